This is an optimization exercise on Yosys and OpenROAD, whose aim is small area, a short achievable clock period and few clock cycles per item, not a production implementation.
RTL that was checked went through simulation tests only; none was proved equivalent to the original.
Runs are listed by start time; runs that overlapped did not see each other's results, and the first one shown may already differ from the original design.
Not every run is shown, and edits may drop behaviour that the tests do not exercise.
The RTL of runs 2 to 4, 10, 13, 17, 18, 21 and 22 was laid out without a check of its function.

[flow/config.mk]
export PLATFORM = sky130hd
export DESIGN_NAME = golay_codec
export DESIGN_NICKNAME = golay_codec
export VERILOG_FILES = /design/flow/design.v
export SDC_FILE = /design/flow/constraint.sdc
export NUM_CORES = 4
export LEC_CHECK = 0
export CAP_MARGIN = 20
export CORE_MARGIN = 2
export CORE_UTILIZATION = 40
export SLEW_MARGIN = 20
[flow/constraint.sdc]
create_clock -name core_clock -period 10.0 [get_ports {clk}]
set_input_delay 2.0000 -clock core_clock [delete_from_list [all_inputs] [get_ports {clk}]]
set_output_delay 2.0000 -clock core_clock [all_outputs]
set_load 0.01 [all_outputs]
[flow/design.v]
module golay_parity (
    input  wire [11:0] m,
    output reg  [11:0] p
);
    localparam [143:0] A24 = {
        12'b011111111111, 12'b110001110110, 12'b100011101101, 12'b100111011010,
        12'b101110110100, 12'b111101101000, 12'b111011010001, 12'b110110100011,
        12'b101101000111, 12'b111010001110, 12'b110100011101, 12'b101000111011
    };
    integer c;
    always @(*) begin
        for (c = 0; c < 12; c = c + 1)
            p[c] = ^(m & A24[12*c +: 12]);
    end
endmodule
module golay_dec24 (
    input  wire [23:0] w,       
    output reg  [23:0] c,       
    output reg         fail     
);
    localparam [143:0] A24 = {
        12'b011111111111,    
        12'b110001110110,    
        12'b100011101101,    
        12'b100111011010,    
        12'b101110110100,    
        12'b111101101000,    
        12'b111011010001,    
        12'b110110100011,    
        12'b101101000111,    
        12'b111010001110,    
        12'b110100011101,    
        12'b101000111011     
    };
    function [11:0] mul_at;
        input [11:0] v;
        integer j;
        begin
            for (j = 0; j < 12; j = j + 1)
                mul_at[j] = ^(v & A24[12*j +: 12]);
        end
    endfunction
    function [3:0] weight;
        input [11:0] v;
        integer i;
        begin
            weight = 4'd0;
            for (i = 0; i < 12; i = i + 1)
                weight = weight + {3'd0, v[i]};
        end
    endfunction
    reg [11:0] s;       
    reg [11:0] sa;      
    reg [23:0] e;       
    reg        found;
    integer    j;
    always @(*) begin
        s     = w[11:0] ^ mul_at(w[23:12]);
        sa    = mul_at(s);
        e     = 24'd0;
        found = 1'b0;
        if (weight(s) <= 4'd3) begin
            e     = {12'd0, s};
            found = 1'b1;
        end else begin
            for (j = 11; j >= 0; j = j - 1) begin
                if (weight(s ^ A24[12*j +: 12]) <= 4'd2) begin
                    e     = 24'd0;
                    e[12 + j] = 1'b1;
                    e[11:0]   = s ^ A24[12*j +: 12];
                    found = 1'b1;
                end
            end
            if (!found) begin
                if (weight(sa) <= 4'd3) begin
                    e     = {sa, 12'd0};
                    found = 1'b1;
                end else begin
                    for (j = 11; j >= 0; j = j - 1) begin
                        if (weight(sa ^ A24[12*j +: 12]) <= 4'd2) begin
                            e     = 24'd0;
                            e[j]  = 1'b1;
                            e[23:12] = sa ^ A24[12*j +: 12];
                            found = 1'b1;
                        end
                    end
                end
            end
        end
        fail = !found;
        c    = found ? (w ^ e) : w;
    end
endmodule
module golay_codec (
    input  wire        clk,
    input  wire        rst,         
    input  wire        in_valid,
    output wire        in_ready,
    input  wire [1:0]  in_op,       
    input  wire [23:0] in_word,
    output reg         out_valid,
    input  wire        out_ready,
    output reg  [23:0] out_word,
    output reg         out_fail
);
    localparam OP_ENC24 = 2'd0;
    localparam OP_ENC23 = 2'd1;
    localparam OP_DEC24 = 2'd2;
    localparam OP_DEC23 = 2'd3;
    wire [11:0] msg = in_word[11:0];
    wire [11:0] parity;
    golay_parity u_parity (.m(msg), .p(parity));
    wire        ext_bit = ~(^in_word[22:0]);
    wire [23:0] dec_in  = (in_op == OP_DEC23) ? {ext_bit, in_word[22:0]} : in_word;
    wire [23:0] dec_out;
    wire        dec_fail;
    golay_dec24 u_dec (.w(dec_in), .c(dec_out), .fail(dec_fail));
    reg [23:0] result;
    reg        result_fail;
    always @(*) begin
        result_fail = 1'b0;
        case (in_op)
            OP_ENC24: result = {parity, msg};
            OP_ENC23: result = {1'b0, parity[10:0], msg};
            OP_DEC24: begin
                result      = dec_out;
                result_fail = dec_fail;
            end
            default: begin
                result      = {1'b0, dec_out[22:0]};
                result_fail = dec_fail;
            end
        endcase
    end
    assign in_ready = !out_valid || out_ready;
    always @(posedge clk) begin
        if (rst)
            out_valid <= 1'b0;
        else if (in_ready)
            out_valid <= in_valid;
    end
    always @(posedge clk) begin
        if (in_valid && in_ready) begin
            out_word <= result;
            out_fail <= result_fail;
        end
    end
endmodule
[flow/run.sh]
#!/bin/bash
# synth_recipe.tcl (not shown) runs the flow's synth.tcl, then flattens the netlist and writes it again
# the make line also repeats each setting of config.mk as NAME=value (left out here)
make -C /OpenROAD-flow-scripts/flow DESIGN_CONFIG=/design/flow/config.mk WORK_HOME=/design/flow/orfs CLKGATE_MAP_FILE= SYNTH_SCRIPT=/design/flow/synth_recipe.tcl finish
==> results of run 1 <==
-- critical path: cells and delay by family --
family | cells | cell delay [ns]
AOI/OAI and AO/OA | 3 | 0.49
buffers and inverters | 9 | 1.59
adders and majority gates | 5 | 2.22
xor gates and xnor gates | 8 | 1.99
and+or+nand+nor | 8 | 1.43
-- final cells by class --
cell class,count,area (um2)
Clock buffer,3,75.1
Clock inverter,1,30.0
Fill cell,2613,13100
Inverter,201,768
Multi-Input combinational cell,993,10300
Sequential cell,26,771
Tap cell,384,480
Timing Repair Buffer,371,3000
-- Yosys cell counts, types with 3 or more instances --
cell	number	area share
nand3_1	21	0.0091
o31ai_1	8	0.0052
o21bai_1	5	0.0033
o311ai_0	4	0.0030
xor2_1	43	0.033
o21ai_0	66	0.029
xnor3_1	18	0.035
o211ai_1	6	0.0039
clkbuf_1	27	0.0088
a31o_2	3	0.0023
xnor2_2	6	0.0085
nor3_1	24	0.010
ha_1	98	0.11
nand2_1	63	0.020
a21boi_0	3	0.0020
nor4_1	5	0.0027
edfxtp_1	25	0.065
o41ai_1	3	0.0023
mux2i_1	9	0.0078
nand4_1	4	0.0022
nor2_1	75	0.024
xnor2_1	116	0.088
o32ai_1	4	0.0030
inv_1	201	0.065
a21o_1	6	0.0039
buf_2	11	0.0048
nand2b_1	19	0.010
buf_4	4	0.0026
or3_1	17	0.0092
a31oi_1	21	0.011
and2_1	9	0.0049
a21oi_1	69	0.030
a211oi_1	12	0.0078
nor2b_1	20	0.011
o21a_1	6	0.0039
fa_1	179	0.31
or2_2	8	0.0043
xnor3_2	3	0.0062
-- stage by stage --
step	setup TNS, ns	worst slack, ns	std cells
3_3_place_gp	-4.49	-0.489	1960
4_1_cts	-0.0229	-0.0229	1966
3_5_place_dp	-6.63	-0.538	1960
2_1_floorplan	-0.0582	-0.0246	1264
6_report	0	0.290	1979
5_1_grt	-0.254	-0.0416	1979
-- cell families after synthesis --
family | share of synthesized area
xor+xnor | 0.181
buf+inv | 0.0828
flops | 0.0667
fa+ha+maj | 0.416
simple gates | 0.117
mux | 0.00975
compound gates | 0.127
-- cells in the final DEF (no fill, tap or decap), types with 6 or more instances in the layout --
cell             netlist  final
buf_4                  4    307
inv_1                201    195
fa_1                 179    175
xnor2_1              116    100
ha_1                  98     96
nor2_1                75     72
a21oi_1               69     67
nand2_1               63     62
o21ai_0               66     60
clkdlybuf4s50_1        0     49
xor2_1                43     35
edfxtp_1              25     25
nor3_1                24     21
nor2b_1               20     20
nand2b_1              19     19
nand3_1               21     19
a31oi_1               21     17
xnor3_1               18     15
xnor2_2                6     15
or3_1                 17     13
a211oi_1              12     11
and2_1                 9     10
xnor2_4                2      9
xor2_2                 1      8
mux2i_1                9      8
or2_2                  8      8
o31ai_1                8      7
xnor3_2                3      6
a21o_1                 6      6
o21a_1                 6      6
o21ai_1                2      6
o211ai_1               6      6
dlymetal6s2s_1         0      6
-- routing by layer --
layer,vias up,track usage
li1,4801,-
met1,5055,0.361
met2,367,0.463
met3,88,0.0308
met4,0,0.0942
met5,-,0
-- path summary, 6_finish.rpt --
path,from,to,slack (ns),cells past startpoint
worst max-delay path,in_word[2],out_word[6],0.29,33
worst min-delay path,out_valid,out_valid,0.54,2
worst max register to register,out_valid,out_word[23],8.77,3
worst min register to register,out_valid,out_valid,0.54,2
-- sequential cells by signal (all words and copies together), names as in the netlist --
| register | count |
|---|---|
| out_fail | 1 |
| out_word | 24 |
| out_valid | 1 |
-- repair_timing --
item / 4_1_cts / 5_1_grt
gates resized for setup: 9 / 73
pin swaps: 2 / 29
setup buffers: 2 / 13
setup endpoints to repair: 13 / 24
==> impl_metrics.yaml, run 1 <==
clock_tree:
  cts_root_buf: "clkbuf_16"
  htreeDepth: 1
  holdBufCountCts: 0
  clkTransAtPathRegs_ns: 0.07
  cts_sinks: 26
  cts_tree: "done"
  numCtsBuffers: 3
  clock_latency_ns: 0.27
  cts_buffer_depth: 2
placed_design:
  dpl_cell_area_mm2: 0.0148
  place_congestion: 1.00
  dp_hpwl_um: 34600
  numPortBuffers: 56
routing:
  drt_iter0_drc: 686
  drc: 0
  drt_wl_total_um: 40200
  via_count: 10311
  postRouteAntennaNets: 0
  vias_per_cell: 5.21
  dr.pass1.iters: 5
  route.met3.wl_um: 2340
  top_layer: "met4"
  routedWlPerCell_um: 20.3
  m1WireLength_um: 17100
  route.met2.wl_um: 19200
floorplanning:
  row_count: 62
  coreArea_mm2: 0.0285
  die_w_um: 174
  die_h_um: 174
  initial_core_util: 0.405
  die_area_mm2: 0.0302
  ios: 57
global_routing:
  grt_usage: 0.272
  grt_pass1_wl_um: 62800
  antenna_found_initial: 0
  grt_pass1_vias: 10777
  grt_max_degree: 26
  grt-ovfl-total: 0
setup_path:
  arrival_ns: 9.73
  critical-path-max-stage-delay_ns: 0.57
  critPathKind: "primary input to flip-flop"
  crit_path_start_kind: "primary input"
  end_kind: "flip-flop"
  critical_path.slowest_cell: "clkdlybuf4s50_1"
  cp.required_ns: 10.02
  worst-path-max-fanout: 7
finish:
  utilization: 0.541
  final_layout_size_suffix_gt1_frac: 0.261
  diodes: 0
  fin_nets: 1903
  fin_area_mm2: 0.0155
  syn2layout_area_growth_pct: 33.8
synthesis:
  postSynthRegisterBits: 26
  async_flop_share: 0
  ys.flop_type: "edfxtp_1"
  synth_nets: 1571
  ys_types: 69
  synth_edf_count: 25
  synth_seq_area_share: 0.0667
  yosys_warnings: 3
  syn_area_mm2: 0.0115
  synth_area_per_cell_um2: 9.14
  netlist_instances: 1264
timing:
  maxSlewViolCount: 0
  holdWs_ns: 0.538
  rsz0062_at_grt: "yes"
  fin_skew_ns: 0.00823
  fin_crit_sh: 0.971
  final-setup-viol-count: 0
  tightest_slew_ns: 0.768
  min_period_ns: 9.71
  final-hold-violation-count: 0
  slew_headroom: 0.484
  max_freq_mhz: 103
min_path:
  hold_class: "flip-flop to flip-flop"
outcome:
  status: "timing/DRC/antenna clean"
flow_run:
  maxCapViolCount: 0
Testbench counts, summed over its fixed seeds: cycles 16,008, items 16,000.
Power of run 1 is left out: the tool's default activity adds up to more than one toggle a clock period on the data nets, which glitch-free logic cannot reach.
==> run 2, diff against run 1 <==
==> flow/design.v (replaced) <==
module golay_parity (
    input  wire [11:0] m,
    output reg  [11:0] p
);
    localparam [143:0] A24 = {
        12'b011111111111, 12'b110001110110, 12'b100011101101, 12'b100111011010,
        12'b101110110100, 12'b111101101000, 12'b111011010001, 12'b110110100011,
        12'b101101000111, 12'b111010001110, 12'b110100011101, 12'b101000111011
    };
    integer c;
    always @(*) begin
        for (c = 0; c < 12; c = c + 1)
            p[c] = ^(m & A24[12*c +: 12]);
    end
endmodule
module golay_weight (
    input  wire [11:0] v,
    output wire [4:0]  ge       
);
    wire [3:1] t0 = {v[0] & v[1] & v[2], (v[0] & v[1]) | (v[0] & v[2]) | (v[1] & v[2]), v[0] | v[1] | v[2]};
    wire [3:1] t1 = {v[3] & v[4] & v[5], (v[3] & v[4]) | (v[3] & v[5]) | (v[4] & v[5]), v[3] | v[4] | v[5]};
    wire [3:1] t2 = {v[6] & v[7] & v[8], (v[6] & v[7]) | (v[6] & v[8]) | (v[7] & v[8]), v[6] | v[7] | v[8]};
    wire [3:1] t3 = {v[9] & v[10] & v[11], (v[9] & v[10]) | (v[9] & v[11]) | (v[10] & v[11]), v[9] | v[10] | v[11]};
    wire [6:1] h0;
    assign h0[1] = t1[1] | t0[1];
    assign h0[2] = t1[2] | (t0[1] & t1[1]) | t0[2];
    assign h0[3] = t1[3] | (t0[1] & t1[2]) | (t0[2] & t1[1]) | t0[3];
    assign h0[4] = (t0[1] & t1[3]) | (t0[2] & t1[2]) | (t0[3] & t1[1]);
    assign h0[5] = (t0[2] & t1[3]) | (t0[3] & t1[2]);
    assign h0[6] = (t0[3] & t1[3]);
    wire [6:1] h1;
    assign h1[1] = t3[1] | t2[1];
    assign h1[2] = t3[2] | (t2[1] & t3[1]) | t2[2];
    assign h1[3] = t3[3] | (t2[1] & t3[2]) | (t2[2] & t3[1]) | t2[3];
    assign h1[4] = (t2[1] & t3[3]) | (t2[2] & t3[2]) | (t2[3] & t3[1]);
    assign h1[5] = (t2[2] & t3[3]) | (t2[3] & t3[2]);
    assign h1[6] = (t2[3] & t3[3]);
    assign ge = {
                 (h0[5] & h1[6]) | (h0[6] & h1[5]), 
                 (h0[3] & h1[6]) | (h0[4] & h1[5]) | (h0[5] & h1[4]) | (h0[6] & h1[3]), 
                 (h0[1] & h1[6]) | (h0[2] & h1[5]) | (h0[3] & h1[4]) | (h0[4] & h1[3]) | (h0[5] & h1[2]) | (h0[6] & h1[1]), 
                 h1[5] | (h0[1] & h1[4]) | (h0[2] & h1[3]) | (h0[3] & h1[2]) | (h0[4] & h1[1]) | h0[5], 
                 h1[4] | (h0[1] & h1[3]) | (h0[2] & h1[2]) | (h0[3] & h1[1]) | h0[4]};
endmodule
module golay_dec24 (
    input  wire [11:0] s,       
    input  wire [11:0] sa,      
    input  wire [4:0]  ws,      
    input  wire [4:0]  wa,      
    output wire [23:0] e,       
    output wire        fail     
);
    function near5;
        input [4:0] v;
        input ge5, ge7, ge9;
        reg o, a, g1, g2, g3;
        begin
            o  = v[0] | v[1];
            a  = v[0] & v[1];
            g1 = v[2] | v[3] | v[4];
            g2 = (v[2] & v[3]) | (v[2] & v[4]) | (v[3] & v[4]);
            g3 = v[2] & v[3] & v[4];
            near5 = (~(o | g1) & ge5)
                  | (~(a | g2 | (o & g1)) & ge7)
                  | (~(g3 | (a & g1) | (o & g2)) & ge9);
        end
    endfunction
    wire [11:0] b2;
    assign b2[0] = near5({s[2], s[6], s[7], s[8], s[10]}, ws[1], ws[2], ws[3]);
    assign b2[1] = near5({s[1], s[5], s[6], s[7], s[9]}, ws[1], ws[2], ws[3]);
    assign b2[2] = near5({s[0], s[4], s[5], s[6], s[8]}, ws[1], ws[2], ws[3]);
    assign b2[3] = near5({s[3], s[4], s[5], s[7], s[10]}, ws[1], ws[2], ws[3]);
    assign b2[4] = near5({s[2], s[3], s[4], s[6], s[9]}, ws[1], ws[2], ws[3]);
    assign b2[5] = near5({s[1], s[2], s[3], s[5], s[8]}, ws[1], ws[2], ws[3]);
    assign b2[6] = near5({s[0], s[1], s[2], s[4], s[7]}, ws[1], ws[2], ws[3]);
    assign b2[7] = near5({s[0], s[1], s[3], s[6], s[10]}, ws[1], ws[2], ws[3]);
    assign b2[8] = near5({s[0], s[2], s[5], s[9], s[10]}, ws[1], ws[2], ws[3]);
    assign b2[9] = near5({s[1], s[4], s[8], s[9], s[10]}, ws[1], ws[2], ws[3]);
    assign b2[10] = near5({s[0], s[3], s[7], s[8], s[9]}, ws[1], ws[2], ws[3]);
    assign b2[11] = (~s[11] & ws[3]) | (s[11] & ws[4]);
    wire [11:0] b4;
    assign b4[0] = near5({sa[2], sa[6], sa[7], sa[8], sa[10]}, wa[1], wa[2], wa[3]);
    assign b4[1] = near5({sa[1], sa[5], sa[6], sa[7], sa[9]}, wa[1], wa[2], wa[3]);
    assign b4[2] = near5({sa[0], sa[4], sa[5], sa[6], sa[8]}, wa[1], wa[2], wa[3]);
    assign b4[3] = near5({sa[3], sa[4], sa[5], sa[7], sa[10]}, wa[1], wa[2], wa[3]);
    assign b4[4] = near5({sa[2], sa[3], sa[4], sa[6], sa[9]}, wa[1], wa[2], wa[3]);
    assign b4[5] = near5({sa[1], sa[2], sa[3], sa[5], sa[8]}, wa[1], wa[2], wa[3]);
    assign b4[6] = near5({sa[0], sa[1], sa[2], sa[4], sa[7]}, wa[1], wa[2], wa[3]);
    assign b4[7] = near5({sa[0], sa[1], sa[3], sa[6], sa[10]}, wa[1], wa[2], wa[3]);
    assign b4[8] = near5({sa[0], sa[2], sa[5], sa[9], sa[10]}, wa[1], wa[2], wa[3]);
    assign b4[9] = near5({sa[1], sa[4], sa[8], sa[9], sa[10]}, wa[1], wa[2], wa[3]);
    assign b4[10] = near5({sa[0], sa[3], sa[7], sa[8], sa[9]}, wa[1], wa[2], wa[3]);
    assign b4[11] = (~sa[11] & wa[3]) | (sa[11] & wa[4]);
    wire lo = ~ws[0] | (|b2);     
    wire hi = ~wa[0] | (|b4);     
    assign fail = ~(lo | hi);
    assign e[0] = (s[0] ? (~ws[0] | b2[2] | b2[6] | b2[7] | b2[8] | b2[10]) : (b2[0] | b2[1] | b2[3] | b2[4] | b2[5] | b2[9] | b2[11])) | b4[0];
    assign e[1] = (s[1] ? (~ws[0] | b2[1] | b2[5] | b2[6] | b2[7] | b2[9]) : (b2[0] | b2[2] | b2[3] | b2[4] | b2[8] | b2[10] | b2[11])) | b4[1];
    assign e[2] = (s[2] ? (~ws[0] | b2[0] | b2[4] | b2[5] | b2[6] | b2[8]) : (b2[1] | b2[2] | b2[3] | b2[7] | b2[9] | b2[10] | b2[11])) | b4[2];
    assign e[3] = (s[3] ? (~ws[0] | b2[3] | b2[4] | b2[5] | b2[7] | b2[10]) : (b2[0] | b2[1] | b2[2] | b2[6] | b2[8] | b2[9] | b2[11])) | b4[3];
    assign e[4] = (s[4] ? (~ws[0] | b2[2] | b2[3] | b2[4] | b2[6] | b2[9]) : (b2[0] | b2[1] | b2[5] | b2[7] | b2[8] | b2[10] | b2[11])) | b4[4];
    assign e[5] = (s[5] ? (~ws[0] | b2[1] | b2[2] | b2[3] | b2[5] | b2[8]) : (b2[0] | b2[4] | b2[6] | b2[7] | b2[9] | b2[10] | b2[11])) | b4[5];
    assign e[6] = (s[6] ? (~ws[0] | b2[0] | b2[1] | b2[2] | b2[4] | b2[7]) : (b2[3] | b2[5] | b2[6] | b2[8] | b2[9] | b2[10] | b2[11])) | b4[6];
    assign e[7] = (s[7] ? (~ws[0] | b2[0] | b2[1] | b2[3] | b2[6] | b2[10]) : (b2[2] | b2[4] | b2[5] | b2[7] | b2[8] | b2[9] | b2[11])) | b4[7];
    assign e[8] = (s[8] ? (~ws[0] | b2[0] | b2[2] | b2[5] | b2[9] | b2[10]) : (b2[1] | b2[3] | b2[4] | b2[6] | b2[7] | b2[8] | b2[11])) | b4[8];
    assign e[9] = (s[9] ? (~ws[0] | b2[1] | b2[4] | b2[8] | b2[9] | b2[10]) : (b2[0] | b2[2] | b2[3] | b2[5] | b2[6] | b2[7] | b2[11])) | b4[9];
    assign e[10] = (s[10] ? (~ws[0] | b2[0] | b2[3] | b2[7] | b2[8] | b2[9]) : (b2[1] | b2[2] | b2[4] | b2[5] | b2[6] | b2[10] | b2[11])) | b4[10];
    assign e[11] = (s[11] ? (~ws[0] | b2[11]) : (b2[0] | b2[1] | b2[2] | b2[3] | b2[4] | b2[5] | b2[6] | b2[7] | b2[8] | b2[9] | b2[10])) | b4[11];
    assign e[12] = (sa[0] ? (~wa[0] | b4[2] | b4[6] | b4[7] | b4[8] | b4[10]) : (b4[0] | b4[1] | b4[3] | b4[4] | b4[5] | b4[9] | b4[11])) | b2[0];
    assign e[13] = (sa[1] ? (~wa[0] | b4[1] | b4[5] | b4[6] | b4[7] | b4[9]) : (b4[0] | b4[2] | b4[3] | b4[4] | b4[8] | b4[10] | b4[11])) | b2[1];
    assign e[14] = (sa[2] ? (~wa[0] | b4[0] | b4[4] | b4[5] | b4[6] | b4[8]) : (b4[1] | b4[2] | b4[3] | b4[7] | b4[9] | b4[10] | b4[11])) | b2[2];
    assign e[15] = (sa[3] ? (~wa[0] | b4[3] | b4[4] | b4[5] | b4[7] | b4[10]) : (b4[0] | b4[1] | b4[2] | b4[6] | b4[8] | b4[9] | b4[11])) | b2[3];
    assign e[16] = (sa[4] ? (~wa[0] | b4[2] | b4[3] | b4[4] | b4[6] | b4[9]) : (b4[0] | b4[1] | b4[5] | b4[7] | b4[8] | b4[10] | b4[11])) | b2[4];
    assign e[17] = (sa[5] ? (~wa[0] | b4[1] | b4[2] | b4[3] | b4[5] | b4[8]) : (b4[0] | b4[4] | b4[6] | b4[7] | b4[9] | b4[10] | b4[11])) | b2[5];
    assign e[18] = (sa[6] ? (~wa[0] | b4[0] | b4[1] | b4[2] | b4[4] | b4[7]) : (b4[3] | b4[5] | b4[6] | b4[8] | b4[9] | b4[10] | b4[11])) | b2[6];
    assign e[19] = (sa[7] ? (~wa[0] | b4[0] | b4[1] | b4[3] | b4[6] | b4[10]) : (b4[2] | b4[4] | b4[5] | b4[7] | b4[8] | b4[9] | b4[11])) | b2[7];
    assign e[20] = (sa[8] ? (~wa[0] | b4[0] | b4[2] | b4[5] | b4[9] | b4[10]) : (b4[1] | b4[3] | b4[4] | b4[6] | b4[7] | b4[8] | b4[11])) | b2[8];
    assign e[21] = (sa[9] ? (~wa[0] | b4[1] | b4[4] | b4[8] | b4[9] | b4[10]) : (b4[0] | b4[2] | b4[3] | b4[5] | b4[6] | b4[7] | b4[11])) | b2[9];
    assign e[22] = (sa[10] ? (~wa[0] | b4[0] | b4[3] | b4[7] | b4[8] | b4[9]) : (b4[1] | b4[2] | b4[4] | b4[5] | b4[6] | b4[10] | b4[11])) | b2[10];
    assign e[23] = (sa[11] ? (~wa[0] | b4[11]) : (b4[0] | b4[1] | b4[2] | b4[3] | b4[4] | b4[5] | b4[6] | b4[7] | b4[8] | b4[9] | b4[10])) | b2[11];
endmodule
module golay_codec (
    input  wire        clk,
    input  wire        rst,         
    input  wire        in_valid,
    output wire        in_ready,
    input  wire [1:0]  in_op,       
    input  wire [23:0] in_word,
    output reg         out_valid,
    input  wire        out_ready,
    output reg  [23:0] out_word,
    output reg         out_fail
);
    wire adv = !out_valid || out_ready;
    reg         k_v;
    reg  [1:0]  k_op;
    reg  [23:0] k_w;
    assign in_ready = !k_v;
    wire take = in_valid && !k_v;
    reg         r_v;
    reg  [1:0]  r_op;
    reg  [23:0] r_w;
    always @(posedge clk) begin
        if (rst)
            k_v <= 1'b0;
        else
            k_v <= k_v ? !adv : (take && !adv);
    end
    always @(posedge clk) begin
        if (!k_v) begin
            k_op <= in_op;
            k_w  <= in_word;
        end
    end
    always @(posedge clk) begin
        if (rst)
            r_v <= 1'b0;
        else if (adv)
            r_v <= k_v || take;
    end
    always @(posedge clk) begin
        if (adv) begin
            r_op <= k_v ? k_op : in_op;
            r_w  <= k_v ? k_w  : in_word;
        end
    end
    wire        r_dec = r_op[1];
    wire        r_o23 = r_op[0];
    wire        r_w23 = r_o23 ? ~(^r_w[22:0]) : r_w[23];
    wire [11:0] r_wh  = {12{r_dec}} & {r_w23, r_w[22:12]};
    wire [11:0] r_hA, r_lA;
    golay_parity u_ph (.m(r_wh), .p(r_hA));
    golay_parity u_pl (.m(r_w[11:0]), .p(r_lA));
    wire [11:0] r_s  = r_w[11:0] ^ r_hA;
    wire [11:0] r_sa = r_wh ^ r_lA;
    wire [4:0] r_ws, r_wa;
    golay_weight u_ws (.v(r_s),  .ge(r_ws));
    golay_weight u_wa (.v(r_sa), .ge(r_wa));
    wire [23:0] r_e;
    wire        r_dfail;
    golay_dec24 u_dec (.s(r_s), .sa(r_sa), .ws(r_ws), .wa(r_wa), .e(r_e), .fail(r_dfail));
    wire [23:0] r_c      = {r_wh, r_w[11:0]} ^ ({24{r_dec}} & r_e);
    wire [23:0] result      = {(r_dec ? r_c[23] : r_sa[11]) & ~r_o23, r_dec ? r_c[22:12] : r_sa[10:0], r_c[11:0]};
    wire        result_fail = r_dec & r_dfail;
    always @(posedge clk) begin
        if (rst)
            out_valid <= 1'b0;
        else if (adv)
            out_valid <= r_v;
    end
    always @(posedge clk) begin
        if (adv) begin
            out_word <= result;
            out_fail <= result_fail;
        end
    end
endmodule
--- a/flow/config.mk
+++ b/flow/config.mk
@@ -8,4 +8,5 @@
 export CAP_MARGIN = 20
 export CORE_MARGIN = 2
 export CORE_UTILIZATION = 40
+export SETUP_SLACK_MARGIN = 4.5
 export SLEW_MARGIN = 20
==> run 2 against run 1 <==
Net effect:
- still clean on timing, DRC and antenna
- utilization increased by 8.3 points
- die area fell by 25%
- critical path depth fell by 11
- synthesized cell count down 18%
- sequential share of layout area is 11 points higher
- critical path type is now flip-flop to flip-flop
==> impl_metrics.yaml, run 2 <==
global_routing:
  antenna_found_initial: 0
  grt_pass1_vias: 9319
  grt_pass1_wl_um: 53100
  grt-ovfl-total: 0
  grt_max_degree: 66
  grt_usage: 0.307
finish:
  final_cell_mix: "buf_4 (208), nand2_1 (106), nor2_1 (58), o21ai_0 (58), xnor2_1 (57)"
  fin_nets: 1304
  diodes: 0
  utilization: 0.624
  largestRegisters: "k_w x24, out_word x24, r_w x24"
  syn2layout_area_growth_pct: 53.5
  fin_area_mm2: 0.0131
  final_layout_size_suffix_gt1_frac: 0.412
  final_common_cell: "buf_4"
setup_path:
  r2r_setup_slack_ns: 4.21
  path_buf_inv: 4
  r2r-start: "r_w[3]"
  cp.required_ns: 10.10
  path_delay_family: "compound AO/OA/AOI/OAI gates"
  crit_path_cell_trace: "buf_4, xnor3_2, xnor2_2, xnor2_2, buf_4, xnor2_4, mux2i_4, buf_12, xnor2_4, mux2_4, o221a_4, a211o_1, a22o_4, a32oi_4, nand3_4, buf_4, a22o_1, a21oi_4, nand2_2, or4_4, o221ai_4, xnor2_2"
  worst-path-max-fanout: 8
  r2r_cells: 22
  crit_path_start_kind: "flip-flop"
  critPathKind: "flip-flop to flip-flop"
  critical-path-max-stage-delay_ns: 0.53
  critical_path.slowest_cell: "or4_4"
  r2r_end: "out_word[1]"
  arrival_ns: 5.89
  end_kind: "flip-flop"
clock_tree:
  clock_latency_ns: 0.36
  holdBufCountCts: 0
  htreeDepth: 3
  cts_root_buf: "clkbuf_16"
  cts_sinks: 80
  cts_tree: "done"
  cts_buffer_depth: 2
  numCtsBuffers: 9
  clkTransAtPathRegs_ns: 0.07
flow_run:
  maxCapViolCount: 0
outcome:
  status: "timing/DRC/antenna clean"
floorplanning:
  row_count: 53
  die_w_um: 150
  die_area_mm2: 0.0225
  initial_core_util: 0.406
  die_h_um: 150
  ios: 57
  coreArea_mm2: 0.0210
timing:
  slew_headroom: 0.294
  fin_ws_ns: 4.21
  max_freq_mhz: 173
  setup_tns_ns: 0
  rsz0062_at_grt: "yes"
  tightest_slew_ns: 1.05
  maxSlewViolCount: 0
  final-hold-violation-count: 0
  min_period_ns: 5.79
  fin_skew_ns: 0.0161
  final-setup-viol-count: 0
  fin_crit_sh: 0.579
placed_design:
  post-place-ws_ns: 2.64
  numPortBuffers: 56
  dp_hpwl_um: 21600
  place_congestion: 0.990
  dpl_cell_area_mm2: 0.00933
routing:
  vias_per_cell: 6.59
  routedWlPerCell_um: 24.2
  dr.pass1.iters: 8
  via_count: 10241
  drt_wl_total_um: 37600
  postRouteAntennaNets: 0
  drc: 0
  drt_iter0_drc: 1298
synthesis:
  synth.largest_area_cell: "edfxtp_1"
  synth_seq_area_share: 0.247
  synth.area.top_cells: "edfxtp_1 (18%), xnor2_1 (7.8%), dfxtp_1 (6.8%), nand2_1 (5.3%), xor2_1 (5.2%)"
  yosysTopAreaCellShare: 0.179
  synth_area_per_cell_um2: 8.23
  synth_nets: 1068
  postSynthRegisterBits: 80
  yosys_warnings: 3
  async_flop_share: 0
  yosys-top-cells-count: "nand2_1 (120), xnor2_1 (76), o21ai_0 (73)"
  yosys.cell_count.top_type: "nand2_1"
  ys_types: 88
  netlist_instances: 1038
  syn_area_mm2: 0.00854
  ys.flop_type: "edfxtp_1"
  synth_edf_count: 51
min_path:
  hold_depth: 2
  min_to: "out_valid"
  hp-start: "r_v"
  hold_class: "flip-flop to flip-flop"
## run 2: cell types whose count changed after synthesis, sizes merged, moves of 25 or more
cell | previous run | this run
inv | 201 | 12
fa | 179 | 0
ha | 98 | 0
nand2 | 63 | 120
xnor2 | 124 | 82
mux2 | 2 | 32
dfxtp | 1 | 29
edfxtp | 25 | 51
clkbuf | 27 | 52
## run 2: cells by family after synthesis
kind of cell / after synthesis / share of synthesized area
AOI/OAI and AO/OA: 310 / 0.250
xor gates and xnor gates: 152 / 0.195
adders and majority gates: 5 / 0.00586
buffers and inverters: 88 / 0.0439
DFF: 80 / 0.247
muxes: 36 / 0.0488
and+or+nand+nor: 367 / 0.209
## run 2: worst max path at each step
stage | from | endpoint | depth (start not counted) | slack (ns)
finish | r_w[3] | out_word[1] | 22 | 4.21
floorplan | r_w[11] | out_word[19] | 19 | 4.51
global placement | r_w[11] | out_word[6] | 16 | 2.67
detailed placement | r_w[11] | out_word[6] | 16 | 2.64
CTS | r_w[12] | out_word[1] | 21 | 4.25
global route | r_w[10] | out_word[3] | 23 | 4.05
## run 2: layout make-up
class / instances / area (um2)
Clock inverter: 7 / 83.8
Tap cell: 275 / 344
Timing Repair Buffer: 295 / 2500
Fill cell: 1657 / 7910
Clock buffer: 9 / 225
Sequential cell: 80 / 2110
Multi-Input combinational cell: 875 / 7790
Timing Repair inverter: 1 / 5.00
Inverter: 12 / 48.8
## run 2: repair_timing
item,CTS,global route
pin swaps,67,79
endpoints found under the setup margin,25,25
resized for setup,178,161
setup buffers,118,97
cloned,7,2
## run 2: layer usage
metal	part of all wire	global-route usage	vias to the layer above
met5	0	0	-
met2	0.44	0.481	842
met1	0.37	0.402	4777
met4	0.071	0.161	0
met3	0.11	0.0591	224
li1	-	-	4398
## run 2: worst min-delay path, delay by kind of cell (launching register included)
family,cells,cell delay [ns]
buf+inv,1,0.04
compound gates,1,0.05
flops,1,0.31
## run 2: per-stage QoR
stage | std cells | hold WS [ns]
after global placement | 1314 | 0.449
after CTS | 1455 | 0.439
final | 1554 | 0.439
after detailed placement | 1314 | 0.439
after global routing | 1554 | 0.474
after floorplan | 1038 | 0.420
Power of run 2 is left out for the same reason.
==> run 3, diff against run 2 <==
--- a/flow/design.v
+++ b/flow/design.v
@@ -173,20 +173,41 @@
     golay_parity u_pl (.m(r_w[11:0]), .p(r_lA));
     wire [11:0] r_s  = r_w[11:0] ^ r_hA;
     wire [11:0] r_sa = r_wh ^ r_lA;
-    wire [4:0] r_ws, r_wa;
-    golay_weight u_ws (.v(r_s),  .ge(r_ws));
-    golay_weight u_wa (.v(r_sa), .ge(r_wa));
-    wire [23:0] r_e;
-    wire        r_dfail;
-    golay_dec24 u_dec (.s(r_s), .sa(r_sa), .ws(r_ws), .wa(r_wa), .e(r_e), .fail(r_dfail));
-    wire [23:0] r_c      = {r_wh, r_w[11:0]} ^ ({24{r_dec}} & r_e);
-    wire [23:0] result      = {(r_dec ? r_c[23] : r_sa[11]) & ~r_o23, r_dec ? r_c[22:12] : r_sa[10:0], r_c[11:0]};
-    wire        result_fail = r_dec & r_dfail;
+    reg         m_v;
+    reg  [1:0]  m_op;
+    reg  [23:0] m_w;
+    reg  [11:0] m_s, m_sa;
+    always @(posedge clk) begin
+        if (rst)
+            m_v <= 1'b0;
+        else if (adv)
+            m_v <= r_v;
+    end
+    always @(posedge clk) begin
+        if (adv) begin
+            m_op <= r_op;
+            m_w  <= {r_wh, r_w[11:0]};
+            m_s  <= r_s;
+            m_sa <= r_sa;
+        end
+    end
+    wire        m_dec = m_op[1];
+    wire        m_o23 = m_op[0];
+    wire [11:0] m_wh  = m_w[23:12];
+    wire [4:0] m_ws, m_wa;
+    golay_weight u_ws (.v(m_s),  .ge(m_ws));
+    golay_weight u_wa (.v(m_sa), .ge(m_wa));
+    wire [23:0] m_e;
+    wire        m_dfail;
+    golay_dec24 u_dec (.s(m_s), .sa(m_sa), .ws(m_ws), .wa(m_wa), .e(m_e), .fail(m_dfail));
+    wire [23:0] m_c      = {m_wh, m_w[11:0]} ^ ({24{m_dec}} & m_e);
+    wire [23:0] result      = {(m_dec ? m_c[23] : m_sa[11]) & ~m_o23, m_dec ? m_c[22:12] : m_sa[10:0], m_c[11:0]};
+    wire        result_fail = m_dec & m_dfail;
     always @(posedge clk) begin
         if (rst)
             out_valid <= 1'b0;
         else if (adv)
-            out_valid <= r_v;
+            out_valid <= m_v;
     end
     always @(posedge clk) begin
         if (adv) begin
--- a/flow/config.mk
+++ b/flow/config.mk
@@ -8,5 +8,5 @@
 export CAP_MARGIN = 20
 export CORE_MARGIN = 2
 export CORE_UTILIZATION = 40
-export SETUP_SLACK_MARGIN = 4.5
+export SETUP_SLACK_MARGIN = 5
 export SLEW_MARGIN = 20
==> run 3 against run 2 <==
Net effect:
- fmax grew 29%
- first-iteration DRC count shrank 26%
- via count shrank 21%
- area after synthesis grew 14%
- final area shrank 16%
- register-to-register slack gained 1.3 ns
- utilization shrank 17 points
- routed wire length shrank 29%
==> impl_metrics.yaml, run 3 <==
timing:
  min_period_ns: 4.48
  maxSlewViolCount: 0
  holdWs_ns: 0.458
  max_freq_mhz: 223
  setup_tns_ns: 0
  fin_skew_ns: 0.0131
  final-hold-violation-count: 0
  slew_headroom: 0.301
  rsz0062_at_grt: "no"
  tightest_slew_ns: 1.05
  final-setup-viol-count: 0
  fin_crit_sh: 0.448
setup_path:
  crit_path_start_kind: "flip-flop"
  r2r-start: "m_sa[1]"
  arrival_ns: 4.62
  r2r_setup_slack_ns: 5.52
  critPathKind: "flip-flop to flip-flop"
  cp.required_ns: 10.14
  r2r_cells: 10
  worst-path-max-fanout: 25
  end_kind: "flip-flop"
  r2r_end: "out_word[23]"
finish:
  diodes: 0
  final_cell_mix: "edfxtp_1 (101), xnor2_1 (83), nor2_1 (83), nand2_1 (63), clkdlybuf4s50_1 (56)"
  fin_nets: 1056
  syn2layout_area_growth_pct: 13.3
  final_common_cell: "edfxtp_1"
  final_layout_size_suffix_gt1_frac: 0.123
  instances_no_fill: 1363
  fillers: 2314
clock_tree:
  holdBufCountCts: 0
  numCtsBuffers: 17
  htreeDepth: 4
  cts_sinks: 131
  cts_resized: 0
  clock_latency_ns: 0.42
  clkTransAtPathRegs_ns: 0.06
  cts_setup_buffers: 0
  cts_root_buf: "clkbuf_16"
  cts_tree: "done"
  cts_buffer_depth: 2
floorplanning:
  die_area_mm2: 0.0256
  row_count: 57
  die_w_um: 160
  die_h_um: 160
  ios: 57
  initial_core_util: 0.404
  coreArea_mm2: 0.0241
placed_design:
  dp_hpwl_um: 19300
  dp.cells: 1331
  numPortBuffers: 56
  place_congestion: 0.984
routing:
  routedWlPerCell_um: 19.6
  drt_wl_total_um: 26700
  postRouteAntennaNets: 0
  via_count: 8141
  drt_iter0_drc: 961
  vias_per_cell: 5.97
  drc: 0
  dr.pass1.iters: 5
flow_run:
  maxCapViolCount: 0
global_routing:
  grt_pass1_wl_um: 42200
  grt-ovfl-total: 0
  grt_pass1_vias: 7461
  grt_max_degree: 76
  antenna_found_initial: 1
  grt_usage: 0.208
synthesis:
  async_flop_share: 0
  synth_area_per_cell_um2: 9.53
  yosys.area_share.xor_xnor: 0.116
  yosys.cell_count.top_type: "edfxtp_1"
  yosys_warnings: 3
  ys_types: 106
  yosys.area_share.simple: 0.200
  synth.largest_area_cell: "edfxtp_1"
  netlist_instances: 1022
  synth.area.top_cells: "edfxtp_1 (31%), xnor2_1 (7.5%), dfxtp_1 (6.2%), xor2_1 (3.5%), nor2_1 (3.2%)"
  syn_area_mm2: 0.00974
  ys.flop_type: "edfxtp_1"
  yosysTopAreaCellShare: 0.312
  synth_nets: 1052
  postSynthRegisterBits: 131
  synthMuxAreaShare: 0.0384
  synth_seq_area_share: 0.373
  synth_adder_area_share: 0.0189
  yosys-top-cells-count: "edfxtp_1 (101), nor2_1 (83), xnor2_1 (83)"
  synth_comb_area_leader: "compound AO/OA/AOI/OAI gates"
  synth_edf_count: 101
  synth_compound_area_frac: 0.211
min_path:
  min_to: "m_v"
  hp-start: "m_v"
  hold_depth: 2
  hold_class: "flip-flop to flip-flop"
outcome:
  status: "timing/DRC/antenna clean"
## run 3: cell types whose count changed after synthesis, moves of 13 or more
cell / delta
a22o_1: -13
edfxtp_1: +50
nand2_1: -57
o21ai_0: -42
xnor3_1: -14
## run 3: per-stage QoR
stage	utilization	area [um2]	worst slack (ns)
floorplan	-	9740	5.48
finish	0.458	11000	5.52
detailed placement	0.433	10400	5.63
global route	0.458	11000	5.32
global placement	0.433	10400	5.63
CTS	0.458	11000	5.63
## run 3: cell type report
type,count,area [um2],area share
Clock buffer,18,439,0.0398
Clock inverter,14,145,0.0132
Inverter,15,58.8,0.00533
Multi-Input combinational cell,792,5690,0.516
Sequential cell,131,3630,0.329
Tap cell,324,405,0.0367
Timing Repair Buffer,69,658,0.0597
## run 3: layer usage
layer | vias to the layer above | routed length, um | global-route usage
met5 | - | 17 | 0
li1 | 3894 | - | -
met3 | 60 | 2060 | 0.0475
met1 | 3813 | 12000 | 0.287
met4 | 2 | 752 | 0.0872
met2 | 372 | 11900 | 0.315
## run 3: cell families after synthesis
| family | after synthesis |
|---|---|
| and+or+nand+nor | 363 |
| AOI/OAI and AO/OA | 252 |
| DFF | 131 |
| xor gates and xnor gates | 125 |
| buffers and inverters | 99 |
| muxes | 34 |
| adders and majority gates | 18 |
## run 3: worst max-delay path, stage by stage, from the launching register on
cell and delay, ns:
edfxtp_1 0.71, maj3_2 0.49, or3_4 0.44, o2bb2ai_4 0.19, o22ai_2 0.19, or2_1 0.41
a221oi_4 0.62, nand4_1 0.20, nor4_1 0.56, mux2i_1 0.25, nand2_1 0.13
## run 3: worst max path at each step
stage                   start      endpoint  slack, ns  depth (start not counted)
CTS                   m_sa[1]  out_word[23]       5.63                         10
global route          m_sa[1]  out_word[23]       5.32                         10
finish                m_sa[1]  out_word[23]       5.52                         10
detailed placement    m_sa[1]  out_word[23]       5.63                         10
floorplan           out_ready       m_op[0]       5.48                          2
global placement      m_sa[1]  out_word[23]       5.63                         10
Power of run 3 is not shown: the default activity estimate is doubtful for this run.
==> run 4, diff against run 3 <==
==> flow/flow/run.sh (new file) <==
#!/bin/bash
set -euo pipefail
MARGIN=$(cat flow/margin.txt)
bash standard.sh SETUP_SLACK_MARGIN=$MARGIN finish > flow_standard.log 2>&1
==> flow/flow/margin.txt (new file) <==
6.8
==> flow/standard.sh (new file) <==
#!/bin/bash
# synth_recipe.tcl (not shown) runs the flow's synth.tcl, then flattens the netlist and writes it again
# the make line also repeats each setting of config.mk as NAME=value (left out here)
make -C /OpenROAD-flow-scripts/flow DESIGN_CONFIG=/design/flow/config.mk WORK_HOME=/design/flow/orfs CLKGATE_MAP_FILE= SYNTH_SCRIPT=/design/flow/synth_recipe.tcl "${@:-finish}"
--- a/flow/config.mk
+++ b/flow/config.mk
@@ -8,5 +8,4 @@
 export CAP_MARGIN = 20
 export CORE_MARGIN = 2
 export CORE_UTILIZATION = 40
-export SETUP_SLACK_MARGIN = 5
 export SLEW_MARGIN = 20
removed: flow/run.sh
==> run 4 against run 3 <==
Net effect:
- first-iteration DRC count down 2.5%
- sequential share of layout area down 6.0 points
- die area unchanged
- final cell count up 13%
- routed wire length up 25%
- worst hold slack better by 0.0039 ns
- critical endpoint is now out_word[0]
==> impl_metrics.yaml, run 4 <==
outcome:
  status: "timing/DRC/antenna clean"
routing:
  vias_per_cell: 6.14
  drt_iter0_drc: 937
  routedWlPerCell_um: 21.7
  dr.pass1.iters: 6
  drt_wl_total_um: 33400
  drc: 0
  postRouteAntennaNets: 0
  via_count: 9444
setup_path:
  cp.required_ns: 10.15
  r2r_setup_slack_ns: 6.32
  r2r_end: "out_word[0]"
  end_kind: "flip-flop"
  critical_path.slowest_cell: "edfxtp_1"
  path_depth: 13
  crit_path_start_kind: "flip-flop"
  path_buf_inv: 3
  worst-path-max-fanout: 6
  crit_path_cell_trace: "buf_6, a31o_1, a31o_2, a221o_1, a221oi_4, nand2_4, buf_12, a221oi_4, buf_6, nand4_1, nor4_1, nor3_1, xor2_1"
  path_delay_family: "compound AO/OA/AOI/OAI gates"
  r2r_cells: 13
  arrival_ns: 3.83
  critPathKind: "flip-flop to flip-flop"
  r2r-start: "m_s[2]"
  critical-path-max-stage-delay_ns: 0.46
placed_design:
  post-place-ws_ns: 5.46
  dp_hpwl_um: 19200
  place_congestion: 0.892
  numPortBuffers: 56
finish:
  final_common_cell: "buf_4"
  diodes: 0
  syn2layout_area_growth_pct: 38.5
  fin_nets: 1231
  final_cell_mix: "buf_4 (148), edfxtp_1 (101), nor2_1 (81), xnor2_1 (74), a21oi_1 (46)"
  utilization: 0.559
  seqCellArea_mm2: 0.00363
  final_layout_size_suffix_gt1_frac: 0.352
  fillers: 2086
  multiInputGateArea_mm2: 0.00668
clock_tree:
  htreeDepth: 4
  cts_sinks: 131
  cts_buffer_depth: 2
  numCtsBuffers: 17
  clock_latency_ns: 0.42
  cts_tree: "done"
  cts_root_buf: "clkbuf_16"
  holdBufCountCts: 0
  clkTransAtPathRegs_ns: 0.06
synthesis:
  yosys_warnings: 3
  synth.area.top_cells: "edfxtp_1 (31%), xnor2_1 (7.5%), dfxtp_1 (6.2%), xor2_1 (3.5%), nor2_1 (3.2%)"
  netlist_instances: 1022
  yosys-top-cells-count: "edfxtp_1 (101), nor2_1 (83), xnor2_1 (83)"
  syn_area_mm2: 0.00974
  synth_area_per_cell_um2: 9.53
  async_flop_share: 0
  ys_types: 106
  synth_nets: 1052
  synth_edf_count: 101
  postSynthRegisterBits: 131
  yosysTopAreaCellShare: 0.312
  synth_seq_area_share: 0.373
  ys.flop_type: "edfxtp_1"
  yosys.cell_count.top_type: "edfxtp_1"
  synth.largest_area_cell: "edfxtp_1"
floorplanning:
  die_area_mm2: 0.0256
  die_w_um: 160
  initial_core_util: 0.404
  coreArea_mm2: 0.0241
  ios: 57
  row_count: 57
  die_h_um: 160
global_routing:
  use_met2: 0.393
  grt_pass1_wl_um: 51000
  grt-ovfl-total: 0
  grt_pass1_vias: 8985
  grt_util_met1: 0.341
  grt_usage: 0.255
  busiest_layer: "met2"
  grt_use_met3: 0.0522
  grt_max_degree: 56
  antenna_found_initial: 0
timing:
  final-setup-viol-count: 0
  slew_headroom: 0.499
  final-hold-violation-count: 0
  holdWs_ns: 0.462
  maxSlewViolCount: 0
  tightest_slew_ns: 0.752
  min_period_ns: 3.68
  fin_crit_sh: 0.368
  setup_tns_ns: 0
  fin_ws_ns: 6.32
  rsz0062_at_grt: "yes"
  fin_skew_ns: 0.00983
  max_freq_mhz: 272
min_path:
  hold_depth: 2
  hold_class: "flip-flop to flip-flop"
  min_to: "m_v"
  hp-start: "m_v"
flow_run:
  maxCapViolCount: 0
## run 4: cell types whose count changed in the layout (fill, tap and decap cells not counted), moves of 10 or more
cell and change:
buf_4 +135, buf_6 +28, dlygate4sd2_1 +27, nand2_1 -19, nand2_2 +13, nor4_1 -10
clkdlybuf4s50_1 -27, nor3_1 -12
## run 4: cell families after synthesis
kind of cell / after synthesis / share of synthesized area
AOI/OAI and AO/OA: 252 / 0.211
xor gates and xnor gates: 125 / 0.116
adders and majority gates: 18 / 0.0189
buffers and inverters: 99 / 0.0427
DFF: 131 / 0.373
muxes: 34 / 0.0384
and+or+nand+nor: 363 / 0.200
## run 4: worst reg2reg max path: cells and delay by family (launching register included)
family,cells,cell delay [ns]
AOI/OAI and AO/OA,5,1.42
and+or+nand+nor,4,0.82
buffers and inverters,3,0.53
DFF,1,0.46
xor gates and xnor gates,1,0.19
## run 4: timing repair
item | CTS | global route
setup endpoints to repair | 165 | 92
pin swaps | 59 | 36
setup buffers | 140 | 35
cloned | 4 | 0
resized for setup | 154 | 44
## run 4: stage by stage
stage / cells / instance area [um2]
after global placement: 1327 / 10700
after global routing: 1538 / 13500
after detailed placement: 1327 / 10700
after CTS: 1503 / 13000
final: 1538 / 13500
after floorplan: 1022 / 9990
## run 4: worst max-delay path by stage
stage	start	end	slack, ns
detailed placement	out_ready	out_word[22]	5.46
global placement	out_ready	m_v	5.49
floorplan	out_ready	m_op[0]	5.94
finish	m_s[2]	out_word[0]	6.32
CTS	m_s[11]	out_word[4]	6.39
global route	m_s[6]	out_word[1]	6.29
## run 4: final cells by class
| type | count | area share |
|---|---|---|
| clock buffers | 20 | 0.0347 |
| repair buffers | 241 | 0.157 |
| clock inverters | 12 | 0.00677 |
| well taps | 324 | 0.0301 |
| multi-input cells | 792 | 0.496 |
| repair inverters | 3 | 0.00167 |
| inverters | 15 | 0.00445 |
| flip-flops and latches | 131 | 0.270 |
## run 4: per-layer routing
metal	vias to the layer above	wire length (um)
li1	4242	-
met1	4422	13600
met2	634	14800
met3	146	3160
met4	0	1840
met5	-	0
Power of run 4 is left out: the tool's default activity adds up to more than one toggle a clock period on the data nets, which glitch-free logic cannot reach.
==> run 5, diff against run 4 <==
--- a/flow/design.v
+++ b/flow/design.v
@@ -131,48 +131,17 @@
     output reg  [23:0] out_word,
     output reg         out_fail
 );
+    wire        i_dec = in_op[1];
+    wire        i_o23 = in_op[0];
+    wire        i_w23 = i_o23 ? ~(^in_word[22:0]) : in_word[23];
+    wire [11:0] i_wh  = {12{i_dec}} & {i_w23, in_word[22:12]};
+    wire [11:0] i_hA, i_lA;
+    golay_parity u_ph (.m(i_wh), .p(i_hA));
+    golay_parity u_pl (.m(in_word[11:0]), .p(i_lA));
+    wire [11:0] i_s  = in_word[11:0] ^ i_hA;
+    wire [11:0] i_sa = i_wh ^ i_lA;
     wire adv = !out_valid || out_ready;
-    reg         k_v;
-    reg  [1:0]  k_op;
-    reg  [23:0] k_w;
-    assign in_ready = !k_v;
-    wire take = in_valid && !k_v;
-    reg         r_v;
-    reg  [1:0]  r_op;
-    reg  [23:0] r_w;
-    always @(posedge clk) begin
-        if (rst)
-            k_v <= 1'b0;
-        else
-            k_v <= k_v ? !adv : (take && !adv);
-    end
-    always @(posedge clk) begin
-        if (!k_v) begin
-            k_op <= in_op;
-            k_w  <= in_word;
-        end
-    end
-    always @(posedge clk) begin
-        if (rst)
-            r_v <= 1'b0;
-        else if (adv)
-            r_v <= k_v || take;
-    end
-    always @(posedge clk) begin
-        if (adv) begin
-            r_op <= k_v ? k_op : in_op;
-            r_w  <= k_v ? k_w  : in_word;
-        end
-    end
-    wire        r_dec = r_op[1];
-    wire        r_o23 = r_op[0];
-    wire        r_w23 = r_o23 ? ~(^r_w[22:0]) : r_w[23];
-    wire [11:0] r_wh  = {12{r_dec}} & {r_w23, r_w[22:12]};
-    wire [11:0] r_hA, r_lA;
-    golay_parity u_ph (.m(r_wh), .p(r_hA));
-    golay_parity u_pl (.m(r_w[11:0]), .p(r_lA));
-    wire [11:0] r_s  = r_w[11:0] ^ r_hA;
-    wire [11:0] r_sa = r_wh ^ r_lA;
+    assign in_ready = adv;
     reg         m_v;
     reg  [1:0]  m_op;
     reg  [23:0] m_w;
@@ -181,14 +150,14 @@
         if (rst)
             m_v <= 1'b0;
         else if (adv)
-            m_v <= r_v;
+            m_v <= in_valid;
     end
     always @(posedge clk) begin
         if (adv) begin
-            m_op <= r_op;
-            m_w  <= {r_wh, r_w[11:0]};
-            m_s  <= r_s;
-            m_sa <= r_sa;
+            m_op <= in_op;
+            m_w  <= {i_wh, in_word[11:0]};
+            m_s  <= i_s;
+            m_sa <= i_sa;
         end
     end
     wire        m_dec = m_op[1];
==> flow/flow/margin.txt (replaced) <==
5.7
==> run 5 against run 4 <==
Net effect:
- fmax fell by 16%
- via count down 19%
- still clean on timing, DRC and antenna
- clock-buffer cell count is 11 lower
- worst hold slack got worse by 0.018 ns
- clock skew is 0.00089 ns lower
==> impl_metrics.yaml, run 5 <==
timing:
  fin_crit_sh: 0.438
  min_period_ns: 4.38
  maxSlewViolCount: 0
  setup_tns_ns: 0
  tightest_slew_ns: 1.01
  max_freq_mhz: 228
  slew_headroom: 0.325
  final-hold-violation-count: 0
  rsz0062_at_grt: "yes"
  final-setup-viol-count: 0
  fin_skew_ns: 0.00894
clock_tree:
  numCtsBuffers: 9
  clkTransAtPathRegs_ns: 0.07
  cts_sinks: 77
  cts_buffer_depth: 2
  htreeDepth: 3
  cts_root_buf: "clkbuf_16"
  cts_tree: "done"
  holdBufCountCts: 0
  clock_latency_ns: 0.34
synthesis:
  yosys.area_share.simple: 0.240
  yosys-top-cells-count: "xnor2_1 (105), nor2_1 (84), edfxtp_1 (75)"
  synth_nets: 934
  ys.flop_type: "edfxtp_1"
  yosys.cell_count.top_type: "xnor2_1"
  syn_area_mm2: 0.00774
  synth_comb_area_leader: "simple AND/OR/NAND/NOR gates"
  synth.largest_area_cell: "edfxtp_1"
  yosys.area_share.xor_xnor: 0.157
  ys_types: 87
  postSynthRegisterBits: 77
  netlist_instances: 904
  synth_area_per_cell_um2: 8.56
  synth_adder_area_share: 0.0276
  synth_edf_count: 75
  async_flop_share: 0
  yosysTopAreaCellShare: 0.291
  yosys_warnings: 3
  synth_compound_area_frac: 0.229
  synth_seq_area_share: 0.296
  synthMuxAreaShare: 0.00437
  synth.area.top_cells: "edfxtp_1 (29%), xnor2_1 (12%), nor2_1 (4.1%), nor3_1 (3.3%), clkbuf_1 (3.3%)"
outcome:
  status: "timing/DRC/antenna clean"
floorplanning:
  initial_core_util: 0.411
  row_count: 50
  die_area_mm2: 0.0205
  coreArea_mm2: 0.0188
  ios: 57
  die_h_um: 143
  die_w_um: 143
setup_path:
  cp.required_ns: 10.09
  crit_path_start_kind: "primary input"
  crit_path_cell_trace: "buf_12, xnor2_2, xnor3_2, xnor2_4, xor3_1, mux2i_4, xnor2_4, xor2_2, xnor2_1, nand2_1, xnor2_1"
  critPathKind: "primary input to flip-flop"
  path_delay_family: "XOR/XNOR gates"
  worst-path-max-fanout: 4
  critical-path-max-stage-delay_ns: 0.50
  path_buf_inv: 1
  arrival_ns: 4.48
  end_kind: "flip-flop"
  critical_path.slowest_cell: "xnor3_2"
finish:
  largestRegisters: "m_w x24, out_word x24"
  diodes: 0
  final_layout_size_suffix_gt1_frac: 0.179
  seqCellArea_mm2: 0.00229
  fillers: 1744
  syn2layout_area_growth_pct: 21.3
  utilization: 0.498
  final_cell_mix: "xnor2_1 (90), nor2_1 (83), edfxtp_1 (75), buf_4 (66)"
  fin_nets: 990
  multiInputGateArea_mm2: 0.00541
  final_common_cell: "xnor2_1"
routing:
  routedWlPerCell_um: 21.0
  postRouteAntennaNets: 0
  drt_wl_total_um: 25700
  via_count: 7632
  vias_per_cell: 6.23
  drc: 0
  drt_iter0_drc: 917
  dr.pass1.iters: 6
global_routing:
  grt_use_met3: 0.0379
  grt_usage: 0.250
  antenna_found_initial: 0
  grt-ovfl-total: 0
  use_met2: 0.389
  grt_util_met1: 0.356
  grt_pass1_wl_um: 39500
  busiest_layer: "met2"
  grt_pass1_vias: 6796
  grt_max_degree: 60
flow_run:
  maxCapViolCount: 0
placed_design:
  dp_hpwl_um: 17700
  place_congestion: 0.967
  numPortBuffers: 56
min_path:
  hold_class: "flip-flop to flip-flop"
==> run 5: changes by cell type in the layout (fill, tap and decap cells not counted), sizes merged, moves of 9 or more <==
cell / previous run / this run
nor3: 35 / 51
o211ai: 6 / 19
xor2: 39 / 21
o22ai: 8 / 17
o21ai: 35 / 50
mux2: 27 / 0
dfxtp: 30 / 2
edfxtp: 101 / 75
nand2: 65 / 39
dlygate4sd2: 27 / 3
xnor2: 84 / 106
a21oi: 53 / 15
buf: 185 / 77
==> run 5: repair_timing <==
item | CTS | global route
pin swaps | 17 | 21
cloned | 1 | 0
setup endpoints to repair | 30 | 25
hold endpoints to repair | 0 | 0
resized for setup | 91 | 49
setup buffers | 25 | 21
==> run 5: cell type report <==
type | count | share of cell area
repair buffers | 121 | 0.109
flip-flops and latches | 77 | 0.244
multi-input cells | 738 | 0.577
inverters | 13 | 0.00520
well taps | 260 | 0.0347
clock buffers | 9 | 0.0240
clock inverters | 7 | 0.00666
==> run 5: path summary, 6_finish.rpt <==
kind	from	endpoint	slack [ns]	depth (start not counted)
min	m_v	out_valid	0.44	2
max	in_word[6]	m_s[8]	5.62	11
max reg2reg	m_sa[6]	out_word[22]	5.78	10
min reg2reg	m_v	out_valid	0.44	2
==> run 5: kinds of logic after synthesis <==
logic type      after synthesis
xor+xnor                    131
fa+ha+maj                    21
simple gates                347
mux                           3
buf+inv                      90
flops                        77
compound gates              235
==> run 5: per-stage QoR <==
step           cells  area, um2  setup WS, ns  hold slack (ns)
5_1_grt         1225       9390          5.50            0.486
4_1_cts         1204       9160          5.52            0.444
3_3_place_gp    1162       8560          4.56            0.431
6_report        1225       9390          5.62            0.444
3_5_place_dp    1162       8560          4.56            0.434
2_1_floorplan    904       7870          5.38            0.419
==> run 5: worst reg2reg max path: stages (launching register included) <==
cell and delay, ns:
edfxtp_1 0.60, or2_2 0.43, o21ai_1 0.21, a221o_1 0.31, o22a_1 0.38, a31oi_1 0.16
a311o_1 0.43, or4_1 0.61, nor4_4 0.31, nor3_1 0.10, or3b_1 0.41
==> run 5: layer usage <==
metal  vias up  share of wire
met5         -              0
met2       406           0.46
met1      3606           0.43
li1       3572              -
met4         0          0.024
met3        48          0.091
Testbench counts for the RTL of run 5, summed over its fixed seeds: cycles 16,016, items 16,000.
Power of run 5 is not shown: the default activity estimate is doubtful for this run.
==> run 6, diff against run 5 <==
==> flow/run.sh (new file) <==
#!/bin/bash
# synth_recipe.tcl (not shown) runs the flow's synth.tcl, then flattens the netlist and writes it again
# the make line also repeats each setting of config.mk as NAME=value (left out here)
make -C /OpenROAD-flow-scripts/flow DESIGN_CONFIG=/design/flow/config.mk WORK_HOME=/design/flow/orfs CLKGATE_MAP_FILE= SYNTH_SCRIPT=/design/flow/synth_recipe.tcl finish
--- a/flow/config.mk
+++ b/flow/config.mk
@@ -8,4 +8,5 @@
 export CAP_MARGIN = 20
 export CORE_MARGIN = 2
 export CORE_UTILIZATION = 40
+export SETUP_SLACK_MARGIN = 5
 export SLEW_MARGIN = 20
removed: flow/flow/run.sh
removed: flow/flow/margin.txt
removed: flow/standard.sh
==> run 6 against run 5 <==
Net effect:
- global-route usage fell by 1.7 points
- non-clock buffer count fell by 49
- via count fell by 4.6%
- utilization fell by 3.0 points
- highest routed layer unchanged
- critical endpoint is now m_s[5]
- clock skew fell by 0.0016 ns
- die area did not move
- critical path type unchanged
- setup slack got worse by 0.50 ns
==> impl_metrics.yaml, run 6 <==
timing:
  fin_crit_sh: 0.488
  setup_tns_ns: 0
  maxSlewViolCount: 0
  final-setup-viol-count: 0
  min_period_ns: 4.88
  max_freq_mhz: 205
  final-hold-violation-count: 0
  tightest_slew_ns: 1.04
  fin_skew_ns: 0.00734
  slew_headroom: 0.303
  rsz0062_at_grt: "yes"
finish:
  fin_nets: 940
  fillers: 1786
  syn2layout_area_growth_pct: 14.0
  diodes: 0
  final_cell_mix: "xnor2_1 (99), nor2_1 (84), edfxtp_1 (75), nor3_1 (50)"
  final_common_cell: "xnor2_1"
  multiInputGateArea_mm2: 0.00517
  largestRegisters: "m_w x24, out_word x24"
  final_layout_size_suffix_gt1_frac: 0.0874
  seqCellArea_mm2: 0.00229
setup_path:
  r2r-start: "m_s[7]"
  r2r_setup_slack_ns: 5.31
  worst-path-max-fanout: 5
  cp.required_ns: 10.08
  cp-endpoint: "m_s[5]"
  arrival_ns: 4.97
  r2r_end: "out_word[9]"
  crit_path_start_kind: "primary input"
  crit_path_start: "in_word[21]"
  r2r_cells: 10
  critPathKind: "primary input to flip-flop"
  end_kind: "flip-flop"
synthesis:
  yosys-top-cells-count: "xnor2_1 (105), nor2_1 (84), edfxtp_1 (75)"
  async_flop_share: 0
  yosysTopAreaCellShare: 0.291
  synth_nets: 934
  ys_types: 87
  synth_edf_count: 75
  synth_seq_area_share: 0.296
  syn_area_mm2: 0.00774
  ys.flop_type: "edfxtp_1"
  synth.area.top_cells: "edfxtp_1 (29%), xnor2_1 (12%), nor2_1 (4.1%), nor3_1 (3.3%), clkbuf_1 (3.3%)"
  postSynthRegisterBits: 77
  synth_area_per_cell_um2: 8.56
  synth.largest_area_cell: "edfxtp_1"
  netlist_instances: 904
  yosys_warnings: 3
  yosys.cell_count.top_type: "xnor2_1"
floorplanning:
  coreArea_mm2: 0.0188
  die_h_um: 143
  die_area_mm2: 0.0205
  die_w_um: 143
  initial_core_util: 0.411
  ios: 57
  row_count: 50
global_routing:
  grt_pass1_vias: 6410
  grt_max_degree: 65
  grt_pass1_wl_um: 37000
  antenna_found_initial: 0
  grt-ovfl-total: 0
  grt_use_met3: 0.0379
  grt_util_met1: 0.345
  use_met2: 0.354
  grt_usage: 0.233
  busiest_layer: "met2"
clock_tree:
  cts_root_buf: "clkbuf_16"
  cts_sinks: 77
  clkTransAtPathRegs_ns: 0.06
  holdBufCountCts: 0
  clock_latency_ns: 0.35
  cts_buffer_depth: 2
  numCtsBuffers: 9
  cts_tree: "done"
  htreeDepth: 3
placed_design:
  dp_hpwl_um: 16800
  numPortBuffers: 56
  place_congestion: 0.934
outcome:
  status: "timing/DRC/antenna clean"
routing:
  drt_wl_total_um: 23700
  via_count: 7284
  postRouteAntennaNets: 0
  vias_per_cell: 6.20
  drc: 0
  dr.pass1.iters: 6
  drt_iter0_drc: 834
  routedWlPerCell_um: 20.2
min_path:
  hold_class: "flip-flop to flip-flop"
flow_run:
  maxCapViolCount: 0
[run 6: cell counts after synthesis]
No cell type changed its count.
[run 6: per-stage QoR]
step	hold slack [ns]	utilization	std cells	instance area (um2)	worst slack, ns
6_report	0.452	0.468	1175	8820	5.12
5_1_grt	0.482	0.468	1175	8820	4.99
4_1_cts	0.459	0.466	1173	8780	5.00
3_5_place_dp	0.450	0.447	1155	8420	4.27
3_3_place_gp	0.446	0.447	1155	8420	4.35
2_1_floorplan	0.419	-	904	7750	4.94
[run 6: cells by family after synthesis]
| group | after synthesis | share of synthesized area |
|---|---|---|
| AND/OR/NAND/NOR | 347 | 0.240 |
| AO/OA/AOI/OAI | 235 | 0.229 |
| XOR/XNOR | 131 | 0.157 |
| buffers and inverters | 90 | 0.0469 |
| flip-flops | 77 | 0.296 |
| adder cells (fa/ha/maj) | 21 | 0.0276 |
| multiplexers | 3 | 0.00437 |
[run 6: final cells by class]
type,instances,area share
clock buffer,9,0.0255
clock inverter,7,0.00908
inverter,13,0.00553
multi-input combinational,737,0.586
sequential,77,0.260
tap,260,0.0369
timing repair buffer,72,0.0767
[run 6: layer usage]
layer / part of all wire / wire length [um]
met5: 0 / 0
met4: 0.013 / 305
met2: 0.45 / 10700
met3: 0.066 / 1570
met1: 0.47 / 11100
[run 6: timing repair]
item,CTS,global route
setup buffers,2,2
resized for setup,11,11
setup endpoints to repair,10,7
pin swaps,2,4
[run 6: worst min-delay path by stage]
stage | slack (ns) | to | startpoint | cells after the start
3_5_place_dp | 0.45 | out_valid | m_v | 2
6_report | 0.45 | out_valid | m_v | 2
2_1_floorplan | 0.42 | out_valid | m_v | 2
4_1_cts | 0.46 | out_valid | m_v | 2
5_1_grt | 0.48 | out_valid | m_v | 2
3_3_place_gp | 0.45 | out_valid | m_v | 2
[run 6: critical path, cell delays in order]
cell and delay [ns]:
dlygate4sd2_1 0.39, xnor2_2 0.18, xnor3_1 0.40, xnor3_1 0.45, xor3_1 0.42, mux2i_4 0.25, xnor2_2 0.22, xor2_2 0.27
xnor2_1 0.15, nand2_1 0.08, xnor2_1 0.16
Power of run 6 is not shown: the default activity estimate is doubtful for this run.
==> run 7, diff against run 6 <==
--- a/flow/design.v
+++ b/flow/design.v
@@ -94,30 +94,33 @@
     wire lo = ~ws[0] | (|b2);     
     wire hi = ~wa[0] | (|b4);     
     assign fail = ~(lo | hi);
-    assign e[0] = (s[0] ? (~ws[0] | b2[2] | b2[6] | b2[7] | b2[8] | b2[10]) : (b2[0] | b2[1] | b2[3] | b2[4] | b2[5] | b2[9] | b2[11])) | b4[0];
-    assign e[1] = (s[1] ? (~ws[0] | b2[1] | b2[5] | b2[6] | b2[7] | b2[9]) : (b2[0] | b2[2] | b2[3] | b2[4] | b2[8] | b2[10] | b2[11])) | b4[1];
-    assign e[2] = (s[2] ? (~ws[0] | b2[0] | b2[4] | b2[5] | b2[6] | b2[8]) : (b2[1] | b2[2] | b2[3] | b2[7] | b2[9] | b2[10] | b2[11])) | b4[2];
-    assign e[3] = (s[3] ? (~ws[0] | b2[3] | b2[4] | b2[5] | b2[7] | b2[10]) : (b2[0] | b2[1] | b2[2] | b2[6] | b2[8] | b2[9] | b2[11])) | b4[3];
-    assign e[4] = (s[4] ? (~ws[0] | b2[2] | b2[3] | b2[4] | b2[6] | b2[9]) : (b2[0] | b2[1] | b2[5] | b2[7] | b2[8] | b2[10] | b2[11])) | b4[4];
-    assign e[5] = (s[5] ? (~ws[0] | b2[1] | b2[2] | b2[3] | b2[5] | b2[8]) : (b2[0] | b2[4] | b2[6] | b2[7] | b2[9] | b2[10] | b2[11])) | b4[5];
-    assign e[6] = (s[6] ? (~ws[0] | b2[0] | b2[1] | b2[2] | b2[4] | b2[7]) : (b2[3] | b2[5] | b2[6] | b2[8] | b2[9] | b2[10] | b2[11])) | b4[6];
-    assign e[7] = (s[7] ? (~ws[0] | b2[0] | b2[1] | b2[3] | b2[6] | b2[10]) : (b2[2] | b2[4] | b2[5] | b2[7] | b2[8] | b2[9] | b2[11])) | b4[7];
-    assign e[8] = (s[8] ? (~ws[0] | b2[0] | b2[2] | b2[5] | b2[9] | b2[10]) : (b2[1] | b2[3] | b2[4] | b2[6] | b2[7] | b2[8] | b2[11])) | b4[8];
-    assign e[9] = (s[9] ? (~ws[0] | b2[1] | b2[4] | b2[8] | b2[9] | b2[10]) : (b2[0] | b2[2] | b2[3] | b2[5] | b2[6] | b2[7] | b2[11])) | b4[9];
-    assign e[10] = (s[10] ? (~ws[0] | b2[0] | b2[3] | b2[7] | b2[8] | b2[9]) : (b2[1] | b2[2] | b2[4] | b2[5] | b2[6] | b2[10] | b2[11])) | b4[10];
-    assign e[11] = (s[11] ? (~ws[0] | b2[11]) : (b2[0] | b2[1] | b2[2] | b2[3] | b2[4] | b2[5] | b2[6] | b2[7] | b2[8] | b2[9] | b2[10])) | b4[11];
-    assign e[12] = (sa[0] ? (~wa[0] | b4[2] | b4[6] | b4[7] | b4[8] | b4[10]) : (b4[0] | b4[1] | b4[3] | b4[4] | b4[5] | b4[9] | b4[11])) | b2[0];
-    assign e[13] = (sa[1] ? (~wa[0] | b4[1] | b4[5] | b4[6] | b4[7] | b4[9]) : (b4[0] | b4[2] | b4[3] | b4[4] | b4[8] | b4[10] | b4[11])) | b2[1];
-    assign e[14] = (sa[2] ? (~wa[0] | b4[0] | b4[4] | b4[5] | b4[6] | b4[8]) : (b4[1] | b4[2] | b4[3] | b4[7] | b4[9] | b4[10] | b4[11])) | b2[2];
-    assign e[15] = (sa[3] ? (~wa[0] | b4[3] | b4[4] | b4[5] | b4[7] | b4[10]) : (b4[0] | b4[1] | b4[2] | b4[6] | b4[8] | b4[9] | b4[11])) | b2[3];
-    assign e[16] = (sa[4] ? (~wa[0] | b4[2] | b4[3] | b4[4] | b4[6] | b4[9]) : (b4[0] | b4[1] | b4[5] | b4[7] | b4[8] | b4[10] | b4[11])) | b2[4];
-    assign e[17] = (sa[5] ? (~wa[0] | b4[1] | b4[2] | b4[3] | b4[5] | b4[8]) : (b4[0] | b4[4] | b4[6] | b4[7] | b4[9] | b4[10] | b4[11])) | b2[5];
-    assign e[18] = (sa[6] ? (~wa[0] | b4[0] | b4[1] | b4[2] | b4[4] | b4[7]) : (b4[3] | b4[5] | b4[6] | b4[8] | b4[9] | b4[10] | b4[11])) | b2[6];
-    assign e[19] = (sa[7] ? (~wa[0] | b4[0] | b4[1] | b4[3] | b4[6] | b4[10]) : (b4[2] | b4[4] | b4[5] | b4[7] | b4[8] | b4[9] | b4[11])) | b2[7];
-    assign e[20] = (sa[8] ? (~wa[0] | b4[0] | b4[2] | b4[5] | b4[9] | b4[10]) : (b4[1] | b4[3] | b4[4] | b4[6] | b4[7] | b4[8] | b4[11])) | b2[8];
-    assign e[21] = (sa[9] ? (~wa[0] | b4[1] | b4[4] | b4[8] | b4[9] | b4[10]) : (b4[0] | b4[2] | b4[3] | b4[5] | b4[6] | b4[7] | b4[11])) | b2[9];
-    assign e[22] = (sa[10] ? (~wa[0] | b4[0] | b4[3] | b4[7] | b4[8] | b4[9]) : (b4[1] | b4[2] | b4[4] | b4[5] | b4[6] | b4[10] | b4[11])) | b2[10];
-    assign e[23] = (sa[11] ? (~wa[0] | b4[11]) : (b4[0] | b4[1] | b4[2] | b4[3] | b4[4] | b4[5] | b4[6] | b4[7] | b4[8] | b4[9] | b4[10])) | b2[11];
+    wire [11:0] m2, m4;
+    assign m2[0] = b2[0] | b2[1] | b2[3] | b2[4] | b2[5] | b2[9] | b2[11];
+    assign m4[0] = b4[0] | b4[1] | b4[3] | b4[4] | b4[5] | b4[9] | b4[11];
+    assign m2[1] = b2[0] | b2[2] | b2[3] | b2[4] | b2[8] | b2[10] | b2[11];
+    assign m4[1] = b4[0] | b4[2] | b4[3] | b4[4] | b4[8] | b4[10] | b4[11];
+    assign m2[2] = b2[1] | b2[2] | b2[3] | b2[7] | b2[9] | b2[10] | b2[11];
+    assign m4[2] = b4[1] | b4[2] | b4[3] | b4[7] | b4[9] | b4[10] | b4[11];
+    assign m2[3] = b2[0] | b2[1] | b2[2] | b2[6] | b2[8] | b2[9] | b2[11];
+    assign m4[3] = b4[0] | b4[1] | b4[2] | b4[6] | b4[8] | b4[9] | b4[11];
+    assign m2[4] = b2[0] | b2[1] | b2[5] | b2[7] | b2[8] | b2[10] | b2[11];
+    assign m4[4] = b4[0] | b4[1] | b4[5] | b4[7] | b4[8] | b4[10] | b4[11];
+    assign m2[5] = b2[0] | b2[4] | b2[6] | b2[7] | b2[9] | b2[10] | b2[11];
+    assign m4[5] = b4[0] | b4[4] | b4[6] | b4[7] | b4[9] | b4[10] | b4[11];
+    assign m2[6] = b2[3] | b2[5] | b2[6] | b2[8] | b2[9] | b2[10] | b2[11];
+    assign m4[6] = b4[3] | b4[5] | b4[6] | b4[8] | b4[9] | b4[10] | b4[11];
+    assign m2[7] = b2[2] | b2[4] | b2[5] | b2[7] | b2[8] | b2[9] | b2[11];
+    assign m4[7] = b4[2] | b4[4] | b4[5] | b4[7] | b4[8] | b4[9] | b4[11];
+    assign m2[8] = b2[1] | b2[3] | b2[4] | b2[6] | b2[7] | b2[8] | b2[11];
+    assign m4[8] = b4[1] | b4[3] | b4[4] | b4[6] | b4[7] | b4[8] | b4[11];
+    assign m2[9] = b2[0] | b2[2] | b2[3] | b2[5] | b2[6] | b2[7] | b2[11];
+    assign m4[9] = b4[0] | b4[2] | b4[3] | b4[5] | b4[6] | b4[7] | b4[11];
+    assign m2[10] = b2[1] | b2[2] | b2[4] | b2[5] | b2[6] | b2[10] | b2[11];
+    assign m4[10] = b4[1] | b4[2] | b4[4] | b4[5] | b4[6] | b4[10] | b4[11];
+    assign m2[11] = b2[0] | b2[1] | b2[2] | b2[3] | b2[4] | b2[5] | b2[6] | b2[7] | b2[8] | b2[9] | b2[10];
+    assign m4[11] = b4[0] | b4[1] | b4[2] | b4[3] | b4[4] | b4[5] | b4[6] | b4[7] | b4[8] | b4[9] | b4[10];
+    assign e[11:0]  = ({12{lo}} & (s  ^ m2)) | b4;
+    assign e[23:12] = ({12{hi}} & (sa ^ m4)) | b2;
 endmodule
 module golay_codec (
     input  wire        clk,
@@ -166,12 +169,14 @@
     wire [4:0] m_ws, m_wa;
     golay_weight u_ws (.v(m_s),  .ge(m_ws));
     golay_weight u_wa (.v(m_sa), .ge(m_wa));
+    wire [4:0]  m_ws_g = m_dec ? m_ws : 5'b00001;
+    wire [4:0]  m_wa_g = m_dec ? m_wa : 5'b00000;
     wire [23:0] m_e;
     wire        m_dfail;
-    golay_dec24 u_dec (.s(m_s), .sa(m_sa), .ws(m_ws), .wa(m_wa), .e(m_e), .fail(m_dfail));
-    wire [23:0] m_c      = {m_wh, m_w[11:0]} ^ ({24{m_dec}} & m_e);
-    wire [23:0] result      = {(m_dec ? m_c[23] : m_sa[11]) & ~m_o23, m_dec ? m_c[22:12] : m_sa[10:0], m_c[11:0]};
-    wire        result_fail = m_dec & m_dfail;
+    golay_dec24 u_dec (.s(m_s), .sa(m_sa), .ws(m_ws_g), .wa(m_wa_g), .e(m_e), .fail(m_dfail));
+    wire [23:0] m_c      = {m_wh, m_w[11:0]} ^ m_e;
+    wire [23:0] result      = {m_c[23] & ~m_o23, m_c[22:0]};
+    wire        result_fail = m_dfail;
     always @(posedge clk) begin
         if (rst)
             out_valid <= 1'b0;
==> flow/flow/run.sh (new file) <==
#!/bin/bash
set -euo pipefail
export MY_ABC_SCRIPT=$PWD/flow/abc.script
MARGIN=$(cat flow/margin.txt)
bash standard.sh SYNTH_SCRIPT=$PWD/flow/synth.tcl SETUP_SLACK_MARGIN=$MARGIN finish > flow_standard.log 2>&1
==> flow/flow/abc.script (new file) <==
strash
&get -n
&fraig -x
&put
scorr
dc2
dretime
strash
&get -n
&dch -f
&nf {D}
&put
buffer -c
topo
stime -c
upsize -c
dnsize -c
==> flow/flow/margin.txt (new file) <==
5.6
==> flow/flow/synth.tcl (new file) <==
# The standard synthesis script (synth_recipe.tcl), with one change: ABC
# maps the logic with flow/abc.script instead of ORFS's abc_speed.script.
# Registers are mapped before ABC runs, so they are the standard ones.
proc synth {args} { yosys synth -nofsm -noshare {*}$args }
proc abc {args} {
  set i [lsearch -exact $args -script]
  if {$i >= 0} { lset args [expr {$i + 1}] $::env(MY_ABC_SCRIPT) }
  yosys abc {*}$args
}
source $::env(SCRIPTS_DIR)/synth.tcl
# left out here: clear keep_hierarchy, flatten, clean up, hide names made inside functions, write 1_2_yosys.v
==> flow/standard.sh (new file) <==
#!/bin/bash
# synth_recipe.tcl (not shown) runs the flow's synth.tcl, then flattens the netlist and writes it again
# the make line also repeats each setting of config.mk as NAME=value (left out here)
make -C /OpenROAD-flow-scripts/flow DESIGN_CONFIG=/design/flow/config.mk WORK_HOME=/design/flow/orfs CLKGATE_MAP_FILE= SYNTH_SCRIPT=/design/flow/synth_recipe.tcl "${@:-finish}"
--- a/flow/config.mk
+++ b/flow/config.mk
@@ -8,5 +8,4 @@
 export CAP_MARGIN = 20
 export CORE_MARGIN = 2
 export CORE_UTILIZATION = 40
-export SETUP_SLACK_MARGIN = 5
 export SLEW_MARGIN = 20
removed: flow/run.sh
==> run 7 against run 6 <==
Net effect:
- still clean
- clock-buffer cell count unchanged
- sequential cell count did not move
- clock skew shrank 0.0011 ns
- routed wire length shrank 1.9%
- via count down 7.2%
- register-to-register slack improved by 0.40 ns
- setup slack gained 0.51 ns
- critical path depth shrank 8
- final area decreased by 0.58%
- fmax is 12% higher
- worst hold slack worse by 0.0024 ns
- highest routed layer unchanged
==> impl_metrics.yaml, run 7 <==
floorplanning:
  coreArea_mm2: 0.0166
  ios: 57
  die_w_um: 134
  die_area_mm2: 0.0180
  initial_core_util: 0.409
  row_count: 47
  die_h_um: 134
global_routing:
  grt_pass1_wl_um: 35400
  grt_max_degree: 53
  grt-ovfl-total: 0
  grt_usage: 0.252
  grt_pass1_vias: 6362
  antenna_found_initial: 0
timing:
  maxSlewViolCount: 0
  tightest_slew_ns: 0.760
  final-hold-violation-count: 0
  max_freq_mhz: 229
  fin_crit_sh: 0.437
  fin_skew_ns: 0.00621
  slew_headroom: 0.492
  fin_ws_ns: 5.63
  rsz0062_at_grt: "yes"
  final-setup-viol-count: 0
  min_period_ns: 4.37
  setup_tns_ns: 0
placed_design:
  numPortBuffers: 56
  post-place-ws_ns: 4.53
  dp_hpwl_um: 15400
  place_congestion: 0.960
finish:
  final_common_cell: "xnor2_1"
  largestRegisters: "m_w x24, out_word x24"
  final_layout_size_suffix_gt1_frac: 0.217
  utilization: 0.529
  diodes: 0
  final_cell_mix: "xnor2_1 (110), buf_4 (89), nand2_1 (76), edfxtp_1 (75), nor2_1 (40)"
  syn2layout_area_growth_pct: 29.2
  fin_nets: 905
routing:
  vias_per_cell: 6.15
  postRouteAntennaNets: 0
  via_count: 6763
  drt_wl_total_um: 23300
  drt_iter0_drc: 684
  drc: 0
  routedWlPerCell_um: 21.2
  dr.pass1.iters: 5
synthesis:
  yosys-top-cells-count: "xnor2_1 (116), nand2_1 (76), edfxtp_1 (75)"
  synth_seq_area_share: 0.338
  synth_area_per_cell_um2: 8.71
  postSynthRegisterBits: 77
  yosys_warnings: 3
  synth.largest_area_cell: "edfxtp_1"
  synth_edf_count: 75
  synth_nets: 809
  syn_area_mm2: 0.00679
  ys_types: 59
  async_flop_share: 0
  yosys.cell_count.top_type: "xnor2_1"
  synth.area.top_cells: "edfxtp_1 (33%), xnor2_1 (15%), maj3_1 (4.3%), nand2_1 (4.2%), xor2_1 (3.6%)"
  netlist_instances: 779
  ys.flop_type: "edfxtp_1"
  yosysTopAreaCellShare: 0.332
min_path:
  hold_class: "flip-flop to flip-flop"
  hp-start: "m_v"
clock_tree:
  cts_buffer_depth: 2
  cts_sinks: 77
  cts_tree: "done"
  cts_root_buf: "clkbuf_16"
  numCtsBuffers: 9
  clkTransAtPathRegs_ns: 0.06
  htreeDepth: 3
  clock_latency_ns: 0.33
setup_path:
  worst-path-max-fanout: 2
  critical-path-max-stage-delay_ns: 0.15
  critPathKind: "primary input to output pin"
  critical_path.slowest_cell: "nand2b_4"
  cp.required_ns: 8.00
  path_common_cell: "buf_6"
  r2r-start: "m_sa[2]"
  end_kind: "output pin"
  crit_path_start_kind: "primary input"
  crit_path_cell_trace: "buf_6, nand2b_4, buf_6"
  crit_path_start: "out_ready"
  arrival_ns: 2.37
flow_run:
  maxCapViolCount: 0
outcome:
  status: "timing/DRC/antenna clean"
==> run 7: changes by cell type in the layout (fill, tap and decap cells not counted), sizes merged, moves of 14 or more <==
cell           previous run  this run
buf                      16        92
nor2                     84        41
nand2                    39        76
a21oi                    15        43
o211ai                   19         3
clkdlybuf4s50            47        32
and2                     15         1
==> run 7: path summary, 6_finish.rpt <==
| path | to | slack, ns | depth (start not counted) |
|---|---|---|---|
| hold / removal | out_valid | 0.45 | 2 |
| hold reg to reg | out_valid | 0.45 | 2 |
| setup / recovery | in_ready | 5.63 | 3 |
| setup reg to reg | out_word[22] | 5.71 | 13 |
==> run 7: metal layers <==
layer / up-vias / GRT usage / wire length, um
li1: 3079 / - / -
met1: 3248 / 0.314 / 9350
met2: 348 / 0.438 / 11400
met3: 88 / 0.0317 / 1540
met4: 0 / 0.109 / 986
met5: - / 0 / 0
==> run 7: logic make-up after synthesis <==
family          Yosys count  synth area share
simple gates            241             0.171
mux                       6           0.00885
buf+inv                  76            0.0476
xor+xnor                144             0.186
compound gates          206             0.206
flops                    77             0.338
fa+ha+maj                29            0.0428
==> run 7: final cells by class <==
| type | count | area (um2) |
|---|---|---|
| clock inverters | 7 | 71.3 |
| inverters | 14 | 52.6 |
| flip-flops and latches | 77 | 2290 |
| clock buffers | 9 | 225 |
| well taps | 220 | 275 |
| repair buffers | 146 | 1250 |
| fillers | 1518 | 7820 |
| multi-input cells | 627 | 4600 |
==> run 7: critical path, delay by kind of cell <==
family / cells / cell delay (ns)
and+or+nand+nor: 1 / 0.15
buffers and inverters: 2 / 0.21
==> run 7: what timing repair did <==
action | CTS | global route
hold buffers | 0 | 0
pin swaps | 14 | 19
gates cloned | 1 | 0
setup endpoints to repair | 38 | 33
setup buffers | 44 | 42
gates resized for setup | 64 | 51
==> run 7: metrics by stage <==
| stage | area, um2 | hold WS (ns) | std cells |
|---|---|---|---|
| after floorplan | 6810 | 0.419 | 779 |
| after global placement | 7400 | 0.430 | 997 |
| after detailed placement | 7400 | 0.445 | 997 |
| after CTS | 8290 | 0.457 | 1058 |
| after global routing | 8770 | 0.468 | 1100 |
| final | 8770 | 0.449 | 1100 |
Testbench counts for the RTL of run 7, summed over its fixed seeds: cycles 16,016, items 16,000.
Power of run 7 is not shown: the default activity estimate is doubtful for this run.
==> run 8, diff against run 7 <==
--- a/flow/config.mk
+++ b/flow/config.mk
@@ -7,5 +7,5 @@
 export LEC_CHECK = 0
 export CAP_MARGIN = 20
 export CORE_MARGIN = 2
-export CORE_UTILIZATION = 40
+export CORE_UTILIZATION = 60
 export SLEW_MARGIN = 20
==> run 8 against run 7 <==
Net effect:
- still clean on timing, DRC and antenna
- register-to-register slack lost 0.06 ns
- routed wire length grew 1.3%
- clock skew increased by 0.0029 ns
- setup slack got worse by 0.045 ns
- worst hold slack improved by 0.021 ns
- synthesized cell count stayed put
- clock-buffer cell count did not move
- critical path depth up 9
- via count rose by 5.7%
- first-iteration DRC count grew 55%
- largest cell class unchanged
==> impl_metrics.yaml, run 8 <==
outcome:
  status: "timing/DRC/antenna clean"
finish:
  diodes: 0
  final_cell_mix: "xnor2_1 (112), buf_4 (100), nand2_1 (76), edfxtp_1 (75), nor2_1 (39)"
  fillers: 685
  seqCellArea_mm2: 0.00229
  syn2layout_area_growth_pct: 27.7
  final_layout_size_suffix_gt1_frac: 0.213
  multiInputGateArea_mm2: 0.00455
  final_common_cell: "xnor2_1"
  largestRegisters: "m_w x24, out_word x24"
  fin_nets: 917
synthesis:
  synth_nets: 809
  synth.area.top_cells: "edfxtp_1 (33%), xnor2_1 (15%), maj3_1 (4.3%), nand2_1 (4.2%), xor2_1 (3.6%)"
  ys.flop_type: "edfxtp_1"
  yosys.cell_count.top_type: "xnor2_1"
  yosys_warnings: 3
  synth_area_per_cell_um2: 8.71
  ys_types: 59
  synth_edf_count: 75
  syn_area_mm2: 0.00679
  synth_seq_area_share: 0.338
  async_flop_share: 0
  synth.largest_area_cell: "edfxtp_1"
  yosys-top-cells-count: "xnor2_1 (116), nand2_1 (76), edfxtp_1 (75)"
  yosysTopAreaCellShare: 0.332
  netlist_instances: 779
  postSynthRegisterBits: 77
timing:
  tightest_slew_ns: 1.03
  final-hold-violation-count: 0
  min_period_ns: 4.41
  final-setup-viol-count: 0
  slew_headroom: 0.315
  rsz0062_at_grt: "no"
  max_freq_mhz: 227
  setup_tns_ns: 0
  fin_skew_ns: 0.00913
  fin_crit_sh: 0.441
  maxSlewViolCount: 0
routing:
  postRouteAntennaNets: 0
  drc: 0
  dr.pass1.iters: 9
  drt_wl_total_um: 23600
  drt_iter0_drc: 1061
  routedWlPerCell_um: 22.9
  vias_per_cell: 6.94
  via_count: 7146
floorplanning:
  die_w_um: 110
  die_area_mm2: 0.0122
  die_h_um: 110
  initial_core_util: 0.621
  coreArea_mm2: 0.0109
  ios: 57
  row_count: 38
global_routing:
  grt_max_degree: 40
  grt_pass1_vias: 6641
  grt-ovfl-total: 0
  grt_pass1_wl_um: 34900
  antenna_found_initial: 0
  grt_usage: 0.380
clock_tree:
  cts_root_buf: "clkbuf_16"
  numCtsBuffers: 9
  clock_latency_ns: 0.34
  cts_tree: "done"
  cts_sinks: 77
  cts_buffer_depth: 2
  htreeDepth: 3
  holdBufCountCts: 0
  clkTransAtPathRegs_ns: 0.06
flow_run:
  maxCapViolCount: 0
setup_path:
  end_kind: "flip-flop"
  worst-path-max-fanout: 5
  arrival_ns: 4.49
  cp.required_ns: 10.08
  critPathKind: "primary input to flip-flop"
  crit_path_start_kind: "primary input"
placed_design:
  dp_hpwl_um: 14000
  place_congestion: 0.917
  numPortBuffers: 56
min_path:
  hold_class: "flip-flop to flip-flop"
## run 8: path summary, 6_finish.rpt
| path | cells after the start | start | slack (ns) | to |
|---|---|---|---|---|
| worst max register to register | 14 | m_s[7] | 5.65 | out_word[5] |
| worst min register to register | 2 | m_v | 0.47 | out_valid |
| worst min-delay path | 2 | m_v | 0.47 | out_valid |
| worst max-delay path | 12 | in_word[18] | 5.59 | m_s[1] |
## run 8: area by class of cell
type / count / area share
clock inverters: 5 / 0.00895
repair buffers: 156 / 0.149
multi-input cells: 629 / 0.525
clock buffers: 9 / 0.0260
flip-flops and latches: 77 / 0.264
inverters: 14 / 0.00606
well taps: 140 / 0.0202
## run 8: logic make-up (layout without fill, tap and decap cells)
family	Yosys count	in the layout	share of synthesized area
flip-flops	77	77	0.338
XOR/XNOR	144	144	0.186
multiplexers	6	6	0.00885
buffers and inverters	76	184	0.0476
adder cells (fa/ha/maj)	29	29	0.0428
AO/OA/AOI/OAI	206	206	0.206
AND/OR/NAND/NOR	241	244	0.171
## run 8: routing by layer
layer	vias to the layer above	wire (um)	GRT usage
met5	-	0	0
met4	0	1100	0.172
met1	3351	8530	0.469
li1	3108	-	-
met3	126	2480	0.0835
met2	561	11500	0.638
## run 8: per-stage QoR
stage	std cells	area, um2	worst slack (ns)	util	hold slack [ns]
after global routing	1030	8670	5.56	0.793	0.511
after detailed placement	917	7300	4.05	0.668	0.440
final	1030	8670	5.59	0.793	0.471
after floorplan	779	6810	5.38	-	0.419
after global placement	917	7300	4.07	0.668	0.430
after CTS	992	8270	5.58	0.756	0.453
## run 8: repair_timing
action / in CTS / in global routing
setup buffers: 58 / 38
resized for setup: 61 / 59
cloned: 3 / 0
pin swaps: 19 / 16
endpoints found under the setup margin: 38 / 37
## run 8: critical path, stage by stage
cell and delay (ns):
buf_4 0.14, xor2_2 0.18, xor2_1 0.17, xnor2_1 0.31, xnor2_1 0.22, xor2_1 0.30, xnor2_2 0.16, a21oi_4 0.30
nor2_1 0.16, a21oi_4 0.21, xnor2_1 0.21, xnor2_1 0.12
Power of run 8 is not shown: the default activity estimate is doubtful for this run.
==> run 9, diff against run 8 <==
==> flow/flow/run.sh (replaced) <==
#!/bin/bash
set -euo pipefail
export MY_ABC_SCRIPT=$PWD/flow/abc.script
MARGIN=$(cat flow/margin.txt)
bash standard.sh SYNTH_SCRIPT=$PWD/flow/synth.tcl SETUP_SLACK_MARGIN=$MARGIN \
  "BUFFER_PORTS_ARGS=-buffer_cell sky130_fd_sc_hd__buf_1" finish > flow_standard.log 2>&1
--- a/flow/config.mk
+++ b/flow/config.mk
@@ -7,5 +7,6 @@
 export LEC_CHECK = 0
 export CAP_MARGIN = 20
 export CORE_MARGIN = 2
-export CORE_UTILIZATION = 60
+export CORE_UTILIZATION = 40
+export CTS_BUF_LIST = sky130_fd_sc_hd__clkbuf_4 sky130_fd_sc_hd__clkbuf_8
 export SLEW_MARGIN = 20
==> run 9 against run 8 <==
Net effect:
- register-to-register slack worse by 0.03 ns
- clock-buffer cell count is 1 higher
- first-iteration DRC count is 38% lower
- sequential cell count stayed put
- fmax is 0.57% higher
- synthesized cell count stayed put
- largest cell class unchanged
- setup slack better by 0.025 ns
- non-clock buffer count is 13 lower
- clock skew is 0.0068 ns higher
- die area is 48% higher
- critical path depth is 9 lower
- worst hold slack worse by 0.016 ns
- still clean
==> impl_metrics.yaml, run 9 <==
synthesis:
  synth.area.top_cells: "edfxtp_1 (33%), xnor2_1 (15%), maj3_1 (4.3%), nand2_1 (4.2%), xor2_1 (3.6%)"
  synth_edf_count: 75
  ys_types: 59
  synth_area_per_cell_um2: 8.71
  synth_nets: 809
  synth.largest_area_cell: "edfxtp_1"
  ys.flop_type: "edfxtp_1"
  syn_area_mm2: 0.00679
  postSynthRegisterBits: 77
  yosysTopAreaCellShare: 0.332
  yosys.area_share.simple: 0.171
  yosys.area_share.xor_xnor: 0.186
  synthMuxAreaShare: 0.00885
  synth_comb_area_leader: "compound AO/OA/AOI/OAI gates"
  netlist_instances: 779
  synth_compound_area_frac: 0.206
  synth_seq_area_share: 0.338
  yosys_warnings: 3
  async_flop_share: 0
  synth_adder_area_share: 0.0428
  yosys-top-cells-count: "xnor2_1 (116), nand2_1 (76), edfxtp_1 (75)"
  yosys.cell_count.top_type: "xnor2_1"
setup_path:
  r2r_setup_slack_ns: 5.62
  r2r_cells: 13
  critical_path.slowest_cell: "nand2b_4"
  crit_path_cell_trace: "buf_1, nand2b_4, buf_6"
  critical-path-max-stage-delay_ns: 0.17
  r2r-start: "m_sa[0]"
  path_buf_inv: 2
  r2r_end: "out_word[14]"
  critPathKind: "primary input to output pin"
  end_kind: "output pin"
  arrival_ns: 2.39
  crit_path_start_kind: "primary input"
  crit_path_start: "out_ready"
  worst-path-max-fanout: 2
  path_delay_family: "buffers and inverters"
  cp.required_ns: 8.00
finish:
  largestRegisters: "m_w x24, out_word x24"
  fillers: 1587
  syn2layout_area_growth_pct: 21.0
  multiInputGateArea_mm2: 0.00446
  fin_nets: 902
  final_layout_size_suffix_gt1_frac: 0.195
  seqCellArea_mm2: 0.00229
  fin_area_mm2: 0.00822
  final_common_cell: "xnor2_1"
  diodes: 0
  final_cell_mix: "xnor2_1 (115), buf_4 (85), nand2_1 (76), edfxtp_1 (75), buf_1 (47)"
routing:
  dr.pass1.iters: 5
  routedWlPerCell_um: 19.6
  postRouteAntennaNets: 0
  vias_per_cell: 6.01
  drc: 0
  via_count: 6592
  drt_iter0_drc: 656
  drt_wl_total_um: 21500
placed_design:
  place_congestion: 0.964
  dpl_cell_area_mm2: 0.00706
  numPortBuffers: 56
  dp_hpwl_um: 14200
global_routing:
  grt_pass1_vias: 5871
  grt_usage: 0.228
  grt_pass1_wl_um: 32000
  antenna_found_initial: 0
  grt_max_degree: 45
  grt-ovfl-total: 0
clock_tree:
  cts_tree: "done"
  clock_latency_ns: 0.35
  clkTransAtPathRegs_ns: 0.09
  holdBufCountCts: 0
  numCtsBuffers: 9
  cts_sinks: 77
  cts_root_buf: "clkbuf_8"
  cts_buffer_depth: 2
  htreeDepth: 3
floorplanning:
  die_area_mm2: 0.0180
  die_h_um: 134
  die_w_um: 134
  coreArea_mm2: 0.0166
  ios: 57
  row_count: 47
  initial_core_util: 0.409
timing:
  min_period_ns: 4.39
  max_freq_mhz: 228
  final-setup-viol-count: 0
  tightest_slew_ns: 0.893
  final-hold-violation-count: 0
  fin_skew_ns: 0.0160
  slew_headroom: 0.405
  fin_crit_sh: 0.439
  maxSlewViolCount: 0
  setup_tns_ns: 0
  rsz0062_at_grt: "no"
min_path:
  hp-start: "m_v"
  hold_depth: 2
  hold_class: "flip-flop to flip-flop"
  min_to: "out_valid"
flow_run:
  maxCapViolCount: 0
outcome:
  status: "timing/DRC/antenna clean"
## run 9: cell count changes in the layout (fill, tap and decap cells not counted), moves of 6 or more
cell             before  now
buf_1                 0   47
clkdlybuf4s50_1      32    0
buf_4               100   85
clkbuf_8              0   10
clkbuf_16             9    0
dlymetal6s2s_1        8    0
buf_2                 2    8
## run 9: what timing repair did
item	CTS	global route
setup endpoints to repair	30	29
gates resized for setup	30	29
pin swaps	10	7
gates cloned	1	1
setup buffers	38	44
## run 9: cell type report
class                      instances  share of cell area
tap                              220              0.0335
inverter                          14             0.00640
sequential                        77               0.279
clock buffer                      10              0.0168
multi-input combinational        627               0.543
timing repair buffer             143               0.107
clock inverter                     6              0.0145
## run 9: kinds of logic (layout without fill, tap and decap cells)
| family | Yosys count | in the layout |
|---|---|---|
| AND/OR/NAND/NOR | 241 | 242 |
| AO/OA/AOI/OAI | 206 | 206 |
| XOR/XNOR | 144 | 144 |
| flip-flops | 77 | 77 |
| buffers and inverters | 76 | 173 |
| adder cells (fa/ha/maj) | 29 | 29 |
| multiplexers | 6 | 6 |
## run 9: worst register-to-register path, cell delays in order (launching register included)
cell      delay [ns]
edfxtp_1        0.49
or3_1           0.53
a211oi_1        0.42
o221ai_1        0.20
o41ai_2         0.49
buf_4           0.25
nor3_1          0.09
a311oi_2        0.35
nand3_1         0.22
nor4_2          0.33
nand4_1         0.13
buf_4           0.26
a21boi_1        0.29
xnor2_1         0.11
## run 9: worst max path at each step
stage / cells past startpoint / slack, ns / endpoint
CTS: 3 / 5.60 / in_ready
finish: 3 / 5.61 / in_ready
detailed placement: 11 / 4.38 / out_word[13]
global route: 14 / 5.53 / out_word[14]
floorplan: 1 / 5.38 / in_ready
global placement: 11 / 4.34 / out_word[13]
## run 9: per-layer routing
layer  part of all wire  vias to the layer above  track usage
met5                  0                        -            0
met4              0.044                        0        0.106
met3              0.087                       68       0.0389
met2               0.46                      370        0.365
met1               0.41                     3068        0.302
li1                   -                     3086            -
## run 9: metrics by stage
step                      std cells  hold slack, ns  worst slack [ns]   util
final                          1097           0.455              5.61  0.495
after global routing           1097           0.502              5.53  0.495
after CTS                      1052           0.461              5.60  0.467
after detailed placement        997           0.447              4.38  0.426
after global placement          997           0.445              4.34  0.426
after floorplan                 779           0.419              5.38      -
Power of run 9 is not shown: the default activity estimate is doubtful for this run.
==> run 10, diff against run 9 <==
--- a/flow/design.v
+++ b/flow/design.v
@@ -137,7 +137,7 @@
     wire        i_dec = in_op[1];
     wire        i_o23 = in_op[0];
     wire        i_w23 = i_o23 ? ~(^in_word[22:0]) : in_word[23];
-    wire [11:0] i_wh  = {12{i_dec}} & {i_w23, in_word[22:12]};
+    wire [11:0] i_wh  = {i_w23, in_word[22:12]};
     wire [11:0] i_hA, i_lA;
     golay_parity u_ph (.m(i_wh), .p(i_hA));
     golay_parity u_pl (.m(in_word[11:0]), .p(i_lA));
==> run 10 against run 9 <==
Net effect:
- final cell count down 0.64%
- clock skew down 0.0083 ns
- worst hold slack better by 0.0019 ns
- first-iteration DRC count up 13%
- sequential cell count unchanged
- via count up 0.49%
==> impl_metrics.yaml, run 10 <==
setup_path:
  crit_path_cell_trace: "or3_4, a211oi_4, a21oi_2, or4_4, o21a_4, a311o_2, or3_4, or3b_4, nor4b_4, buf_6, buf_6, o21ai_2, xor2_1"
  cp.required_ns: 10.10
  worst-path-max-fanout: 5
  path_delay_family: "simple AND/OR/NAND/NOR gates"
  path_buf_inv: 2
  critical_path.slowest_cell: "or4_4"
  crit_path_start_kind: "flip-flop"
  arrival_ns: 4.61
  r2r_cells: 13
  critPathKind: "flip-flop to flip-flop"
  path_depth: 13
  critical-path-max-stage-delay_ns: 0.56
  end_kind: "flip-flop"
timing:
  maxSlewViolCount: 0
  fin_crit_sh: 0.451
  tightest_slew_ns: 0.957
  final-setup-viol-count: 0
  fin_skew_ns: 0.00764
  min_period_ns: 4.51
  max_freq_mhz: 222
  setup_tns_ns: 0
  holdWs_ns: 0.457
  slew_headroom: 0.362
  final-hold-violation-count: 0
  rsz0062_at_grt: "yes"
finish:
  multiInputGateArea_mm2: 0.00453
  final_common_cell: "xnor2_1"
  fin_nets: 895
  instances_no_fill: 1090
  fillers: 1554
  largestRegisters: "m_w x24, out_word x24"
  final_layout_size_suffix_gt1_frac: 0.261
  utilization: 0.514
  seqCellArea_mm2: 0.00229
  final_cell_mix: "xnor2_1 (122), buf_4 (95), edfxtp_1 (75), nor2_1 (51), buf_1 (42)"
  diodes: 0
  syn2layout_area_growth_pct: 26.1
synthesis:
  synth.largest_area_cell: "edfxtp_1"
  synth.area.top_cells: "edfxtp_1 (34%), xnor2_1 (16%), xor2_1 (5.7%), maj3_1 (3.3%), a21oi_1 (3.2%)"
  async_flop_share: 0
  ys_types: 64
  netlist_instances: 743
  postSynthRegisterBits: 77
  ys.flop_type: "edfxtp_1"
  yosys.cell_count.top_type: "xnor2_1"
  yosys-top-cells-count: "xnor2_1 (125), edfxtp_1 (75), nor2_1 (53)"
  synth_nets: 773
  synth_seq_area_share: 0.342
  yosys_warnings: 3
  synth_edf_count: 75
  syn_area_mm2: 0.00671
  yosysTopAreaCellShare: 0.336
  synth_area_per_cell_um2: 9.03
global_routing:
  grt_max_degree: 40
  grt_pass1_vias: 5985
  grt_usage: 0.247
  antenna_found_initial: 1
  grt-ovfl-total: 0
  grt_pass1_wl_um: 34100
min_path:
  hold_depth: 2
  hold_class: "flip-flop to flip-flop"
routing:
  postRouteAntennaNets: 0
  via_count: 6624
  drt_wl_total_um: 23300
  drt_iter0_drc: 741
  drc: 0
  dr.pass1.iters: 6
  vias_per_cell: 6.08
  routedWlPerCell_um: 21.4
floorplanning:
  coreArea_mm2: 0.0165
  row_count: 47
  die_area_mm2: 0.0178
  die_h_um: 134
  ios: 57
  initial_core_util: 0.407
  die_w_um: 134
placed_design:
  numPortBuffers: 56
  place_congestion: 0.948
  dp_hpwl_um: 14400
  dp.cells: 963
outcome:
  status: "timing/DRC/antenna clean"
clock_tree:
  htreeDepth: 3
  cts_tree: "done"
  clock_latency_ns: 0.36
  cts_buffer_depth: 2
  cts_root_buf: "clkbuf_8"
  numCtsBuffers: 9
  clkTransAtPathRegs_ns: 0.08
  cts_sinks: 77
  holdBufCountCts: 0
flow_run:
  maxCapViolCount: 0
[run 10: cell types whose count changed in the layout (fill, tap and decap cells not counted), moves of 8 or more]
cell,change
nand2_1,-35
or3_1,-8
buf_6,+14
buf_4,+10
nor2_1,+12
inv_1,-9
xor2_1,+16
[run 10: routing by layer]
metal	share of wire	track usage	vias up
li1	-	-	2987
met1	0.41	0.340	3185
met2	0.47	0.408	388
met3	0.082	0.0369	64
met4	0.030	0.0662	0
met5	0	0	-
[run 10: kinds of logic after synthesis]
kind of cell	after synthesis	synth area share
buffers and inverters	65	0.0421
AO/OA/AOI/OAI	191	0.192
flip-flops	77	0.342
adder cells (fa/ha/maj)	25	0.0379
multiplexers	1	0.00149
AND/OR/NAND/NOR	215	0.164
XOR/XNOR	169	0.221
[run 10: per-stage QoR]
stage	worst slack, ns	cell area, um2
6_report	5.49	8460
5_1_grt	5.39	8460
4_1_cts	5.51	7980
3_5_place_dp	4.36	6980
3_3_place_gp	4.39	6980
2_1_floorplan	5.38	6720
[run 10: cell type report]
cell class / count / area share
clock buffers: 9 / 0.0146
inverters: 5 / 0.00222
flip-flops and latches: 77 / 0.271
well taps: 220 / 0.0325
clock inverters: 7 / 0.00887
repair buffers: 168 / 0.136
multi-input cells: 604 / 0.535
[run 10: worst min-delay path, cell delays in order (launching register included)]
cell,delay (ns)
dfxtp_1,0.32
inv_1,0.05
a21oi_1,0.05
[run 10: worst paths after layout]
check / from / endpoint / slack, ns
max reg2reg: m_s[10] / out_word[6] / 5.49
min: m_v / out_valid / 0.46
max: m_s[10] / out_word[6] / 5.49
min reg2reg: m_v / out_valid / 0.46
[run 10: timing repair]
item                                    in CTS  in global routing
setup buffers                               76                 31
endpoints found under the setup margin      30                 29
cloned                                       4                  0
endpoints found under the hold margin        0                  0
resized for setup                           47                 45
pin swaps                                   22                 32
Power of run 10 is not shown: the default activity estimate is doubtful for this run.
==> run 11, diff against run 10 <==
--- a/flow/design.v
+++ b/flow/design.v
@@ -94,33 +94,30 @@
     wire lo = ~ws[0] | (|b2);     
     wire hi = ~wa[0] | (|b4);     
     assign fail = ~(lo | hi);
-    wire [11:0] m2, m4;
-    assign m2[0] = b2[0] | b2[1] | b2[3] | b2[4] | b2[5] | b2[9] | b2[11];
-    assign m4[0] = b4[0] | b4[1] | b4[3] | b4[4] | b4[5] | b4[9] | b4[11];
-    assign m2[1] = b2[0] | b2[2] | b2[3] | b2[4] | b2[8] | b2[10] | b2[11];
-    assign m4[1] = b4[0] | b4[2] | b4[3] | b4[4] | b4[8] | b4[10] | b4[11];
-    assign m2[2] = b2[1] | b2[2] | b2[3] | b2[7] | b2[9] | b2[10] | b2[11];
-    assign m4[2] = b4[1] | b4[2] | b4[3] | b4[7] | b4[9] | b4[10] | b4[11];
-    assign m2[3] = b2[0] | b2[1] | b2[2] | b2[6] | b2[8] | b2[9] | b2[11];
-    assign m4[3] = b4[0] | b4[1] | b4[2] | b4[6] | b4[8] | b4[9] | b4[11];
-    assign m2[4] = b2[0] | b2[1] | b2[5] | b2[7] | b2[8] | b2[10] | b2[11];
-    assign m4[4] = b4[0] | b4[1] | b4[5] | b4[7] | b4[8] | b4[10] | b4[11];
-    assign m2[5] = b2[0] | b2[4] | b2[6] | b2[7] | b2[9] | b2[10] | b2[11];
-    assign m4[5] = b4[0] | b4[4] | b4[6] | b4[7] | b4[9] | b4[10] | b4[11];
-    assign m2[6] = b2[3] | b2[5] | b2[6] | b2[8] | b2[9] | b2[10] | b2[11];
-    assign m4[6] = b4[3] | b4[5] | b4[6] | b4[8] | b4[9] | b4[10] | b4[11];
-    assign m2[7] = b2[2] | b2[4] | b2[5] | b2[7] | b2[8] | b2[9] | b2[11];
-    assign m4[7] = b4[2] | b4[4] | b4[5] | b4[7] | b4[8] | b4[9] | b4[11];
-    assign m2[8] = b2[1] | b2[3] | b2[4] | b2[6] | b2[7] | b2[8] | b2[11];
-    assign m4[8] = b4[1] | b4[3] | b4[4] | b4[6] | b4[7] | b4[8] | b4[11];
-    assign m2[9] = b2[0] | b2[2] | b2[3] | b2[5] | b2[6] | b2[7] | b2[11];
-    assign m4[9] = b4[0] | b4[2] | b4[3] | b4[5] | b4[6] | b4[7] | b4[11];
-    assign m2[10] = b2[1] | b2[2] | b2[4] | b2[5] | b2[6] | b2[10] | b2[11];
-    assign m4[10] = b4[1] | b4[2] | b4[4] | b4[5] | b4[6] | b4[10] | b4[11];
-    assign m2[11] = b2[0] | b2[1] | b2[2] | b2[3] | b2[4] | b2[5] | b2[6] | b2[7] | b2[8] | b2[9] | b2[10];
-    assign m4[11] = b4[0] | b4[1] | b4[2] | b4[3] | b4[4] | b4[5] | b4[6] | b4[7] | b4[8] | b4[9] | b4[10];
-    assign e[11:0]  = ({12{lo}} & (s  ^ m2)) | b4;
-    assign e[23:12] = ({12{hi}} & (sa ^ m4)) | b2;
+    assign e[0] = (s[0] ? (~ws[0] | b2[2] | b2[6] | b2[7] | b2[8] | b2[10]) : (b2[0] | b2[1] | b2[3] | b2[4] | b2[5] | b2[9] | b2[11])) | b4[0];
+    assign e[1] = (s[1] ? (~ws[0] | b2[1] | b2[5] | b2[6] | b2[7] | b2[9]) : (b2[0] | b2[2] | b2[3] | b2[4] | b2[8] | b2[10] | b2[11])) | b4[1];
+    assign e[2] = (s[2] ? (~ws[0] | b2[0] | b2[4] | b2[5] | b2[6] | b2[8]) : (b2[1] | b2[2] | b2[3] | b2[7] | b2[9] | b2[10] | b2[11])) | b4[2];
+    assign e[3] = (s[3] ? (~ws[0] | b2[3] | b2[4] | b2[5] | b2[7] | b2[10]) : (b2[0] | b2[1] | b2[2] | b2[6] | b2[8] | b2[9] | b2[11])) | b4[3];
+    assign e[4] = (s[4] ? (~ws[0] | b2[2] | b2[3] | b2[4] | b2[6] | b2[9]) : (b2[0] | b2[1] | b2[5] | b2[7] | b2[8] | b2[10] | b2[11])) | b4[4];
+    assign e[5] = (s[5] ? (~ws[0] | b2[1] | b2[2] | b2[3] | b2[5] | b2[8]) : (b2[0] | b2[4] | b2[6] | b2[7] | b2[9] | b2[10] | b2[11])) | b4[5];
+    assign e[6] = (s[6] ? (~ws[0] | b2[0] | b2[1] | b2[2] | b2[4] | b2[7]) : (b2[3] | b2[5] | b2[6] | b2[8] | b2[9] | b2[10] | b2[11])) | b4[6];
+    assign e[7] = (s[7] ? (~ws[0] | b2[0] | b2[1] | b2[3] | b2[6] | b2[10]) : (b2[2] | b2[4] | b2[5] | b2[7] | b2[8] | b2[9] | b2[11])) | b4[7];
+    assign e[8] = (s[8] ? (~ws[0] | b2[0] | b2[2] | b2[5] | b2[9] | b2[10]) : (b2[1] | b2[3] | b2[4] | b2[6] | b2[7] | b2[8] | b2[11])) | b4[8];
+    assign e[9] = (s[9] ? (~ws[0] | b2[1] | b2[4] | b2[8] | b2[9] | b2[10]) : (b2[0] | b2[2] | b2[3] | b2[5] | b2[6] | b2[7] | b2[11])) | b4[9];
+    assign e[10] = (s[10] ? (~ws[0] | b2[0] | b2[3] | b2[7] | b2[8] | b2[9]) : (b2[1] | b2[2] | b2[4] | b2[5] | b2[6] | b2[10] | b2[11])) | b4[10];
+    assign e[11] = (s[11] ? (~ws[0] | b2[11]) : (b2[0] | b2[1] | b2[2] | b2[3] | b2[4] | b2[5] | b2[6] | b2[7] | b2[8] | b2[9] | b2[10])) | b4[11];
+    assign e[12] = (sa[0] ? (~wa[0] | b4[2] | b4[6] | b4[7] | b4[8] | b4[10]) : (b4[0] | b4[1] | b4[3] | b4[4] | b4[5] | b4[9] | b4[11])) | b2[0];
+    assign e[13] = (sa[1] ? (~wa[0] | b4[1] | b4[5] | b4[6] | b4[7] | b4[9]) : (b4[0] | b4[2] | b4[3] | b4[4] | b4[8] | b4[10] | b4[11])) | b2[1];
+    assign e[14] = (sa[2] ? (~wa[0] | b4[0] | b4[4] | b4[5] | b4[6] | b4[8]) : (b4[1] | b4[2] | b4[3] | b4[7] | b4[9] | b4[10] | b4[11])) | b2[2];
+    assign e[15] = (sa[3] ? (~wa[0] | b4[3] | b4[4] | b4[5] | b4[7] | b4[10]) : (b4[0] | b4[1] | b4[2] | b4[6] | b4[8] | b4[9] | b4[11])) | b2[3];
+    assign e[16] = (sa[4] ? (~wa[0] | b4[2] | b4[3] | b4[4] | b4[6] | b4[9]) : (b4[0] | b4[1] | b4[5] | b4[7] | b4[8] | b4[10] | b4[11])) | b2[4];
+    assign e[17] = (sa[5] ? (~wa[0] | b4[1] | b4[2] | b4[3] | b4[5] | b4[8]) : (b4[0] | b4[4] | b4[6] | b4[7] | b4[9] | b4[10] | b4[11])) | b2[5];
+    assign e[18] = (sa[6] ? (~wa[0] | b4[0] | b4[1] | b4[2] | b4[4] | b4[7]) : (b4[3] | b4[5] | b4[6] | b4[8] | b4[9] | b4[10] | b4[11])) | b2[6];
+    assign e[19] = (sa[7] ? (~wa[0] | b4[0] | b4[1] | b4[3] | b4[6] | b4[10]) : (b4[2] | b4[4] | b4[5] | b4[7] | b4[8] | b4[9] | b4[11])) | b2[7];
+    assign e[20] = (sa[8] ? (~wa[0] | b4[0] | b4[2] | b4[5] | b4[9] | b4[10]) : (b4[1] | b4[3] | b4[4] | b4[6] | b4[7] | b4[8] | b4[11])) | b2[8];
+    assign e[21] = (sa[9] ? (~wa[0] | b4[1] | b4[4] | b4[8] | b4[9] | b4[10]) : (b4[0] | b4[2] | b4[3] | b4[5] | b4[6] | b4[7] | b4[11])) | b2[9];
+    assign e[22] = (sa[10] ? (~wa[0] | b4[0] | b4[3] | b4[7] | b4[8] | b4[9]) : (b4[1] | b4[2] | b4[4] | b4[5] | b4[6] | b4[10] | b4[11])) | b2[10];
+    assign e[23] = (sa[11] ? (~wa[0] | b4[11]) : (b4[0] | b4[1] | b4[2] | b4[3] | b4[4] | b4[5] | b4[6] | b4[7] | b4[8] | b4[9] | b4[10])) | b2[11];
 endmodule
 module golay_codec (
     input  wire        clk,
==> run 11 against run 10 <==
Net effect:
- critical path depth fell by 10
- sequential cell count is the same
- final area fell by 6.0%
- sequential share of layout area is 1.7 points higher
- global-route usage is 0.73 points lower
- routed wire length fell by 5.9%
==> impl_metrics.yaml, run 11 <==
floorplanning:
  die_w_um: 136
  ios: 57
  initial_core_util: 0.405
  die_h_um: 136
  row_count: 48
  die_area_mm2: 0.0184
  coreArea_mm2: 0.0171
clock_tree:
  clkTransAtPathRegs_ns: 0.08
  numCtsBuffers: 9
  cts_tree: "done"
  cts_sinks: 77
  clock_latency_ns: 0.36
  holdBufCountCts: 0
  htreeDepth: 3
  cts_root_buf: "clkbuf_8"
  cts_buffer_depth: 2
global_routing:
  use_met2: 0.375
  grt_pass1_vias: 5995
  grt-ovfl-total: 0
  grt_pass1_wl_um: 34000
  antenna_found_initial: 0
  grt_usage: 0.240
  grt_max_degree: 40
  busiest_layer: "met2"
  grt_util_met1: 0.338
  grt_use_met3: 0.0393
synthesis:
  synth_compound_area_frac: 0.207
  yosys.area_share.xor_xnor: 0.192
  synth_nets: 815
  synthMuxAreaShare: 0.00289
  ys_types: 66
  synth_seq_area_share: 0.331
  syn_area_mm2: 0.00693
  yosys.area_share.simple: 0.178
  yosys.cell_count.top_type: "xnor2_1"
  yosys_warnings: 3
  yosysTopAreaCellShare: 0.325
  postSynthRegisterBits: 77
  netlist_instances: 785
  synth.largest_area_cell: "edfxtp_1"
  synth_area_per_cell_um2: 8.82
  synth_comb_area_leader: "compound AO/OA/AOI/OAI gates"
  ys.flop_type: "edfxtp_1"
  synth.area.top_cells: "edfxtp_1 (33%), xnor2_1 (14%), xor2_1 (4.3%), maj3_1 (3.9%), a21oi_1 (3.8%)"
  synth_edf_count: 75
  async_flop_share: 0
  synth_adder_area_share: 0.0390
  yosys-top-cells-count: "xnor2_1 (113), edfxtp_1 (75), nor2_1 (68)"
setup_path:
  crit_path_start_kind: "primary input"
  cp.required_ns: 8.00
  critical_path.slowest_cell: "nand2b_4"
  crit_path_cell_trace: "buf_6, nand2b_4, buf_6"
  path_common_cell: "buf_6"
  critPathKind: "primary input to output pin"
  critical-path-max-stage-delay_ns: 0.14
  worst-path-max-fanout: 4
  arrival_ns: 2.37
  r2r_cells: 11
  end_kind: "output pin"
routing:
  postRouteAntennaNets: 0
  drc: 0
  drt_wl_total_um: 22000
  vias_per_cell: 6.15
  dr.pass1.iters: 5
  via_count: 6571
  drt_iter0_drc: 513
  routedWlPerCell_um: 20.5
finish:
  fin_nets: 869
  final_common_cell: "xnor2_1"
  utilization: 0.464
  diodes: 0
  fillers: 1668
  largestRegisters: "m_w x24, out_word x24"
  final_cell_mix: "xnor2_1 (112), edfxtp_1 (75), nor2_1 (68), a21oi_1 (53), buf_4 (50)"
  final_layout_size_suffix_gt1_frac: 0.143
  instances_no_fill: 1069
  syn2layout_area_growth_pct: 14.8
timing:
  min_period_ns: 4.37
  setup_tns_ns: 0
  final-setup-viol-count: 0
  fin_skew_ns: 0.0128
  slew_headroom: 0.308
  rsz0062_at_grt: "no"
  maxSlewViolCount: 0
  tightest_slew_ns: 1.04
  fin_crit_sh: 0.437
  final-hold-violation-count: 0
  max_freq_mhz: 229
placed_design:
  place_congestion: 0.940
  dp.cells: 1001
  numPortBuffers: 56
  dp_hpwl_um: 14200
min_path:
  hold_depth: 2
  hold_class: "flip-flop to flip-flop"
outcome:
  status: "timing/DRC/antenna clean"
flow_run:
  maxCapViolCount: 0
## run 11: cell types whose count changed in the layout (fill, tap and decap cells not counted), moves of 8 or more
cell	delta
buf_4	-45
nand2_1	-12
buf_6	-13
a21oi_1	+12
xnor2_1	-10
buf_2	-8
nor2_1	+17
xor2_1	-9
or3_1	+8
nor3_1	+13
## run 11: layout make-up
| cell class | instances | area, um2 | area share |
|---|---|---|---|
| clock inverter | 7 | 114 | 0.0143 |
| multi-input combinational | 630 | 4470 | 0.562 |
| sequential | 77 | 2290 | 0.288 |
| clock buffer | 9 | 124 | 0.0156 |
| inverter | 12 | 45.0 | 0.00567 |
| timing repair buffer | 109 | 623 | 0.0784 |
| tap | 225 | 282 | 0.0354 |
## run 11: metal layers
| layer | routed length, um | share of wire |
|---|---|---|
| met1 | 9620 | 0.44 |
| met2 | 10000 | 0.46 |
| met3 | 1760 | 0.080 |
| met4 | 540 | 0.025 |
| met5 | 0 | 0 |
## run 11: worst max-delay path, delay by kind of cell
kind	cells	cell delay (ns)
buffers and inverters	2	0.24
AND/OR/NAND/NOR	1	0.14
## run 11: kinds of logic (layout without fill, tap and decap cells)
kind of cell	count (synthesis)	after routing
and+or+nand+nor	241	244
AOI/OAI and AO/OA	208	208
xor gates and xnor gates	149	149
adders and majority gates	27	27
muxes	2	2
buffers and inverters	81	137
DFF	77	77
## run 11: final timing paths
kind,endpoint,slack (ns),startpoint
max reg2reg,out_word[7],5.65,m_s[3]
min reg2reg,out_valid,0.46,m_v
min,out_valid,0.46,m_v
max,in_ready,5.63,out_ready
## run 11: repair_timing
item	in CTS	in global routing
pin swaps	3	1
cloned	3	0
endpoints found under the setup margin	26	12
gates resized for setup	11	20
setup buffers	37	12
## run 11: per-stage QoR
step | worst slack (ns) | hold WS, ns | cell area, um2
after detailed placement | 4.88 | 0.439 | 7180
after global placement | 4.89 | 0.448 | 7180
after CTS | 5.63 | 0.458 | 7760
final | 5.63 | 0.457 | 7950
after global routing | 5.57 | 0.501 | 7950
after floorplan | 5.38 | 0.419 | 6950
Testbench counts for the RTL of run 11, summed over its fixed seeds: cycles 16,016, items 16,000.
Power of run 11 is not shown: the default activity estimate is doubtful for this run.
==> run 12, diff against run 11 <==
--- a/flow/config.mk
+++ b/flow/config.mk
@@ -10,3 +10,4 @@
 export CORE_UTILIZATION = 40
 export CTS_BUF_LIST = sky130_fd_sc_hd__clkbuf_4 sky130_fd_sc_hd__clkbuf_8
 export SLEW_MARGIN = 20
+export TNS_END_PERCENT = 30
==> run 12 against run 11 <==
Net effect:
- largest cell class unchanged
- worst hold slack barely moved
- register-to-register slack is essentially flat
- synthesized cell count stayed put
- still clean on timing, DRC and antenna
- final cell count fell by 0.56%
- die area did not move
- sequential share of layout area grew 0.25 points
- clock skew is 0.0013 ns higher
==> impl_metrics.yaml, run 12 <==
outcome:
  status: "timing/DRC/antenna clean"
setup_path:
  path_delay_family: "buffers and inverters"
  critical-path-max-stage-delay_ns: 0.14
  worst-path-max-fanout: 4
  r2r_cells: 11
  critPathKind: "primary input to output pin"
  arrival_ns: 2.37
  crit_path_start_kind: "primary input"
  cp.required_ns: 8.00
  r2r_setup_slack_ns: 5.65
  crit_path_cell_trace: "buf_6, nand2b_4, buf_6"
  path_common_cell: "buf_6"
  path_buf_inv: 2
  critical_path.slowest_cell: "nand2b_4"
  end_kind: "output pin"
  r2r-start: "m_s[9]"
  r2r_end: "out_word[7]"
synthesis:
  synth_seq_area_share: 0.331
  ys_types: 66
  ys.flop_type: "edfxtp_1"
  synth.area.top_cells: "edfxtp_1 (33%), xnor2_1 (14%), xor2_1 (4.3%), maj3_1 (3.9%), a21oi_1 (3.8%)"
  async_flop_share: 0
  synth_area_per_cell_um2: 8.82
  yosys.cell_count.top_type: "xnor2_1"
  synth_edf_count: 75
  netlist_instances: 785
  synth_nets: 815
  yosysTopAreaCellShare: 0.325
  synth.largest_area_cell: "edfxtp_1"
  syn_area_mm2: 0.00693
  yosys-top-cells-count: "xnor2_1 (113), edfxtp_1 (75), nor2_1 (68)"
  yosys_warnings: 3
  postSynthRegisterBits: 77
timing:
  fin_crit_sh: 0.437
  fin_skew_ns: 0.0141
  rsz0062_at_grt: "yes"
  final-setup-viol-count: 0
  max_freq_mhz: 229
  slew_headroom: 0.316
  final-hold-violation-count: 0
  maxSlewViolCount: 0
  tightest_slew_ns: 1.03
  min_period_ns: 4.37
  setup_tns_ns: 0
floorplanning:
  die_h_um: 136
  initial_core_util: 0.405
  row_count: 48
  die_area_mm2: 0.0184
  die_w_um: 136
  coreArea_mm2: 0.0171
  ios: 57
placed_design:
  dpl_cell_area_mm2: 0.00718
  place_congestion: 0.940
  dp_hpwl_um: 14200
  numPortBuffers: 56
  dp.cells: 1001
finish:
  largestRegisters: "m_w x24, out_word x24"
  fin_nets: 863
  instances_no_fill: 1063
  final_layout_size_suffix_gt1_frac: 0.130
  fillers: 1669
  syn2layout_area_growth_pct: 13.8
  final_common_cell: "xnor2_1"
  final_cell_mix: "xnor2_1 (112), edfxtp_1 (75), nor2_1 (68), a21oi_1 (53), buf_1 (48)"
  seqCellArea_mm2: 0.00229
  fin_area_mm2: 0.00788
  diodes: 0
  multiInputGateArea_mm2: 0.00444
min_path:
  hold_class: "flip-flop to flip-flop"
  hp-start: "m_v"
  hold_depth: 2
  min_to: "out_valid"
clock_tree:
  cts_buffer_depth: 2
  clock_latency_ns: 0.36
  holdBufCountCts: 0
  clkTransAtPathRegs_ns: 0.08
  numCtsBuffers: 9
  cts_tree: "done"
  cts_sinks: 77
  cts_root_buf: "clkbuf_8"
  htreeDepth: 3
global_routing:
  grt_pass1_wl_um: 34000
  antenna_found_initial: 0
  grt_max_degree: 40
  grt-ovfl-total: 0
  grt_usage: 0.240
  grt_pass1_vias: 5987
routing:
  routedWlPerCell_um: 20.5
  drc: 0
  postRouteAntennaNets: 0
  via_count: 6555
  drt_wl_total_um: 21800
  drt_iter0_drc: 541
  vias_per_cell: 6.17
  dr.pass1.iters: 5
flow_run:
  maxCapViolCount: 0
==> run 12: worst max path at each step <==
stage                         to  slack [ns]         from  cells past startpoint
detailed placement  out_word[14]        4.88      m_sa[7]                     10
floorplan               in_ready        5.38    out_ready                      1
global route         out_word[7]        5.53      m_s[11]                     11
finish                  in_ready        5.63    out_ready                      3
global placement        in_ready        4.89    out_ready                      3
CTS                       m_s[4]        5.58  in_word[13]                     11
==> run 12: what timing repair did <==
item	4_1_cts	5_1_grt
setup buffers	36	7
endpoints found under the setup margin	26	14
cloned	3	0
gates resized for setup	10	15
pin swaps	3	1
==> run 12: kinds of logic (layout without fill, tap and decap cells) <==
family,Yosys count,after routing,synth area share
AOI/OAI and AO/OA,208,208,0.207
buffers and inverters,81,131,0.0491
muxes,2,2,0.00289
adders and majority gates,27,27,0.0390
DFF,77,77,0.331
and+or+nand+nor,241,244,0.178
xor gates and xnor gates,149,149,0.192
==> run 12: layout make-up <==
cell class              count  area share
inverters                  12     0.00572
multi-input cells         630       0.564
repair buffers            103      0.0737
clock inverters             7      0.0144
clock buffers               9      0.0157
well taps                 225      0.0357
flip-flops and latches     77       0.291
==> run 12: metal layers <==
metal / GRT usage / vias to the layer above / share of wire
li1: - / 3038 / -
met1: 0.337 / 3101 / 0.43
met5: 0 / - / 0
met2: 0.376 / 361 / 0.46
met3: 0.0400 / 55 / 0.083
met4: 0.0775 / 0 / 0.026
==> run 12: stage by stage <==
step,setup slack (ns),hold WS (ns),util
after global placement,4.89,0.448,0.419
final,5.63,0.457,0.460
after CTS,5.58,0.458,0.453
after detailed placement,4.88,0.439,0.419
after global routing,5.53,0.501,0.460
after floorplan,5.38,0.419,-
==> run 12: worst reg2reg max path, delay by kind of cell (launching register included) <==
family | cells | cell delay, ns
XOR/XNOR | 1 | 0.11
buffers and inverters | 1 | 0.24
AND/OR/NAND/NOR | 3 | 1.41
AO/OA/AOI/OAI | 6 | 1.85
flip-flops | 1 | 0.48
Power of run 12 is not shown: the default activity estimate is doubtful for this run.
==> run 13, diff against run 12 <==
--- a/flow/design.v
+++ b/flow/design.v
@@ -131,17 +131,48 @@
     output reg  [23:0] out_word,
     output reg         out_fail
 );
-    wire        i_dec = in_op[1];
-    wire        i_o23 = in_op[0];
-    wire        i_w23 = i_o23 ? ~(^in_word[22:0]) : in_word[23];
-    wire [11:0] i_wh  = {i_w23, in_word[22:12]};
-    wire [11:0] i_hA, i_lA;
-    golay_parity u_ph (.m(i_wh), .p(i_hA));
-    golay_parity u_pl (.m(in_word[11:0]), .p(i_lA));
-    wire [11:0] i_s  = in_word[11:0] ^ i_hA;
-    wire [11:0] i_sa = i_wh ^ i_lA;
     wire adv = !out_valid || out_ready;
-    assign in_ready = adv;
+    reg         k_v;
+    reg  [1:0]  k_op;
+    reg  [23:0] k_w;
+    assign in_ready = !k_v;
+    wire take = in_valid && !k_v;
+    reg         r_v;
+    reg  [1:0]  r_op;
+    reg  [23:0] r_w;
+    always @(posedge clk) begin
+        if (rst)
+            k_v <= 1'b0;
+        else
+            k_v <= k_v ? !adv : (take && !adv);
+    end
+    always @(posedge clk) begin
+        if (!k_v) begin
+            k_op <= in_op;
+            k_w  <= in_word;
+        end
+    end
+    always @(posedge clk) begin
+        if (rst)
+            r_v <= 1'b0;
+        else if (adv)
+            r_v <= k_v || take;
+    end
+    always @(posedge clk) begin
+        if (adv) begin
+            r_op <= k_v ? k_op : in_op;
+            r_w  <= k_v ? k_w  : in_word;
+        end
+    end
+    wire        r_dec = r_op[1];
+    wire        r_o23 = r_op[0];
+    wire        r_w23 = r_o23 ? ~(^r_w[22:0]) : r_w[23];
+    wire [11:0] r_wh  = {r_w23, r_w[22:12]};
+    wire [11:0] r_hA, r_lA;
+    golay_parity u_ph (.m(r_wh), .p(r_hA));
+    golay_parity u_pl (.m(r_w[11:0]), .p(r_lA));
+    wire [11:0] r_s  = r_w[11:0] ^ r_hA;
+    wire [11:0] r_sa = r_wh ^ r_lA;
     reg         m_v;
     reg  [1:0]  m_op;
     reg  [23:0] m_w;
@@ -150,14 +181,14 @@
         if (rst)
             m_v <= 1'b0;
         else if (adv)
-            m_v <= in_valid;
+            m_v <= r_v;
     end
     always @(posedge clk) begin
         if (adv) begin
-            m_op <= in_op;
-            m_w  <= {i_wh, in_word[11:0]};
-            m_s  <= i_s;
-            m_sa <= i_sa;
+            m_op <= r_op;
+            m_w  <= {r_wh, r_w[11:0]};
+            m_s  <= r_s;
+            m_sa <= r_sa;
         end
     end
     wire        m_dec = m_op[1];
==> flow/flow/margin.txt (replaced) <==
6.9
--- a/flow/config.mk
+++ b/flow/config.mk
@@ -10,4 +10,3 @@
 export CORE_UTILIZATION = 40
 export CTS_BUF_LIST = sky130_fd_sc_hd__clkbuf_4 sky130_fd_sc_hd__clkbuf_8
 export SLEW_MARGIN = 20
-export TNS_END_PERCENT = 30
==> run 13 against run 12 <==
Net effect:
- via count grew 30%
- fmax grew 11%
- sequential cell count grew 54
- routed wire length grew 41%
- die area grew 27%
- setup slack gained 0.45 ns
- non-clock buffer count grew 142
- clock-buffer cell count grew 12
- sequential share of layout area grew 0.88 points
- critical path type is now flip-flop to flip-flop
- largest cell class unchanged
==> impl_metrics.yaml, run 13 <==
global_routing:
  grt-ovfl-total: 0
  grt_pass1_wl_um: 44200
  grt_usage: 0.242
  grt_pass1_vias: 7674
  grt_max_degree: 62
  antenna_found_initial: 0
clock_tree:
  clock_latency_ns: 0.46
  cts_tree: "done"
  cts_sinks: 131
  numCtsBuffers: 17
  cts_root_buf: "clkbuf_8"
  cts_buffer_depth: 2
  holdBufCountCts: 0
  clkTransAtPathRegs_ns: 0.09
  htreeDepth: 4
floorplanning:
  die_h_um: 153
  die_w_um: 153
  ios: 57
  row_count: 54
  die_area_mm2: 0.0233
  coreArea_mm2: 0.0218
  initial_core_util: 0.407
timing:
  fin_skew_ns: 0.0167
  rsz0062_at_grt: "yes"
  setup_tns_ns: 0
  slew_headroom: 0.181
  maxSlewViolCount: 0
  fin_crit_sh: 0.392
  min_period_ns: 3.92
  max_freq_mhz: 255
  final-hold-violation-count: 0
  tightest_slew_ns: 1.23
  final-setup-viol-count: 0
placed_design:
  dp.cells: 1168
  place_congestion: 0.957
  dp_hpwl_um: 17000
  numPortBuffers: 56
setup_path:
  worst-path-max-fanout: 6
  end_kind: "flip-flop"
  r2r_setup_slack_ns: 6.08
  crit_path_start_kind: "flip-flop"
  cp.required_ns: 10.26
  critPathKind: "flip-flop to flip-flop"
  arrival_ns: 4.19
finish:
  final_cell_mix: "buf_4 (152), edfxtp_1 (101), xnor2_1 (100), nor2_1 (69), buf_1 (56)"
  final_common_cell: "buf_4"
  fillers: 1838
  instances_no_fill: 1384
  diodes: 0
  syn2layout_area_growth_pct: 36.9
  final_layout_size_suffix_gt1_frac: 0.379
  fin_nets: 1121
synthesis:
  synth_adder_area_share: 0.0254
  yosys.cell_count.top_type: "xnor2_1"
  synth.largest_area_cell: "edfxtp_1"
  ys_types: 80
  synth.area.top_cells: "edfxtp_1 (34%), xnor2_1 (10%), dfxtp_1 (6.8%), xor2_1 (4.2%), mux2_2 (3.3%)"
  ys.flop_type: "edfxtp_1"
  yosys_warnings: 3
  yosys.area_share.simple: 0.182
  yosys.area_share.xor_xnor: 0.151
  synth_nets: 923
  yosysTopAreaCellShare: 0.342
  synthMuxAreaShare: 0.0331
  synth_compound_area_frac: 0.159
  synth_edf_count: 101
  async_flop_share: 0
  synth_comb_area_leader: "simple AND/OR/NAND/NOR gates"
  synth_area_per_cell_um2: 9.92
  syn_area_mm2: 0.00886
  synth_seq_area_share: 0.410
  netlist_instances: 893
  yosys-top-cells-count: "xnor2_1 (103), edfxtp_1 (101), nor2_1 (75)"
  postSynthRegisterBits: 131
flow_run:
  maxCapViolCount: 0
routing:
  drt_iter0_drc: 1162
  drt_wl_total_um: 30700
  dr.pass1.iters: 7
  vias_per_cell: 6.17
  postRouteAntennaNets: 0
  routedWlPerCell_um: 22.2
  drc: 0
  via_count: 8545
min_path:
  hold_class: "flip-flop to flip-flop"
outcome:
  status: "timing/DRC/antenna clean"
## run 13: worst paths after layout
check | depth (start not counted) | end | start
worst max-delay path | 15 | out_word[9] | m_s[7]
worst min register to register | 0 | m_op[1] | r_op[1]
worst max register to register | 15 | out_word[9] | m_s[7]
worst min-delay path | 0 | m_op[1] | r_op[1]
## run 13: cell families after synthesis
family / after synthesis
simple gates: 296
flops: 131
buf+inv: 77
fa+ha+maj: 22
compound gates: 193
mux: 26
xor+xnor: 148
## run 13: timing repair
| action | 4_1_cts | 5_1_grt |
|---|---|---|
| gates cloned | 4 | 2 |
| endpoints found under the setup margin | 90 | 90 |
| pin swaps | 70 | 67 |
| setup buffers | 133 | 45 |
| resized for setup | 108 | 83 |
## run 13: layout make-up
cell class	instances	area, um2	share of cell area
clock buffers	21	270	0.0223
clock inverters	11	151	0.0125
flip-flops and latches	131	3630	0.300
repair buffers	245	1810	0.150
inverters	9	33.8	0.00279
multi-input cells	687	5870	0.484
well taps	280	350	0.0289
## run 13: critical path, cell delays in order (launching register included)
cell and delay [ns]:
edfxtp_1 0.48, buf_4 0.17, maj3_2 0.37, a22oi_2 0.26
buf_4 0.16, a22oi_2 0.05, o41ai_2 0.32, buf_4 0.25
buf_12 0.12, o22ai_1 0.12, a31oi_4 0.27, buf_4 0.20
nand2_1 0.23, nor4_4 0.28, o21bai_1 0.14, xor2_1 0.30
## run 13: per-stage QoR
step	utilization	worst slack [ns]	instance area, um2	hold WS [ns]
floorplan	-	6.58	9040	0.400
global placement	0.428	5.60	9320	0.442
detailed placement	0.428	5.48	9320	0.428
CTS	0.521	6.32	11300	0.448
global route	0.557	5.94	12100	0.473
finish	0.557	6.08	12100	0.445
## run 13: routing by layer
metal	routed length [um]	track usage
met1	11600	0.315
met4	2030	0.105
met3	2880	0.0401
met2	14200	0.398
met5	0	0
Power of run 13 is not shown: the default activity estimate is doubtful for this run.
==> run 14, diff against run 13 <==
--- a/flow/design.v
+++ b/flow/design.v
@@ -131,48 +131,17 @@
     output reg  [23:0] out_word,
     output reg         out_fail
 );
+    wire        i_dec = in_op[1];
+    wire        i_o23 = in_op[0];
+    wire        i_w23 = i_o23 ? ~(^in_word[22:0]) : in_word[23];
+    wire [11:0] i_wh  = {i_w23, in_word[22:12]};
+    wire [11:0] i_hA, i_lA;
+    golay_parity u_ph (.m(i_wh), .p(i_hA));
+    golay_parity u_pl (.m(in_word[11:0]), .p(i_lA));
+    wire [11:0] i_s  = in_word[11:0] ^ i_hA;
+    wire [11:0] i_sa = i_wh ^ i_lA;
     wire adv = !out_valid || out_ready;
-    reg         k_v;
-    reg  [1:0]  k_op;
-    reg  [23:0] k_w;
-    assign in_ready = !k_v;
-    wire take = in_valid && !k_v;
-    reg         r_v;
-    reg  [1:0]  r_op;
-    reg  [23:0] r_w;
-    always @(posedge clk) begin
-        if (rst)
-            k_v <= 1'b0;
-        else
-            k_v <= k_v ? !adv : (take && !adv);
-    end
-    always @(posedge clk) begin
-        if (!k_v) begin
-            k_op <= in_op;
-            k_w  <= in_word;
-        end
-    end
-    always @(posedge clk) begin
-        if (rst)
-            r_v <= 1'b0;
-        else if (adv)
-            r_v <= k_v || take;
-    end
-    always @(posedge clk) begin
-        if (adv) begin
-            r_op <= k_v ? k_op : in_op;
-            r_w  <= k_v ? k_w  : in_word;
-        end
-    end
-    wire        r_dec = r_op[1];
-    wire        r_o23 = r_op[0];
-    wire        r_w23 = r_o23 ? ~(^r_w[22:0]) : r_w[23];
-    wire [11:0] r_wh  = {r_w23, r_w[22:12]};
-    wire [11:0] r_hA, r_lA;
-    golay_parity u_ph (.m(r_wh), .p(r_hA));
-    golay_parity u_pl (.m(r_w[11:0]), .p(r_lA));
-    wire [11:0] r_s  = r_w[11:0] ^ r_hA;
-    wire [11:0] r_sa = r_wh ^ r_lA;
+    assign in_ready = adv;
     reg         m_v;
     reg  [1:0]  m_op;
     reg  [23:0] m_w;
@@ -181,14 +150,14 @@
         if (rst)
             m_v <= 1'b0;
         else if (adv)
-            m_v <= r_v;
+            m_v <= in_valid;
     end
     always @(posedge clk) begin
         if (adv) begin
-            m_op <= r_op;
-            m_w  <= {r_wh, r_w[11:0]};
-            m_s  <= r_s;
-            m_sa <= r_sa;
+            m_op <= in_op;
+            m_w  <= {i_wh, in_word[11:0]};
+            m_s  <= i_s;
+            m_sa <= i_sa;
         end
     end
     wire        m_dec = m_op[1];
==> flow/flow/margin.txt (replaced) <==
5.4
--- a/flow/config.mk
+++ b/flow/config.mk
@@ -10,3 +10,4 @@
 export CORE_UTILIZATION = 40
 export CTS_BUF_LIST = sky130_fd_sc_hd__clkbuf_4 sky130_fd_sc_hd__clkbuf_8
 export SLEW_MARGIN = 20
+export TNS_END_PERCENT = 30
==> run 14 against run 13 <==
Net effect:
- routed wire length is 30% lower
- worst hold slack better by 0.013 ns
- clock skew is 0.0058 ns lower
- area after synthesis is 22% lower
- final area is 35% lower
==> impl_metrics.yaml, run 14 <==
floorplanning:
  initial_core_util: 0.405
  die_h_um: 136
  ios: 57
  row_count: 48
  die_w_um: 136
  die_area_mm2: 0.0184
  coreArea_mm2: 0.0171
setup_path:
  critPathKind: "primary input to output pin"
  r2r_end: "out_word[14]"
  r2r-start: "m_sa[9]"
  end_kind: "output pin"
  r2r_cells: 12
  cp.required_ns: 8.00
  worst-path-max-fanout: 4
  r2r_setup_slack_ns: 5.56
  arrival_ns: 2.61
  crit_path_start_kind: "primary input"
min_path:
  hold_depth: 2
  hold_class: "flip-flop to flip-flop"
  min_to: "out_valid"
  hp-start: "m_v"
clock_tree:
  cts_sinks: 77
  clkTransAtPathRegs_ns: 0.07
  cts_buffer_depth: 2
  clock_latency_ns: 0.36
  htreeDepth: 3
  numCtsBuffers: 9
  cts_root_buf: "clkbuf_8"
  cts_tree: "done"
  holdBufCountCts: 0
synthesis:
  syn_area_mm2: 0.00693
  synth_seq_area_share: 0.331
  async_flop_share: 0
  yosys.area_share.simple: 0.178
  synth_edf_count: 75
  synth_comb_area_leader: "compound AO/OA/AOI/OAI gates"
  yosys.area_share.xor_xnor: 0.192
  postSynthRegisterBits: 77
  synth_nets: 815
  synth_adder_area_share: 0.0390
  yosysTopAreaCellShare: 0.325
  yosys-top-cells-count: "xnor2_1 (113), edfxtp_1 (75), nor2_1 (68)"
  synth_compound_area_frac: 0.207
  yosys.cell_count.top_type: "xnor2_1"
  netlist_instances: 785
  synth_area_per_cell_um2: 8.82
  ys_types: 66
  ys.flop_type: "edfxtp_1"
  synth.area.top_cells: "edfxtp_1 (33%), xnor2_1 (14%), xor2_1 (4.3%), maj3_1 (3.9%), a21oi_1 (3.8%)"
  synth.largest_area_cell: "edfxtp_1"
  synthMuxAreaShare: 0.00289
  yosys_warnings: 3
finish:
  syn2layout_area_growth_pct: 14.1
  fillers: 1653
  final_cell_mix: "xnor2_1 (113), edfxtp_1 (75), nor2_1 (68), buf_1 (56), buf_4 (56)"
  final_common_cell: "xnor2_1"
  final_layout_size_suffix_gt1_frac: 0.122
  diodes: 0
  fin_nets: 875
  largestRegisters: "m_w x24, out_word x24"
  instances_no_fill: 1075
  fin_area_mm2: 0.00790
global_routing:
  grt_max_degree: 40
  antenna_found_initial: 0
  grt_pass1_vias: 5698
  grt-ovfl-total: 0
  grt_pass1_wl_um: 31900
  grt_usage: 0.222
placed_design:
  numPortBuffers: 56
  place_congestion: 0.946
  dp.cells: 1001
  dp_hpwl_um: 14100
  dpl_cell_area_mm2: 0.00717
timing:
  min_period_ns: 4.61
  final-setup-viol-count: 0
  max_freq_mhz: 217
  fin_crit_sh: 0.461
  fin_skew_ns: 0.0108
  rsz0062_at_grt: "yes"
  maxSlewViolCount: 0
  slew_headroom: 0.222
  setup_tns_ns: 0
  tightest_slew_ns: 1.15
  final-hold-violation-count: 0
routing:
  postRouteAntennaNets: 0
  drt_iter0_drc: 554
  via_count: 6514
  drc: 0
  dr.pass1.iters: 5
  vias_per_cell: 6.06
  routedWlPerCell_um: 19.9
  drt_wl_total_um: 21400
flow_run:
  maxCapViolCount: 0
outcome:
  status: "timing/DRC/antenna clean"
run 14: worst max-delay path: stages:
cell and delay [ns]:
buf_1 0.26, nand2b_4 0.20, buf_1 0.15
run 14: final cells by class:
type,count,area [um2],share of cell area
Clock buffer,9,124,0.0157
Tap cell,225,282,0.0356
Sequential cell,77,2290,0.290
Multi-Input combinational cell,630,4350,0.550
Clock inverter,7,146,0.0185
Inverter,12,45.0,0.00570
Timing Repair Buffer,115,666,0.0842
run 14: worst max-delay path by stage:
| stage | from | slack [ns] | end | cells past startpoint |
|---|---|---|---|---|
| floorplan | out_ready | 5.38 | in_ready | 1 |
| global placement | out_ready | 4.91 | in_ready | 3 |
| detailed placement | out_ready | 4.89 | in_ready | 3 |
| CTS | m_sa[7] | 5.31 | out_word[14] | 11 |
| global route | in_word[2] | 5.27 | m_s[2] | 11 |
| finish | out_ready | 5.39 | in_ready | 3 |
run 14: per-stage QoR:
step                      hold slack (ns)  worst slack, ns  utilization
after CTS                           0.459             5.31        0.437
after global placement              0.443             4.91        0.419
after detailed placement            0.440             4.89        0.419
after floorplan                     0.419             5.38            -
final                               0.458             5.39        0.462
after global routing                0.488             5.27        0.462
run 14: what timing repair did:
action,CTS,global route
resized for setup,0,2
setup endpoints to repair,6,24
cloned,3,0
hold endpoints to repair,0,0
pin swaps,0,2
setup buffers,1,54
run 14: cells by family after synthesis:
family,count (synthesis)
and+or+nand+nor,241
DFF,77
muxes,2
adders and majority gates,27
AOI/OAI and AO/OA,208
buffers and inverters,81
xor gates and xnor gates,149
run 14: layer usage:
metal / wire length (um) / GRT usage / part of all wire
met3: 1660 / 0.0318 / 0.078
met2: 10100 / 0.366 / 0.48
met4: 430 / 0.0642 / 0.020
met1: 9110 / 0.304 / 0.43
met5: 0 / 0 / 0
Testbench counts for the RTL of run 14, summed over its fixed seeds: cycles 16,016, items 16,000.
Power of run 14 is not shown: the default activity estimate is doubtful for this run.
==> run 15, diff against run 14 <==
==> flow/flow/abc.script (replaced) <==
strash
&get -n
&fraig -x
&put
scorr
dc2
dretime
strash
&get -n
&dch
&nf {D}
&put
buffer -c
topo
stime -c
upsize -c
dnsize -c
==> flow/flow/margin.txt (replaced) <==
5.6
==> run 15 against run 14 <==
Net effect:
- die area is 0.24% lower
- sequential cell count unchanged
- critical path type unchanged
- area after synthesis decreased by 0.25%
- global-route usage is 0.18 points higher
- worst hold slack improved by 0.034 ns
==> impl_metrics.yaml, run 15 <==
synthesis:
  netlist_instances: 783
  synth.largest_area_cell: "edfxtp_1"
  yosys-top-cells-count: "xnor2_1 (109), nor2_1 (90), edfxtp_1 (75)"
  syn_area_mm2: 0.00691
  synth_nets: 813
  postSynthRegisterBits: 77
  yosys.cell_count.top_type: "xnor2_1"
  async_flop_share: 0
  synth_area_per_cell_um2: 8.82
  synth_edf_count: 75
  ys_types: 67
  yosysTopAreaCellShare: 0.326
  synth_seq_area_share: 0.332
  ys.flop_type: "edfxtp_1"
  yosys_warnings: 3
  synth.area.top_cells: "edfxtp_1 (33%), xnor2_1 (14%), nor2_1 (4.9%), xor2_1 (4.8%), nor3_1 (4.1%)"
global_routing:
  grt_pass1_wl_um: 31800
  antenna_found_initial: 0
  grt_usage: 0.224
  grt_pass1_vias: 5682
  grt_max_degree: 39
  grt-ovfl-total: 0
floorplanning:
  die_w_um: 135
  coreArea_mm2: 0.0171
  initial_core_util: 0.404
  row_count: 48
  ios: 57
  die_area_mm2: 0.0183
  die_h_um: 135
timing:
  fin_crit_sh: 0.461
  setup_tns_ns: 0
  min_period_ns: 4.61
  rsz0062_at_grt: "yes"
  slew_headroom: 0.304
  final-setup-viol-count: 0
  maxSlewViolCount: 0
  tightest_slew_ns: 1.03
  max_freq_mhz: 217
  final-hold-violation-count: 0
  fin_skew_ns: 0.0140
routing:
  vias_per_cell: 6.08
  via_count: 6584
  routedWlPerCell_um: 20.0
  drt_wl_total_um: 21600
  postRouteAntennaNets: 0
  drc: 0
  dr.pass1.iters: 9
  drt_iter0_drc: 783
clock_tree:
  numCtsBuffers: 9
  cts_tree: "done"
  cts_sinks: 77
  clock_latency_ns: 0.36
  cts_root_buf: "clkbuf_8"
  holdBufCountCts: 0
  clkTransAtPathRegs_ns: 0.08
  cts_buffer_depth: 2
  htreeDepth: 3
finish:
  largestRegisters: "m_w x24, out_word x24"
  fin_area_mm2: 0.00802
  fin_nets: 883
  final_layout_size_suffix_gt1_frac: 0.155
  final_cell_mix: "xnor2_1 (109), nor2_1 (90), edfxtp_1 (75), buf_4 (67), nor3_1 (56)"
  final_common_cell: "xnor2_1"
  diodes: 0
  syn2layout_area_growth_pct: 16.0
  instances_no_fill: 1083
placed_design:
  dp_hpwl_um: 14000
  dpl_cell_area_mm2: 0.00716
  numPortBuffers: 56
  place_congestion: 0.912
  dp.cells: 1003
setup_path:
  critical-path-max-stage-delay_ns: 0.15
  worst-path-max-fanout: 2
  path_common_cell: "buf_6"
  critPathKind: "primary input to output pin"
  arrival_ns: 2.61
  cp.required_ns: 8.00
  critical_path.slowest_cell: "clkbuf_16"
  crit_path_start_kind: "primary input"
  end_kind: "output pin"
  crit_path_cell_trace: "buf_6, nor2b_4, clkinvlp_4, clkbuf_16, buf_6"
outcome:
  status: "timing/DRC/antenna clean"
min_path:
  hold_class: "flip-flop to flip-flop"
flow_run:
  maxCapViolCount: 0
[run 15: cell types whose count changed after synthesis, sizes merged, moves of 5 or more]
cell / before / now
o21ai: 48 / 40
nor2: 68 / 90
inv: 12 / 7
nor3: 48 / 56
or3: 18 / 12
nand2: 29 / 23
nand4: 10 / 15
a311o: 3 / 10
[run 15: cell families (layout without fill, tap and decap cells)]
family / Yosys count / after routing / share of synthesized area
AOI/OAI and AO/OA: 201 / 201 / 0.207
muxes: 1 / 1 / 0.00145
xor gates and xnor gates: 148 / 148 / 0.190
adders and majority gates: 24 / 24 / 0.0355
and+or+nand+nor: 256 / 256 / 0.185
buffers and inverters: 76 / 151 / 0.0493
DFF: 77 / 77 / 0.332
[run 15: path summary, 6_finish.rpt]
path	start	endpoint	slack, ns	cells past startpoint
worst max-delay path	out_ready	in_ready	5.39	5
worst min-delay path	m_v	out_valid	0.49	2
worst max register to register	m_sa[6]	out_word[18]	5.68	11
worst min register to register	m_v	out_valid	0.49	2
[run 15: routing by layer]
metal	vias up	GRT usage	wire (um)
li1	3073	-	-
met4	0	0.0885	737
met3	53	0.0303	1850
met5	-	0	0
met2	391	0.343	9590
met1	3067	0.320	9450
[run 15: layout make-up]
class / count / area, um2
tap: 225 / 282
sequential: 77 / 2290
fill: 1648 / 9100
timing repair buffer: 128 / 873
clock buffer: 10 / 131
multi-input combinational: 630 / 4340
inverter: 7 / 30.0
clock inverter: 6 / 70.1
[run 15: what timing repair did]
action / CTS / global route
pin swaps: 0 / 2
endpoints found under the setup margin: 11 / 22
endpoints found under the hold margin: 0 / 0
gates resized for setup: 14 / 5
setup buffers: 7 / 54
gates cloned: 3 / 0
[run 15: stage by stage]
step                worst slack [ns]  utilization  hold slack, ns
finish                          5.39        0.468           0.493
global placement                4.78        0.418           0.477
global route                    5.38        0.468           0.531
floorplan                       4.95            -           0.441
CTS                             5.39        0.443           0.485
detailed placement              4.78        0.418           0.466
[run 15: critical path: cells and delay by family]
kind | cells | cell delay (ns)
buffers and inverters | 4 | 0.47
AND/OR/NAND/NOR | 1 | 0.13
Power of run 15 is not shown: the default activity estimate is doubtful for this run.
==> run 16, diff against run 15 <==
--- a/flow/design.v
+++ b/flow/design.v
@@ -1,17 +1,63 @@
 module golay_parity (
     input  wire [11:0] m,
-    output reg  [11:0] p
-);
-    localparam [143:0] A24 = {
-        12'b011111111111, 12'b110001110110, 12'b100011101101, 12'b100111011010,
-        12'b101110110100, 12'b111101101000, 12'b111011010001, 12'b110110100011,
-        12'b101101000111, 12'b111010001110, 12'b110100011101, 12'b101000111011
-    };
-    integer c;
-    always @(*) begin
-        for (c = 0; c < 12; c = c + 1)
-            p[c] = ^(m & A24[12*c +: 12]);
-    end
+    output wire [11:0] p
+);
+    wire x12 = m[1] ^ m[11];
+    wire x13 = m[4] ^ m[7];
+    wire x14 = m[5] ^ m[8];
+    wire x15 = m[0] ^ m[3];
+    wire x16 = m[2] ^ m[9];
+    wire x17 = m[6] ^ m[10];
+    wire x18 = m[4] ^ x12;
+    wire x19 = m[10] ^ x12;
+    wire x20 = m[9] ^ m[11];
+    wire x21 = x14 ^ x16;
+    wire x22 = m[6] ^ x12;
+    wire x23 = m[2] ^ m[11];
+    wire x24 = m[7] ^ x19;
+    wire x25 = x15 ^ x23;
+    wire x26 = x13 ^ x21;
+    wire x27 = x17 ^ x20;
+    wire x28 = m[8] ^ x22;
+    wire x29 = m[5] ^ x18;
+    wire x30 = m[8] ^ x25;
+    wire x31 = m[0] ^ x13;
+    wire x32 = x14 ^ x27;
+    wire x33 = m[0] ^ x14;
+    wire x34 = m[7] ^ x25;
+    wire x35 = m[3] ^ x16;
+    wire x36 = m[1] ^ x15;
+    wire x37 = m[0] ^ x16;
+    wire x38 = x24 ^ x33;
+    wire x39 = m[3] ^ x32;
+    wire x40 = x27 ^ x31;
+    wire x41 = m[9] ^ x15;
+    wire x42 = x28 ^ x37;
+    wire x43 = m[11] ^ x26;
+    wire x44 = m[5] ^ m[6];
+    wire x45 = x24 ^ x35;
+    wire x46 = x34 ^ x44;
+    wire x47 = x17 ^ x36;
+    wire x48 = x26 ^ x47;
+    wire x49 = x29 ^ x41;
+    wire x50 = m[2] ^ x17;
+    wire x51 = x29 ^ x50;
+    wire x52 = m[3] ^ x13;
+    wire x53 = m[4] ^ m[10];
+    wire x54 = x28 ^ x52;
+    wire x55 = x30 ^ x53;
+    assign p[0] = x49;
+    assign p[1] = x55;
+    assign p[2] = x45;
+    assign p[3] = x42;
+    assign p[4] = x38;
+    assign p[5] = x40;
+    assign p[6] = x39;
+    assign p[7] = x43;
+    assign p[8] = x54;
+    assign p[9] = x46;
+    assign p[10] = x51;
+    assign p[11] = x48;
 endmodule
 module golay_weight (
     input  wire [11:0] v,
==> run 16 against run 15 <==
Net effect:
- global-route usage increased by 1.5 points
- fmax increased by 0.28%
- final cell count decreased by 0.55%
- critical path type unchanged
- critical endpoint unchanged
- largest cell class unchanged
==> impl_metrics.yaml, run 16 <==
outcome:
  status: "timing/DRC/antenna clean"
setup_path:
  path_common_cell: "buf_6"
  arrival_ns: 2.60
  critPathKind: "primary input to output pin"
  crit_path_start_kind: "primary input"
  cp.required_ns: 8.00
  r2r_cells: 9
  critical-path-max-stage-delay_ns: 0.15
  worst-path-max-fanout: 2
  crit_path_cell_trace: "buf_6, nor2b_4, clkinvlp_4, clkbuf_16, buf_6"
  critical_path.slowest_cell: "clkbuf_16"
  end_kind: "output pin"
min_path:
  hold_class: "flip-flop to flip-flop"
  hold_depth: 2
synthesis:
  netlist_instances: 798
  synth_seq_area_share: 0.325
  yosys.cell_count.top_type: "xnor2_1"
  yosys_warnings: 2
  synth_area_per_cell_um2: 8.84
  synth.largest_area_cell: "edfxtp_1"
  ys.flop_type: "edfxtp_1"
  synth_edf_count: 75
  yosys-top-cells-count: "xnor2_1 (95), edfxtp_1 (75), xor2_1 (54)"
  synth.area.top_cells: "edfxtp_1 (32%), xnor2_1 (12%), xor2_1 (6.7%), o21ai_0 (3.8%), nor3_1 (3.3%)"
  yosysTopAreaCellShare: 0.319
  ys_types: 73
  syn_area_mm2: 0.00706
  postSynthRegisterBits: 77
  synth_nets: 828
  async_flop_share: 0
placed_design:
  dp_hpwl_um: 14600
  place_congestion: 0.922
  numPortBuffers: 56
routing:
  vias_per_cell: 6.16
  dr.pass1.iters: 5
  drc: 0
  routedWlPerCell_um: 20.5
  drt_iter0_drc: 723
  via_count: 6631
  postRouteAntennaNets: 0
  drt_wl_total_um: 22100
global_routing:
  grt_pass1_vias: 6044
  use_met2: 0.384
  antenna_found_initial: 0
  grt-ovfl-total: 0
  grt_use_met3: 0.0478
  grt_usage: 0.239
  busiest_layer: "met2"
  grt_max_degree: 39
  grt_util_met1: 0.327
  grt_pass1_wl_um: 34400
clock_tree:
  cts_tree: "done"
  clock_latency_ns: 0.38
  holdBufCountCts: 0
  cts_root_buf: "clkbuf_8"
  clkTransAtPathRegs_ns: 0.07
  numCtsBuffers: 9
  cts_buffer_depth: 2
  htreeDepth: 3
  cts_sinks: 77
finish:
  fin_nets: 877
  syn2layout_area_growth_pct: 13.8
  seqCellArea_mm2: 0.00229
  final_layout_size_suffix_gt1_frac: 0.138
  final_common_cell: "xnor2_1"
  multiInputGateArea_mm2: 0.00455
  final_cell_mix: "xnor2_1 (95), edfxtp_1 (75), nand2_1 (53), o21ai_0 (53), xor2_1 (52)"
  fillers: 1701
  largestRegisters: "m_w x24, out_word x24"
  diodes: 0
timing:
  max_freq_mhz: 218
  final-hold-violation-count: 0
  fin_skew_ns: 0.0177
  min_period_ns: 4.60
  fin_crit_sh: 0.460
  maxSlewViolCount: 0
  rsz0062_at_grt: "yes"
  slew_headroom: 0.367
  tightest_slew_ns: 0.947
  final-setup-viol-count: 0
  setup_tns_ns: 0
floorplanning:
  row_count: 48
  die_area_mm2: 0.0187
  initial_core_util: 0.408
  die_w_um: 137
  ios: 57
  die_h_um: 137
  coreArea_mm2: 0.0173
flow_run:
  maxCapViolCount: 0
## run 16: changes by cell type after synthesis, moves of 7 or more
cell      previous run  this run
nor3_1              56        46
a32oi_1             14         6
xnor2_1            109        95
buf_2               13        20
clkbuf_1            41        29
o21ai_0             37        53
a311o_1              9         1
a31oi_1              4        11
xor2_1              38        54
a21oi_1             49        32
nor2_1              90        49
and2_1               4        12
nand2_1             23        53
## run 16: cell families (layout without fill, tap and decap cells)
family	Yosys count	count (layout)	share of synthesized area
DFF	77	77	0.325
buffers and inverters	77	131	0.0525
and+or+nand+nor	270	270	0.203
AOI/OAI and AO/OA	201	201	0.200
adders and majority gates	24	24	0.0346
xor gates and xnor gates	149	149	0.185
## run 16: worst paths after layout
check,from,end,slack (ns)
worst max-delay path,out_ready,in_ready,5.40
worst min-delay path,m_v,out_valid,0.48
worst max register to register,m_s[7],out_word[4],5.62
worst min register to register,m_v,out_valid,0.48
## run 16: cell type report
cell class	instances	area share
multi-input cells	644	0.567
flip-flops and latches	77	0.285
repair buffers	104	0.0849
well taps	225	0.0351
clock buffers	12	0.0190
inverters	11	0.00561
clock inverters	4	0.00327
## run 16: layer usage
metal / vias up / part of all wire
met5: - / 0
met4: 0 / 0.024
met3: 44 / 0.086
met2: 314 / 0.47
met1: 3189 / 0.42
li1: 3084 / -
## run 16: critical path, delay by kind of cell
family	cells	cell delay, ns
buffers and inverters	4	0.46
AND/OR/NAND/NOR	1	0.13
## run 16: per-stage QoR
step	std cells	setup WS (ns)	hold WS (ns)	area [um2]	utilization
after floorplan	798	4.95	0.441	7080	-
after global placement	1020	4.76	0.471	7300	0.422
after detailed placement	1020	4.75	0.466	7300	0.422
after CTS	1058	5.38	0.484	7870	0.455
after global routing	1077	5.38	0.522	8030	0.464
final	1077	5.40	0.477	8030	0.464
## run 16: what timing repair did
action / in CTS / in global routing
pin swaps: 3 / 0
gates cloned: 3 / 0
gates resized for setup: 26 / 8
endpoints found under the setup margin: 31 / 28
setup buffers: 19 / 19
Testbench counts for the RTL of run 16, summed over its fixed seeds: cycles 16,016, items 16,000.
Power of run 16 is not shown: the default activity estimate is doubtful for this run.
==> run 17, diff against run 16 <==
--- a/flow/design.v
+++ b/flow/design.v
@@ -140,30 +140,56 @@
     wire lo = ~ws[0] | (|b2);     
     wire hi = ~wa[0] | (|b4);     
     assign fail = ~(lo | hi);
-    assign e[0] = (s[0] ? (~ws[0] | b2[2] | b2[6] | b2[7] | b2[8] | b2[10]) : (b2[0] | b2[1] | b2[3] | b2[4] | b2[5] | b2[9] | b2[11])) | b4[0];
-    assign e[1] = (s[1] ? (~ws[0] | b2[1] | b2[5] | b2[6] | b2[7] | b2[9]) : (b2[0] | b2[2] | b2[3] | b2[4] | b2[8] | b2[10] | b2[11])) | b4[1];
-    assign e[2] = (s[2] ? (~ws[0] | b2[0] | b2[4] | b2[5] | b2[6] | b2[8]) : (b2[1] | b2[2] | b2[3] | b2[7] | b2[9] | b2[10] | b2[11])) | b4[2];
-    assign e[3] = (s[3] ? (~ws[0] | b2[3] | b2[4] | b2[5] | b2[7] | b2[10]) : (b2[0] | b2[1] | b2[2] | b2[6] | b2[8] | b2[9] | b2[11])) | b4[3];
-    assign e[4] = (s[4] ? (~ws[0] | b2[2] | b2[3] | b2[4] | b2[6] | b2[9]) : (b2[0] | b2[1] | b2[5] | b2[7] | b2[8] | b2[10] | b2[11])) | b4[4];
-    assign e[5] = (s[5] ? (~ws[0] | b2[1] | b2[2] | b2[3] | b2[5] | b2[8]) : (b2[0] | b2[4] | b2[6] | b2[7] | b2[9] | b2[10] | b2[11])) | b4[5];
-    assign e[6] = (s[6] ? (~ws[0] | b2[0] | b2[1] | b2[2] | b2[4] | b2[7]) : (b2[3] | b2[5] | b2[6] | b2[8] | b2[9] | b2[10] | b2[11])) | b4[6];
-    assign e[7] = (s[7] ? (~ws[0] | b2[0] | b2[1] | b2[3] | b2[6] | b2[10]) : (b2[2] | b2[4] | b2[5] | b2[7] | b2[8] | b2[9] | b2[11])) | b4[7];
-    assign e[8] = (s[8] ? (~ws[0] | b2[0] | b2[2] | b2[5] | b2[9] | b2[10]) : (b2[1] | b2[3] | b2[4] | b2[6] | b2[7] | b2[8] | b2[11])) | b4[8];
-    assign e[9] = (s[9] ? (~ws[0] | b2[1] | b2[4] | b2[8] | b2[9] | b2[10]) : (b2[0] | b2[2] | b2[3] | b2[5] | b2[6] | b2[7] | b2[11])) | b4[9];
-    assign e[10] = (s[10] ? (~ws[0] | b2[0] | b2[3] | b2[7] | b2[8] | b2[9]) : (b2[1] | b2[2] | b2[4] | b2[5] | b2[6] | b2[10] | b2[11])) | b4[10];
-    assign e[11] = (s[11] ? (~ws[0] | b2[11]) : (b2[0] | b2[1] | b2[2] | b2[3] | b2[4] | b2[5] | b2[6] | b2[7] | b2[8] | b2[9] | b2[10])) | b4[11];
-    assign e[12] = (sa[0] ? (~wa[0] | b4[2] | b4[6] | b4[7] | b4[8] | b4[10]) : (b4[0] | b4[1] | b4[3] | b4[4] | b4[5] | b4[9] | b4[11])) | b2[0];
-    assign e[13] = (sa[1] ? (~wa[0] | b4[1] | b4[5] | b4[6] | b4[7] | b4[9]) : (b4[0] | b4[2] | b4[3] | b4[4] | b4[8] | b4[10] | b4[11])) | b2[1];
-    assign e[14] = (sa[2] ? (~wa[0] | b4[0] | b4[4] | b4[5] | b4[6] | b4[8]) : (b4[1] | b4[2] | b4[3] | b4[7] | b4[9] | b4[10] | b4[11])) | b2[2];
-    assign e[15] = (sa[3] ? (~wa[0] | b4[3] | b4[4] | b4[5] | b4[7] | b4[10]) : (b4[0] | b4[1] | b4[2] | b4[6] | b4[8] | b4[9] | b4[11])) | b2[3];
-    assign e[16] = (sa[4] ? (~wa[0] | b4[2] | b4[3] | b4[4] | b4[6] | b4[9]) : (b4[0] | b4[1] | b4[5] | b4[7] | b4[8] | b4[10] | b4[11])) | b2[4];
-    assign e[17] = (sa[5] ? (~wa[0] | b4[1] | b4[2] | b4[3] | b4[5] | b4[8]) : (b4[0] | b4[4] | b4[6] | b4[7] | b4[9] | b4[10] | b4[11])) | b2[5];
-    assign e[18] = (sa[6] ? (~wa[0] | b4[0] | b4[1] | b4[2] | b4[4] | b4[7]) : (b4[3] | b4[5] | b4[6] | b4[8] | b4[9] | b4[10] | b4[11])) | b2[6];
-    assign e[19] = (sa[7] ? (~wa[0] | b4[0] | b4[1] | b4[3] | b4[6] | b4[10]) : (b4[2] | b4[4] | b4[5] | b4[7] | b4[8] | b4[9] | b4[11])) | b2[7];
-    assign e[20] = (sa[8] ? (~wa[0] | b4[0] | b4[2] | b4[5] | b4[9] | b4[10]) : (b4[1] | b4[3] | b4[4] | b4[6] | b4[7] | b4[8] | b4[11])) | b2[8];
-    assign e[21] = (sa[9] ? (~wa[0] | b4[1] | b4[4] | b4[8] | b4[9] | b4[10]) : (b4[0] | b4[2] | b4[3] | b4[5] | b4[6] | b4[7] | b4[11])) | b2[9];
-    assign e[22] = (sa[10] ? (~wa[0] | b4[0] | b4[3] | b4[7] | b4[8] | b4[9]) : (b4[1] | b4[2] | b4[4] | b4[5] | b4[6] | b4[10] | b4[11])) | b2[10];
-    assign e[23] = (sa[11] ? (~wa[0] | b4[11]) : (b4[0] | b4[1] | b4[2] | b4[3] | b4[4] | b4[5] | b4[6] | b4[7] | b4[8] | b4[9] | b4[10])) | b2[11];
+    wire any2 = |b2;
+    wire any4 = |b4;
+    wire z0_0 = b2[2] | b2[6] | b2[7] | b2[8] | b2[10];
+    assign e[0] = (s[0] ? (~ws[0] | z0_0) : (any2 & ~z0_0)) | b4[0];
+    wire z0_1 = b2[1] | b2[5] | b2[6] | b2[7] | b2[9];
+    assign e[1] = (s[1] ? (~ws[0] | z0_1) : (any2 & ~z0_1)) | b4[1];
+    wire z0_2 = b2[0] | b2[4] | b2[5] | b2[6] | b2[8];
+    assign e[2] = (s[2] ? (~ws[0] | z0_2) : (any2 & ~z0_2)) | b4[2];
+    wire z0_3 = b2[3] | b2[4] | b2[5] | b2[7] | b2[10];
+    assign e[3] = (s[3] ? (~ws[0] | z0_3) : (any2 & ~z0_3)) | b4[3];
+    wire z0_4 = b2[2] | b2[3] | b2[4] | b2[6] | b2[9];
+    assign e[4] = (s[4] ? (~ws[0] | z0_4) : (any2 & ~z0_4)) | b4[4];
+    wire z0_5 = b2[1] | b2[2] | b2[3] | b2[5] | b2[8];
+    assign e[5] = (s[5] ? (~ws[0] | z0_5) : (any2 & ~z0_5)) | b4[5];
+    wire z0_6 = b2[0] | b2[1] | b2[2] | b2[4] | b2[7];
+    assign e[6] = (s[6] ? (~ws[0] | z0_6) : (any2 & ~z0_6)) | b4[6];
+    wire z0_7 = b2[0] | b2[1] | b2[3] | b2[6] | b2[10];
+    assign e[7] = (s[7] ? (~ws[0] | z0_7) : (any2 & ~z0_7)) | b4[7];
+    wire z0_8 = b2[0] | b2[2] | b2[5] | b2[9] | b2[10];
+    assign e[8] = (s[8] ? (~ws[0] | z0_8) : (any2 & ~z0_8)) | b4[8];
+    wire z0_9 = b2[1] | b2[4] | b2[8] | b2[9] | b2[10];
+    assign e[9] = (s[9] ? (~ws[0] | z0_9) : (any2 & ~z0_9)) | b4[9];
+    wire z0_10 = b2[0] | b2[3] | b2[7] | b2[8] | b2[9];
+    assign e[10] = (s[10] ? (~ws[0] | z0_10) : (any2 & ~z0_10)) | b4[10];
+    wire z0_11 = b2[11];
+    assign e[11] = (s[11] ? (~ws[0] | z0_11) : (any2 & ~z0_11)) | b4[11];
+    wire z12_0 = b4[2] | b4[6] | b4[7] | b4[8] | b4[10];
+    assign e[12] = (sa[0] ? (~wa[0] | z12_0) : (any4 & ~z12_0)) | b2[0];
+    wire z12_1 = b4[1] | b4[5] | b4[6] | b4[7] | b4[9];
+    assign e[13] = (sa[1] ? (~wa[0] | z12_1) : (any4 & ~z12_1)) | b2[1];
+    wire z12_2 = b4[0] | b4[4] | b4[5] | b4[6] | b4[8];
+    assign e[14] = (sa[2] ? (~wa[0] | z12_2) : (any4 & ~z12_2)) | b2[2];
+    wire z12_3 = b4[3] | b4[4] | b4[5] | b4[7] | b4[10];
+    assign e[15] = (sa[3] ? (~wa[0] | z12_3) : (any4 & ~z12_3)) | b2[3];
+    wire z12_4 = b4[2] | b4[3] | b4[4] | b4[6] | b4[9];
+    assign e[16] = (sa[4] ? (~wa[0] | z12_4) : (any4 & ~z12_4)) | b2[4];
+    wire z12_5 = b4[1] | b4[2] | b4[3] | b4[5] | b4[8];
+    assign e[17] = (sa[5] ? (~wa[0] | z12_5) : (any4 & ~z12_5)) | b2[5];
+    wire z12_6 = b4[0] | b4[1] | b4[2] | b4[4] | b4[7];
+    assign e[18] = (sa[6] ? (~wa[0] | z12_6) : (any4 & ~z12_6)) | b2[6];
+    wire z12_7 = b4[0] | b4[1] | b4[3] | b4[6] | b4[10];
+    assign e[19] = (sa[7] ? (~wa[0] | z12_7) : (any4 & ~z12_7)) | b2[7];
+    wire z12_8 = b4[0] | b4[2] | b4[5] | b4[9] | b4[10];
+    assign e[20] = (sa[8] ? (~wa[0] | z12_8) : (any4 & ~z12_8)) | b2[8];
+    wire z12_9 = b4[1] | b4[4] | b4[8] | b4[9] | b4[10];
+    assign e[21] = (sa[9] ? (~wa[0] | z12_9) : (any4 & ~z12_9)) | b2[9];
+    wire z12_10 = b4[0] | b4[3] | b4[7] | b4[8] | b4[9];
+    assign e[22] = (sa[10] ? (~wa[0] | z12_10) : (any4 & ~z12_10)) | b2[10];
+    wire z12_11 = b4[11];
+    assign e[23] = (sa[11] ? (~wa[0] | z12_11) : (any4 & ~z12_11)) | b2[11];
 endmodule
 module golay_codec (
     input  wire        clk,
==> flow/flow/run.sh (replaced) <==
#!/bin/bash
set -euo pipefail
export MY_ABC_SCRIPT=$PWD/flow/abc.script
MARGIN=$(cat flow/margin.txt)
bash standard.sh SYNTH_SCRIPT=$PWD/flow/synth.tcl SETUP_SLACK_MARGIN=$MARGIN \
  "BUFFER_PORTS_ARGS=-buffer_cell sky130_fd_sc_hd__buf_1" \
  PRE_IO_PLACEMENT_TCL=$PWD/flow/io.tcl finish > flow_standard.log 2>&1
==> flow/flow/io.tcl (new file) <==
# Keep the out_ready and in_ready pins next to each other: in_ready is
# combinational in out_ready, so the wire between them is on that path.
set_io_pin_constraint -group -order -pin_names {out_ready in_ready}
==> run 17 against run 16 <==
Net effect:
- clock skew hardly changed
- area after synthesis is 3.5% lower
- sequential share of layout area hardly changed
- via count is 1.8% lower
- still clean
- non-clock buffer count is 31 higher
- utilization is 1.9 points higher
==> impl_metrics.yaml, run 17 <==
outcome:
  status: "timing/DRC/antenna clean"
routing:
  drt_wl_total_um: 22000
  postRouteAntennaNets: 0
  dr.pass1.iters: 9
  vias_per_cell: 6.17
  routedWlPerCell_um: 20.8
  via_count: 6509
  drt_iter0_drc: 645
  drc: 0
setup_path:
  crit_path_cell_trace: "buf_6, nor2b_4, clkinvlp_4, buf_6"
  critPathKind: "primary input to output pin"
  cp.required_ns: 8.00
  path_delay_family: "buffers and inverters"
  critical_path.slowest_cell: "nor2b_4"
  critical-path-max-stage-delay_ns: 0.13
  arrival_ns: 2.45
  end_kind: "output pin"
  crit_path_start_kind: "primary input"
  worst-path-max-fanout: 2
  path_buf_inv: 3
  path_common_cell: "buf_6"
finish:
  fin_nets: 860
  fin_area_mm2: 0.00804
  final_layout_size_suffix_gt1_frac: 0.189
  utilization: 0.483
  final_cell_mix: "xnor2_1 (97), buf_4 (77), edfxtp_1 (75), xor2_1 (50)"
  final_common_cell: "xnor2_1"
  diodes: 0
  largestRegisters: "m_w x24, out_word x24"
  syn2layout_area_growth_pct: 18.1
synthesis:
  ys.flop_type: "edfxtp_1"
  syn_area_mm2: 0.00681
  yosys.cell_count.top_type: "xnor2_1"
  async_flop_share: 0
  synth_seq_area_share: 0.337
  synth_nets: 783
  synth.largest_area_cell: "edfxtp_1"
  yosys_warnings: 2
  ys_types: 64
  synth.area.top_cells: "edfxtp_1 (33%), xnor2_1 (12%), xor2_1 (6.7%), maj3_1 (3.4%), o21ai_0 (3.2%)"
  yosys-top-cells-count: "xnor2_1 (97), edfxtp_1 (75), xor2_1 (52)"
  netlist_instances: 753
  synth_area_per_cell_um2: 9.04
  postSynthRegisterBits: 77
  yosysTopAreaCellShare: 0.331
  synth_edf_count: 75
global_routing:
  grt_pass1_vias: 6106
  grt_pass1_wl_um: 33600
  grt-ovfl-total: 0
  antenna_found_initial: 0
  grt_max_degree: 77
  grt_usage: 0.238
clock_tree:
  clock_latency_ns: 0.37
  cts_sinks: 77
  htreeDepth: 3
  numCtsBuffers: 9
  clkTransAtPathRegs_ns: 0.09
  cts_root_buf: "clkbuf_8"
  cts_buffer_depth: 2
  cts_tree: "done"
floorplanning:
  row_count: 47
  die_h_um: 134
  die_w_um: 134
  initial_core_util: 0.409
  die_area_mm2: 0.0181
  coreArea_mm2: 0.0166
  ios: 57
placed_design:
  place_congestion: 0.867
  dpl_cell_area_mm2: 0.00705
  dp_hpwl_um: 14400
  numPortBuffers: 56
timing:
  fin_crit_sh: 0.445
  tightest_slew_ns: 0.955
  maxSlewViolCount: 0
  rsz0062_at_grt: "yes"
  setup_tns_ns: 0
  max_freq_mhz: 225
  min_period_ns: 4.45
  slew_headroom: 0.363
  final-setup-viol-count: 0
  fin_skew_ns: 0.0181
  final-hold-violation-count: 0
min_path:
  hold_class: "flip-flop to flip-flop"
flow_run:
  maxCapViolCount: 0
==> run 17: changes by cell type after synthesis, sizes merged, moves of 5 or more <==
cell    delta
o311ai    +16
nand2     -15
clkbuf    +14
buf       -11
o21ai     -11
nand3     +10
a31oi      -9
nor4       -9
nand4      -7
a41oi      -5
and4       -5
inv        -5
nand3b     -5
==> run 17: per-stage QoR <==
stage               std cells  worst slack, ns  hold WS (ns)
floorplan                 753             4.95         0.441
global placement          964             4.87         0.449
detailed placement        964             4.87         0.486
CTS                      1022             5.55         0.504
global route             1055             5.38         0.559
finish                   1055             5.55         0.499
==> run 17: layer usage <==
layer  vias up  wire (um)  track usage  part of all wire
met5         -          0            0                 0
met4         0        703       0.0994             0.032
met3        54       1970       0.0398             0.090
met2       396      10200        0.376              0.46
met1      3091       9110        0.324              0.41
li1       2968          -            -                 -
==> run 17: cell type report <==
cell class                      count  area, um2
Clock buffer                        9        124
Clock inverter                      7       88.8
Fill cell                        1556       8600
Inverter                            6       26.3
Multi-Input combinational cell    601       4400
Sequential cell                    77       2290
Tap cell                          220        275
Timing Repair Buffer              135        841
==> run 17: kinds of logic (layout without fill, tap and decap cells) <==
family	after synthesis	in the layout	synth area share
adder cells (fa/ha/maj)	23	23	0.0338
XOR/XNOR	149	149	0.192
AO/OA/AOI/OAI	190	190	0.207
AND/OR/NAND/NOR	239	239	0.184
buffers and inverters	75	157	0.0474
flip-flops	77	77	0.337
==> run 17: path summary, 6_finish.rpt <==
path / endpoint / depth (start not counted) / slack, ns / from
max: in_ready / 4 / 5.55 / out_ready
min: out_valid / 2 / 0.50 / m_v
max reg2reg: out_word[22] / 12 / 5.60 / m_sa[6]
min reg2reg: out_valid / 2 / 0.50 / m_v
==> run 17: timing repair <==
item	in CTS	in global routing
resized for setup	15	29
setup buffers	42	33
pin swaps	4	11
setup endpoints to repair	32	32
hold buffers	0	0
==> run 17: tightest hold or removal path, cell delays in order, from the launching register on <==
cell and delay (ns):
dfxtp_1 0.34, nor2_1 0.05, nor2_1 0.07
Power of run 17 is not shown: the default activity estimate is doubtful for this run.
==> run 18, diff against run 17 <==
==> flow/flow/run.sh (replaced) <==
#!/bin/bash
set -euo pipefail
export MY_ABC_SCRIPT=$PWD/flow/abc.script
MARGIN=$(cat flow/margin.txt)
bash standard.sh SYNTH_SCRIPT=$PWD/flow/synth.tcl SETUP_SLACK_MARGIN=$MARGIN \
  "BUFFER_PORTS_ARGS=-buffer_cell sky130_fd_sc_hd__buf_1" finish > flow_standard.log 2>&1
removed: flow/flow/io.tcl
==> run 18 against run 17 <==
Net effect:
- final cell count is 0.38% lower
- critical path depth stayed put
- sequential cell count stayed put
==> impl_metrics.yaml, run 18 <==
finish:
  multiInputGateArea_mm2: 0.00432
  fillers: 1565
  fin_nets: 856
  final_layout_size_suffix_gt1_frac: 0.171
  syn2layout_area_growth_pct: 16.2
  diodes: 0
  largestRegisters: "m_w x24, out_word x24"
  final_cell_mix: "xnor2_1 (97), edfxtp_1 (75), buf_4 (75), nor2_1 (50), xor2_1 (50)"
  seqCellArea_mm2: 0.00229
  final_common_cell: "xnor2_1"
clock_tree:
  clkTransAtPathRegs_ns: 0.09
  htreeDepth: 3
  cts_buffer_depth: 2
  numCtsBuffers: 9
  clock_latency_ns: 0.36
  cts_root_buf: "clkbuf_8"
  cts_sinks: 77
  cts_tree: "done"
  holdBufCountCts: 0
synthesis:
  synth_edf_count: 75
  yosys_warnings: 2
  yosysTopAreaCellShare: 0.331
  async_flop_share: 0
  yosys.area_share.simple: 0.184
  synth_compound_area_frac: 0.207
  syn_area_mm2: 0.00681
  synthMuxAreaShare: 0
  yosys-top-cells-count: "xnor2_1 (97), edfxtp_1 (75), xor2_1 (52)"
  yosys.cell_count.top_type: "xnor2_1"
  ys_types: 64
  synth_comb_area_leader: "compound AO/OA/AOI/OAI gates"
  postSynthRegisterBits: 77
  synth.largest_area_cell: "edfxtp_1"
  synth_seq_area_share: 0.337
  ys.flop_type: "edfxtp_1"
  yosys.area_share.xor_xnor: 0.192
  synth_nets: 783
  netlist_instances: 753
  synth_area_per_cell_um2: 9.04
  synth_adder_area_share: 0.0338
  synth.area.top_cells: "edfxtp_1 (33%), xnor2_1 (12%), xor2_1 (6.7%), maj3_1 (3.4%), o21ai_0 (3.2%)"
routing:
  drc: 0
  dr.pass1.iters: 5
  postRouteAntennaNets: 0
  drt_wl_total_um: 21500
  routedWlPerCell_um: 20.4
  drt_iter0_drc: 722
  via_count: 6422
  vias_per_cell: 6.11
floorplanning:
  row_count: 47
  die_w_um: 134
  coreArea_mm2: 0.0166
  die_h_um: 134
  ios: 57
  die_area_mm2: 0.0181
  initial_core_util: 0.409
min_path:
  hp-start: "m_v"
  hold_class: "flip-flop to flip-flop"
timing:
  fin_skew_ns: 0.0136
  tightest_slew_ns: 0.964
  slew_headroom: 0.357
  final-hold-violation-count: 0
  setup_tns_ns: 0
  rsz0062_at_grt: "yes"
  final-setup-viol-count: 0
  max_freq_mhz: 224
  maxSlewViolCount: 0
  fin_crit_sh: 0.446
  min_period_ns: 4.46
global_routing:
  grt-ovfl-total: 0
  busiest_layer: "met2"
  grt_pass1_wl_um: 33100
  grt_util_met1: 0.315
  grt_usage: 0.234
  grt_max_degree: 77
  use_met2: 0.382
  antenna_found_initial: 0
  grt_use_met3: 0.0342
  grt_pass1_vias: 5995
setup_path:
  worst-path-max-fanout: 2
  critPathKind: "primary input to output pin"
  cp.required_ns: 8.00
  r2r-start: "m_s[0]"
  crit_path_start: "out_ready"
  r2r_setup_slack_ns: 5.70
  end_kind: "output pin"
  arrival_ns: 2.46
  crit_path_start_kind: "primary input"
placed_design:
  place_congestion: 0.865
  dp_hpwl_um: 14500
  numPortBuffers: 56
flow_run:
  maxCapViolCount: 0
outcome:
  status: "timing/DRC/antenna clean"
-- run 18: layout make-up --
class,count,share of cell area
repair buffers,131,0.0996
flip-flops and latches,77,0.290
well taps,220,0.0348
clock inverters,7,0.0109
multi-input cells,601,0.546
clock buffers,9,0.0157
inverters,6,0.00332
-- run 18: logic make-up after synthesis --
kind of cell,Yosys count
AND/OR/NAND/NOR,239
AO/OA/AOI/OAI,190
XOR/XNOR,149
flip-flops,77
buffers and inverters,75
adder cells (fa/ha/maj),23
-- run 18: path summary, 6_finish.rpt --
| path | endpoint | cells past startpoint |
|---|---|---|
| worst max register to register | out_word[11] | 13 |
| worst min register to register | out_valid | 2 |
| worst min-delay path | out_valid | 2 |
| worst max-delay path | in_ready | 4 |
-- run 18: per-stage QoR --
stage	cells	instance area [um2]	util	hold slack [ns]	setup WS, ns
2_1_floorplan	753	6840	-	0.441	4.95
3_3_place_gp	964	7050	0.424	0.452	4.89
3_5_place_dp	964	7050	0.424	0.475	4.88
4_1_cts	1029	7680	0.462	0.503	5.54
5_1_grt	1051	7910	0.475	0.543	5.52
6_report	1051	7910	0.475	0.495	5.54
-- run 18: critical path, stage by stage --
cell	delay, ns
clkbuf_2	0.10
nor2b_4	0.14
clkinvlp_4	0.10
buf_6	0.12
-- run 18: routing by layer --
metal,part of all wire,wire [um]
met4,0.030,639
met1,0.42,8980
met5,0,0
met3,0.088,1890
met2,0.46,9960
-- run 18: timing repair --
action / 4_1_cts / 5_1_grt
pin swaps: 6 / 3
endpoints found under the setup margin: 32 / 31
resized for setup: 10 / 18
setup buffers: 49 / 22
Power of run 18 is not shown: the default activity estimate is doubtful for this run.
==> run 19, diff against run 18 <==
==> flow/design.v: back to that of run 16 <==
==> flow/flow/abc.script (replaced) <==
strash
&get -n
&fraig -x
&put
scorr
dc2
dretime
strash
&get -n
&dch -f
&nf {D}
&put
buffer -c
topo
stime -c
upsize -c
dnsize -c
==> run 19 against run 18 <==
Net effect:
- largest cell class unchanged
- fmax grew 1.1%
- sequential cell count is the same
- final cell count is 2.2% higher
- critical path depth is 1 lower
- clock-buffer cell count unchanged
- critical path type unchanged
==> impl_metrics.yaml, run 19 <==
routing:
  dr.pass1.iters: 6
  postRouteAntennaNets: 0
  drt_wl_total_um: 21400
  via_count: 6481
  vias_per_cell: 6.03
  drc: 0
  routedWlPerCell_um: 19.9
  drt_iter0_drc: 554
global_routing:
  grt_pass1_vias: 5702
  antenna_found_initial: 0
  grt_pass1_wl_um: 32100
  grt_usage: 0.224
  grt-ovfl-total: 0
  grt_max_degree: 40
synthesis:
  yosys.area_share.simple: 0.208
  yosysTopAreaCellShare: 0.320
  synth_comb_area_leader: "simple AND/OR/NAND/NOR gates"
  synth_area_per_cell_um2: 8.81
  synth_edf_count: 75
  synth_nets: 830
  synth.area.top_cells: "edfxtp_1 (32%), xnor2_1 (12%), xor2_1 (6.5%), o21ai_0 (4.2%), nor3_1 (3.3%)"
  synth_adder_area_share: 0.0375
  yosys-top-cells-count: "xnor2_1 (97), edfxtp_1 (75), nand2_1 (60)"
  postSynthRegisterBits: 77
  yosys_warnings: 2
  async_flop_share: 0
  ys.flop_type: "edfxtp_1"
  synthMuxAreaShare: 0.00142
  netlist_instances: 800
  yosys.area_share.xor_xnor: 0.185
  synth_seq_area_share: 0.325
  yosys.cell_count.top_type: "xnor2_1"
  synth_compound_area_frac: 0.194
  synth.largest_area_cell: "edfxtp_1"
  ys_types: 73
  syn_area_mm2: 0.00705
setup_path:
  arrival_ns: 2.41
  crit_path_start_kind: "primary input"
  path_delay_family: "buffers and inverters"
  critPathKind: "primary input to output pin"
  worst-path-max-fanout: 4
  end_kind: "output pin"
  crit_path_cell_trace: "buf_6, nand2b_4, buf_6"
  cp.required_ns: 8.00
  critical-path-max-stage-delay_ns: 0.16
  path_common_cell: "buf_6"
  critical_path.slowest_cell: "nand2b_4"
  path_buf_inv: 2
finish:
  diodes: 0
  fillers: 1683
  multiInputGateArea_mm2: 0.00453
  final_cell_mix: "xnor2_1 (97), edfxtp_1 (75), nand2_1 (60), o21ai_0 (58)"
  utilization: 0.459
  syn2layout_area_growth_pct: 12.4
  final_common_cell: "xnor2_1"
  largestRegisters: "m_w x24, out_word x24"
  final_layout_size_suffix_gt1_frac: 0.139
  fin_nets: 874
  instances_no_fill: 1074
  seqCellArea_mm2: 0.00229
timing:
  max_freq_mhz: 227
  rsz0062_at_grt: "yes"
  final-setup-viol-count: 0
  maxSlewViolCount: 0
  final-hold-violation-count: 0
  slew_headroom: 0.329
  fin_skew_ns: 0.00921
  tightest_slew_ns: 1.01
  min_period_ns: 4.41
  setup_tns_ns: 0
  fin_crit_sh: 0.441
clock_tree:
  htreeDepth: 3
  cts_root_buf: "clkbuf_8"
  clkTransAtPathRegs_ns: 0.08
  cts_buffer_depth: 2
  clock_latency_ns: 0.38
  cts_tree: "done"
  numCtsBuffers: 9
  cts_sinks: 77
placed_design:
  place_congestion: 0.947
  numPortBuffers: 56
  dp.cells: 1018
  dp_hpwl_um: 14200
min_path:
  hold_class: "flip-flop to flip-flop"
outcome:
  status: "timing/DRC/antenna clean"
flow_run:
  maxCapViolCount: 0
floorplanning:
  die_h_um: 137
  ios: 57
  coreArea_mm2: 0.0172
  row_count: 48
  initial_core_util: 0.409
  die_area_mm2: 0.0187
  die_w_um: 137
## run 19: cell types whose count changed after synthesis, moves of 7 or more
| cell | previous run | this run |
|---|---|---|
| nand2_1 | 38 | 60 |
| nor4_1 | 2 | 18 |
| o21ai_0 | 43 | 59 |
| o311ai_1 | 13 | 0 |
| and2_1 | 16 | 4 |
| a21oi_1 | 29 | 40 |
| or3_1 | 17 | 7 |
| nand4_1 | 2 | 9 |
| nor3_1 | 40 | 47 |
## run 19: area by class of cell
type / instances / area share
inverter: 8 / 0.00379
clock buffer: 9 / 0.0156
multi-input combinational: 648 / 0.573
timing repair buffer: 100 / 0.0708
sequential: 77 / 0.289
clock inverter: 7 / 0.0122
tap: 225 / 0.0356
## run 19: path summary, 6_finish.rpt
| check | start | end | slack [ns] | cells after the start |
|---|---|---|---|---|
| setup / recovery | out_ready | in_ready | 5.59 | 3 |
| hold / removal | m_v | out_valid | 0.45 | 2 |
| setup reg to reg | m_s[9] | out_word[8] | 5.76 | 10 |
| hold reg to reg | m_v | out_valid | 0.45 | 2 |
## run 19: logic make-up after synthesis
group,count (synthesis)
compound gates,195
xor+xnor,149
fa+ha+maj,26
buf+inv,78
flops,77
mux,1
simple gates,274
## run 19: per-layer routing
layer	global-route usage	part of all wire	up-vias
li1	-	-	3065
met1	0.322	0.44	3032
met2	0.344	0.45	336
met3	0.0222	0.075	48
met4	0.0909	0.029	0
met5	0	0	-
## run 19: worst register-to-register path, delay by kind of cell (launching register included)
family / cells / cell delay, ns
AO/OA/AOI/OAI: 5 / 1.67
XOR/XNOR: 1 / 0.21
adder cells (fa/ha/maj): 1 / 0.47
flip-flops: 1 / 0.70
AND/OR/NAND/NOR: 3 / 0.94
## run 19: through the flow
| stage | cell area, um2 | hold slack (ns) | setup slack, ns |
|---|---|---|---|
| 2_1_floorplan | 7070 | 0.419 | 5.38 |
| 3_3_place_gp | 7300 | 0.438 | 4.85 |
| 3_5_place_dp | 7320 | 0.442 | 4.85 |
| 4_1_cts | 7690 | 0.454 | 5.35 |
| 5_1_grt | 7920 | 0.491 | 5.58 |
| 6_report | 7920 | 0.447 | 5.59 |
## run 19: timing repair
| item | in CTS | in global routing |
|---|---|---|
| hold buffers | 0 | 0 |
| cloned | 3 | 0 |
| endpoints found under the setup margin | 24 | 29 |
| pin swaps | 5 | 2 |
| setup buffers | 12 | 25 |
| resized for setup | 6 | 17 |
Testbench counts for the RTL of run 19, summed over its fixed seeds: cycles 16,016, items 16,000.
Power of run 19 is not shown: the default activity estimate is doubtful for this run.
==> run 20, diff against run 19 <==
==> flow/flow/abc.script (replaced) <==
strash
&get -n
&fraig -x
&put
scorr
dc2
dretime
strash
&get -n
&dch -f
&nf {D}
&put
topo
==> run 20 against run 19 <==
Net effect:
- setup slack improved by 0.026 ns
- die area fell by 7.7%
- via count rose by 4.7%
- sequential share of layout area barely moved
- global-route usage rose by 2.8 points
- area after synthesis fell by 8.0%
- final cell count rose by 0.37%
- critical path type unchanged
==> impl_metrics.yaml, run 20 <==
finish:
  diodes: 0
  fillers: 1513
  final_layout_size_suffix_gt1_frac: 0.128
  final_common_cell: "xnor2_1"
  utilization: 0.499
  fin_area_mm2: 0.00792
  largestRegisters: "m_w x24, out_word x24"
  final_cell_mix: "xnor2_1 (96), edfxtp_1 (75), o21ai_0 (61), nand2_1 (61), buf_4 (56)"
  fin_nets: 887
  syn2layout_area_growth_pct: 22.2
global_routing:
  grt_usage: 0.252
  grt-ovfl-total: 0
  grt_pass1_wl_um: 34300
  grt_max_degree: 40
  grt_pass1_vias: 6102
  antenna_found_initial: 0
routing:
  routedWlPerCell_um: 21.4
  drt_wl_total_um: 23000
  via_count: 6784
  dr.pass1.iters: 6
  drc: 0
  drt_iter0_drc: 773
  vias_per_cell: 6.29
  postRouteAntennaNets: 0
setup_path:
  path_delay_family: "buffers and inverters"
  critical_path.slowest_cell: "nand2b_4"
  end_kind: "output pin"
  path_buf_inv: 2
  crit_path_cell_trace: "buf_6, nand2b_4, buf_6"
  path_common_cell: "buf_6"
  critPathKind: "primary input to output pin"
  arrival_ns: 2.38
  cp.required_ns: 8.00
  critical-path-max-stage-delay_ns: 0.14
  worst-path-max-fanout: 4
  crit_path_start_kind: "primary input"
timing:
  max_freq_mhz: 228
  fin_crit_sh: 0.438
  fin_skew_ns: 0.00918
  final-hold-violation-count: 0
  slew_headroom: 0.339
  rsz0062_at_grt: "yes"
  maxSlewViolCount: 0
  final-setup-viol-count: 0
  setup_tns_ns: 0
  fin_ws_ns: 5.62
  tightest_slew_ns: 0.991
  min_period_ns: 4.38
synthesis:
  yosys_warnings: 2
  synth_edf_count: 75
  yosys.cell_count.top_type: "xnor2_1"
  synth_nets: 760
  netlist_instances: 730
  ys_types: 47
  synth.largest_area_cell: "edfxtp_1"
  yosysTopAreaCellShare: 0.347
  yosys-top-cells-count: "xnor2_1 (97), edfxtp_1 (75), o21ai_0 (62)"
  async_flop_share: 0
  synth_area_per_cell_um2: 8.88
  ys.flop_type: "edfxtp_1"
  synth.area.top_cells: "edfxtp_1 (35%), xnor2_1 (13%), xor2_1 (7.0%), o21ai_0 (4.8%), maj3_1 (4.0%)"
  synth_seq_area_share: 0.353
  syn_area_mm2: 0.00648
  postSynthRegisterBits: 77
floorplanning:
  die_area_mm2: 0.0172
  die_h_um: 131
  row_count: 46
  die_w_um: 131
  coreArea_mm2: 0.0159
  initial_core_util: 0.408
  ios: 57
clock_tree:
  clkTransAtPathRegs_ns: 0.08
  numCtsBuffers: 9
  htreeDepth: 3
  clock_latency_ns: 0.37
  cts_sinks: 77
  holdBufCountCts: 0
  cts_buffer_depth: 2
  cts_root_buf: "clkbuf_8"
  cts_tree: "done"
placed_design:
  dpl_cell_area_mm2: 0.00709
  place_congestion: 0.907
  dp_hpwl_um: 15400
  numPortBuffers: 56
  post-place-ws_ns: 4.82
flow_run:
  maxCapViolCount: 0
outcome:
  status: "timing/DRC/antenna clean"
min_path:
  hold_class: "flip-flop to flip-flop"
==> run 20: changes by cell type after synthesis, moves of 4 or more <==
cell | previous run | this run
clkbuf_1 | 43 | 0
buf_2 | 16 | 0
clkinv_1 | 0 | 8
inv_1 | 8 | 0
buf_1 | 7 | 0
nor3_1 | 47 | 52
o41ai_1 | 1 | 6
o41ai_2 | 5 | 0
a311oi_1 | 2 | 6
a311oi_2 | 4 | 0
and2_0 | 0 | 4
and2_1 | 4 | 0
or3_1 | 7 | 11
or3_4 | 4 | 0
==> run 20: worst register-to-register path: stages (launching register included) <==
cell       delay, ns
edfxtp_1        0.65
maj3_1          0.55
a22oi_1         0.38
o221ai_1        0.27
o41ai_4         0.49
buf_4           0.22
a2111oi_0       0.08
nor2_2          0.43
nand2_1         0.18
nor4_1          0.30
nand3_1         0.15
nor4_2          0.41
==> run 20: cell families after synthesis <==
family,synth area share
xor+xnor,0.201
flops,0.353
buf+inv,0.00463
mux,0.00154
fa+ha+maj,0.0401
simple gates,0.210
compound gates,0.189
==> run 20: path summary, 6_finish.rpt <==
| check | start | end | slack, ns | cells past startpoint |
|---|---|---|---|---|
| max | out_ready | in_ready | 5.62 | 3 |
| min | m_v | out_valid | 0.45 | 2 |
| max reg2reg | m_sa[4] | out_fail | 5.64 | 11 |
| min reg2reg | m_v | out_valid | 0.45 | 2 |
==> run 20: stage by stage <==
stage | cells | hold WS [ns]
2_1_floorplan | 730 | 0.414
5_1_grt | 1078 | 0.477
3_5_place_dp | 1014 | 0.435
6_report | 1078 | 0.449
3_3_place_gp | 1014 | 0.428
4_1_cts | 1041 | 0.448
==> run 20: routing by layer <==
metal,GRT usage,vias up,share of wire
met2,0.426,399,0.47
met1,0.321,3225,0.40
met3,0.0424,72,0.088
met5,0,-,0
met4,0.0990,0,0.038
li1,-,3088,-
==> run 20: what timing repair did <==
item	in CTS	in global routing
endpoints found under the setup margin	32	32
resized for setup	31	12
gates cloned	3	0
pin swaps	1	1
setup buffers	8	37
==> run 20: area by class of cell <==
| type | instances | area (um2) | share of cell area |
|---|---|---|---|
| Sequential cell | 77 | 2290 | 0.289 |
| Clock inverter | 5 | 108 | 0.0136 |
| Multi-Input combinational cell | 648 | 4430 | 0.559 |
| Tap cell | 216 | 270 | 0.0341 |
| Clock buffer | 11 | 139 | 0.0175 |
| Timing Repair Buffer | 113 | 657 | 0.0829 |
| Inverter | 8 | 30.0 | 0.00379 |
Power of run 20 is not shown: the default activity estimate is doubtful for this run.
==> run 21, diff against run 20 <==
==> flow/design.v: back to that of run 17 <==
==> run 21 against run 20 <==
Net effect:
- still clean
- non-clock buffer count grew 29
- setup slack worse by 0.034 ns
- via count fell by 2.1%
- global-route usage is 0.052 points higher
- die area decreased by 1.4%
- critical path type unchanged
- highest routed layer unchanged
==> impl_metrics.yaml, run 21 <==
synthesis:
  ys_types: 53
  synthMuxAreaShare: 0.00157
  postSynthRegisterBits: 77
  synth.largest_area_cell: "edfxtp_1"
  synth_comb_area_leader: "compound AO/OA/AOI/OAI gates"
  syn_area_mm2: 0.00639
  synth_nets: 719
  synth_adder_area_share: 0.0360
  synth_seq_area_share: 0.358
  synth_area_per_cell_um2: 9.28
  yosys_warnings: 2
  synth.area.top_cells: "edfxtp_1 (35%), xnor2_1 (14%), xor2_1 (6.3%), o21ai_0 (3.8%), maj3_1 (3.6%)"
  yosysTopAreaCellShare: 0.352
  yosys.area_share.simple: 0.175
  yosys.cell_count.top_type: "xnor2_1"
  async_flop_share: 0
  synth_compound_area_frac: 0.222
  ys.flop_type: "edfxtp_1"
  synth_edf_count: 75
  netlist_instances: 689
  yosys.area_share.xor_xnor: 0.204
  yosys-top-cells-count: "xnor2_1 (103), edfxtp_1 (75), o21ai_0 (48)"
setup_path:
  end_kind: "output pin"
  cp.required_ns: 8.00
  critical-path-max-stage-delay_ns: 0.15
  critPathKind: "primary input to output pin"
  critical_path.slowest_cell: "nand2b_4"
  path_buf_inv: 2
  crit_path_cell_trace: "buf_2, nand2b_4, clkbuf_2"
  crit_path_start_kind: "primary input"
  worst-path-max-fanout: 4
  path_delay_family: "buffers and inverters"
  arrival_ns: 2.42
clock_tree:
  cts_buffer_depth: 2
  cts_sinks: 77
  clkTransAtPathRegs_ns: 0.09
  clock_latency_ns: 0.37
  cts_root_buf: "clkbuf_8"
  cts_tree: "done"
  holdBufCountCts: 0
  numCtsBuffers: 9
  htreeDepth: 3
finish:
  final_cell_mix: "xnor2_1 (103), buf_4 (81), edfxtp_1 (75), buf_1 (50), o21ai_0 (47)"
  largestRegisters: "m_w x24, out_word x24"
  diodes: 0
  syn2layout_area_growth_pct: 26.2
  fillers: 1495
  final_layout_size_suffix_gt1_frac: 0.178
  fin_nets: 875
  final_common_cell: "xnor2_1"
timing:
  final-setup-viol-count: 0
  final-hold-violation-count: 0
  setup_tns_ns: 0
  slew_headroom: 0.314
  fin_skew_ns: 0.0142
  rsz0062_at_grt: "yes"
  tightest_slew_ns: 1.03
  maxSlewViolCount: 0
  min_period_ns: 4.42
  max_freq_mhz: 226
  fin_crit_sh: 0.442
routing:
  routedWlPerCell_um: 20.7
  dr.pass1.iters: 8
  drt_wl_total_um: 22000
  postRouteAntennaNets: 0
  drt_iter0_drc: 834
  drc: 0
  via_count: 6644
  vias_per_cell: 6.23
floorplanning:
  initial_core_util: 0.406
  row_count: 46
  die_h_um: 130
  coreArea_mm2: 0.0158
  ios: 57
  die_w_um: 130
  die_area_mm2: 0.0170
global_routing:
  grt_use_met3: 0.0362
  grt-ovfl-total: 0
  antenna_found_initial: 0
  busiest_layer: "met2"
  grt_util_met1: 0.344
  use_met2: 0.418
  grt_pass1_wl_um: 33100
  grt_pass1_vias: 6071
  grt_usage: 0.252
  grt_max_degree: 40
placed_design:
  numPortBuffers: 56
  dp_hpwl_um: 14100
  place_congestion: 0.980
outcome:
  status: "timing/DRC/antenna clean"
flow_run:
  maxCapViolCount: 0
min_path:
  hold_class: "flip-flop to flip-flop"
-- run 21: metrics by stage --
step | util | worst slack (ns) | hold WS (ns) | cell area [um2] | instances
4_1_cts | 0.482 | 5.54 | 0.458 | 7590 | 1017
5_1_grt | 0.512 | 5.52 | 0.490 | 8070 | 1066
6_report | 0.512 | 5.58 | 0.453 | 8070 | 1066
3_3_place_gp | 0.443 | 4.53 | 0.429 | 6980 | 967
2_1_floorplan | - | 5.38 | 0.414 | 6450 | 689
3_5_place_dp | 0.443 | 4.41 | 0.446 | 6980 | 967
-- run 21: tightest hold or removal path, cell delays in order, from the launching register on --
cell,delay [ns]
dfxtp_1,0.32
clkinv_1,0.04
a21oi_1,0.05
-- run 21: per-layer routing --
metal | share of wire | vias to the layer above | wire, um
met1 | 0.41 | 3152 | 9040
met2 | 0.47 | 394 | 10300
li1 | - | 3010 | -
met4 | 0.039 | 0 | 857
met5 | 0 | - | 0
met3 | 0.084 | 88 | 1850
-- run 21: layout make-up --
type                            count  area, um2  share of cell area
Inverter                            6       22.5             0.00279
Multi-Input combinational cell    609       4390               0.544
Clock buffer                       10        131              0.0163
Timing Repair Buffer              142        866               0.107
Tap cell                          216        270              0.0335
Clock inverter                      6       93.8              0.0116
Sequential cell                    77       2290               0.284
-- run 21: logic make-up after synthesis --
| family | count (synthesis) |
|---|---|
| buf+inv | 6 |
| compound gates | 210 |
| xor+xnor | 149 |
| mux | 1 |
| flops | 77 |
| simple gates | 223 |
| fa+ha+maj | 23 |
-- run 21: worst paths after layout --
kind / from / to / slack (ns) / cells after the start
worst max-delay path: out_ready / in_ready / 5.58 / 3
worst min-delay path: m_v / out_valid / 0.45 / 2
worst max register to register: m_s[7] / out_word[10] / 5.61 / 12
worst min register to register: m_v / out_valid / 0.45 / 2
-- run 21: what timing repair did --
action / 4_1_cts / 5_1_grt
gates cloned: 3 / 0
setup buffers: 31 / 49
resized for setup: 22 / 26
pin swaps: 6 / 2
endpoints found under the setup margin: 32 / 29
Power of run 21 is not shown: the default activity estimate is doubtful for this run.
==> run 22, diff against run 21 <==
--- a/flow/design.v
+++ b/flow/design.v
@@ -140,56 +140,30 @@
     wire lo = ~ws[0] | (|b2);     
     wire hi = ~wa[0] | (|b4);     
     assign fail = ~(lo | hi);
-    wire any2 = |b2;
-    wire any4 = |b4;
-    wire z0_0 = b2[2] | b2[6] | b2[7] | b2[8] | b2[10];
-    assign e[0] = (s[0] ? (~ws[0] | z0_0) : (any2 & ~z0_0)) | b4[0];
-    wire z0_1 = b2[1] | b2[5] | b2[6] | b2[7] | b2[9];
-    assign e[1] = (s[1] ? (~ws[0] | z0_1) : (any2 & ~z0_1)) | b4[1];
-    wire z0_2 = b2[0] | b2[4] | b2[5] | b2[6] | b2[8];
-    assign e[2] = (s[2] ? (~ws[0] | z0_2) : (any2 & ~z0_2)) | b4[2];
-    wire z0_3 = b2[3] | b2[4] | b2[5] | b2[7] | b2[10];
-    assign e[3] = (s[3] ? (~ws[0] | z0_3) : (any2 & ~z0_3)) | b4[3];
-    wire z0_4 = b2[2] | b2[3] | b2[4] | b2[6] | b2[9];
-    assign e[4] = (s[4] ? (~ws[0] | z0_4) : (any2 & ~z0_4)) | b4[4];
-    wire z0_5 = b2[1] | b2[2] | b2[3] | b2[5] | b2[8];
-    assign e[5] = (s[5] ? (~ws[0] | z0_5) : (any2 & ~z0_5)) | b4[5];
-    wire z0_6 = b2[0] | b2[1] | b2[2] | b2[4] | b2[7];
-    assign e[6] = (s[6] ? (~ws[0] | z0_6) : (any2 & ~z0_6)) | b4[6];
-    wire z0_7 = b2[0] | b2[1] | b2[3] | b2[6] | b2[10];
-    assign e[7] = (s[7] ? (~ws[0] | z0_7) : (any2 & ~z0_7)) | b4[7];
-    wire z0_8 = b2[0] | b2[2] | b2[5] | b2[9] | b2[10];
-    assign e[8] = (s[8] ? (~ws[0] | z0_8) : (any2 & ~z0_8)) | b4[8];
-    wire z0_9 = b2[1] | b2[4] | b2[8] | b2[9] | b2[10];
-    assign e[9] = (s[9] ? (~ws[0] | z0_9) : (any2 & ~z0_9)) | b4[9];
-    wire z0_10 = b2[0] | b2[3] | b2[7] | b2[8] | b2[9];
-    assign e[10] = (s[10] ? (~ws[0] | z0_10) : (any2 & ~z0_10)) | b4[10];
-    wire z0_11 = b2[11];
-    assign e[11] = (s[11] ? (~ws[0] | z0_11) : (any2 & ~z0_11)) | b4[11];
-    wire z12_0 = b4[2] | b4[6] | b4[7] | b4[8] | b4[10];
-    assign e[12] = (sa[0] ? (~wa[0] | z12_0) : (any4 & ~z12_0)) | b2[0];
-    wire z12_1 = b4[1] | b4[5] | b4[6] | b4[7] | b4[9];
-    assign e[13] = (sa[1] ? (~wa[0] | z12_1) : (any4 & ~z12_1)) | b2[1];
-    wire z12_2 = b4[0] | b4[4] | b4[5] | b4[6] | b4[8];
-    assign e[14] = (sa[2] ? (~wa[0] | z12_2) : (any4 & ~z12_2)) | b2[2];
-    wire z12_3 = b4[3] | b4[4] | b4[5] | b4[7] | b4[10];
-    assign e[15] = (sa[3] ? (~wa[0] | z12_3) : (any4 & ~z12_3)) | b2[3];
-    wire z12_4 = b4[2] | b4[3] | b4[4] | b4[6] | b4[9];
-    assign e[16] = (sa[4] ? (~wa[0] | z12_4) : (any4 & ~z12_4)) | b2[4];
-    wire z12_5 = b4[1] | b4[2] | b4[3] | b4[5] | b4[8];
-    assign e[17] = (sa[5] ? (~wa[0] | z12_5) : (any4 & ~z12_5)) | b2[5];
-    wire z12_6 = b4[0] | b4[1] | b4[2] | b4[4] | b4[7];
-    assign e[18] = (sa[6] ? (~wa[0] | z12_6) : (any4 & ~z12_6)) | b2[6];
-    wire z12_7 = b4[0] | b4[1] | b4[3] | b4[6] | b4[10];
-    assign e[19] = (sa[7] ? (~wa[0] | z12_7) : (any4 & ~z12_7)) | b2[7];
-    wire z12_8 = b4[0] | b4[2] | b4[5] | b4[9] | b4[10];
-    assign e[20] = (sa[8] ? (~wa[0] | z12_8) : (any4 & ~z12_8)) | b2[8];
-    wire z12_9 = b4[1] | b4[4] | b4[8] | b4[9] | b4[10];
-    assign e[21] = (sa[9] ? (~wa[0] | z12_9) : (any4 & ~z12_9)) | b2[9];
-    wire z12_10 = b4[0] | b4[3] | b4[7] | b4[8] | b4[9];
-    assign e[22] = (sa[10] ? (~wa[0] | z12_10) : (any4 & ~z12_10)) | b2[10];
-    wire z12_11 = b4[11];
-    assign e[23] = (sa[11] ? (~wa[0] | z12_11) : (any4 & ~z12_11)) | b2[11];
+    assign e[0] = (s[0] ? (~ws[0] | b2[2] | b2[6] | b2[7] | b2[8] | b2[10]) : (b2[0] | b2[1] | b2[3] | b2[4] | b2[5] | b2[9] | b2[11])) | b4[0];
+    assign e[1] = (s[1] ? (~ws[0] | b2[1] | b2[5] | b2[6] | b2[7] | b2[9]) : (b2[0] | b2[2] | b2[3] | b2[4] | b2[8] | b2[10] | b2[11])) | b4[1];
+    assign e[2] = (s[2] ? (~ws[0] | b2[0] | b2[4] | b2[5] | b2[6] | b2[8]) : (b2[1] | b2[2] | b2[3] | b2[7] | b2[9] | b2[10] | b2[11])) | b4[2];
+    assign e[3] = (s[3] ? (~ws[0] | b2[3] | b2[4] | b2[5] | b2[7] | b2[10]) : (b2[0] | b2[1] | b2[2] | b2[6] | b2[8] | b2[9] | b2[11])) | b4[3];
+    assign e[4] = (s[4] ? (~ws[0] | b2[2] | b2[3] | b2[4] | b2[6] | b2[9]) : (b2[0] | b2[1] | b2[5] | b2[7] | b2[8] | b2[10] | b2[11])) | b4[4];
+    assign e[5] = (s[5] ? (~ws[0] | b2[1] | b2[2] | b2[3] | b2[5] | b2[8]) : (b2[0] | b2[4] | b2[6] | b2[7] | b2[9] | b2[10] | b2[11])) | b4[5];
+    assign e[6] = (s[6] ? (~ws[0] | b2[0] | b2[1] | b2[2] | b2[4] | b2[7]) : (b2[3] | b2[5] | b2[6] | b2[8] | b2[9] | b2[10] | b2[11])) | b4[6];
+    assign e[7] = (s[7] ? (~ws[0] | b2[0] | b2[1] | b2[3] | b2[6] | b2[10]) : (b2[2] | b2[4] | b2[5] | b2[7] | b2[8] | b2[9] | b2[11])) | b4[7];
+    assign e[8] = (s[8] ? (~ws[0] | b2[0] | b2[2] | b2[5] | b2[9] | b2[10]) : (b2[1] | b2[3] | b2[4] | b2[6] | b2[7] | b2[8] | b2[11])) | b4[8];
+    assign e[9] = (s[9] ? (~ws[0] | b2[1] | b2[4] | b2[8] | b2[9] | b2[10]) : (b2[0] | b2[2] | b2[3] | b2[5] | b2[6] | b2[7] | b2[11])) | b4[9];
+    assign e[10] = (s[10] ? (~ws[0] | b2[0] | b2[3] | b2[7] | b2[8] | b2[9]) : (b2[1] | b2[2] | b2[4] | b2[5] | b2[6] | b2[10] | b2[11])) | b4[10];
+    assign e[11] = (s[11] ? (~ws[0] | b2[11]) : (b2[0] | b2[1] | b2[2] | b2[3] | b2[4] | b2[5] | b2[6] | b2[7] | b2[8] | b2[9] | b2[10])) | b4[11];
+    assign e[12] = (sa[0] ? (~wa[0] | b4[2] | b4[6] | b4[7] | b4[8] | b4[10]) : (b4[0] | b4[1] | b4[3] | b4[4] | b4[5] | b4[9] | b4[11])) | b2[0];
+    assign e[13] = (sa[1] ? (~wa[0] | b4[1] | b4[5] | b4[6] | b4[7] | b4[9]) : (b4[0] | b4[2] | b4[3] | b4[4] | b4[8] | b4[10] | b4[11])) | b2[1];
+    assign e[14] = (sa[2] ? (~wa[0] | b4[0] | b4[4] | b4[5] | b4[6] | b4[8]) : (b4[1] | b4[2] | b4[3] | b4[7] | b4[9] | b4[10] | b4[11])) | b2[2];
+    assign e[15] = (sa[3] ? (~wa[0] | b4[3] | b4[4] | b4[5] | b4[7] | b4[10]) : (b4[0] | b4[1] | b4[2] | b4[6] | b4[8] | b4[9] | b4[11])) | b2[3];
+    assign e[16] = (sa[4] ? (~wa[0] | b4[2] | b4[3] | b4[4] | b4[6] | b4[9]) : (b4[0] | b4[1] | b4[5] | b4[7] | b4[8] | b4[10] | b4[11])) | b2[4];
+    assign e[17] = (sa[5] ? (~wa[0] | b4[1] | b4[2] | b4[3] | b4[5] | b4[8]) : (b4[0] | b4[4] | b4[6] | b4[7] | b4[9] | b4[10] | b4[11])) | b2[5];
+    assign e[18] = (sa[6] ? (~wa[0] | b4[0] | b4[1] | b4[2] | b4[4] | b4[7]) : (b4[3] | b4[5] | b4[6] | b4[8] | b4[9] | b4[10] | b4[11])) | b2[6];
+    assign e[19] = (sa[7] ? (~wa[0] | b4[0] | b4[1] | b4[3] | b4[6] | b4[10]) : (b4[2] | b4[4] | b4[5] | b4[7] | b4[8] | b4[9] | b4[11])) | b2[7];
+    assign e[20] = (sa[8] ? (~wa[0] | b4[0] | b4[2] | b4[5] | b4[9] | b4[10]) : (b4[1] | b4[3] | b4[4] | b4[6] | b4[7] | b4[8] | b4[11])) | b2[8];
+    assign e[21] = (sa[9] ? (~wa[0] | b4[1] | b4[4] | b4[8] | b4[9] | b4[10]) : (b4[0] | b4[2] | b4[3] | b4[5] | b4[6] | b4[7] | b4[11])) | b2[9];
+    assign e[22] = (sa[10] ? (~wa[0] | b4[0] | b4[3] | b4[7] | b4[8] | b4[9]) : (b4[1] | b4[2] | b4[4] | b4[5] | b4[6] | b4[10] | b4[11])) | b2[10];
+    assign e[23] = (sa[11] ? (~wa[0] | b4[11]) : (b4[0] | b4[1] | b4[2] | b4[3] | b4[4] | b4[5] | b4[6] | b4[7] | b4[8] | b4[9] | b4[10])) | b2[11];
 endmodule
 module golay_codec (
     input  wire        clk,
@@ -213,7 +187,14 @@
     wire [11:0] i_s  = in_word[11:0] ^ i_hA;
     wire [11:0] i_sa = i_wh ^ i_lA;
     wire adv = !out_valid || out_ready;
-    assign in_ready = adv;
+    reg  o_empty;
+    always @(posedge clk) begin
+        if (rst)
+            o_empty <= 1'b1;
+        else if (adv)
+            o_empty <= !m_v;
+    end
+    assign in_ready = o_empty || out_ready;
     reg         m_v;
     reg  [1:0]  m_op;
     reg  [23:0] m_w;
==> flow/flow/abc.script (replaced) <==
strash
&get -n
&fraig -x
&put
scorr
dc2
dretime
strash
&get -n
&dch -f
&nf {D}
&put
buffer -c
topo
stime -c
upsize -c
dnsize -c
==> run 22 against run 21 <==
Net effect:
- clock-buffer cell count is the same
- critical endpoint unchanged
- utilization shrank 4.9 points
- largest cell class unchanged
- sequential cell count grew 1
- routed wire length shrank 6.6%
- critical path type unchanged
==> impl_metrics.yaml, run 22 <==
setup_path:
  arrival_ns: 2.42
  critical-path-max-stage-delay_ns: 0.23
  r2r_end: "out_word[22]"
  r2r-start: "m_sa[7]"
  critPathKind: "primary input to output pin"
  critical_path.slowest_cell: "or2_4"
  cp.required_ns: 8.00
  r2r_cells: 12
  crit_path_start_kind: "primary input"
  worst-path-max-fanout: 2
  end_kind: "output pin"
  crit_path_start: "out_ready"
  r2r_setup_slack_ns: 5.73
  crit_path_cell_trace: "buf_1, or2_4, buf_6"
floorplanning:
  die_w_um: 136
  ios: 57
  coreArea_mm2: 0.0171
  die_area_mm2: 0.0184
  die_h_um: 136
  row_count: 48
  initial_core_util: 0.405
synthesis:
  synth.largest_area_cell: "edfxtp_1"
  syn_area_mm2: 0.00693
  ys.flop_type: "edfxtp_1"
  synth_seq_area_share: 0.334
  yosys_warnings: 2
  yosys-top-cells-count: "xnor2_1 (104), edfxtp_1 (75), nand2_1 (64)"
  async_flop_share: 0
  postSynthRegisterBits: 78
  yosysTopAreaCellShare: 0.325
  yosys.cell_count.top_type: "xnor2_1"
  ys_types: 69
  synth.area.top_cells: "edfxtp_1 (32%), xnor2_1 (13%), xor2_1 (5.7%), o21ai_0 (3.8%), maj3_1 (3.8%)"
  synth_edf_count: 75
  synth_area_per_cell_um2: 8.75
  synth_nets: 822
  netlist_instances: 792
finish:
  final_cell_mix: "xnor2_1 (104), edfxtp_1 (75), nand2_1 (64), buf_4 (62), buf_1 (55)"
  syn2layout_area_growth_pct: 14.4
  diodes: 0
  fillers: 1671
  fin_nets: 879
  final_layout_size_suffix_gt1_frac: 0.145
  final_common_cell: "xnor2_1"
  largestRegisters: "m_w x24, out_word x24"
clock_tree:
  clock_latency_ns: 0.38
  cts_root_buf: "clkbuf_8"
  cts_sinks: 78
  clkTransAtPathRegs_ns: 0.08
  cts_buffer_depth: 2
  holdBufCountCts: 0
  numCtsBuffers: 9
  cts_tree: "done"
  htreeDepth: 3
min_path:
  min_to: "o_empty"
  hp-start: "o_empty"
  hold_class: "flip-flop to flip-flop"
  hold_depth: 2
routing:
  vias_per_cell: 5.96
  via_count: 6433
  dr.pass1.iters: 6
  routedWlPerCell_um: 19.1
  postRouteAntennaNets: 0
  drt_wl_total_um: 20600
  drc: 0
  drt_iter0_drc: 629
global_routing:
  grt_max_degree: 76
  grt_pass1_wl_um: 31300
  grt_pass1_vias: 5679
  grt-ovfl-total: 0
  antenna_found_initial: 0
  grt_usage: 0.220
timing:
  tightest_slew_ns: 0.959
  max_freq_mhz: 226
  final-hold-violation-count: 0
  rsz0062_at_grt: "yes"
  fin_crit_sh: 0.442
  slew_headroom: 0.361
  setup_tns_ns: 0
  min_period_ns: 4.42
  final-setup-viol-count: 0
  maxSlewViolCount: 0
  fin_skew_ns: 0.0166
flow_run:
  maxCapViolCount: 0
placed_design:
  numPortBuffers: 56
  place_congestion: 0.968
  dp_hpwl_um: 14300
outcome:
  status: "timing/DRC/antenna clean"
## run 22: cell count changes in the layout (fill, tap and decap cells not counted), moves of 8 or more
cell | before | now
nor2_1 | 44 | 52
o311ai_0 | 17 | 0
and2_0 | 9 | 0
and2_1 | 0 | 12
nand2_1 | 40 | 64
nor4_1 | 1 | 12
o21a_1 | 10 | 1
clkbuf_2 | 8 | 0
or3_1 | 19 | 11
nor3_1 | 41 | 31
buf_4 | 81 | 62
## run 22: layer usage
layer,track usage,vias to the layer above,wire (um)
met5,0,-,0
met4,0.0723,0,537
met3,0.0374,50,1690
met2,0.357,353,9780
met1,0.299,2992,8570
li1,-,3038,-
## run 22: cells by family (layout without fill, tap and decap cells)
logic type | Yosys count | in the layout | synth area share
muxes | 1 | 1 | 0.00144
xor gates and xnor gates | 149 | 149 | 0.188
buffers and inverters | 79 | 141 | 0.0496
AOI/OAI and AO/OA | 203 | 203 | 0.204
adders and majority gates | 28 | 28 | 0.0408
DFF | 78 | 78 | 0.334
and+or+nand+nor | 254 | 254 | 0.182
## run 22: timing repair
| action | CTS | global route |
|---|---|---|
| pin swaps | 1 | 4 |
| resized for setup | 7 | 12 |
| setup buffers | 4 | 51 |
| endpoints found under the setup margin | 17 | 32 |
| hold endpoints to repair | 0 | 0 |
## run 22: worst max-delay path by stage
stage	cells past startpoint	slack (ns)	end
after floorplan	11	5.62	m_s[0]
after global placement	11	5.38	m_s[10]
after detailed placement	11	5.32	m_s[0]
after CTS	3	5.58	in_ready
after global routing	13	5.53	out_word[17]
final	3	5.58	in_ready
## run 22: critical path, delay by kind of cell
kind,cells,cell delay [ns]
buffers and inverters,2,0.20
AND/OR/NAND/NOR,1,0.23
## run 22: cell type report
class	count	area (um2)	area share
clock buffers	10	131	0.0166
clock inverters	6	92.6	0.0117
inverters	7	26.3	0.00331
multi-input cells	635	4400	0.555
flip-flops and latches	78	2310	0.292
well taps	225	282	0.0355
repair buffers	118	683	0.0862
## run 22: through the flow
step                 util  instances  area [um2]  setup slack (ns)  hold WS [ns]
detailed placement  0.419       1008        7170              5.32         0.453
floorplan               -        792        6950              5.62         0.415
CTS                 0.436       1028        7460              5.58         0.471
finish              0.463       1079        7930              5.58         0.467
global placement    0.419       1008        7170              5.38         0.435
global route        0.463       1079        7930              5.53         0.499
Power of run 22 is not shown: the default activity estimate is doubtful for this run.
==> run 23, diff against run 22 <==
--- a/flow/design.v
+++ b/flow/design.v
@@ -187,14 +187,7 @@
     wire [11:0] i_s  = in_word[11:0] ^ i_hA;
     wire [11:0] i_sa = i_wh ^ i_lA;
     wire adv = !out_valid || out_ready;
-    reg  o_empty;
-    always @(posedge clk) begin
-        if (rst)
-            o_empty <= 1'b1;
-        else if (adv)
-            o_empty <= !m_v;
-    end
-    assign in_ready = o_empty || out_ready;
+    assign in_ready = adv;
     reg         m_v;
     reg  [1:0]  m_op;
     reg  [23:0] m_w;
--- a/flow/config.mk
+++ b/flow/config.mk
@@ -9,5 +9,6 @@
 export CORE_MARGIN = 2
 export CORE_UTILIZATION = 40
 export CTS_BUF_LIST = sky130_fd_sc_hd__clkbuf_4 sky130_fd_sc_hd__clkbuf_8
+export PLACE_DENSITY = 0.8
 export SLEW_MARGIN = 20
 export TNS_END_PERCENT = 30
==> run 23 against run 22 <==
Net effect:
- still clean on timing, DRC and antenna
- via count grew 8.3%
- utilization is 0.70 points higher
- fmax shrank 0.80%
- non-clock buffer count up 3
- clock skew fell by 0.0033 ns
- sequential cell count decreased by 1
- final area increased by 2.2%
- clock-buffer cell count down 1
- largest cell class unchanged
==> impl_metrics.yaml, run 23 <==
synthesis:
  ys_types: 73
  syn_area_mm2: 0.00705
  synth_edf_count: 75
  yosys-top-cells-count: "xnor2_1 (97), edfxtp_1 (75), nand2_1 (60)"
  synth.largest_area_cell: "edfxtp_1"
  ys.flop_type: "edfxtp_1"
  synth_seq_area_share: 0.325
  yosysTopAreaCellShare: 0.320
  synth_nets: 830
  synth_area_per_cell_um2: 8.81
  yosys.cell_count.top_type: "xnor2_1"
  postSynthRegisterBits: 77
  synth.area.top_cells: "edfxtp_1 (32%), xnor2_1 (12%), xor2_1 (6.5%), o21ai_0 (4.2%), nor3_1 (3.3%)"
  netlist_instances: 800
  async_flop_share: 0
  yosys_warnings: 2
placed_design:
  numPortBuffers: 56
  dp_hpwl_um: 13800
  place_congestion: 0.983
routing:
  drc: 0
  routedWlPerCell_um: 19.9
  dr.pass1.iters: 6
  drt_iter0_drc: 1210
  via_count: 6970
  vias_per_cell: 6.37
  drt_wl_total_um: 21800
  postRouteAntennaNets: 0
global_routing:
  grt_pass1_vias: 6020
  grt_usage: 0.215
  grt_max_degree: 40
  grt-ovfl-total: 0
  antenna_found_initial: 0
  grt_pass1_wl_um: 31400
setup_path:
  critical_path.slowest_cell: "nand2b_4"
  crit_path_start: "out_ready"
  path_common_cell: "buf_2"
  path_buf_inv: 2
  r2r_end: "out_word[14]"
  end_kind: "output pin"
  crit_path_start_kind: "primary input"
  path_delay_family: "buffers and inverters"
  crit_path_cell_trace: "buf_2, nand2b_4, buf_2"
  cp.required_ns: 8.00
  r2r-start: "m_sa[7]"
  r2r_setup_slack_ns: 5.64
  arrival_ns: 2.46
  worst-path-max-fanout: 4
  critPathKind: "primary input to output pin"
  critical-path-max-stage-delay_ns: 0.16
  r2r_cells: 11
timing:
  fin_skew_ns: 0.0132
  rsz0062_at_grt: "yes"
  fin_crit_sh: 0.446
  min_period_ns: 4.46
  final-setup-viol-count: 0
  tightest_slew_ns: 0.988
  slew_headroom: 0.341
  max_freq_mhz: 224
  final-hold-violation-count: 0
  maxSlewViolCount: 0
  setup_tns_ns: 0
outcome:
  status: "timing/DRC/antenna clean"
floorplanning:
  die_w_um: 137
  row_count: 48
  die_h_um: 137
  ios: 57
  coreArea_mm2: 0.0172
  initial_core_util: 0.409
  die_area_mm2: 0.0187
finish:
  fin_nets: 895
  final_layout_size_suffix_gt1_frac: 0.164
  final_cell_mix: "xnor2_1 (95), edfxtp_1 (75), buf_4 (64), nand2_1 (60), o21ai_0 (59)"
  fillers: 1515
  syn2layout_area_growth_pct: 15.0
  diodes: 0
  largestRegisters: "m_w x24, out_word x24"
  final_common_cell: "xnor2_1"
min_path:
  hold_depth: 2
  hold_class: "flip-flop to flip-flop"
  min_to: "out_valid"
  hp-start: "m_v"
flow_run:
  maxCapViolCount: 0
clock_tree:
  cts_root_buf: "clkbuf_8"
  clkTransAtPathRegs_ns: 0.09
  cts_tree: "done"
  htreeDepth: 3
  clock_latency_ns: 0.35
  cts_sinks: 77
  numCtsBuffers: 9
  cts_buffer_depth: 2
run 23: tightest hold or removal path, cell delays in order (launching register included):
cell	delay, ns
dfxtp_1	0.32
inv_1	0.05
a21oi_1	0.05
run 23: kinds of logic after synthesis:
family          count (synthesis)  synth area share
simple gates                  274             0.208
fa+ha+maj                      26            0.0375
flops                          77             0.325
buf+inv                        78            0.0481
xor+xnor                      149             0.185
compound gates                195             0.194
mux                             1           0.00142
run 23: metrics by stage:
stage,hold WS [ns],setup WS [ns],util,std cells,instance area (um2)
floorplan,0.419,5.38,-,800,7070
global placement,0.437,4.90,0.422,1014,7270
detailed placement,0.450,4.89,0.422,1014,7270
CTS,0.463,5.56,0.448,1049,7720
global route,0.505,5.51,0.470,1095,8100
finish,0.461,5.54,0.470,1095,8100
run 23: worst max-delay path by stage:
stage	to	slack, ns	cells after the start
floorplan	in_ready	5.38	1
detailed placement	m_s[8]	4.89	11
finish	in_ready	5.54	3
global route	out_word[18]	5.51	11
CTS	in_ready	5.56	3
global placement	in_ready	4.90	3
run 23: layer usage:
metal	track usage	share of wire
met2	0.346	0.47
met3	0.0437	0.11
met5	0	0
met1	0.280	0.38
met4	0.0920	0.049
run 23: area by class of cell:
cell class | count | area, um2 | share of cell area
multi-input combinational | 648 | 4590 | 0.566
sequential | 77 | 2290 | 0.283
timing repair buffer | 121 | 706 | 0.0871
tap | 225 | 282 | 0.0347
clock buffer | 9 | 124 | 0.0153
clock inverter | 7 | 80.1 | 0.00988
inverter | 8 | 30.0 | 0.00371
run 23: timing repair:
action                     4_1_cts  5_1_grt
pin swaps                        7        4
resized for setup               16        7
setup endpoints to repair       33       28
hold buffers                     0        0
setup buffers                   16       46
cloned                           3        0
hold endpoints to repair         0        0
Testbench counts for the RTL of run 23, summed over its fixed seeds: cycles 16,016, items 16,000.
Power of run 23 is not shown: the default activity estimate is doubtful for this run.
==> run 24, diff against run 23 <==
==> flow/flow/run.sh (replaced) <==
#!/bin/bash
set -euo pipefail
export MY_ABC_SCRIPT=$PWD/flow/abc.script
MARGIN=$(cat flow/margin.txt)
bash standard.sh SYNTH_SCRIPT=$PWD/flow/synth.tcl SETUP_SLACK_MARGIN=$MARGIN \
  "BUFFER_PORTS_ARGS=-buffer_cell sky130_fd_sc_hd__buf_1" RECOVER_POWER=100 finish > flow_standard.log 2>&1
--- a/flow/config.mk
+++ b/flow/config.mk
@@ -9,6 +9,5 @@
 export CORE_MARGIN = 2
 export CORE_UTILIZATION = 40
 export CTS_BUF_LIST = sky130_fd_sc_hd__clkbuf_4 sky130_fd_sc_hd__clkbuf_8
-export PLACE_DENSITY = 0.8
 export SLEW_MARGIN = 20
 export TNS_END_PERCENT = 30
==> run 24 against run 23 <==
Net effect:
- now fails the layout checks on max-capacitance violations, max-slew violations
- final cell count is 1.9% lower
- die area stayed put
- first-iteration DRC count is 47% lower
- sequential share of layout area is 1.1 points higher
- fmax is 10% lower
- critical path depth is 8 higher
- area after synthesis stayed put
- sequential cell count stayed put
- critical endpoint is now out_word[16]
- largest cell class unchanged
- highest routed layer unchanged
==> impl_metrics.yaml, run 24 <==
clock_tree:
  htreeDepth: 3
  cts_root_buf: "clkbuf_8"
  cts_buffer_depth: 2
  clock_latency_ns: 0.37
  numCtsBuffers: 9
  clkTransAtPathRegs_ns: 0.08
  cts_tree: "done"
  holdBufCountCts: 0
  cts_sinks: 77
timing:
  tightest_slew_ns: 1.89
  final-setup-viol-count: 0
  fin_crit_sh: 0.497
  setup_tns_ns: 0
  slew_headroom: -0.261
  final-hold-violation-count: 0
  rsz0062_at_grt: "yes"
  maxSlewViolCount: 40
  min_period_ns: 4.97
  fin_skew_ns: 0.00967
  max_freq_mhz: 201
floorplanning:
  ios: 57
  die_h_um: 137
  die_w_um: 137
  coreArea_mm2: 0.0172
  initial_core_util: 0.409
  die_area_mm2: 0.0187
  row_count: 48
synthesis:
  synth.largest_area_cell: "edfxtp_1"
  synth.area.top_cells: "edfxtp_1 (32%), xnor2_1 (12%), xor2_1 (6.5%), o21ai_0 (4.2%), nor3_1 (3.3%)"
  yosysTopAreaCellShare: 0.320
  synth_seq_area_share: 0.325
  synth_edf_count: 75
  ys_types: 73
  ys.flop_type: "edfxtp_1"
  postSynthRegisterBits: 77
  yosys_warnings: 2
  syn_area_mm2: 0.00705
  netlist_instances: 800
  synth_nets: 830
  synth_area_per_cell_um2: 8.81
  yosys-top-cells-count: "xnor2_1 (97), edfxtp_1 (75), nand2_1 (60)"
  async_flop_share: 0
  yosys.cell_count.top_type: "xnor2_1"
min_path:
  hold_class: "flip-flop to flip-flop"
routing:
  routedWlPerCell_um: 20.0
  top_layer: "met4"
  route.met2.wl_um: 9660
  drt_iter0_drc: 641
  vias_per_cell: 6.07
  route.met3.wl_um: 1800
  drt_wl_total_um: 21400
  postRouteAntennaNets: 0
  drc: 0
  dr.pass1.iters: 5
  via_count: 6522
  m1WireLength_um: 9380
outcome:
  status: "complete, but fails checks"
  failed_checks: "max-capacitance violations, max-slew violations"
finish:
  diodes: 0
  seqCellArea_mm2: 0.00229
  final_layout_size_suffix_gt1_frac: 0.111
  largestRegisters: "m_w x24, out_word x24"
  fin_nets: 874
  final_common_cell: "xnor2_1"
  fillers: 1705
  final_cell_mix: "xnor2_1 (97), edfxtp_1 (75), nand2_1 (60), o21ai_0 (59), xor2_1 (52)"
  fin_area_mm2: 0.00780
  syn2layout_area_growth_pct: 10.8
  multiInputGateArea_mm2: 0.00445
setup_path:
  cp.required_ns: 10.12
  worst-path-max-fanout: 19
  critPathKind: "flip-flop to flip-flop"
  arrival_ns: 5.09
  end_kind: "flip-flop"
  crit_path_start_kind: "flip-flop"
global_routing:
  antenna_found_initial: 0
  grt_pass1_wl_um: 32100
  grt-ovfl-total: 0
  grt_max_degree: 40
  grt_pass1_vias: 5702
  grt_usage: 0.224
placed_design:
  dp_hpwl_um: 14200
  place_congestion: 0.947
  numPortBuffers: 56
  dpl_cell_area_mm2: 0.00732
flow_run:
  maxCapViolCount: 1
[run 24: cell count changes in the layout (fill, tap and decap cells not counted), sizes merged]
| cell | before | now |
|---|---|---|
| bufinv | 1 | 2 |
| inv | 12 | 10 |
| clkbuf | 11 | 36 |
| clkinvlp | 1 | 2 |
| buf | 119 | 73 |
[run 24: worst paths after layout]
kind	start	to	slack (ns)	cells after the start
worst max-delay path	m_sa[10]	out_word[16]	5.03	11
worst min-delay path	m_v	out_valid	0.45	2
worst max register to register	m_sa[10]	out_word[16]	5.03	11
worst min register to register	m_v	out_valid	0.45	2
[run 24: logic make-up after synthesis]
logic type	Yosys count	synth area share
buffers and inverters	78	0.0481
and+or+nand+nor	274	0.208
DFF	77	0.325
xor gates and xnor gates	149	0.185
adders and majority gates	26	0.0375
muxes	1	0.00142
AOI/OAI and AO/OA	195	0.194
[run 24: critical path: stages, from the launching register on]
cell and delay (ns):
edfxtp_1 0.66, maj3_1 0.51, a211oi_1 0.38, o221ai_1 0.17, o41ai_1 0.38, clkbuf_1 0.52
a2111oi_0 0.16, nor3_1 0.83, and3_1 0.31, or3b_1 0.35, a21boi_0 0.34, xnor2_1 0.10
[run 24: area by class of cell]
type,instances,area share
Tap cell,225,0.0361
Inverter,8,0.00385
Multi-Input combinational cell,648,0.570
Clock buffer,9,0.0159
Timing Repair Buffer,100,0.0683
Sequential cell,77,0.294
Clock inverter,7,0.0123
[run 24: through the flow]
step	setup WS (ns)	hold slack, ns	utilization	instances
finish	5.03	0.446	0.453	1074
global route	4.75	0.491	0.453	1074
CTS	5.35	0.454	0.446	1049
detailed placement	4.85	0.442	0.424	1018
global placement	4.85	0.438	0.424	1018
floorplan	5.38	0.419	-	800
[run 24: what timing repair did]
action,in CTS,in global routing
gates resized for setup,6,17
endpoints found under the setup margin,24,29
endpoints found under the hold margin,0,0
setup buffers,12,25
cloned,3,0
pin swaps,5,2
[run 24: routing by layer]
| metal | vias up | GRT usage |
|---|---|---|
| met5 | - | 0 |
| met4 | 0 | 0.0909 |
| met3 | 52 | 0.0222 |
| met2 | 381 | 0.344 |
| met1 | 3024 | 0.322 |
| li1 | 3065 | - |
Power of run 24 is not shown: the default activity estimate is doubtful for this run.

-- what the ideal ports hide --
How much do the figures lean on ideal ports? The routed layouts below were timed once more, with nothing changed but the port constraints. Step 1 (the two cells are an assumption about what drives the block):
set clk [get_ports {clk}]
set_driving_cell -lib_cell sky130_fd_sc_hd__clkbuf_16 $clk
set_driving_cell -lib_cell sky130_fd_sc_hd__buf_2 [delete_from_list [all_inputs] $clk]
Step 2 times the ports against the registers' clock, not the clock port: input delays grow and output delays shrink by t, the midpoint of the rising clock arrivals with the driver on. Three values: ideal, step 1, step 2; two values: the first two.
| run | t (ns) | setup WS [ns] | worst setup path after step 2 |
|---|---|---|---|
| run 1 | 0.311 | 0.290 / 0.286 / -0.025 | input to register |
| run 2 | 0.394 | 4.210 / 4.210 / 4.210 | register to register |
| run 3 | 0.461 | 5.516 / 5.516 / 5.516 | register to register |
| run 4 | 0.464 | 6.317 / 6.317 / 6.317 | register to register |
| run 5 | 0.380 | 5.618 / 5.590 / 5.234 | input to register |
| run 6 | 0.381 | 5.115 / 5.089 / 4.754 | input to register |
| run 7 | 0.368 | 5.630 / 5.598 / 5.350 | input to register |
| run 8 | 0.374 | 5.585 / 5.596 / 5.221 | input to register |
| run 9 | 0.379 | 5.610 / 5.590 / 5.400 | input to register |
| run 10 | 0.386 | 5.489 / 5.489 / 5.355 | input to register |
| run 11 | 0.385 | 5.630 / 5.596 / 5.438 | input to register |
| run 12 | 0.383 | 5.629 / 5.595 / 5.432 | input to register |
| run 13 | 0.484 | 6.076 / 6.076 / 6.076 | register to register |
| run 14 | 0.386 | 5.391 / 5.361 / 5.105 | input to register |
| run 15 | 0.388 | 5.391 / 5.355 / 5.238 | input to register |
| run 16 | 0.408 | 5.404 / 5.373 / 5.373 | input to output |
| run 17 | 0.394 | 5.549 / 5.517 / 5.350 | input to register |
| run 18 | 0.389 | 5.544 / 5.521 / 5.483 | input to register |
| run 19 | 0.407 | 5.592 / 5.561 / 5.411 | input to register |
| run 20 | 0.401 | 5.618 / 5.584 / 5.381 | input to register |
| run 21 | 0.392 | 5.584 / 5.562 / 5.393 | input to register |
| run 22 | 0.404 | 5.576 / 5.555 / 5.503 | input to register |
| run 23 | 0.382 | 5.541 / 5.517 / 5.282 | input to register |
| run 24 | 0.404 | 5.031 / 5.031 / 4.806 | input to register |
Met with ideal ports but missed after step 2: setup timing in run 1. The setup slack of run 5, which loses most, moves by -0.028 ns with the drivers and by -0.384 ns with both steps.
